From an optimization exercise on the open Yosys and OpenROAD flow, aimed at small area, a short achievable clock period and few clock cycles per item; shortcuts taken in it are not production practice.
RTL that was checked went through simulation tests only; none was proved equivalent to the original.
Runs are listed by start time; runs that overlapped did not see each other's results, and the first one shown may already differ from the original design.
The series may have gaps, and a smaller design here may also do less where the tests do not look.
Only the layout flow was run in runs 2 to 5; the RTL was not checked for function there.
Power and IR drop assume default switching activity.

<file path="flow/config.mk">
export PLATFORM = sky130hd
export DESIGN_NAME = nco_phase_step
export DESIGN_NICKNAME = nco_phase_step
export VERILOG_FILES = /design/flow/design.v
export SDC_FILE = /design/flow/constraint.sdc
export NUM_CORES = 4
export LEC_CHECK = 0
export CAP_MARGIN = 20
export CORE_MARGIN = 2
export CORE_UTILIZATION = 40
export SLEW_MARGIN = 20
</file>
<file path="flow/constraint.sdc">
create_clock -name core_clock -period 25.0 [get_ports {clk}]
set_input_delay 5.0000 -clock core_clock [delete_from_list [all_inputs] [get_ports {clk}]]
set_output_delay 5.0000 -clock core_clock [all_outputs]
set_load 0.01 [all_outputs]
</file>
<file path="flow/design.v">
module nco_phase_step (
    input  wire        clk,
    input  wire        rst,         
    input  wire        in_valid,
    output wire        in_ready,
    input  wire [63:0] phase_in,
    input  wire [63:0] inc_in,
    output wire        out_valid,
    output reg  [63:0] phase_out,
    output reg  [31:0] p_out
);
    localparam [63:0] TWO_PI64 = 64'h401921FB54442D18;
    localparam [63:0] NAN64    = 64'h7FF8000000000000;
    localparam [31:0] NAN32    = 32'h7FC00000;
    localparam [10:0] Y_EXP    = TWO_PI64[62:52];
    localparam [52:0] Y_MANT   = {1'b1, TWO_PI64[51:0]};
    localparam [2:0] S_IDLE   = 3'd0,
                     S_ADD    = 3'd1,
                     S_CHECK  = 3'd2,
                     S_MOD    = 3'd3,
                     S_NARROW = 3'd4,
                     S_DONE   = 3'd5;
    reg  [2:0]  state;
    reg  [63:0] a_q, b_q;       
    reg  [63:0] sum_q;          
    reg  [63:0] res_q;          
    reg  [53:0] rem_q;          
    reg  [10:0] cnt_q;          
    reg         rsign_q;        
    assign in_ready  = (state == S_IDLE) || (state == S_DONE);
    assign out_valid = (state == S_DONE);
    wire        a_s = a_q[63];
    wire [10:0] a_e = a_q[62:52];
    wire [51:0] a_f = a_q[51:0];
    wire        b_s = b_q[63];
    wire [10:0] b_e = b_q[62:52];
    wire [51:0] b_f = b_q[51:0];
    wire a_nan = (a_e == 11'h7FF) && (a_f != 0);
    wire b_nan = (b_e == 11'h7FF) && (b_f != 0);
    wire a_inf = (a_e == 11'h7FF) && (a_f == 0);
    wire b_inf = (b_e == 11'h7FF) && (b_f == 0);
    wire        swap    = (b_q[62:0] > a_q[62:0]);
    wire        big_s   = swap ? b_s : a_s;
    wire        small_s = swap ? a_s : b_s;
    wire [10:0] big_e   = swap ? b_e : a_e;
    wire [10:0] small_e = swap ? a_e : b_e;
    wire [51:0] big_f   = swap ? b_f : a_f;
    wire [51:0] small_f = swap ? a_f : b_f;
    wire [52:0] big_m    = {(big_e != 0), big_f};
    wire [52:0] small_m  = {(small_e != 0), small_f};
    wire [10:0] big_ee   = (big_e == 0) ? 11'd1 : big_e;
    wire [10:0] small_ee = (small_e == 0) ? 11'd1 : small_e;
    wire [10:0] exp_diff = big_ee - small_ee;
    wire [5:0]  shamt    = (exp_diff > 11'd63) ? 6'd63 : exp_diff[5:0];
    wire [55:0]  big_x   = {big_m, 3'b000};
    wire [119:0] small_w = {small_m, 3'b000, 64'd0} >> shamt;
    wire [55:0]  small_x = {small_w[119:65], small_w[64] | (|small_w[63:0])};
    wire        eff_sub = big_s ^ small_s;
    wire [56:0] raw_sum = eff_sub ? ({1'b0, big_x} - {1'b0, small_x})
                                  : ({1'b0, big_x} + {1'b0, small_x});
    reg  [55:0] norm_x;
    reg  [11:0] norm_e;
    reg  [5:0]  lz;
    reg  [11:0] shl;
    integer     k;
    always @(*) begin
        lz = 6'd56;
        for (k = 0; k < 56; k = k + 1)
            if (raw_sum[k]) lz = 6'd55 - k[5:0];
        if (raw_sum[56]) begin
            norm_x = {raw_sum[56:2], raw_sum[1] | raw_sum[0]};
            norm_e = {1'b0, big_ee} + 12'd1;
        end else begin
            shl = ({6'd0, lz} < ({1'b0, big_ee} - 12'd1)) ? {6'd0, lz}
                                                          : ({1'b0, big_ee} - 12'd1);
            norm_x = raw_sum[55:0] << shl;
            norm_e = {1'b0, big_ee} - shl;
        end
    end
    wire [52:0] rnd_m    = norm_x[55:3];
    wire        rnd_g    = norm_x[2];
    wire        rnd_st   = norm_x[1] | norm_x[0];
    wire        rnd_up   = rnd_g & (rnd_st | rnd_m[0]);
    wire [53:0] rnd_sum  = {1'b0, rnd_m} + {53'd0, rnd_up};
    wire [52:0] fin_m    = rnd_sum[53] ? rnd_sum[53:1] : rnd_sum[52:0];
    wire [11:0] fin_e    = rnd_sum[53] ? norm_e + 12'd1 : norm_e;
    wire [10:0] fin_fld  = fin_m[52] ? fin_e[10:0] : 11'd0;
    wire        ovf      = fin_m[52] && (fin_e >= 12'd2047);
    reg [63:0] add_res;
    always @(*) begin
        if (a_nan || b_nan || (a_inf && b_inf && (a_s != b_s)))
            add_res = NAN64;
        else if (a_inf)
            add_res = a_q;
        else if (b_inf)
            add_res = b_q;
        else if (raw_sum == 57'd0)
            add_res = {(a_s & b_s), 63'd0};
        else if (ovf)
            add_res = {big_s, 11'h7FF, 52'd0};
        else
            add_res = {big_s, fin_fld, fin_m[51:0]};
    end
    wire        sum_special = (sum_q[62:52] == 11'h7FF);
    wire        sum_small   = (sum_q[62:0] < TWO_PI64[62:0]);
    wire [52:0] sum_m       = {1'b1, sum_q[51:0]};    
    wire [53:0] rem_sub = rem_q - {1'b0, Y_MANT};
    wire        rem_ge  = (rem_q >= {1'b0, Y_MANT});
    wire [52:0] rem_fin = rem_ge ? rem_sub[52:0] : rem_q[52:0];
    reg [5:0]  rlz;
    integer    j;
    always @(*) begin
        rlz = 6'd53;
        for (j = 0; j < 53; j = j + 1)
            if (rem_fin[j]) rlz = 6'd52 - j[5:0];
    end
    wire [52:0] rem_norm = rem_fin << rlz;
    wire [10:0] rem_exp  = Y_EXP - {5'd0, rlz};
    wire [63:0] mod_res  = (rem_fin == 53'd0) ? {rsign_q, 63'd0}
                                              : {rsign_q, rem_exp, rem_norm[51:0]};
    wire        n_s  = res_q[63];
    wire [10:0] n_e  = res_q[62:52];
    wire [51:0] n_f  = res_q[51:0];
    wire [52:0] n_m  = {(n_e != 0), n_f};
    wire [10:0] n_ee = (n_e == 0) ? 11'd1 : n_e;
    wire        n_normal = (n_ee >= 11'd897);           
    wire [11:0] n_e32    = {1'b0, n_ee} - 12'd896;
    wire [10:0] n_shr    = n_normal ? 11'd29 : (11'd926 - n_ee);
    wire [5:0]  n_sh     = (n_shr > 11'd60) ? 6'd60 : n_shr[5:0];
    wire [116:0] n_w     = {n_m, 64'd0} >> n_sh;
    wire [23:0] n_keep   = n_w[87:64];
    wire        n_g      = n_w[63];
    wire        n_st     = |n_w[62:0];
    wire        n_up     = n_g & (n_st | n_keep[0]);
    wire [24:0] n_rnd    = {1'b0, n_keep} + {24'd0, n_up};
    reg [31:0] narrow_res;
    always @(*) begin
        if (n_e == 11'h7FF)
            narrow_res = (n_f != 0) ? NAN32 : {n_s, 8'hFF, 23'd0};
        else if (n_normal) begin
            if (n_rnd[24]) begin
                if (n_e32 + 12'd1 >= 12'd255) narrow_res = {n_s, 8'hFF, 23'd0};
                else narrow_res = {n_s, n_e32[7:0] + 8'd1, n_rnd[23:1]};
            end else begin
                if (n_e32 >= 12'd255) narrow_res = {n_s, 8'hFF, 23'd0};
                else narrow_res = {n_s, n_e32[7:0], n_rnd[22:0]};
            end
        end else
            narrow_res = {n_s, 7'd0, n_rnd[23], n_rnd[22:0]};
    end
    always @(posedge clk) begin
        if (rst) begin
            state <= S_IDLE;
        end else begin
            case (state)
                S_IDLE, S_DONE: begin
                    if (in_valid) begin
                        a_q   <= phase_in;
                        b_q   <= inc_in;
                        state <= S_ADD;
                    end else begin
                        state <= S_IDLE;
                    end
                end
                S_ADD: begin
                    sum_q <= add_res;
                    state <= S_CHECK;
                end
                S_CHECK: begin
                    if (sum_special) begin
                        res_q <= NAN64;
                        state <= S_NARROW;
                    end else if (sum_small) begin
                        res_q <= sum_q;
                        state <= S_NARROW;
                    end else begin
                        rem_q   <= {1'b0, sum_m};
                        cnt_q   <= sum_q[62:52] - Y_EXP;
                        rsign_q <= sum_q[63];
                        state   <= S_MOD;
                    end
                end
                S_MOD: begin
                    if (cnt_q == 11'd0) begin
                        res_q <= mod_res;
                        state <= S_NARROW;
                    end else begin
                        rem_q <= {rem_fin, 1'b0};
                        cnt_q <= cnt_q - 11'd1;
                    end
                end
                S_NARROW: begin
                    phase_out <= res_q;
                    p_out     <= narrow_res;
                    state     <= S_DONE;
                end
                default: state <= S_IDLE;
            endcase
        end
    end
endmodule
</file>
<file path="flow/run.sh">
#!/bin/bash
# synth_recipe.tcl (not shown) runs the flow's synth.tcl, then flattens the netlist and writes it again
# the make line also repeats each setting of config.mk as NAME=value (left out here)
make -C /OpenROAD-flow-scripts/flow DESIGN_CONFIG=/design/flow/config.mk WORK_HOME=/design/flow/orfs CLKGATE_MAP_FILE= SYNTH_SCRIPT=/design/flow/synth_recipe.tcl finish
</file>
==> key figures, run 1 <==
Clock network
  – Clk Latency, worst-skew pair: 0.63 ns
  – Hold-fix buffers, CTS: 0
  – CTS Buffer Depth: 3
  – CTS clk-pin slew, worst paths: 0.06 ns
  – Max H-tree Level: 2
  – Inserted Clock Buffers: 46
  – Clk root buf: clkbuf_16
  – CTS sink cnt: 421
  – TritonCTS clock tree: done

Worst setup path
  – Max FO, Critical Path: 50
  – Slowest CP cell: mux2i_1
  – Crit path arrival time: 24.58 ns
  – CP Launch Type: flop
  – Setup CP Type: flop to flop
  – CP Capture Type: flop
  – Worst path bufs/invs: 11
  – CP delay by family, top: simple AND/OR/NAND/NOR gates
  – Worst path max stage delay: 0.75 ns
  – CP Data Required Time: 25.34 ns

Final layout
  – Util after Layout: 0.455
  – Layout area overhead: 12.7%
  – Design area: 0.0563 sq mm
  – Layout fillers: 12,400
  – Register area: 0.0126 sq mm
  – Final nets: 6,796
  – Share of layout cells above drive strength 1: 0.0916
  – Area of the multi-input gates: 0.0351 sq mm

Timing
  – Fmax achieved: 0.0412 GHz
  – Min Tclk post-route: 24.25 ns
  – Final hold vios: 0
  – Worst Clk Skew: 0.0310 ns
  – Fin crit share: 0.970
  – Setup violators final: 0
  – Final max-slew violation count: 0
  – TNS Setup: 0 ns
  – RSZ-0062 raised after global routing: no
  – Worst-margin pin slew: 1.30 ns
  – Worst slew margin: 0.127

Pwr
  – Maximum VDD drop: 0.0520 mV
  – Leakage: 0.0222 uW
  – Pwr dens: 80.4 mW/mm^2

Place
  – DP Area: 0.0548 sq mm
  – DP HPWL: 206 mm
  – Final GP Congestion: 1.09
  – I/O Buffers: 228

Floorplanning
  – Die Span X: 357 microns
  – Die Footprint: 0.128 sq mm
  – Placement row count: 129
  – Initial Util: 0.403
  – Core Area: 0.124 sq mm
  – Top-Level Pins: 229
  – Die Span Y: 357 microns

Route
  – Drt wl/cell: 32.1 microns
  – Via count: 55,000
  – Initial drt markers: 8,381
  – Drt pass-1 iters: 8
  – DRC viols: 0
  – Via/cell ratio: 6.76
  – Post-route ant nets: 0
  – WL final: 261 mm

Worst hold path
  – Hold Crit Class: flop to flop

Synthesis
  – Most frequent cell after synthesis: nand2_1
  – Syn nets: 6,660
  – Synth Instances: 6,319
  – Post-synth top cells: nand2_1 (816), nor2_1 (600), mux2i_1 (492)
  – Yosys cell types: 123
  – Fraction of registers with async set/reset: 0
  – Avg Inst Size Synth: 7.90 sq um
  – Yosys top cell area share: 0.251
  – Synth area leader: edfxtp_1
  – EDFF count, synth: 418
  – Synth area leaders: edfxtp_1 (25%), mux2i_1 (9.9%), nand2_1 (6.1%)
  – Yosys warning total: 1
  – Cell Area, Synth: 0.0499 sq mm
  – Seq/Total Area, Yosys: 0.253
  – #FFs+latches synth: 421
  – Dominant synthesized flop cell: edfxtp_1

GRT
  – Vias in the first global route: 50,400
  – Initial antenna violation count: 23
  – All-layer global routing usage: 0.393
  – Pin count of the biggest net entering global routing: 104
  – First-pass GRT wire length: 368 mm
  – Grt total ovfl: 0

Run status
  – Status: finished clean

Flow run
  – Max_cap viols: 0
[layer usage]
layer	global-route usage	part of all wire
met3	0.0998	0.11
met5	0	0.00031
met1	0.517	0.40
met2	0.575	0.42
met4	0.244	0.076
[path summary, 6_finish.rpt]
check        startpoint   endpoint  slack, ns  depth (start not counted)
max             a_q[46]  sum_q[38]       0.75                         72
max reg2reg     a_q[46]  sum_q[38]       0.75                         72
min           sum_q[63]    rsign_q       0.49                          0
min reg2reg   sum_q[63]    rsign_q       0.49                          0
[cells in the final DEF (no fill, tap or decap), drive strengths merged, types with 89 or more instances in the layout]
master         instances
nand2                818
nor2                 601
mux2i                493
o21ai                475
edfxtp               418
a21oi                377
inv                  261
buf                  242
clkdlybuf4s50        228
ha                   207
nand3                185
nor3                 175
xnor2                138
nor4                 104
xor2                  95
mux2                  92
nand4                 92
a31oi                 89
a211oi                89
[cell type report]
cell class / instances / share of cell area
Antenna cell: 16 / 0.000711
Inverter: 261 / 0.0175
Timing Repair Buffer: 470 / 0.0737
Sequential cell: 421 / 0.224
Tap cell: 1637 / 0.0364
Multi-Input combinational cell: 5255 / 0.623
Clock inverter: 25 / 0.00349
Clock buffer: 55 / 0.0211
[logic make-up after synthesis]
group / share of synthesized area
mux: 0.134
buf+inv: 0.0522
compound gates: 0.241
fa+ha+maj: 0.0531
flops: 0.253
xor+xnor: 0.0410
simple gates: 0.226
[sequential cells by signal, summed over array words and instances (netlist names)]
register and count:
state 3, p_out 32, phase_out 64, res_q 64, cnt_q 11, b_q 64
rem_q 54, a_q 64, sum_q 64, rsign_q 1
[report_power, final]
group / total, uW / internal, uW / switching (uW)
sequential: 932 / 869 / 63.2
clock: 650 / 350 / 300
combinational: 2940 / 911 / 2030
total: 4520 / 2130 / 2400
[through the flow]
step	power (uW)	cells	setup WS [ns]	hold WS, ns
6_report	4520	8140	0.751	0.495
5_1_grt	4660	8135	0.0331	0.503
4_1_cts	4360	8121	1.08	0.494
3_5_place_dp	3710	8041	1.19	0.487
3_3_place_gp	3730	8040	1.10	0.489
2_1_floorplan	2640	6319	5.39	0.418
[timing repair]
| action | in CTS | in global routing |
|---|---|---|
| setup buffers | 0 | 2 |
| resized for setup | 0 | 6 |
| setup endpoints to repair | 0 | 63 |
Testbench counts, summed over its fixed seeds: cycles 12,894, items 3,200.
==> inputs of run 2 (changes only) <==
==> flow/design.v (replaced) <==
module nco_phase_step (
    input  wire        clk,
    input  wire        rst,         
    input  wire        in_valid,
    output wire        in_ready,
    input  wire [63:0] phase_in,
    input  wire [63:0] inc_in,
    output wire        out_valid,
    output reg  [63:0] phase_out,
    output reg  [31:0] p_out
);
    localparam [63:0] NAN64 = 64'h7FF8000000000000;
    localparam [31:0] NAN32 = 32'h7FC00000;
    localparam [53:0] YM1   = {1'b0, 1'b1, 52'h921FB54442D18};    
    localparam [53:0] YM2   = {1'b1, 52'h921FB54442D18, 1'b0};    
    reg         busy_q;
    assign in_ready = ~busy_q;
    wire accept = in_valid & ~busy_q;
    wire        a_s = phase_in[63];
    wire        b_s = inc_in[63];
    wire [10:0] a_e = phase_in[62:52];
    wire [10:0] b_e = inc_in[62:52];
    wire        swap   = inc_in[62:0] > phase_in[62:0];
    wire        equal  = inc_in[62:0] == phase_in[62:0];
    wire [62:0] bgo    = swap ? inc_in[62:0] : phase_in[62:0];
    wire [62:0] sml  = swap ? phase_in[62:0] : inc_in[62:0];
    wire        big_s  = swap ? b_s : a_s;
    wire        eff_sub = a_s ^ b_s;
    wire [10:0] a_ee = (a_e == 11'd0) ? 11'd1 : a_e;
    wire [10:0] b_ee = (b_e == 11'd0) ? 11'd1 : b_e;
    wire [10:0] d_ab = a_ee - b_ee;
    wire [10:0] d_ba = b_ee - a_ee;
    wire [10:0] dd   = swap ? d_ba : d_ab;
    wire [5:0]  d    = (dd > 11'd63) ? 6'd63 : dd[5:0];
    wire in_nan  = (a_e == 11'h7FF) | (b_e == 11'h7FF);
    wire in_slow = (a_e >= 11'd1026) | (b_e >= 11'd1026) | (eff_sub & (a_ee == b_ee));
    reg         r1_valid, r1_nan, r1_slow, r1_sub, r1_zero, r1_s;
    reg  [62:0] r1_big;
    reg  [52:0] r1_small;
    reg  [5:0]  r1_d;
    always @(posedge clk) begin
        r1_valid <= ~rst & accept;
        r1_nan   <= in_nan;
        r1_slow  <= in_slow;
        r1_sub   <= eff_sub;
        r1_zero  <= eff_sub & equal;
        r1_s     <= big_s;
        r1_big   <= bgo;
        r1_small <= {sml[62:52] != 11'd0, sml[51:0]};
        r1_d     <= d;
    end
    wire [10:0] s1_be  = r1_big[62:52];
    wire [10:0] s1_bee = (s1_be == 11'd0) ? 11'd1 : s1_be;
    wire [55:0] big_x  = {s1_be != 11'd0, r1_big[51:0], 3'b000};
    reg  [55:0] al;
    reg         stk;
    integer     lv;
    always @(*) begin
        al  = {r1_small, 3'b000};
        stk = 1'b0;
        for (lv = 0; lv < 6; lv = lv + 1) begin
            if (r1_d[lv]) begin
                stk = stk | ((al & ((56'd1 << (1 << lv)) - 56'd1)) != 56'd0);
                al  = al >> (1 << lv);
            end
        end
    end
    wire [55:0] small_x = {al[55:1], al[0] | stk};
    wire [56:0] raw = r1_sub ? ({1'b0, big_x} - {1'b0, small_x})
                             : ({1'b0, big_x} + {1'b0, small_x});
    reg  [52:0] nm;
    reg         ng, nst;
    reg  [11:0] ne;
    always @(*) begin
        if (raw[56]) begin
            nm = raw[56:4]; ng = raw[3]; nst = raw[2] | raw[1] | raw[0];
            ne = {1'b0, s1_bee} + 12'd1;
        end else if (raw[55] || s1_bee == 11'd1) begin
            nm = raw[55:3]; ng = raw[2]; nst = raw[1] | raw[0];
            ne = {1'b0, s1_bee};
        end else begin
            nm = raw[54:2]; ng = raw[1]; nst = raw[0];
            ne = {1'b0, s1_bee} - 12'd1;
        end
    end
    wire        up   = ng & (nst | nm[0]);
    wire [53:0] rm   = {1'b0, nm} + {53'd0, up};
    wire [52:0] s1_m = rm[53] ? rm[53:1] : rm[52:0];
    wire [11:0] s1_e = rm[53] ? ne + 12'd1 : ne;
    wire        s1_ovf = (s1_e >= 12'd2047);
    reg         r2_valid, r2_nan, r2_slow, r2_s;
    reg  [10:0] r2_e;
    reg  [52:0] r2_m;
    wire e_ge1025 = (r2_e >= 11'd1025);
    wire e_ge1026 = (r2_e >= 11'd1026);
    wire e_ge1027 = (r2_e >= 11'd1027);
    wire loop_n   = ~e_ge1025 & (r2_e > 11'd1) & ~r2_m[52];
    wire loop     = r2_valid & r2_slow & ~r2_nan & (e_ge1027 | loop_n);
    wire [53:0] x   = (e_ge1026 | loop_n) ? {r2_m, 1'b0} : {1'b0, r2_m};
    wire [54:0] dx1 = {1'b0, x} - {1'b0, YM1};
    wire [54:0] dx2 = {1'b0, x} - {1'b0, YM2};
    wire [52:0] r   = (e_ge1025 & ~dx2[54]) ? dx2[52:0] :
                      (e_ge1025 & ~dx1[54]) ? dx1[52:0] : x[52:0];
    reg  [5:0]  lzr;
    integer     j;
    always @(*) begin
        lzr = 6'd53;
        for (j = 0; j < 53; j = j + 1)
            if (r[j]) lzr = 6'd52 - j[5:0];
    end
    wire [5:0]  lz = e_ge1025 ? lzr : 6'd0;
    wire [52:0] mn = r << lz;
    wire [10:0] en = (e_ge1025 ? 11'd1025 : r2_e) - {5'd0, lz};
    wire [63:0] ph = r2_nan ? NAN64 : {r2_s, mn[52] ? en : 11'd0, mn[51:0]};
    wire        use_sub = ~e_ge1025 & ~(r2_m[52] & (r2_e >= 11'd897));
    wire [10:0] ksub    = 11'd897 - r2_e;
    wire [4:0]  ks      = (r2_e <= 11'd871) ? 5'd26 : ksub[4:0];
    reg  [25:0] ts;
    integer     lv2;
    always @(*) begin
        ts = {r2_m[52:29], r2_m[28], r2_m[27:0] != 28'd0};
        for (lv2 = 0; lv2 < 5; lv2 = lv2 + 1) begin
            if (ks[lv2])
                ts = {26'd0, ts} >> (1 << lv2) |
                     {25'd0, (ts & ((26'd1 << (1 << lv2)) - 26'd1)) != 26'd0};
        end
    end
    wire [25:0] tn  = {mn[52:29], mn[28], mn[27:0] != 28'd0};
    wire [25:0] t   = use_sub ? ts : tn;
    wire [10:0] e32 = en - 11'd896;
    wire [7:0]  ef  = (~use_sub & mn[52]) ? e32[7:0] : 8'd0;
    wire        nup = t[1] & (t[0] | t[2]);
    wire [30:0] pb  = {ef, t[24:2]} + {30'd0, nup};
    wire [31:0] pn  = r2_nan ? NAN32 : {r2_s, pb};
    always @(posedge clk) begin
        if (loop) begin
            r2_m <= r;
            r2_e <= r2_e - 11'd1;
        end else begin
            r2_nan  <= r1_nan | s1_ovf;
            r2_slow <= r1_slow;
            r2_s    <= r1_s & ~r1_zero;
            r2_e    <= r1_zero ? 11'd1 : s1_e[10:0];
            r2_m    <= s1_m;
        end
        phase_out <= ph;
        p_out     <= pn;
    end
    reg r3_valid;
    assign out_valid = r3_valid;
    always @(posedge clk) begin
        if (rst) begin
            r2_valid <= 1'b0;
            r3_valid <= 1'b0;
            busy_q   <= 1'b0;
        end else begin
            if (!loop) r2_valid <= r1_valid;
            r3_valid <= r2_valid & ~loop;
            if (accept & in_slow)
                busy_q <= 1'b1;
            else if (r2_valid & r2_slow & ~loop)
                busy_q <= 1'b0;
        end
    end
endmodule
--- a/flow/config.mk
+++ b/flow/config.mk
@@ -5,6 +5,7 @@
 export SDC_FILE = /design/flow/constraint.sdc
 export NUM_CORES = 4
 export LEC_CHECK = 0
+export ABC_CLOCK_PERIOD_IN_PS = 4000
 export CAP_MARGIN = 20
 export CORE_MARGIN = 2
 export CORE_UTILIZATION = 40
==> run 2 against run 1 <==
Effect of this change:
- still clean
- hold slack got worse by 0.092 ns
- combinational power increased by 32%
- register-to-register slack improved by 11 ns
- sequential share of layout area fell by 8.8 points
- first-iteration DRC count is 42% lower
- critical path depth shrank 35
- final cell count is 18% lower
- via count fell by 21%
- area after synthesis fell by 21%
- global-route usage is 6.9 points lower
- clock power shrank 7.4%
- sequential power decreased by 14%
- largest cell class unchanged
==> key figures, run 2 <==
Run status
  – Status: finished clean

Worst setup path
  – Slowest CP cell: a311oi_1
  – CP Launch Type: flop
  – R2r startpoint: r2_e[2]
  – Worst path max stage delay: 0.87 ns
  – CP delay by family, top: compound AO/OA/AOI/OAI gates
  – CP Capture Type: flop
  – R2r setup slk: 12.13 ns
  – Max FO, Critical Path: 42
  – Worst path bufs/invs: 3
  – R2r worst-path depth: 37
  – Crit path arrival time: 13.38 ns
  – CP Data Required Time: 25.51 ns
  – R2R Path End: p_out[30]
  – Setup CP Type: flop to flop

GRT
  – First-pass GRT wire length: 257 mm
  – Pin count of the biggest net entering global routing: 91
  – Grt total ovfl: 0
  – GRT Max-Usage Layer: met2
  – Met1 usage: 0.403
  – GR Util met2: 0.546
  – Initial antenna violation count: 1
  – Vias in the first global route: 40,900
  – All-layer global routing usage: 0.325
  – Grt met3 use: 0.0600

Clock network
  – Post-CTS sizing: 0
  – Clk Latency, worst-skew pair: 0.62 ns
  – Setup repair bufs after CTS: 0
  – CTS sink cnt: 293
  – Inserted Clock Buffers: 38
  – Hold-fix buffers, CTS: 0
  – CTS clk-pin slew, worst paths: 0.06 ns
  – Max H-tree Level: 2
  – Clk root buf: clkbuf_16
  – CTS Buffer Depth: 3
  – TritonCTS clock tree: done

Synthesis
  – Yosys cell types: 144
  – #FFs+latches synth: 293
  – Dominant synthesized flop cell: dfxtp_1
  – Synth area leaders: dfxtp_1 (15%), ha_1 (6.6%), a21oi_1 (5.2%)
  – Seq/Total Area, Yosys: 0.150
  – Fraction of registers with async set/reset: 0
  – Avg Inst Size Synth: 7.30 sq um
  – Synth area leader: dfxtp_1
  – Syn nets: 5,729
  – EDFF count, synth: 3
  – Yosys top cell area share: 0.148
  – Post-synth top cells: nand2_1 (517), nor2_1 (465), a21oi_1 (407)
  – Synth Instances: 5,388
  – Cell Area, Synth: 0.0393 sq mm
  – Most frequent cell after synthesis: nand2_1
  – Yosys warning total: 1

Route
  – Post-route ant nets: 0
  – Via count: 43,500
  – Via/cell ratio: 6.52
  – DRC viols: 0
  – Drt pass-1 iters: 8
  – Drt wl/cell: 25.7 microns
  – WL final: 171 mm
  – Initial drt markers: 4,847

Flow run
  – Max_cap viols: 0

Worst hold path
  – Min-delay src: r1_slow
  – Hold Path End: r2_slow
  – Hold Crit Class: flop to flop
  – Worst hold stages: 0

Floorplanning
  – Top-Level Pins: 229
  – Die Span Y: 318 microns
  – Initial Util: 0.402
  – Core Area: 0.0980 sq mm
  – Placement row count: 115
  – Die Footprint: 0.101 sq mm
  – Die Span X: 318 microns

Timing
  – Worst slew margin: 0.184
  – Fmax achieved: 0.0777 GHz
  – Worst-margin pin slew: 1.22 ns
  – RSZ-0062 raised after global routing: no
  – Worst Clk Skew: 0.0312 ns
  – Final max-slew violation count: 0
  – TNS Setup: 0 ns
  – Fin crit share: 0.515
  – Final hold vios: 0
  – Setup violators final: 0
  – Min Tclk post-route: 12.87 ns

Pwr
  – Leakage: 0.0174 uW
  – Maximum VDD drop: 0.0608 mV
  – Tot Pwr: 5290 uW
  – Sw Ratio: 0.567
  – Flop pwr share: 0.152
  – Internal power: 2290 uW
  – Pwr dens: 122 mW/mm^2
  – Clk network pwr share: 0.114
  – Gate power share: 0.734
  – Switching Power: 3000 uW

Place
  – DP HPWL: 135 mm
  – Final GP Congestion: 1.08
  – I/O Buffers: 228

Final layout
  – Top flop regs: phase_out: 63 flops, r1_big: 63 flops
  – Most common cell after layout, fill and taps aside: nand2_1
  – Final nets: 5,702
  – Share of layout cells above drive strength 1: 0.0904
  – Layout area overhead: 10.6%
  – Layout fillers: 10,100
  – Most frequent cells in the layout: nand2_1 (515), nor2_1 (461), a21oi_1 (406)
[run 2: changes by cell type after synthesis, moves of 39 or more]
cell | before | now
edfxtp_1 | 418 | 3
nand2_1 | 816 | 517
mux2i_1 | 492 | 197
dfxtp_1 | 3 | 290
nor2_1 | 600 | 465
o21ai_0 | 453 | 330
o21bai_1 | 27 | 66
[run 2: kinds of logic (layout without fill, tap and decap cells)]
kind of cell | Yosys count | in the layout | synth area share
adder cells (fa/ha/maj) | 210 | 210 | 0.0674
XOR/XNOR | 205 | 205 | 0.0460
other | 1 | 3 | 0.0000953
flip-flops | 293 | 293 | 0.150
multiplexers | 367 | 367 | 0.116
buffers and inverters | 644 | 645 | 0.0729
AND/OR/NAND/NOR | 1909 | 1909 | 0.240
AO/OA/AOI/OAI | 1759 | 1759 | 0.308
[run 2: worst max path at each step]
| stage | start | endpoint | slack [ns] | depth (start not counted) |
|---|---|---|---|---|
| 3_3_place_gp | r2_e[1] | p_out[30] | 12.98 | 41 |
| 2_1_floorplan | r2_e[1] | p_out[30] | 15.36 | 44 |
| 3_5_place_dp | r2_e[2] | p_out[30] | 12.76 | 40 |
| 4_1_cts | r2_e[2] | p_out[30] | 12.69 | 40 |
| 5_1_grt | r2_e[2] | p_out[30] | 11.64 | 38 |
| 6_report | r2_e[2] | p_out[30] | 12.13 | 37 |
[run 2: metrics by stage]
step	hold slack (ns)	util	cells	setup WS [ns]	instance area, sq um
floorplan	0.386	-	5388	15.36	39300
global placement	0.389	0.430	6606	12.98	42200
detailed placement	0.389	0.430	6606	12.76	42200
CTS	0.402	0.444	6674	12.69	43500
global route	0.413	0.444	6676	11.64	43500
finish	0.403	0.444	6678	12.13	43500
[run 2: power groups by stage]
stage          sequential, uW  clock, uW  combinational [uW]
3_5_place_dp              807          0                3730
5_1_grt                   815        629                4080
3_3_place_gp              805          0                3760
4_1_cts                   797        610                3740
6_report                  804        602                3890
2_1_floorplan             727          0                2440
[run 2: routing by layer]
layer  routed length (microns)  up-vias  share of wire
met4                      8620        2          0.050
met5                        10        -       0.000058
li1                          -    20100              -
met3                     14400      477          0.084
met2                     79300     2238           0.46
met1                     69000    20700           0.40
[run 2: area by class of cell]
| class | instances | area [sq um] | area share |
|---|---|---|---|
| sequential | 293 | 5900 | 0.136 |
| multi-input combinational | 4451 | 30700 | 0.705 |
| tap | 1287 | 1610 | 0.0370 |
| clock inverter | 23 | 319 | 0.00733 |
| clock buffer | 45 | 1020 | 0.0234 |
| inverter | 251 | 942 | 0.0216 |
| antenna | 2 | 5.00 | 0.000115 |
| timing repair buffer | 326 | 3020 | 0.0694 |
==> inputs of run 3 (changes only) <==
--- a/flow/config.mk
+++ b/flow/config.mk
@@ -5,7 +5,6 @@
 export SDC_FILE = /design/flow/constraint.sdc
 export NUM_CORES = 4
 export LEC_CHECK = 0
-export ABC_CLOCK_PERIOD_IN_PS = 4000
 export CAP_MARGIN = 20
 export CORE_MARGIN = 2
 export CORE_UTILIZATION = 40
==> run 3 against run 2 <==
Effect of this change:
- critical path type unchanged
- final cell count stayed put
- first-iteration DRC count stayed put
- critical endpoint unchanged
- routed wire length did not move
- synthesized cell count stayed put
- highest routed layer unchanged
- non-clock buffer count did not move
- largest cell class unchanged
==> key figures, run 3 <==
Pwr
  – Gate power share: 0.734
  – Maximum VDD drop: 0.0608 mV
  – Sw Ratio: 0.567
  – Switching Power: 3000 uW
  – Clk network pwr share: 0.114
  – Internal power: 2290 uW
  – Leakage: 0.0174 uW
  – Flop pwr share: 0.152
  – Pwr dens: 122 mW/mm^2

Worst setup path
  – Slowest CP cell: a311oi_1
  – CP Launch Type: flop
  – R2r worst-path depth: 37
  – Worst Setup EP: p_out[30]
  – R2R Path End: p_out[30]
  – R2r setup slk: 12.13 ns
  – Crit path arrival time: 13.38 ns
  – Max FO, Critical Path: 42
  – Worst path max stage delay: 0.87 ns
  – Setup CP Type: flop to flop
  – CP Data Required Time: 25.51 ns
  – R2r startpoint: r2_e[2]
  – Crit. Startpoint: r2_e[2]
  – CP Capture Type: flop

Route
  – DRC viols: 0
  – Via/cell ratio: 6.52
  – Drt wl/cell: 25.7 microns
  – Initial drt markers: 4,847
  – Drt pass-1 iters: 8
  – Via count: 43,500
  – WL final: 171 mm
  – Post-route ant nets: 0

Synthesis
  – Yosys cell types: 144
  – Most frequent cell after synthesis: nand2_1
  – Dominant synthesized flop cell: dfxtp_1
  – Cell Area, Synth: 0.0393 sq mm
  – Fraction of registers with async set/reset: 0
  – #FFs+latches synth: 293
  – Syn nets: 5,729
  – Seq/Total Area, Yosys: 0.150
  – Synth area leader: dfxtp_1
  – Avg Inst Size Synth: 7.30 sq um
  – Synth Instances: 5,388
  – Synth area leaders: dfxtp_1 (15%), ha_1 (6.6%), a21oi_1 (5.2%)
  – Post-synth top cells: nand2_1 (517), nor2_1 (465), a21oi_1 (407)
  – Yosys top cell area share: 0.148
  – Yosys warning total: 1
  – EDFF count, synth: 3

Final layout
  – Final nets: 5,702
  – Util after Layout: 0.444
  – Area of the multi-input gates: 0.0307 sq mm
  – Top flop regs: phase_out: 63 flops, r1_big: 63 flops
  – Layout fillers: 10,100
  – Register area: 0.00590 sq mm
  – Share of layout cells above drive strength 1: 0.0904
  – Most frequent cells in the layout: nand2_1 (515), nor2_1 (461), a21oi_1 (406)
  – Most common cell after layout, fill and taps aside: nand2_1
  – Layout area overhead: 10.6%

Clock network
  – Inserted Clock Buffers: 38
  – Clk root buf: clkbuf_16
  – Setup repair bufs after CTS: 0
  – Max H-tree Level: 2
  – TritonCTS clock tree: done
  – Hold-fix buffers, CTS: 0
  – CTS sink cnt: 293
  – CTS Buffer Depth: 3
  – Post-CTS sizing: 0
  – CTS clk-pin slew, worst paths: 0.06 ns
  – Clk Latency, worst-skew pair: 0.62 ns

Timing
  – Min Hold Slack: 0.403 ns
  – Final max-slew violation count: 0
  – TNS Setup: 0 ns
  – Fin crit share: 0.515
  – Worst slew margin: 0.184
  – Setup violators final: 0
  – RSZ-0062 raised after global routing: no
  – Min Tclk post-route: 12.87 ns
  – Fmax achieved: 0.0777 GHz
  – Final worst setup slack: 12.13 ns
  – Final hold vios: 0
  – Worst Clk Skew: 0.0312 ns
  – Worst-margin pin slew: 1.22 ns

GRT
  – First-pass GRT wire length: 257 mm
  – Grt total ovfl: 0
  – Pin count of the biggest net entering global routing: 91
  – All-layer global routing usage: 0.325
  – Vias in the first global route: 40,900
  – Initial antenna violation count: 1

Place
  – DP HPWL: 135 mm
  – Placement Setup Slack: 12.76 ns
  – Final GP Congestion: 1.08
  – I/O Buffers: 228

Flow run
  – Max_cap viols: 0

Floorplanning
  – Initial Util: 0.402
  – Die Span X: 318 microns
  – Core Area: 0.0980 sq mm
  – Top-Level Pins: 229
  – Placement row count: 115
  – Die Footprint: 0.101 sq mm
  – Die Span Y: 318 microns

Worst hold path
  – Min-delay src: r1_slow
  – Hold Crit Class: flop to flop

Run status
  – Status: finished clean
run 3: cell counts in the layout (fill, tap and decap cells not counted):
No cell type changed its count.
run 3: metrics by stage:
step	std cells	cell area, sq um	power (uW)
3_5_place_dp	6606	42200	4530
5_1_grt	6676	43500	5530
6_report	6678	43500	5290
3_3_place_gp	6606	42200	4570
4_1_cts	6674	43500	5150
2_1_floorplan	5388	39300	3170
run 3: logic make-up (layout without fill, tap and decap cells):
logic type,after synthesis,after routing,synth area share
AOI/OAI and AO/OA,1759,1759,0.308
DFF,293,293,0.150
and+or+nand+nor,1909,1909,0.240
muxes,367,367,0.116
xor gates and xnor gates,205,205,0.0460
adders and majority gates,210,210,0.0674
other,1,3,0.0000953
buffers and inverters,644,645,0.0729
run 3: worst max-delay path: cells and delay by family, from the launching register on:
family | cells | cell delay, ns
adder cells (fa/ha/maj) | 3 | 0.81
buffers and inverters | 3 | 0.95
AND/OR/NAND/NOR | 10 | 2.65
AO/OA/AOI/OAI | 19 | 6.84
XOR/XNOR | 1 | 0.69
multiplexers | 1 | 0.29
flip-flops | 1 | 0.49
run 3: worst min path at each step:
stage	end	slack, ns	cells past startpoint
2_1_floorplan	r2_slow	0.39	0
3_3_place_gp	r2_slow	0.39	0
3_5_place_dp	r2_slow	0.39	0
4_1_cts	r2_slow	0.40	0
5_1_grt	r2_slow	0.41	0
6_report	r2_slow	0.40	0
run 3: cell type report:
class / count / area share
antenna: 2 / 0.000115
clock buffer: 45 / 0.0234
clock inverter: 23 / 0.00733
inverter: 251 / 0.0216
multi-input combinational: 4451 / 0.705
sequential: 293 / 0.136
tap: 1287 / 0.0370
timing repair buffer: 326 / 0.0694
run 3: power groups by stage:
stage | clock network (uW) | logic (uW) | registers [uW]
6_report | 602 | 3890 | 804
4_1_cts | 610 | 3740 | 797
3_5_place_dp | 0 | 3730 | 807
5_1_grt | 629 | 4080 | 815
2_1_floorplan | 0 | 2440 | 727
3_3_place_gp | 0 | 3760 | 805
run 3: routing by layer:
| metal | part of all wire | GRT usage | routed length [microns] | up-vias |
|---|---|---|---|---|
| met1 | 0.40 | 0.403 | 69000 | 20700 |
| li1 | - | - | - | 20100 |
| met2 | 0.46 | 0.546 | 79300 | 2238 |
| met3 | 0.084 | 0.0600 | 14400 | 477 |
| met5 | 0.000058 | 0 | 10 | - |
| met4 | 0.050 | 0.144 | 8620 | 2 |
==> inputs of run 4 (changes only) <==
==> flow/design.v (replaced) <==
module nco_phase_step (
    input  wire        clk,
    input  wire        rst,         
    input  wire        in_valid,
    output wire        in_ready,
    input  wire [63:0] phase_in,
    input  wire [63:0] inc_in,
    output wire        out_valid,
    output reg  [63:0] phase_out,
    output reg  [31:0] p_out
);
    localparam [63:0] NAN64 = 64'h7FF8000000000000;
    localparam [31:0] NAN32 = 32'h7FC00000;
    localparam [53:0] YM1   = {1'b0, 1'b1, 52'h921FB54442D18};    
    localparam [53:0] YM2   = {1'b1, 52'h921FB54442D18, 1'b0};    
    reg         busy_q;
    assign in_ready = ~busy_q;
    wire accept = in_valid & ~busy_q;
    wire [10:0] i_ae = phase_in[62:52];
    wire [10:0] i_be = inc_in[62:52];
    wire [10:0] i_aee = (i_ae == 11'd0) ? 11'd1 : i_ae;
    wire [10:0] i_bee = (i_be == 11'd0) ? 11'd1 : i_be;
    wire [10:0] i_dab = i_aee - i_bee;
    wire [10:0] i_dba = i_bee - i_aee;
    wire in_slow = (i_ae >= 11'd1026) | (i_be >= 11'd1026) |
                   ((phase_in[63] ^ inc_in[63]) &
                    ((i_dab[10:1] == 10'd0) | (i_dba[10:1] == 10'd0)));
    reg         r0_valid, r0_slow;
    reg  [63:0] r0_a, r0_b;
    always @(posedge clk) begin
        r0_valid <= ~rst & accept;
        r0_slow  <= in_slow;
        r0_a     <= phase_in;
        r0_b     <= inc_in;
    end
    wire [10:0] a_e = r0_a[62:52];
    wire [10:0] b_e = r0_b[62:52];
    wire        swap  = r0_b[62:0] > r0_a[62:0];
    wire        equal = r0_b[62:0] == r0_a[62:0];
    wire [62:0] bgo   = swap ? r0_b[62:0] : r0_a[62:0];
    wire [62:0] sml   = swap ? r0_a[62:0] : r0_b[62:0];
    wire        eff_sub = r0_a[63] ^ r0_b[63];
    wire [10:0] a_ee = (a_e == 11'd0) ? 11'd1 : a_e;
    wire [10:0] b_ee = (b_e == 11'd0) ? 11'd1 : b_e;
    wire [10:0] d_ab = a_ee - b_ee;
    wire [10:0] d_ba = b_ee - a_ee;
    wire [10:0] dd   = swap ? d_ba : d_ab;
    reg         r1_valid, r1_nan, r1_slow, r1_sub, r1_zero, r1_s;
    reg  [62:0] r1_big;
    reg  [52:0] r1_small;
    reg  [5:0]  r1_d;
    always @(posedge clk) begin
        r1_valid <= ~rst & r0_valid;
        r1_nan   <= (a_e == 11'h7FF) | (b_e == 11'h7FF);
        r1_slow  <= r0_slow;
        r1_sub   <= eff_sub;
        r1_zero  <= eff_sub & equal;
        r1_s     <= swap ? r0_b[63] : r0_a[63];
        r1_big   <= bgo;
        r1_small <= {sml[62:52] != 11'd0, sml[51:0]};
        r1_d     <= (dd > 11'd63) ? 6'd63 : dd[5:0];
    end
    wire [10:0] b_bge  = r1_big[62:52];
    wire [55:0] big_x  = {b_bge != 11'd0, r1_big[51:0], 3'b000};
    reg  [55:0] al;
    reg         stk;
    integer     lv;
    always @(*) begin
        al  = {r1_small, 3'b000};
        stk = 1'b0;
        for (lv = 0; lv < 6; lv = lv + 1) begin
            if (r1_d[lv]) begin
                stk = stk | ((al & ((56'd1 << (1 << lv)) - 56'd1)) != 56'd0);
                al  = al >> (1 << lv);
            end
        end
    end
    wire [55:0] small_x = {al[55:1], al[0] | stk};
    wire [56:0] raw = r1_sub ? ({1'b0, big_x} - {1'b0, small_x})
                             : ({1'b0, big_x} + {1'b0, small_x});
    reg         r2_valid, r2_nan, r2_slow, r2_zero, r2_s;
    reg  [56:0] r2_raw;
    reg  [10:0] r2_ee;
    always @(posedge clk) begin
        r2_valid <= ~rst & r1_valid;
        r2_nan   <= r1_nan;
        r2_slow  <= r1_slow;
        r2_zero  <= r1_zero;
        r2_s     <= r1_s & ~r1_zero;
        r2_raw   <= raw;
        r2_ee    <= (b_bge == 11'd0) ? 11'd1 : b_bge;
    end
    reg  [52:0] nm;
    reg         ng, nst;
    reg  [11:0] ne;
    always @(*) begin
        if (r2_raw[56]) begin
            nm = r2_raw[56:4]; ng = r2_raw[3]; nst = r2_raw[2] | r2_raw[1] | r2_raw[0];
            ne = {1'b0, r2_ee} + 12'd1;
        end else if (r2_raw[55] || r2_ee == 11'd1) begin
            nm = r2_raw[55:3]; ng = r2_raw[2]; nst = r2_raw[1] | r2_raw[0];
            ne = {1'b0, r2_ee};
        end else begin
            nm = r2_raw[54:2]; ng = r2_raw[1]; nst = r2_raw[0];
            ne = {1'b0, r2_ee} - 12'd1;
        end
    end
    wire        up   = ng & (nst | nm[0]);
    wire [53:0] rm   = {1'b0, nm} + {53'd0, up};
    wire [52:0] c_m  = rm[53] ? rm[53:1] : rm[52:0];
    wire [11:0] c_e  = rm[53] ? ne + 12'd1 : ne;
    wire        c_ovf = (c_e >= 12'd2047);
    reg         r3_valid, r3_nan, r3_slow, r3_s;
    reg  [10:0] r3_e;
    reg  [52:0] r3_m;
    wire e_ge1025 = (r3_e >= 11'd1025);
    wire e_ge1026 = (r3_e >= 11'd1026);
    wire e_ge1027 = (r3_e >= 11'd1027);
    wire loop_n   = ~e_ge1025 & (r3_e > 11'd1) & ~r3_m[52];
    wire loop     = r3_valid & r3_slow & ~r3_nan & (e_ge1027 | loop_n);
    wire [53:0] x   = (e_ge1026 | loop_n) ? {r3_m, 1'b0} : {1'b0, r3_m};
    wire [54:0] dx1 = {1'b0, x} - {1'b0, YM1};
    wire [54:0] dx2 = {1'b0, x} - {1'b0, YM2};
    wire [52:0] r   = (e_ge1025 & ~dx2[54]) ? dx2[52:0] :
                      (e_ge1025 & ~dx1[54]) ? dx1[52:0] : x[52:0];
    always @(posedge clk) begin
        if (loop) begin
            r3_m <= r;
            r3_e <= r3_e - 11'd1;
        end else begin
            r3_nan  <= r2_nan | c_ovf;
            r3_slow <= r2_slow;
            r3_s    <= r2_s;
            r3_e    <= r2_zero ? 11'd1 : c_e[10:0];
            r3_m    <= c_m;
        end
    end
    wire [10:0] ksub = 11'd897 - r3_e;
    reg         r4_valid, r4_nan, r4_s, r4_fm, r4_sub;
    reg  [52:0] r4_r;
    reg  [10:0] r4_eb;
    reg  [4:0]  r4_ks;
    always @(posedge clk) begin
        r4_valid <= ~rst & r3_valid & ~loop;
        r4_nan   <= r3_nan;
        r4_s     <= r3_s;
        r4_fm    <= e_ge1025;
        r4_sub   <= ~e_ge1025 & ~(r3_m[52] & (r3_e >= 11'd897));
        r4_r     <= r;
        r4_eb    <= e_ge1025 ? 11'd1025 : r3_e;
        r4_ks    <= (r3_e <= 11'd871) ? 5'd26 : ksub[4:0];
    end
    reg  [5:0]  lzr;
    integer     j;
    always @(*) begin
        lzr = 6'd53;
        for (j = 0; j < 53; j = j + 1)
            if (r4_r[j]) lzr = 6'd52 - j[5:0];
    end
    wire [5:0]  lz = r4_fm ? lzr : 6'd0;
    wire [52:0] mn = r4_r << lz;
    wire [10:0] en = r4_eb - {5'd0, lz};
    wire [63:0] ph = r4_nan ? NAN64 : {r4_s, mn[52] ? en : 11'd0, mn[51:0]};
    reg  [25:0] ts;
    integer     lv2;
    always @(*) begin
        ts = {r4_r[52:29], r4_r[28], r4_r[27:0] != 28'd0};
        for (lv2 = 0; lv2 < 5; lv2 = lv2 + 1) begin
            if (r4_ks[lv2])
                ts = {26'd0, ts} >> (1 << lv2) |
                     {25'd0, (ts & ((26'd1 << (1 << lv2)) - 26'd1)) != 26'd0};
        end
    end
    wire [25:0] tn  = {mn[52:29], mn[28], mn[27:0] != 28'd0};
    wire [25:0] t   = r4_sub ? ts : tn;
    wire [10:0] e32 = en - 11'd896;
    wire [7:0]  ef  = (~r4_sub & mn[52]) ? e32[7:0] : 8'd0;
    wire        nup = t[1] & (t[0] | t[2]);
    wire [30:0] pb  = {ef, t[24:2]} + {30'd0, nup};
    wire [31:0] pn  = r4_nan ? NAN32 : {r4_s, pb};
    reg r5_valid;
    assign out_valid = r5_valid;
    always @(posedge clk) begin
        r5_valid  <= ~rst & r4_valid;
        phase_out <= ph;
        p_out     <= pn;
    end
    always @(posedge clk) begin
        if (rst) begin
            r3_valid <= 1'b0;
            busy_q   <= 1'b0;
        end else begin
            if (!loop) r3_valid <= r2_valid;
            if (accept & in_slow)
                busy_q <= 1'b1;
            else if (r3_valid & r3_slow & ~loop)
                busy_q <= 1'b0;
        end
    end
endmodule
--- a/flow/config.mk
+++ b/flow/config.mk
@@ -5,6 +5,7 @@
 export SDC_FILE = /design/flow/constraint.sdc
 export NUM_CORES = 4
 export LEC_CHECK = 0
+export ABC_AREA = 1
 export CAP_MARGIN = 20
 export CORE_MARGIN = 2
 export CORE_UTILIZATION = 40
==> run 4 against run 3 <==
Effect of this change:
- synthesized cell count grew 17%
- total power down 4.0%
- via count is 5.7% lower
==> key figures, run 4 <==
Timing
  – Setup violators final: 0
  – Fin crit share: 0.329
  – TNS Setup: 0 ns
  – Worst slew margin: 0.303
  – Final hold vios: 0
  – Fmax achieved: 0.122 GHz
  – Worst Clk Skew: 0.0446 ns
  – Worst-margin pin slew: 1.04 ns
  – Final max-slew violation count: 0
  – Min Tclk post-route: 8.22 ns
  – RSZ-0062 raised after global routing: no

Run status
  – Status: finished clean

Floorplanning
  – Die Span Y: 324 microns
  – Die Span X: 324 microns
  – Initial Util: 0.402
  – Core Area: 0.102 sq mm
  – Placement row count: 117
  – Top-Level Pins: 229
  – Die Footprint: 0.105 sq mm

Synthesis
  – #FFs+latches synth: 570
  – Dominant synthesized flop cell: dfxtp_1
  – Most frequent cell after synthesis: nand2_1
  – Avg Inst Size Synth: 6.47 sq um
  – Yosys warning total: 1
  – Cell Area, Synth: 0.0409 sq mm
  – Synth Instances: 6,319
  – Synth area leaders: dfxtp_1 (28%), nand2_1 (13%), inv_1 (7.2%)
  – Post-synth top cells: nand2_1 (1,413), inv_1 (780), nand3_1 (572)
  – Seq/Total Area, Yosys: 0.280
  – EDFF count, synth: 3
  – Yosys top cell area share: 0.278
  – Synth area leader: dfxtp_1
  – Syn nets: 6,685
  – Fraction of registers with async set/reset: 0
  – Yosys cell types: 83

GRT
  – All-layer global routing usage: 0.250
  – Grt total ovfl: 0
  – Pin count of the biggest net entering global routing: 135
  – Vias in the first global route: 38,500
  – First-pass GRT wire length: 210 mm
  – Initial antenna violation count: 4

Worst setup path
  – CP Data Required Time: 25.57 ns
  – Worst path max stage delay: 0.46 ns
  – CP delay by family, top: compound AO/OA/AOI/OAI gates
  – Cell Chain, Critical Path: clkdlybuf4s50_1 -> inv_1 -> nand4_1 -> nor4_1 -> a21oi_1 -> inv_1 -> nor2_1 -> fa_1 -> o21ai_0 -> a21o_1 -> a21oi_1 -> o21ai_0 -> xor2_1 -> o211ai_1 -> nor3_1 -> nand2_1 -> o32ai_1 -> nand2_1 -> o221ai_1 -> nand2_1 -> o21ai_0
  – Max FO, Critical Path: 4
  – Crit path arrival time: 8.79 ns
  – Slowest CP cell: clkdlybuf4s50_1
  – CP Launch Type: input port
  – CP Capture Type: flop
  – Worst path bufs/invs: 3
  – Setup CP Type: input port to flop

Final layout
  – Layout Cells excl Fill: 7,758
  – Final nets: 6,703
  – Most common cell after layout, fill and taps aside: nand2_1
  – Layout area overhead: 12.8%
  – Share of layout cells above drive strength 1: 0.0482
  – Most frequent cells in the layout: nand2_1 (1,411), inv_1 (779), nand3_1 (572)
  – Top flop regs: phase_out: 64 flops, r0_a: 64 flops, r0_b: 64 flops

Route
  – Initial drt markers: 3,444
  – Via count: 41,000
  – Drt pass-1 iters: 8
  – DRC viols: 0
  – Drt wl/cell: 17.2 microns
  – WL final: 133 mm
  – Via/cell ratio: 5.29
  – Post-route ant nets: 0

Clock network
  – CTS clk-pin slew, worst paths: 0.05 ns
  – Inserted Clock Buffers: 67
  – Clk Latency, worst-skew pair: 0.66 ns
  – Max H-tree Level: 3
  – TritonCTS clock tree: done
  – Setup repair bufs after CTS: 0
  – CTS Buffer Depth: 3
  – Post-CTS sizing: 0
  – Clk root buf: clkbuf_16
  – Hold-fix buffers, CTS: 0
  – CTS sink cnt: 570

Pwr
  – Maximum VDD drop: 0.0678 mV
  – Flop pwr share: 0.261
  – Clk network pwr share: 0.202
  – Pwr dens: 110 mW/mm^2
  – Sw Ratio: 0.482
  – Leakage: 0.0215 uW
  – Switching Power: 2450 uW
  – Internal power: 2630 uW
  – Gate power share: 0.537

Place
  – I/O Buffers: 228
  – Dpl cells: 7,636
  – DP HPWL: 108 mm
  – Final GP Congestion: 0.965

Worst hold path
  – Hold Crit Class: flop to flop

Flow run
  – Max_cap viols: 0
## run 4: final cells by class
class                      instances  area [sq um]
antenna                            1          2.50
clock buffer                      83          1820
clock inverter                    38           541
fill                           10900         55500
inverter                         813          3060
multi-input combinational       4621         25000
sequential                       570         11400
tap                             1368          1710
timing repair buffer             264          2560
## run 4: power groups by stage
stage                     Combinational (uW)  Sequential [uW]  Clock (uW)
after floorplan                         1820             1310           0
final                                   2730             1330        1030
after global routing                    3040             1350        1090
after detailed placement                2680             1350           0
after global placement                  2690             1340           0
after CTS                               2700             1330        1050
## run 4: path summary, 6_finish.rpt
check                                   from         end  slack (ns)  cells after the start
worst min register to register       r1_slow     r2_slow        0.33                      0
worst max-delay path            phase_in[54]      busy_q       16.78                     21
worst max register to register       r1_d[0]  r2_raw[48]       17.38                     45
worst min-delay path                 r1_slow     r2_slow        0.33                      0
## run 4: cells by family (layout without fill, tap and decap cells)
group                      Yosys count  count (layout)  synth area share
AOI/OAI and AO/OA                 1279            1279             0.179
buffers and inverters             1128            1198             0.110
xor gates and xnor gates           203             203            0.0435
other                                0               1                 0
adders and majority gates          235             235            0.0730
muxes                               55              55            0.0135
DFF                                570             570             0.280
and+or+nand+nor                   2849            2849             0.300
## run 4: per-stage QoR
stage	instance area [sq um]	hold slack, ns	util	power, uW	worst slack, ns
6_report	46100	0.329	0.454	5080	16.78
3_3_place_gp	43700	0.313	0.431	4030	16.12
5_1_grt	46100	0.335	0.454	5480	16.36
4_1_cts	46100	0.329	0.454	5080	16.75
3_5_place_dp	43700	0.312	0.431	4030	16.09
2_1_floorplan	40900	0.310	-	3130	17.28
## run 4: layer usage
| metal | vias to the layer above | GRT usage | routed length [microns] |
|---|---|---|---|
| met5 | - | 0 | 0 |
| met4 | 0 | 0.0724 | 3430 |
| met3 | 195 | 0.0307 | 7460 |
| met2 | 1158 | 0.404 | 59500 |
| met1 | 18800 | 0.346 | 63000 |
| li1 | 20900 | - | - |
==> inputs of run 5 (changes only) <==
--- a/flow/config.mk
+++ b/flow/config.mk
@@ -5,7 +5,6 @@
 export SDC_FILE = /design/flow/constraint.sdc
 export NUM_CORES = 4
 export LEC_CHECK = 0
-export ABC_AREA = 1
 export CAP_MARGIN = 20
 export CORE_MARGIN = 2
 export CORE_UTILIZATION = 40
==> run 5 against run 4 <==
Effect of this change:
- fmax fell by 4.2%
- critical path depth fell by 3
- final area rose by 5.8%
- core utilization fell by 0.37 points
- combinational power barely moved
- area after synthesis rose by 6.4%
- register-to-register slack got worse by 0.14 ns
- routed wire length rose by 18%
- hold slack barely moved
- clock power barely moved
- setup slack got worse by 0.36 ns
==> key figures, run 5 <==
Clock network
  – Setup repair bufs after CTS: 0
  – Clk root buf: clkbuf_16
  – Post-CTS sizing: 0
  – CTS sink cnt: 570
  – TritonCTS clock tree: done
  – Max H-tree Level: 3
  – Hold-fix buffers, CTS: 0
  – CTS clk-pin slew, worst paths: 0.06 ns
  – Inserted Clock Buffers: 68
  – CTS Buffer Depth: 3
  – Clk Latency, worst-skew pair: 0.66 ns

Pwr
  – Maximum VDD drop: 0.0615 mV
  – Leakage: 0.0204 uW
  – Pwr dens: 108 mW/mm^2

Timing
  – Fmax achieved: 0.117 GHz
  – Final max-slew violation count: 0
  – Min Hold Slack: 0.329 ns
  – Worst Clk Skew: 0.0328 ns
  – Worst-margin pin slew: 1.17 ns
  – TNS Setup: 0 ns
  – Setup violators final: 0
  – Min Tclk post-route: 8.58 ns
  – Worst slew margin: 0.209
  – Final worst setup slack: 16.42 ns
  – Fin crit share: 0.343
  – Final hold vios: 0
  – RSZ-0062 raised after global routing: no

Route
  – Drt pass-1 iters: 6
  – DRC viols: 0
  – Via count: 42,200
  – Post-route ant nets: 0
  – WL final: 157 mm
  – Drt wl/cell: 22.3 microns
  – Via/cell ratio: 6.00
  – Initial drt markers: 3,991

Synthesis
  – Dominant synthesized flop cell: dfxtp_1
  – Yosys top cell area share: 0.261
  – Synth area leader: dfxtp_1
  – Synth Instances: 5,595
  – Yosys cell types: 114
  – Post-synth top cells: nand2_1 (660), dfxtp_1 (567), nor2_1 (453)
  – Synth area leaders: dfxtp_1 (26%), ha_1 (6.6%), nand2_1 (5.7%)
  – EDFF count, synth: 3
  – #FFs+latches synth: 570
  – Syn nets: 5,961
  – Most frequent cell after synthesis: nand2_1
  – Yosys warning total: 1
  – Seq/Total Area, Yosys: 0.263
  – Cell Area, Synth: 0.0435 sq mm
  – Avg Inst Size Synth: 7.78 sq um
  – Fraction of registers with async set/reset: 0

Floorplanning
  – Initial Util: 0.401
  – Core Area: 0.108 sq mm
  – Die Span Y: 334 microns
  – Placement row count: 121
  – Top-Level Pins: 229
  – Die Footprint: 0.111 sq mm
  – Die Span X: 334 microns

Worst setup path
  – Crit path arrival time: 9.11 ns
  – Max FO, Critical Path: 6
  – CP Data Required Time: 25.53 ns
  – CP Capture Type: flop
  – CP Launch Type: input port
  – Setup CP Type: input port to flop

Final layout
  – Layout area overhead: 12.1%
  – Most frequent cells in the layout: nand2_1 (659), dfxtp_1 (560), nor2_1 (451)
  – N_diodes: 0
  – Most common cell after layout, fill and taps aside: nand2_1
  – Final nets: 5,932
  – Share of layout cells above drive strength 1: 0.0758
  – Top flop regs: phase_out: 64 flops, r0_a: 64 flops, r0_b: 64 flops

Place
  – Final GP Congestion: 0.994
  – Placement Setup Slack: 15.82 ns
  – I/O Buffers: 228
  – DP HPWL: 121 mm

GRT
  – Vias in the first global route: 40,200
  – Grt total ovfl: 0
  – All-layer global routing usage: 0.273
  – Pin count of the biggest net entering global routing: 91
  – First-pass GRT wire length: 241 mm
  – Initial antenna violation count: 1

Run status
  – Status: finished clean

Flow run
  – Max_cap viols: 0

Worst hold path
  – Hold Crit Class: flop to flop
## run 5: cell types whose count changed in the layout (fill, tap and decap cells not counted), sizes merged, moves of 64 or more
| cell | change |
|---|---|
| nand3 | -457 |
| o21ai | -188 |
| inv | -518 |
| mux2i | +189 |
| xnor2 | +116 |
| nand2 | -758 |
| nor2 | -106 |
| mux4 | +77 |
| xor2 | -89 |
| a211oi | +64 |
| a21o | +102 |
## run 5: metal layers
metal	GRT usage	part of all wire	vias to the layer above	wire length [microns]
li1	-	-	20200	-
met1	0.355	0.43	20000	67500
met2	0.448	0.46	1645	71700
met3	0.0391	0.066	393	10400
met4	0.120	0.047	2	7450
met5	0	0.000051	-	8
## run 5: kinds of logic after synthesis
kind of cell             Yosys count  synth area share
AND/OR/NAND/NOR                 1885             0.205
AO/OA/AOI/OAI                   1616             0.243
buffers and inverters            677            0.0618
flip-flops                       570             0.263
multiplexers                     382             0.112
adder cells (fa/ha/maj)          235            0.0686
XOR/XNOR                         230            0.0463
## run 5: report_power, final
part	switching, uW	internal (uW)	leakage, uW
Sequential	340	1160	0.00480
Clock	419	603	0.00113
Combinational	1710	1040	0.0145
## run 5: worst max-delay path, stage by stage
cell	delay [ns]
clkdlybuf4s50_1	0.64
nor3_1	0.16
a41oi_1	0.47
nand2_1	0.13
fa_1	0.42
a21o_1	0.17
a21oi_1	0.22
o21bai_1	0.10
a21oi_1	0.22
nor2b_1	0.08
o21a_1	0.17
o21ai_0	0.14
nand2b_1	0.07
a21oi_1	0.21
xnor2_1	0.14
nor4_1	0.07
or4_1	0.50
a21o_1	0.19
## run 5: path summary, 6_finish.rpt
kind	from	endpoint	slack, ns	cells after the start
max reg2reg	r3_e[1]	r3_m[25]	17.24	24
min	r1_slow	r2_slow	0.33	0
min reg2reg	r1_slow	r2_slow	0.33	0
max	inc_in[53]	busy_q	16.42	18
## run 5: final cells by class
cell class,count,area [sq um]
sequential,570,11500
fill,10900,59600
tap,1414,1770
multi-input combinational,4348,29500
clock inverter,33,412
clock buffer,90,1900
inverter,291,1090
timing repair buffer,287,2730
## run 5: per-stage QoR
step | cells | util | total power (uW) | area [sq um]
floorplan | 5595 | - | 3180 | 43500
global placement | 6910 | 0.429 | 4180 | 46500
detailed placement | 6910 | 0.429 | 4180 | 46500
CTS | 7033 | 0.450 | 5220 | 48800
global route | 7033 | 0.450 | 5550 | 48800
finish | 7033 | 0.450 | 5270 | 48800
==> inputs of run 6 (changes only) <==
--- a/flow/design.v
+++ b/flow/design.v
@@ -18,13 +18,7 @@
     wire accept = in_valid & ~busy_q;
     wire [10:0] i_ae = phase_in[62:52];
     wire [10:0] i_be = inc_in[62:52];
-    wire [10:0] i_aee = (i_ae == 11'd0) ? 11'd1 : i_ae;
-    wire [10:0] i_bee = (i_be == 11'd0) ? 11'd1 : i_be;
-    wire [10:0] i_dab = i_aee - i_bee;
-    wire [10:0] i_dba = i_bee - i_aee;
-    wire in_slow = (i_ae >= 11'd1026) | (i_be >= 11'd1026) |
-                   ((phase_in[63] ^ inc_in[63]) &
-                    ((i_dab[10:1] == 10'd0) | (i_dba[10:1] == 10'd0)));
+    wire in_slow = (i_ae >= 11'd1026) | (i_be >= 11'd1026) | (phase_in[63] ^ inc_in[63]);
     reg         r0_valid, r0_slow;
     reg  [63:0] r0_a, r0_b;
     always @(posedge clk) begin
@@ -35,20 +29,34 @@
     end
     wire [10:0] a_e = r0_a[62:52];
     wire [10:0] b_e = r0_b[62:52];
-    wire        swap  = r0_b[62:0] > r0_a[62:0];
+    wire [10:0] a_ee = (a_e == 11'd0) ? 11'd1 : a_e;
+    wire [10:0] b_ee = (b_e == 11'd0) ? 11'd1 : b_e;
+    wire [11:0] d_ab = {1'b0, a_ee} - {1'b0, b_ee};
+    wire [10:0] d_ba = b_ee - a_ee;
+    wire        swap  = d_ab[11];                  
     wire        equal = r0_b[62:0] == r0_a[62:0];
     wire [62:0] bgo   = swap ? r0_b[62:0] : r0_a[62:0];
     wire [62:0] sml   = swap ? r0_a[62:0] : r0_b[62:0];
     wire        eff_sub = r0_a[63] ^ r0_b[63];
-    wire [10:0] a_ee = (a_e == 11'd0) ? 11'd1 : a_e;
-    wire [10:0] b_ee = (b_e == 11'd0) ? 11'd1 : b_e;
-    wire [10:0] d_ab = a_ee - b_ee;
-    wire [10:0] d_ba = b_ee - a_ee;
-    wire [10:0] dd   = swap ? d_ba : d_ab;
-    reg         r1_valid, r1_nan, r1_slow, r1_sub, r1_zero, r1_s;
+    wire [10:0] dd    = swap ? d_ba : d_ab[10:0];
+    wire [5:0]  d     = (dd > 11'd63) ? 6'd63 : dd[5:0];
+    reg  [55:0] ca;
+    reg         cst;
+    integer     lv;
+    always @(*) begin
+        ca  = {sml[62:52] != 11'd0, sml[51:0], 3'b000};
+        cst = 1'b0;
+        for (lv = 3; lv < 6; lv = lv + 1) begin
+            if (d[lv]) begin
+                cst = cst | ((ca & ((56'd1 << (1 << lv)) - 56'd1)) != 56'd0);
+                ca  = ca >> (1 << lv);
+            end
+        end
+    end
+    reg         r1_valid, r1_nan, r1_slow, r1_sub, r1_zero, r1_s, r1_st;
     reg  [62:0] r1_big;
-    reg  [52:0] r1_small;
-    reg  [5:0]  r1_d;
+    reg  [55:0] r1_small;
+    reg  [2:0]  r1_d;
     always @(posedge clk) begin
         r1_valid <= ~rst & r0_valid;
         r1_nan   <= (a_e == 11'h7FF) | (b_e == 11'h7FF);
@@ -57,18 +65,18 @@
         r1_zero  <= eff_sub & equal;
         r1_s     <= swap ? r0_b[63] : r0_a[63];
         r1_big   <= bgo;
-        r1_small <= {sml[62:52] != 11'd0, sml[51:0]};
-        r1_d     <= (dd > 11'd63) ? 6'd63 : dd[5:0];
+        r1_small <= ca;
+        r1_st    <= cst;
+        r1_d     <= d[2:0];
     end
     wire [10:0] b_bge  = r1_big[62:52];
     wire [55:0] big_x  = {b_bge != 11'd0, r1_big[51:0], 3'b000};
     reg  [55:0] al;
     reg         stk;
-    integer     lv;
-    always @(*) begin
-        al  = {r1_small, 3'b000};
-        stk = 1'b0;
-        for (lv = 0; lv < 6; lv = lv + 1) begin
+    always @(*) begin
+        al  = r1_small;
+        stk = r1_st;
+        for (lv = 0; lv < 3; lv = lv + 1) begin
             if (r1_d[lv]) begin
                 stk = stk | ((al & ((56'd1 << (1 << lv)) - 56'd1)) != 56'd0);
                 al  = al >> (1 << lv);
@@ -78,7 +86,7 @@
     wire [55:0] small_x = {al[55:1], al[0] | stk};
     wire [56:0] raw = r1_sub ? ({1'b0, big_x} - {1'b0, small_x})
                              : ({1'b0, big_x} + {1'b0, small_x});
-    reg         r2_valid, r2_nan, r2_slow, r2_zero, r2_s;
+    reg         r2_valid, r2_nan, r2_slow, r2_zero, r2_s, r2_sub, r2_ee1;
     reg  [56:0] r2_raw;
     reg  [10:0] r2_ee;
     always @(posedge clk) begin
@@ -87,52 +95,77 @@
         r2_slow  <= r1_slow;
         r2_zero  <= r1_zero;
         r2_s     <= r1_s & ~r1_zero;
+        r2_sub   <= r1_sub;
         r2_raw   <= raw;
         r2_ee    <= (b_bge == 11'd0) ? 11'd1 : b_bge;
-    end
+        r2_ee1   <= (b_bge[10:1] == 10'd0);
+    end
+    wire        neg = r2_sub & r2_raw[56];
     reg  [52:0] nm;
     reg         ng, nst;
-    reg  [11:0] ne;
-    always @(*) begin
-        if (r2_raw[56]) begin
+    reg  [1:0]  nsel;                  
+    always @(*) begin
+        if (neg) begin
+            nm = ~r2_raw[55:3]; ng = 1'b1; nst = 1'b1; nsel = 2'd1;
+        end else if (r2_raw[56]) begin
             nm = r2_raw[56:4]; ng = r2_raw[3]; nst = r2_raw[2] | r2_raw[1] | r2_raw[0];
-            ne = {1'b0, r2_ee} + 12'd1;
-        end else if (r2_raw[55] || r2_ee == 11'd1) begin
+            nsel = 2'd2;
+        end else if (r2_raw[55] || r2_ee1) begin
             nm = r2_raw[55:3]; ng = r2_raw[2]; nst = r2_raw[1] | r2_raw[0];
-            ne = {1'b0, r2_ee};
+            nsel = 2'd1;
         end else begin
             nm = r2_raw[54:2]; ng = r2_raw[1]; nst = r2_raw[0];
-            ne = {1'b0, r2_ee} - 12'd1;
-        end
-    end
-    wire        up   = ng & (nst | nm[0]);
+            nsel = 2'd0;
+        end
+    end
+    wire        up   = ng & (nst | nm[0] | neg);
     wire [53:0] rm   = {1'b0, nm} + {53'd0, up};
-    wire [52:0] c_m  = rm[53] ? rm[53:1] : rm[52:0];
-    wire [11:0] c_e  = rm[53] ? ne + 12'd1 : ne;
-    wire        c_ovf = (c_e >= 12'd2047);
+    wire [52:0] c_m  = {rm[53] | rm[52], rm[51:0]};     
+    wire [1:0]  inc  = {1'b0, rm[53]} + nsel;
+    wire [11:0] c_e  = {1'b0, r2_ee} - 12'd1 + {10'd0, inc};
+    wire [11:0] ee_m1 = {1'b0, r2_ee} - 12'd1;
+    function automatic ge_ee(input [10:0] ee, input [1:0] i, input [11:0] t);
+        ge_ee = ({1'b0, ee} + {10'd0, i}) >= t + 12'd1;
+    endfunction
+    wire        c_ovf  = ge_ee(r2_ee, inc, 12'd2047);
+    wire        c_ge25 = ge_ee(r2_ee, inc, 12'd1025);
+    wire        c_ge26 = ge_ee(r2_ee, inc, 12'd1026);
+    wire        c_ge27 = ge_ee(r2_ee, inc, 12'd1027);
+    wire        c_gt1  = ge_ee(r2_ee, inc, 12'd2);
+    wire        c_nan  = r2_nan | c_ovf;
+    wire        c_nc   = r2_slow & ~c_nan & ~r2_zero & ~c_ge25 & c_gt1;
+    wire        c_lp   = r2_slow & ~c_nan & ~r2_zero & c_ge27;
     reg         r3_valid, r3_nan, r3_slow, r3_s;
+    reg         r3_fm;       
+    reg         r3_d26;      
+    reg         r3_lp;       
+    reg         r3_nc;       
     reg  [10:0] r3_e;
     reg  [52:0] r3_m;
-    wire e_ge1025 = (r3_e >= 11'd1025);
-    wire e_ge1026 = (r3_e >= 11'd1026);
-    wire e_ge1027 = (r3_e >= 11'd1027);
-    wire loop_n   = ~e_ge1025 & (r3_e > 11'd1) & ~r3_m[52];
-    wire loop     = r3_valid & r3_slow & ~r3_nan & (e_ge1027 | loop_n);
-    wire [53:0] x   = (e_ge1026 | loop_n) ? {r3_m, 1'b0} : {1'b0, r3_m};
+    wire nstep = r3_nc & ~r3_m[52];
+    wire loop  = r3_valid & (r3_lp | nstep);
+    wire [53:0] x   = (r3_d26 | nstep) ? {r3_m, 1'b0} : {1'b0, r3_m};
     wire [54:0] dx1 = {1'b0, x} - {1'b0, YM1};
     wire [54:0] dx2 = {1'b0, x} - {1'b0, YM2};
-    wire [52:0] r   = (e_ge1025 & ~dx2[54]) ? dx2[52:0] :
-                      (e_ge1025 & ~dx1[54]) ? dx1[52:0] : x[52:0];
+    wire [52:0] r   = (r3_fm & ~dx2[54]) ? dx2[52:0] :
+                      (r3_fm & ~dx1[54]) ? dx1[52:0] : x[52:0];
+    wire e_ge1028 = (r3_e >= 11'd1028);
     always @(posedge clk) begin
         if (loop) begin
             r3_m <= r;
             r3_e <= r3_e - 11'd1;
+            r3_lp <= r3_lp & e_ge1028;
+            r3_nc <= r3_nc & (r3_e > 11'd2);
         end else begin
-            r3_nan  <= r2_nan | c_ovf;
+            r3_nan  <= c_nan;
             r3_slow <= r2_slow;
-            r3_s    <= r2_s;
+            r3_s    <= r2_s ^ neg;
             r3_e    <= r2_zero ? 11'd1 : c_e[10:0];
             r3_m    <= c_m;
+            r3_fm   <= ~r2_zero & c_ge25;
+            r3_d26  <= ~r2_zero & c_ge26;
+            r3_lp   <= c_lp;
+            r3_nc   <= c_nc;
         end
     end
     wire [10:0] ksub = 11'd897 - r3_e;
@@ -144,10 +177,10 @@
         r4_valid <= ~rst & r3_valid & ~loop;
         r4_nan   <= r3_nan;
         r4_s     <= r3_s;
-        r4_fm    <= e_ge1025;
-        r4_sub   <= ~e_ge1025 & ~(r3_m[52] & (r3_e >= 11'd897));
+        r4_fm    <= r3_fm;
+        r4_sub   <= ~r3_fm & ~(r3_m[52] & (r3_e >= 11'd897));
         r4_r     <= r;
-        r4_eb    <= e_ge1025 ? 11'd1025 : r3_e;
+        r4_eb    <= r3_fm ? 11'd1025 : r3_e;
         r4_ks    <= (r3_e <= 11'd871) ? 5'd26 : ksub[4:0];
     end
     reg  [5:0]  lzr;
==> run 6 against run 5 <==
Effect of this change:
- largest power group unchanged
- via count down 3.5%
- total power down 1.7%
- highest routed layer is now met4
- hold slack worse by 0.0035 ns
- combinational power down 3%
- critical path type is now flop to flop
- final area down 4.7%
- critical path depth up 8
- final cell count down 3.2%
- non-clock buffer count down 4
- synthesized cell count down 3.4%
- still clean on timing, DRC and antenna
==> key figures, run 6 <==
Worst setup path
  – R2R Path End: r3_nc
  – CP Capture Type: flop
  – R2r worst-path depth: 26
  – R2r startpoint: r2_raw[56]
  – Slowest CP cell: a2111oi_0
  – Setup CP Type: flop to flop
  – CP delay by family, top: simple AND/OR/NAND/NOR gates
  – Crit path arrival time: 7.80 ns
  – CP Data Required Time: 25.51 ns
  – Worst Setup EP: r3_nc
  – Crit. Startpoint: r2_raw[56]
  – R2r setup slk: 17.71 ns
  – CP Launch Type: flop
  – Worst path bufs/invs: 4
  – Worst path max stage delay: 0.84 ns
  – Stages on worst setup path: 26
  – Max FO, Critical Path: 87

Route
  – Via/cell ratio: 5.98
  – Initial drt markers: 4,253
  – Via count: 40,700
  – Post-route ant nets: 0
  – DRC viols: 0
  – Drt wl/cell: 23.3 microns
  – WL final: 159 mm
  – Drt pass-1 iters: 6

Pwr
  – Gate power share: 0.518
  – Switching Power: 2420 uW
  – Maximum VDD drop: 0.0582 mV
  – Leakage: 0.0190 uW
  – Flop pwr share: 0.287
  – Clk network pwr share: 0.195
  – Internal power: 2760 uW
  – Sw Ratio: 0.466
  – Pwr dens: 111 mW/mm^2

Timing
  – Worst Clk Skew: 0.0278 ns
  – Min Hold Slack: 0.325 ns
  – Worst-margin pin slew: 1.09 ns
  – Final worst setup slack: 17.71 ns
  – TNS Setup: 0 ns
  – RSZ-0062 raised after global routing: no
  – Worst slew margin: 0.269
  – Min Tclk post-route: 7.29 ns
  – Final max-slew violation count: 0
  – Final hold vios: 0
  – Fmax achieved: 0.137 GHz
  – Fin crit share: 0.291
  – Setup violators final: 0

Synthesis
  – Yosys warning total: 1
  – Fraction of registers with async set/reset: 0
  – Seq/Total Area, Yosys: 0.281
  – Yosys cell types: 116
  – Avg Inst Size Synth: 7.64 sq um
  – Synth area leader: dfxtp_1
  – Synth area leaders: dfxtp_1 (28%), nand2_1 (7.4%), ha_1 (5.1%)
  – Yosys top cell area share: 0.277
  – Synth Instances: 5,402
  – Cell Area, Synth: 0.0413 sq mm
  – Post-synth top cells: nand2_1 (810), dfxtp_1 (572), nor2_1 (452)
  – Dominant synthesized flop cell: dfxtp_1
  – #FFs+latches synth: 577
  – Syn nets: 5,708
  – EDFF count, synth: 5
  – Most frequent cell after synthesis: nand2_1

Final layout
  – Layout Cells excl Fill: 6,809
  – Design area: 0.0465 sq mm
  – Top flop regs: r0_a: 64 flops, r0_b: 64 flops
  – Most frequent cells in the layout: nand2_1 (809), dfxtp_1 (566), nor2_1 (449)
  – Final nets: 5,696
  – Share of layout cells above drive strength 1: 0.0722
  – Layout area overhead: 12.7%
  – Most common cell after layout, fill and taps aside: nand2_1
  – Layout fillers: 10,300

Clock network
  – Post-CTS sizing: 0
  – Setup repair bufs after CTS: 0
  – Hold-fix buffers, CTS: 0
  – CTS sink cnt: 577
  – Inserted Clock Buffers: 68
  – Clk root buf: clkbuf_16
  – Clk Latency, worst-skew pair: 0.63 ns
  – Max H-tree Level: 3
  – CTS clk-pin slew, worst paths: 0.06 ns
  – TritonCTS clock tree: done
  – CTS Buffer Depth: 3

GRT
  – First-pass GRT wire length: 238 mm
  – Initial antenna violation count: 3
  – Pin count of the biggest net entering global routing: 135
  – All-layer global routing usage: 0.288
  – Grt total ovfl: 0
  – Vias in the first global route: 38,400

Place
  – Placement Setup Slack: 17.64 ns
  – Final GP Congestion: 1.03
  – DP HPWL: 124 mm
  – Dpl cells: 6,687
  – DP Area: 0.0442 sq mm
  – I/O Buffers: 228

Floorplanning
  – Top-Level Pins: 229
  – Placement row count: 117
  – Die Span Y: 325 microns
  – Initial Util: 0.405
  – Die Footprint: 0.106 sq mm
  – Core Area: 0.102 sq mm
  – Die Span X: 325 microns

Run status
  – Status: finished clean

Worst hold path
  – Hold Crit Class: flop to flop

Flow run
  – Max_cap viols: 0
-- run 6: cell count changes after synthesis, moves of 23 or more --
| cell | change |
|---|---|
| o21a_1 | -24 |
| nand2_1 | +150 |
| nand2b_1 | -23 |
| mux4_2 | -24 |
| ha_1 | -60 |
| o31ai_1 | -25 |
| and2_1 | +43 |
| nand3_1 | +58 |
| mux2i_1 | -60 |
| a21o_1 | -48 |
| inv_1 | -72 |
| o21ai_0 | -80 |
-- run 6: cells by family (layout without fill, tap and decap cells) --
group / Yosys count / after routing / synth area share
flops: 577 / 577 / 0.281
compound gates: 1402 / 1402 / 0.220
fa+ha+maj: 175 / 175 / 0.0541
simple gates: 2086 / 2086 / 0.237
xor+xnor: 265 / 265 / 0.0562
mux: 313 / 313 / 0.0947
buf+inv: 584 / 622 / 0.0570
other cells: 0 / 1 / 0
-- run 6: layer usage --
| metal | part of all wire | vias to the layer above | GRT usage |
|---|---|---|---|
| li1 | - | 19300 | - |
| met1 | 0.41 | 19200 | 0.359 |
| met2 | 0.46 | 1771 | 0.479 |
| met3 | 0.065 | 442 | 0.0379 |
| met4 | 0.066 | 0 | 0.167 |
| met5 | 0 | - | 0 |
-- run 6: cell type report --
type / count / area, sq um / area share
Multi-Input combinational cell: 4241 / 27400 / 0.589
Clock buffer: 90 / 1950 / 0.0419
Inverter: 219 / 825 / 0.0177
Tap cell: 1368 / 1710 / 0.0368
Antenna cell: 1 / 2.50 / 0.0000538
Timing Repair Buffer: 283 / 2710 / 0.0582
Sequential cell: 577 / 11600 / 0.250
Clock inverter: 30 / 332 / 0.00713
-- run 6: how the worst min path moves through the flow --
stage	to	startpoint	cells past startpoint	slack, ns
final	r2_slow	r1_slow	0	0.33
after global routing	r2_nan	r1_nan	0	0.33
after CTS	r2_slow	r1_slow	0	0.32
after detailed placement	r2_nan	r1_nan	0	0.31
after global placement	r1_slow	r0_slow	0	0.31
after floorplan	r1_slow	r0_slow	0	0.31
-- run 6: worst reg2reg max path, stage by stage, from the launching register on --
cell	delay, ns
dfxtp_2	0.31
buf_4	0.66
inv_1	0.40
a311oi_1	0.32
ha_1	0.22
nand2_1	0.10
or4b_1	0.64
nor3b_1	0.62
nand3_1	0.20
nor2_1	0.13
nand3_1	0.08
nor2_1	0.11
nand2_1	0.10
nor2_1	0.24
ha_1	0.20
xnor2_1	0.16
inv_1	0.12
ha_1	0.30
a21oi_1	0.10
or4_1	0.46
o21ai_0	0.08
nand2_1	0.07
a2111oi_0	0.84
o21ai_0	0.30
inv_1	0.11
o21ai_0	0.08
a32o_1	0.21
-- run 6: power by group through the flow --
| stage | Sequential [uW] | Clock, uW | Combinational, uW |
|---|---|---|---|
| global placement | 1500 | 0 | 2620 |
| detailed placement | 1500 | 0 | 2610 |
| global route | 1520 | 1070 | 2870 |
| CTS | 1480 | 1030 | 2620 |
| finish | 1490 | 1010 | 2680 |
| floorplan | 1360 | 0 | 1760 |
-- run 6: per-stage QoR --
step	total power [uW]	utilization
detailed placement	4110	0.433
finish	5180	0.456
floorplan	3120	-
global route	5450	0.456
CTS	5130	0.456
global placement	4110	0.433
Testbench counts for the RTL of run 6, summed over its fixed seeds: cycles 3,248, items 3,200.
==> inputs of run 7 (changes only) <==
--- a/flow/config.mk
+++ b/flow/config.mk
@@ -5,6 +5,7 @@
 export SDC_FILE = /design/flow/constraint.sdc
 export NUM_CORES = 4
 export LEC_CHECK = 0
+export ABC_AREA = 1
 export CAP_MARGIN = 20
 export CORE_MARGIN = 2
 export CORE_UTILIZATION = 40
==> run 7 against run 6 <==
Effect of this change:
- total power is 2.0% lower
- setup slack got worse by 1.8 ns
- via count fell by 1.0%
- core utilization hardly changed
- synthesized cell count is 17% higher
- area after synthesis is 3.8% lower
- routed wire length fell by 14%
- combinational power is essentially flat
- critical path type unchanged
- highest routed layer unchanged
==> key figures, run 7 <==
Synthesis
  – #FFs+latches synth: 577
  – Post-synth top cells: nand2_1 (1,513), inv_1 (836), o21ai_0 (647)
  – Yosys top cell area share: 0.288
  – Synth Instances: 6,309
  – Seq/Total Area, Yosys: 0.292
  – Avg Inst Size Synth: 6.29 sq um
  – Cell Area, Synth: 0.0397 sq mm
  – Yosys cell types: 72
  – Synth area leaders: dfxtp_1 (29%), nand2_1 (14%), o21ai_0 (8.2%)
  – Syn nets: 6,615
  – EDFF count, synth: 5
  – Most frequent cell after synthesis: nand2_1
  – Synth area leader: dfxtp_1
  – Fraction of registers with async set/reset: 0
  – Dominant synthesized flop cell: dfxtp_1
  – Yosys warning total: 1

Final layout
  – Top flop regs: r0_a: 64 flops, r0_b: 64 flops
  – Share of layout cells above drive strength 1: 0.0412
  – Design area: 0.0449 sq mm
  – Layout area overhead: 13.1%
  – Layout fillers: 10,500
  – Most common cell after layout, fill and taps aside: nand2_1
  – Most frequent cells in the layout: nand2_1 (1,508), inv_1 (833), o21ai_0 (646)
  – Final nets: 6,646

Clock network
  – Hold-fix buffers, CTS: 0
  – CTS Buffer Depth: 3
  – CTS clk-pin slew, worst paths: 0.06 ns
  – Clk root buf: clkbuf_16
  – Clk Latency, worst-skew pair: 0.68 ns
  – Inserted Clock Buffers: 61
  – TritonCTS clock tree: done
  – Setup repair bufs after CTS: 0
  – Post-CTS sizing: 0
  – Max H-tree Level: 2
  – CTS sink cnt: 577

GRT
  – Pin count of the biggest net entering global routing: 118
  – Grt total ovfl: 0
  – First-pass GRT wire length: 213 mm
  – Vias in the first global route: 38,100
  – Initial antenna violation count: 3
  – All-layer global routing usage: 0.263

Floorplanning
  – Initial Util: 0.403
  – Die Span Y: 319 microns
  – Die Footprint: 0.102 sq mm
  – Die Span X: 319 microns
  – Placement row count: 115
  – Top-Level Pins: 229
  – Core Area: 0.0984 sq mm

Place
  – Placement Setup Slack: 15.97 ns
  – DP HPWL: 110 mm
  – DP Area: 0.0427 sq mm
  – Final GP Congestion: 0.979
  – I/O Buffers: 228

Route
  – Drt pass-1 iters: 6
  – Top Metal Used: met4
  – WL final: 137 mm
  – Via/cell ratio: 5.25
  – WL met3: 6.88 mm
  – DRC viols: 0
  – Via count: 40,300
  – Routed wl met2: 63.9 mm
  – Initial drt markers: 3,363
  – Metal-1 WL: 60.5 mm
  – Drt wl/cell: 17.8 microns
  – Post-route ant nets: 0

Timing
  – Worst slew margin: 0.297
  – Worst Clk Skew: 0.0219 ns
  – Final max-slew violation count: 0
  – Setup violators final: 0
  – Final hold vios: 0
  – Fmax achieved: 0.111 GHz
  – RSZ-0062 raised after global routing: no
  – Worst-margin pin slew: 1.05 ns
  – TNS Setup: 0 ns
  – Min Tclk post-route: 9.04 ns
  – Min Hold Slack: 0.329 ns
  – Final worst setup slack: 15.96 ns
  – Fin crit share: 0.362

Worst hold path
  – Hold Crit Class: flop to flop
  – Min-delay src: r0_slow
  – Worst hold stages: 0
  – Hold Path End: r1_slow

Worst setup path
  – R2r setup slk: 15.96 ns
  – Crit path top cell by count: nor2_1
  – R2R Path End: r3_e[9]
  – R2r worst-path depth: 49
  – Max FO, Critical Path: 56
  – Worst path max stage delay: 0.74 ns
  – R2r startpoint: r2_raw[56]
  – CP Data Required Time: 25.55 ns
  – Setup CP Type: flop to flop
  – Crit path arrival time: 9.59 ns
  – CP Launch Type: flop
  – Slowest CP cell: nand2_2
  – CP Capture Type: flop

Pwr
  – Pwr dens: 113 mW/mm^2
  – Maximum VDD drop: 0.0649 mV
  – Tot Pwr: 5080 uW
  – Leakage: 0.0213 uW

Run status
  – Status: finished clean

Flow run
  – Max_cap viols: 0
## run 7: where the power goes
part / leakage, uW / switching (uW) / internal (uW)
clock: 0.00105 / 403 / 571
sequential: 0.00485 / 224 / 1190
combinational: 0.0154 / 1800 / 885
total: 0.0213 / 2420 / 2650
## run 7: critical path, delay by kind of cell (launching register included)
family	cells	cell delay [ns]
and+or+nand+nor	29	4.97
xor gates and xnor gates	1	0.47
adders and majority gates	5	1.15
AOI/OAI and AO/OA	6	1.03
DFF	1	0.31
buffers and inverters	8	0.96
## run 7: cells by family after synthesis
family | synth area share
mux | 0.0113
xor+xnor | 0.0402
buf+inv | 0.112
simple gates | 0.309
fa+ha+maj | 0.0563
compound gates | 0.179
flops | 0.292
## run 7: area by class of cell
| class | count | area, sq um | share of cell area |
|---|---|---|---|
| multi-input combinational | 4574 | 23700 | 0.528 |
| sequential | 577 | 11600 | 0.258 |
| inverter | 859 | 3220 | 0.0718 |
| timing repair buffer | 267 | 2570 | 0.0573 |
| clock buffer | 76 | 1670 | 0.0373 |
| tap | 1287 | 1610 | 0.0359 |
| clock inverter | 38 | 492 | 0.0110 |
| antenna | 5 | 12.5 | 0.000279 |
## run 7: metal layers
layer | vias up | GRT usage
met3 | 237 | 0.0307
met5 | - | 0
met2 | 1194 | 0.452
li1 | 20700 | -
met4 | 0 | 0.104
met1 | 18200 | 0.335
## run 7: worst max-delay path by stage
stage               startpoint       end  slack, ns  depth (start not counted)
finish              r2_raw[56]   r3_e[9]      15.96                         49
global route        r2_raw[56]  r3_e[10]      14.76                         52
CTS                 r2_raw[56]   r3_e[9]      15.94                         49
detailed placement  r2_raw[56]   r3_e[9]      15.97                         49
global placement    r2_raw[56]   r3_e[9]      16.14                         49
floorplan           r2_raw[55]   r3_e[9]      16.45                         57
## run 7: stage by stage
| step | instances | utilization |
|---|---|---|
| 6_report | 7683 | 0.456 |
| 5_1_grt | 7681 | 0.456 |
| 4_1_cts | 7678 | 0.456 |
| 3_5_place_dp | 7564 | 0.434 |
| 3_3_place_gp | 7564 | 0.434 |
| 2_1_floorplan | 6309 | - |
==> inputs of run 8 (changes only) <==
--- a/flow/design.v
+++ b/flow/design.v
@@ -13,9 +13,9 @@
     localparam [31:0] NAN32 = 32'h7FC00000;
     localparam [53:0] YM1   = {1'b0, 1'b1, 52'h921FB54442D18};    
     localparam [53:0] YM2   = {1'b1, 52'h921FB54442D18, 1'b0};    
-    reg         busy_q;
-    assign in_ready = ~busy_q;
-    wire accept = in_valid & ~busy_q;
+    reg         ready_q;
+    assign in_ready = ready_q;
+    wire accept = in_valid & ready_q;
     wire [10:0] i_ae = phase_in[62:52];
     wire [10:0] i_be = inc_in[62:52];
     wire in_slow = (i_ae >= 11'd1026) | (i_be >= 11'd1026) | (phase_in[63] ^ inc_in[63]);
@@ -41,18 +41,24 @@
     wire [10:0] dd    = swap ? d_ba : d_ab[10:0];
     wire [5:0]  d     = (dd > 11'd63) ? 6'd63 : dd[5:0];
     reg  [55:0] ca;
-    reg         cst;
     integer     lv;
     always @(*) begin
         ca  = {sml[62:52] != 11'd0, sml[51:0], 3'b000};
-        cst = 1'b0;
-        for (lv = 3; lv < 6; lv = lv + 1) begin
-            if (d[lv]) begin
-                cst = cst | ((ca & ((56'd1 << (1 << lv)) - 56'd1)) != 56'd0);
-                ca  = ca >> (1 << lv);
-            end
-        end
-    end
+        for (lv = 3; lv < 6; lv = lv + 1)
+            if (d[lv]) ca = ca >> (1 << lv);
+    end
+    function automatic [7:0] pre_or(input [52:0] m);
+        integer k;
+        begin
+            pre_or[0] = 1'b0;
+            for (k = 1; k < 8; k = k + 1)
+                pre_or[k] = ({m, 3'b000} & ((56'd1 << (8 * k)) - 56'd1)) != 56'd0;
+        end
+    endfunction
+    wire [7:0] po_a = pre_or({a_e != 11'd0, r0_a[51:0]});
+    wire [7:0] po_b = pre_or({b_e != 11'd0, r0_b[51:0]});
+    wire [2:0] dk   = d[5:3];
+    wire       cst  = swap ? po_a[dk] : po_b[dk];
     reg         r1_valid, r1_nan, r1_slow, r1_sub, r1_zero, r1_s, r1_st;
     reg  [62:0] r1_big;
     reg  [55:0] r1_small;
@@ -121,17 +127,30 @@
     wire        up   = ng & (nst | nm[0] | neg);
     wire [53:0] rm   = {1'b0, nm} + {53'd0, up};
     wire [52:0] c_m  = {rm[53] | rm[52], rm[51:0]};     
-    wire [1:0]  inc  = {1'b0, rm[53]} + nsel;
-    wire [11:0] c_e  = {1'b0, r2_ee} - 12'd1 + {10'd0, inc};
-    wire [11:0] ee_m1 = {1'b0, r2_ee} - 12'd1;
-    function automatic ge_ee(input [10:0] ee, input [1:0] i, input [11:0] t);
-        ge_ee = ({1'b0, ee} + {10'd0, i}) >= t + 12'd1;
+    wire [10:0] e_m1 = r2_ee - 11'd1;
+    wire [10:0] e_p1 = r2_ee + 11'd1;
+    wire [10:0] e_p2 = r2_ee + 11'd2;
+    wire [10:0] e_lo = (nsel == 2'd0) ? e_m1 : (nsel == 2'd1) ? r2_ee : e_p1;
+    wire [10:0] e_hi = (nsel == 2'd0) ? r2_ee : (nsel == 2'd1) ? e_p1 : e_p2;
+    wire [10:0] c_e  = rm[53] ? e_hi : e_lo;
+    function automatic ge_ee(input [10:0] ee, input [1:0] ns, input cy, input [11:0] t);
+        reg [3:0] g;
+        reg       h0, h1;
+        begin
+            g[0] = {1'b0, ee} >= t + 12'd1;
+            g[1] = {1'b0, ee} >= t;
+            g[2] = {1'b0, ee} >= t - 12'd1;
+            g[3] = {1'b0, ee} >= t - 12'd2;
+            h0 = g[ns];
+            h1 = g[ns + 2'd1];
+            ge_ee = cy ? h1 : h0;
+        end
     endfunction
-    wire        c_ovf  = ge_ee(r2_ee, inc, 12'd2047);
-    wire        c_ge25 = ge_ee(r2_ee, inc, 12'd1025);
-    wire        c_ge26 = ge_ee(r2_ee, inc, 12'd1026);
-    wire        c_ge27 = ge_ee(r2_ee, inc, 12'd1027);
-    wire        c_gt1  = ge_ee(r2_ee, inc, 12'd2);
+    wire        c_ovf  = ge_ee(r2_ee, nsel, rm[53], 12'd2047);
+    wire        c_ge25 = ge_ee(r2_ee, nsel, rm[53], 12'd1025);
+    wire        c_ge26 = ge_ee(r2_ee, nsel, rm[53], 12'd1026);
+    wire        c_ge27 = ge_ee(r2_ee, nsel, rm[53], 12'd1027);
+    wire        c_gt1  = ge_ee(r2_ee, nsel, rm[53], 12'd2);
     wire        c_nan  = r2_nan | c_ovf;
     wire        c_nc   = r2_slow & ~c_nan & ~r2_zero & ~c_ge25 & c_gt1;
     wire        c_lp   = r2_slow & ~c_nan & ~r2_zero & c_ge27;
@@ -160,7 +179,7 @@
             r3_nan  <= c_nan;
             r3_slow <= r2_slow;
             r3_s    <= r2_s ^ neg;
-            r3_e    <= r2_zero ? 11'd1 : c_e[10:0];
+            r3_e    <= r2_zero ? 11'd1 : c_e;
             r3_m    <= c_m;
             r3_fm   <= ~r2_zero & c_ge25;
             r3_d26  <= ~r2_zero & c_ge26;
@@ -221,13 +240,13 @@
     always @(posedge clk) begin
         if (rst) begin
             r3_valid <= 1'b0;
-            busy_q   <= 1'b0;
+            ready_q  <= 1'b1;
         end else begin
             if (!loop) r3_valid <= r2_valid;
             if (accept & in_slow)
-                busy_q <= 1'b1;
+                ready_q <= 1'b0;
             else if (r3_valid & r3_slow & ~loop)
-                busy_q <= 1'b0;
+                ready_q <= 1'b1;
         end
     end
 endmodule
--- a/flow/config.mk
+++ b/flow/config.mk
@@ -5,7 +5,6 @@
 export SDC_FILE = /design/flow/constraint.sdc
 export NUM_CORES = 4
 export LEC_CHECK = 0
-export ABC_AREA = 1
 export CAP_MARGIN = 20
 export CORE_MARGIN = 2
 export CORE_UTILIZATION = 40
==> run 8 against run 7 <==
Effect of this change:
- setup slack improved by 1.9 ns
- final area increased by 4.1%
- core utilization decreased by 0.34 points
- clock skew increased by 0.0071 ns
- global-route usage is 1.2 points higher
- first-iteration DRC count increased by 16%
- critical path depth shrank 29
- combinational power shrank 8.6%
- routed wire length up 11%
- final cell count is 13% lower
- total power down 1.7%
- largest power group unchanged
- via count shrank 1.0%
- largest cell class unchanged
- still clean
==> key figures, run 8 <==
Timing
  – Worst Clk Skew: 0.0291 ns
  – Worst slew margin: 0.241
  – Final worst setup slack: 17.85 ns
  – Worst-margin pin slew: 1.13 ns
  – Fin crit share: 0.286
  – TNS Setup: 0 ns
  – Final hold vios: 0
  – Fmax achieved: 0.140 GHz
  – RSZ-0062 raised after global routing: no
  – Setup violators final: 0
  – Min Tclk post-route: 7.15 ns
  – Final max-slew violation count: 0
  – Min Hold Slack: 0.325 ns

Clock network
  – Setup repair bufs after CTS: 0
  – Clk Latency, worst-skew pair: 0.66 ns
  – Hold-fix buffers, CTS: 0
  – Clk root buf: clkbuf_16
  – Max H-tree Level: 3
  – Inserted Clock Buffers: 69
  – CTS clk-pin slew, worst paths: 0.06 ns
  – Post-CTS sizing: 0
  – CTS Buffer Depth: 3
  – CTS sink cnt: 577
  – TritonCTS clock tree: done

Final layout
  – Top flop regs: phase_out: 64 flops, r0_a: 64 flops, r0_b: 64 flops
  – Most common cell after layout, fill and taps aside: nand2_1
  – Share of layout cells above drive strength 1: 0.0805
  – Layout fillers: 10,400
  – Most frequent cells in the layout: nand2_1 (748), dfxtp_1 (565), nor2_1 (440)
  – Final nets: 5,566
  – Layout area overhead: 12.6%

Route
  – Initial drt markers: 3,911
  – Post-route ant nets: 0
  – DRC viols: 0
  – WL final: 151 mm
  – Via/cell ratio: 5.94
  – Via count: 39,900
  – Drt wl/cell: 22.6 microns
  – Drt pass-1 iters: 6

Worst setup path
  – Max FO, Critical Path: 74
  – CP Capture Type: flop
  – Crit path arrival time: 7.65 ns
  – CP Launch Type: flop
  – Setup CP Type: flop to flop
  – CP Data Required Time: 25.50 ns

Pwr
  – Pwr dens: 107 mW/mm^2
  – Leakage: 0.0193 uW
  – Maximum VDD drop: 0.0631 mV

Synthesis
  – Yosys top cell area share: 0.276
  – Synth Instances: 5,295
  – Post-synth top cells: nand2_1 (749), dfxtp_1 (572), nor2_1 (442)
  – EDFF count, synth: 5
  – #FFs+latches synth: 577
  – Cell Area, Synth: 0.0415 sq mm
  – Avg Inst Size Synth: 7.84 sq um
  – Yosys cell types: 133
  – Synth area leaders: dfxtp_1 (28%), nand2_1 (6.8%), mux2i_1 (5.7%)
  – Fraction of registers with async set/reset: 0
  – Syn nets: 5,587
  – Synth area leader: dfxtp_1
  – Seq/Total Area, Yosys: 0.280
  – Dominant synthesized flop cell: dfxtp_1
  – Yosys warning total: 1
  – Most frequent cell after synthesis: nand2_1

GRT
  – Grt total ovfl: 0
  – Pin count of the biggest net entering global routing: 89
  – Initial antenna violation count: 2
  – All-layer global routing usage: 0.275
  – First-pass GRT wire length: 230 mm
  – Vias in the first global route: 37,700

Place
  – DP HPWL: 117 mm
  – I/O Buffers: 228
  – Placement Setup Slack: 17.99 ns
  – Final GP Congestion: 0.998

Floorplanning
  – Die Span X: 326 microns
  – Die Footprint: 0.106 sq mm
  – Core Area: 0.103 sq mm
  – Top-Level Pins: 229
  – Initial Util: 0.402
  – Placement row count: 118
  – Die Span Y: 326 microns

Run status
  – Status: finished clean

Flow run
  – Max_cap viols: 0

Worst hold path
  – Hold Crit Class: flop to flop
[run 8: changes by cell type after synthesis, sizes merged, moves of 64 or more]
| cell | before | now |
|---|---|---|
| a211oi | 11 | 92 |
| buf | 89 | 153 |
| inv | 854 | 226 |
| mux2i | 45 | 238 |
| nand2 | 1527 | 752 |
| nand3 | 551 | 119 |
| nor2 | 571 | 444 |
| nor3 | 97 | 161 |
| o21ai | 693 | 320 |
| xnor2 | 40 | 167 |
[run 8: logic make-up after synthesis]
group | Yosys count | share of synthesized area
compound gates | 1384 | 0.225
xor+xnor | 281 | 0.0593
fa+ha+maj | 161 | 0.0493
buf+inv | 600 | 0.0620
flops | 577 | 0.280
mux | 350 | 0.103
simple gates | 1942 | 0.222
[run 8: final timing paths]
path,startpoint,end,slack [ns],cells past startpoint
worst max-delay path,r0_b[53],r1_small[6],17.85,20
worst min register to register,r1_slow,r2_slow,0.32,0
worst max register to register,r0_b[53],r1_small[6],17.85,20
worst min-delay path,r1_slow,r2_slow,0.32,0
[run 8: worst max-delay path, cell delays in order, from the launching register on]
cell and delay (ns):
dfxtp_1 0.42, nor4_1 0.31, nand3_1 0.20, nand2b_1 0.15, ha_1 0.18, nor2b_1 0.05, o21ai_0 0.23, a21oi_1 0.14
nor4_1 0.20, o31a_1 0.36, o21a_4 0.75, buf_4 0.72, mux2i_1 0.40, a21oi_1 0.12, a311oi_1 0.25, a211o_1 0.14
and2_1 0.49, nand3_1 0.81, a31o_2 0.50, a311oi_1 0.45, a221oi_1 0.09
[run 8: final cells by class]
| cell class | instances | area, sq um | share of cell area |
|---|---|---|---|
| antenna | 1 | 2.50 | 0.0000535 |
| clock buffer | 89 | 1980 | 0.0423 |
| clock inverter | 36 | 492 | 0.0105 |
| inverter | 227 | 855 | 0.0183 |
| multi-input combinational | 4118 | 27400 | 0.586 |
| sequential | 577 | 11600 | 0.248 |
| tap | 1380 | 1730 | 0.0369 |
| timing repair buffer | 281 | 2680 | 0.0573 |
[run 8: per-stage QoR]
step	utilization	std cells	power (uW)	instance area, sq um
floorplan	-	5295	2990	41500
global placement	0.429	6583	3860	44300
global route	0.453	6709	5250	46700
finish	0.453	6709	4990	46700
detailed placement	0.429	6583	3850	44300
CTS	0.453	6708	4940	46700
[run 8: layer usage]
metal / track usage / routed length [microns] / vias up
met5: 0 / 12 / -
met4: 0.160 / 9800 / 2
met3: 0.0363 / 9180 / 404
met2: 0.436 / 67200 / 1616
met1: 0.359 / 65300 / 18900
li1: - / - / 19000
[run 8: power by group]
| group | internal (uW) | total [uW] | leakage (uW) | switching, uW |
|---|---|---|---|---|
| Sequential | 1160 | 1470 | 0.00485 | 302 |
| Clock | 649 | 1080 | 0.00120 | 426 |
| Combinational | 926 | 2450 | 0.0132 | 1530 |
Testbench counts for the RTL of run 8, summed over its fixed seeds: cycles 3,248, items 3,200.
==> inputs of run 9 (changes only) <==
--- a/flow/config.mk
+++ b/flow/config.mk
@@ -7,5 +7,5 @@
 export LEC_CHECK = 0
 export CAP_MARGIN = 20
 export CORE_MARGIN = 2
-export CORE_UTILIZATION = 40
+export CORE_UTILIZATION = 60
 export SLEW_MARGIN = 20
==> run 9 against run 8 <==
Effect of this change:
- hold slack better by 0.0033 ns
- final area decreased by 2.2%
- critical path type unchanged
- setup slack improved by 0.32 ns
- still clean on timing, DRC and antenna
- flip-flop and latch count stayed put
- area after synthesis unchanged
- clock power shrank 13%
==> key figures, run 9 <==
Run status
  – Status: finished clean

Floorplanning
  – Top-Level Pins: 229
  – Core Area: 0.0686 sq mm
  – Initial Util: 0.605
  – Die Footprint: 0.0713 sq mm
  – Die Span Y: 267 microns
  – Die Span X: 267 microns
  – Placement row count: 96

Route
  – DRC viols: 0
  – Post-route ant nets: 0
  – Drt wl/cell: 23.8 microns
  – Drt pass-1 iters: 9
  – Via/cell ratio: 6.57
  – Initial drt markers: 4,965
  – WL final: 148 mm
  – Via count: 41,000

Clock network
  – Clk root buf: clkbuf_16
  – Hold-fix buffers, CTS: 0
  – CTS clk-pin slew, worst paths: 0.07 ns
  – CTS Buffer Depth: 3
  – Post-CTS sizing: 0
  – CTS sink cnt: 577
  – Max H-tree Level: 2
  – Clk Latency, worst-skew pair: 0.68 ns
  – Setup repair bufs after CTS: 0
  – Inserted Clock Buffers: 59
  – TritonCTS clock tree: done

GRT
  – Vias in the first global route: 37,500
  – Pin count of the biggest net entering global routing: 113
  – GRT Max-Usage Layer: met2
  – Initial antenna violation count: 2
  – All-layer global routing usage: 0.402
  – GR Util met2: 0.661
  – Grt total ovfl: 0
  – First-pass GRT wire length: 223 mm
  – Grt met3 use: 0.0640
  – Met1 usage: 0.478

Synthesis
  – Yosys warning total: 1
  – Fraction of registers with async set/reset: 0
  – Post-synth top cells: nand2_1 (749), dfxtp_1 (572), nor2_1 (442)
  – Synth area leader: dfxtp_1
  – EDFF count, synth: 5
  – Most frequent cell after synthesis: nand2_1
  – Synth Instances: 5,295
  – Seq/Total Area, Yosys: 0.280
  – Synth area leaders: dfxtp_1 (28%), nand2_1 (6.8%), mux2i_1 (5.7%)
  – Avg Inst Size Synth: 7.84 sq um
  – Yosys cell types: 133
  – Cell Area, Synth: 0.0415 sq mm
  – Syn nets: 5,587
  – #FFs+latches synth: 577
  – Yosys top cell area share: 0.276
  – Dominant synthesized flop cell: dfxtp_1

Worst setup path
  – Slowest CP cell: nand3_1
  – CP Launch Type: flop
  – Max FO, Critical Path: 59
  – Cell Chain, Critical Path: nor4_1 -> nand3_1 -> nand2b_1 -> inv_1 -> ha_1 -> nor2b_1 -> o21ai_0 -> a21oi_1 -> nor4_1 -> o31a_1 -> o21ai_4 -> buf_4 -> mux2_2 -> a22oi_1 -> mux2i_1 -> a211o_1 -> and2_1 -> nand3_1 -> a31o_2 -> a311oi_1 -> a221oi_1
  – Crit path arrival time: 7.33 ns
  – Worst path max stage delay: 0.86 ns
  – CP Data Required Time: 25.49 ns
  – Setup CP Type: flop to flop
  – CP Capture Type: flop
  – R2r setup slk: 18.17 ns

Flow run
  – Max_cap viols: 0

Pwr
  – Leakage: 0.0190 uW
  – Pwr dens: 107 mW/mm^2
  – Tot Pwr: 4900 uW
  – Maximum VDD drop: 0.0633 mV

Timing
  – TNS Setup: 0 ns
  – Worst-margin pin slew: 1.11 ns
  – Fin crit share: 0.273
  – Min Tclk post-route: 6.83 ns
  – Fmax achieved: 0.146 GHz
  – Setup violators final: 0
  – Worst slew margin: 0.252
  – Worst Clk Skew: 0.0658 ns
  – RSZ-0062 raised after global routing: no
  – Final hold vios: 0
  – Final max-slew violation count: 0

Place
  – Dpl cells: 6,125
  – Final GP Congestion: 1.04
  – I/O Buffers: 228
  – DP Area: 0.0436 sq mm
  – DP HPWL: 113 mm

Final layout
  – Final nets: 5,547
  – Top flop regs: phase_out: 64 flops, r0_a: 64 flops, r0_b: 64 flops
  – Most frequent cells in the layout: nand2_1 (748), dfxtp_1 (564), nor2_1 (440)
  – Design area: 0.0457 sq mm
  – Layout Cells excl Fill: 6,232
  – Most common cell after layout, fill and taps aside: nand2_1
  – Share of layout cells above drive strength 1: 0.0760
  – Layout area overhead: 10.2%
  – N_diodes: 0
  – Util after Layout: 0.667

Worst hold path
  – Hold Crit Class: flop to flop
run 9: power by group:
group | switching (uW) | internal (uW) | leakage (uW)
Clock | 391 | 545 | 0.00100
Combinational | 1570 | 920 | 0.0132
Sequential | 307 | 1160 | 0.00485
run 9: per-stage QoR:
step	setup slack, ns	hold slack (ns)
global route	17.65	0.337
CTS	18.25	0.328
global placement	18.44	0.311
floorplan	19.13	0.310
finish	18.17	0.328
detailed placement	18.29	0.312
run 9: critical path, delay by kind of cell, from the launching register on:
family | cells | cell delay [ns]
AO/OA/AOI/OAI | 9 | 2.42
AND/OR/NAND/NOR | 7 | 2.33
buffers and inverters | 2 | 0.65
multiplexers | 2 | 0.65
flip-flops | 1 | 0.38
adder cells (fa/ha/maj) | 1 | 0.18
run 9: layout make-up:
cell class	instances	area, sq um
flip-flops and latches	577	11600
inverters	227	855
well taps	931	1160
fillers	5893	22900
clock buffers	75	1630
repair buffers	272	2610
clock inverters	32	442
multi-input cells	4118	27400
run 9: cells by family (layout without fill, tap and decap cells):
logic type / count (synthesis) / in the layout / share of synthesized area
simple gates: 1942 / 1942 / 0.222
compound gates: 1384 / 1384 / 0.225
buf+inv: 600 / 606 / 0.0620
flops: 577 / 577 / 0.280
mux: 350 / 350 / 0.103
xor+xnor: 281 / 281 / 0.0593
fa+ha+maj: 161 / 161 / 0.0493
run 9: path summary, 6_finish.rpt:
kind,end,start,cells after the start
setup / recovery,r1_small[5],r0_a[54],21
hold / removal,r2_nan,r1_nan,0
setup reg to reg,r1_small[5],r0_a[54],21
hold reg to reg,r2_nan,r1_nan,0
run 9: metal layers:
layer / wire [microns] / vias to the layer above / part of all wire
li1: - / 18900 / -
met2: 68300 / 2312 / 0.46
met1: 55400 / 19200 / 0.37
met4: 12400 / 0 / 0.084
met5: 0 / - / 0
met3: 12100 / 567 / 0.081
==> inputs of run 10 (changes only) <==
--- a/flow/design.v
+++ b/flow/design.v
@@ -19,27 +19,34 @@
     wire [10:0] i_ae = phase_in[62:52];
     wire [10:0] i_be = inc_in[62:52];
     wire in_slow = (i_ae >= 11'd1026) | (i_be >= 11'd1026) | (phase_in[63] ^ inc_in[63]);
-    reg         r0_valid, r0_slow;
+    wire        i_gth = i_be[10:5] >  i_ae[10:5];
+    wire        i_eqh = i_be[10:5] == i_ae[10:5];
+    wire        i_gtl = i_be[4:0]  >  i_ae[4:0];
+    reg         r0_valid, r0_slow, r0_gth, r0_eqh, r0_gtl;
     reg  [63:0] r0_a, r0_b;
     always @(posedge clk) begin
         r0_valid <= ~rst & accept;
         r0_slow  <= in_slow;
         r0_a     <= phase_in;
         r0_b     <= inc_in;
+        r0_gth   <= i_gth;
+        r0_eqh   <= i_eqh;
+        r0_gtl   <= i_gtl;
     end
     wire [10:0] a_e = r0_a[62:52];
     wire [10:0] b_e = r0_b[62:52];
-    wire [10:0] a_ee = (a_e == 11'd0) ? 11'd1 : a_e;
-    wire [10:0] b_ee = (b_e == 11'd0) ? 11'd1 : b_e;
-    wire [11:0] d_ab = {1'b0, a_ee} - {1'b0, b_ee};
+    wire        swap  = r0_gth | (r0_eqh & r0_gtl);     
+    wire [10:0] a_ee = {a_e[10:1], a_e[0] | (a_e[10:1] == 10'd0)};
+    wire [10:0] b_ee = {b_e[10:1], b_e[0] | (b_e[10:1] == 10'd0)};
+    wire [10:0] d_ab = a_ee - b_ee;
     wire [10:0] d_ba = b_ee - a_ee;
-    wire        swap  = d_ab[11];                  
+    wire [5:0]  c_ab = (d_ab[10:6] != 5'd0) ? 6'd63 : d_ab[5:0];
+    wire [5:0]  c_ba = (d_ba[10:6] != 5'd0) ? 6'd63 : d_ba[5:0];
     wire        equal = r0_b[62:0] == r0_a[62:0];
     wire [62:0] bgo   = swap ? r0_b[62:0] : r0_a[62:0];
     wire [62:0] sml   = swap ? r0_a[62:0] : r0_b[62:0];
     wire        eff_sub = r0_a[63] ^ r0_b[63];
-    wire [10:0] dd    = swap ? d_ba : d_ab[10:0];
-    wire [5:0]  d     = (dd > 11'd63) ? 6'd63 : dd[5:0];
+    wire [5:0]  d     = swap ? c_ba : c_ab;
     reg  [55:0] ca;
     integer     lv;
     always @(*) begin
--- a/flow/config.mk
+++ b/flow/config.mk
@@ -7,5 +7,5 @@
 export LEC_CHECK = 0
 export CAP_MARGIN = 20
 export CORE_MARGIN = 2
-export CORE_UTILIZATION = 60
+export CORE_UTILIZATION = 40
 export SLEW_MARGIN = 20
==> run 10 against run 9 <==
Effect of this change:
- non-clock buffer count grew 11
- sequential power about the same
- fmax grew 0.37%
- clock skew decreased by 0.036 ns
- flip-flop and latch count grew 3
- hold slack worse by 0.0020 ns
- register-to-register slack improved by 0.03 ns
- synthesized cell count fell by 3.1%
- core utilization down 21 points
- critical path depth decreased by 3
- combinational power about the same
- critical path type unchanged
- largest power group unchanged
==> key figures, run 10 <==
Synthesis
  – Synth Instances: 5,132
  – Yosys cell types: 108
  – Synth area leader: dfxtp_1
  – Dominant synthesized flop cell: dfxtp_1
  – Post-synth top cells: nand2_1 (694), dfxtp_1 (575), nor2_1 (417)
  – Yosys top cell area share: 0.286
  – Seq/Total Area, Yosys: 0.290
  – Most frequent cell after synthesis: nand2_1
  – Fraction of registers with async set/reset: 0
  – Avg Inst Size Synth: 7.83 sq um
  – Synth area leaders: dfxtp_1 (29%), nand2_1 (6.5%), mux2i_1 (5.3%)
  – EDFF count, synth: 5
  – Cell Area, Synth: 0.0402 sq mm
  – Syn nets: 5,434
  – #FFs+latches synth: 580
  – Yosys warning total: 1

Worst setup path
  – Setup CP Type: flop to flop
  – CP Data Required Time: 25.53 ns
  – R2r setup slk: 18.19 ns
  – Crit path arrival time: 7.34 ns
  – Max FO, Critical Path: 59
  – CP Launch Type: flop
  – R2r startpoint: r4_r[51]
  – R2r worst-path depth: 18
  – CP Capture Type: flop
  – R2R Path End: p_out[24]

Timing
  – RSZ-0062 raised after global routing: no
  – Min Tclk post-route: 6.81 ns
  – Worst Clk Skew: 0.0299 ns
  – Final max-slew violation count: 0
  – TNS Setup: 0 ns
  – Final hold vios: 0
  – Fmax achieved: 0.147 GHz
  – Final worst setup slack: 18.19 ns
  – Worst slew margin: 0.168
  – Worst-margin pin slew: 1.24 ns
  – Fin crit share: 0.272
  – Setup violators final: 0

Final layout
  – Share of layout cells above drive strength 1: 0.0722
  – Most common cell after layout, fill and taps aside: nand2_1
  – Top flop regs: phase_out: 64 flops, r0_a: 64 flops, r0_b: 64 flops
  – Register area: 0.0117 sq mm
  – Layout area overhead: 13.5%
  – Layout fillers: 10,100
  – Most frequent cells in the layout: nand2_1 (693), dfxtp_1 (568), nor2_1 (414)
  – Area of the multi-input gates: 0.0264 sq mm
  – Final nets: 5,472

Clock network
  – Hold-fix buffers, CTS: 0
  – CTS clk-pin slew, worst paths: 0.06 ns
  – CTS sink cnt: 580
  – Setup repair bufs after CTS: 0
  – Clk root buf: clkbuf_16
  – TritonCTS clock tree: done
  – Clk Latency, worst-skew pair: 0.65 ns
  – CTS Buffer Depth: 3
  – Inserted Clock Buffers: 68
  – Post-CTS sizing: 0
  – Max H-tree Level: 3

GRT
  – Initial antenna violation count: 2
  – Pin count of the biggest net entering global routing: 112
  – Grt total ovfl: 0
  – Vias in the first global route: 37,300
  – All-layer global routing usage: 0.276
  – First-pass GRT wire length: 223 mm

Worst hold path
  – Hold Path End: r2_slow
  – Hold Crit Class: flop to flop
  – Worst hold stages: 0
  – Min-delay src: r1_slow

Route
  – Drt wl/cell: 22.4 microns
  – Via count: 39,200
  – Drt pass-1 iters: 8
  – Initial drt markers: 4,546
  – Via/cell ratio: 6.01
  – Post-route ant nets: 0
  – WL final: 146 mm
  – DRC viols: 0

Flow run
  – Max_cap viols: 0

Floorplanning
  – Top-Level Pins: 229
  – Die Span Y: 321 microns
  – Initial Util: 0.403
  – Die Footprint: 0.103 sq mm
  – Core Area: 0.0999 sq mm
  – Die Span X: 321 microns
  – Placement row count: 116

Place
  – DP HPWL: 114 mm
  – I/O Buffers: 228
  – Final GP Congestion: 1.02
  – Placement Setup Slack: 18.19 ns

Pwr
  – Leakage: 0.0186 uW
  – Pwr dens: 110 mW/mm^2
  – Maximum VDD drop: 0.0603 mV

Run status
  – Status: finished clean
## run 10: cell types whose count changed after synthesis, sizes merged, moves of 23 or more
cell,before,now
a211oi,92,51
nand2,752,695
mux2i,238,215
xor2,114,85
o21ai,320,399
nor3,161,132
and2,29,54
nor2,444,421
buf,153,98
nand3,119,160
## run 10: where the power goes
part,switching (uW),internal (uW),leakage [uW]
clock,417,617,0.00115
sequential,306,1170,0.00487
combinational,1570,952,0.0126
total,2300,2740,0.0186
## run 10: cells by family after synthesis
family          synth area share
simple gates               0.216
fa+ha+maj                 0.0540
flops                      0.290
xor+xnor                  0.0527
mux                        0.111
compound gates             0.222
buf+inv                   0.0542
## run 10: final cells by class
cell class                 count  share of cell area
antenna                        1           0.0000548
clock buffer                  92              0.0426
clock inverter                32             0.00897
inverter                     227              0.0187
multi-input combinational   4010               0.579
sequential                   580               0.256
tap                         1298              0.0356
timing repair buffer         283              0.0591
## run 10: worst max-delay path by stage
stage	startpoint	to	slack, ns
global placement	phase_in[58]	r0_gth	18.13
detailed placement	phase_in[58]	r0_gth	18.19
floorplan	phase_in[58]	r0_gth	18.79
CTS	ready_q	in_ready	18.41
global route	r4_r[51]	p_out[24]	17.88
finish	r4_r[51]	p_out[24]	18.19
## run 10: worst max-delay path, stage by stage (launching register included)
cell and delay, ns:
dfxtp_1 0.40, nor3b_1 0.57, and2_1 0.30, o21ai_1 0.25, nor2_4 0.14, buf_4 0.55, inv_2 0.37, buf_4 0.39
nand2_1 0.39, o2111ai_1 0.44, a22oi_1 0.42, a41oi_1 0.26, nor2b_1 0.18, ha_1 0.17, and2_1 0.19, nand4b_1 0.32
or4_4 0.59, or4b_1 0.52, a31o_1 0.21
## run 10: per-stage QoR
step / cell area, sq um / total power (uW) / instances / hold slack [ns] / utilization
floorplan: 40200 / 3030 / 5132 / 0.310 / -
global placement: 43200 / 3930 / 6396 / 0.314 / 0.433
detailed placement: 43200 / 3940 / 6396 / 0.313 / 0.433
CTS: 45600 / 4990 / 6520 / 0.327 / 0.457
global route: 45600 / 5320 / 6522 / 0.336 / 0.457
finish: 45600 / 5040 / 6523 / 0.326 / 0.457
## run 10: routing by layer
| layer | vias up | global-route usage | wire (microns) |
|---|---|---|---|
| li1 | 18600 | - | - |
| met1 | 18400 | 0.349 | 60100 |
| met2 | 1790 | 0.453 | 67100 |
| met3 | 389 | 0.0351 | 9690 |
| met4 | 0 | 0.161 | 9550 |
| met5 | - | 0 | 0 |
Testbench counts for the RTL of run 10, summed over its fixed seeds: cycles 3,248, items 3,200.
==> inputs of run 11 (changes only) <==
--- a/flow/design.v
+++ b/flow/design.v
@@ -54,6 +54,8 @@
         for (lv = 3; lv < 6; lv = lv + 1)
             if (d[lv]) ca = ca >> (1 << lv);
     end
+    wire [55:0] ca4 = d[2] ? {4'd0, ca[55:4]} : ca;
+    wire        cs4 = d[2] & (ca[3:0] != 4'd0);
     function automatic [7:0] pre_or(input [52:0] m);
         integer k;
         begin
@@ -65,11 +67,11 @@
     wire [7:0] po_a = pre_or({a_e != 11'd0, r0_a[51:0]});
     wire [7:0] po_b = pre_or({b_e != 11'd0, r0_b[51:0]});
     wire [2:0] dk   = d[5:3];
-    wire       cst  = swap ? po_a[dk] : po_b[dk];
+    wire       cst  = (swap ? po_a[dk] : po_b[dk]) | cs4;
     reg         r1_valid, r1_nan, r1_slow, r1_sub, r1_zero, r1_s, r1_st;
     reg  [62:0] r1_big;
     reg  [55:0] r1_small;
-    reg  [2:0]  r1_d;
+    reg  [1:0]  r1_d;
     always @(posedge clk) begin
         r1_valid <= ~rst & r0_valid;
         r1_nan   <= (a_e == 11'h7FF) | (b_e == 11'h7FF);
@@ -78,9 +80,9 @@
         r1_zero  <= eff_sub & equal;
         r1_s     <= swap ? r0_b[63] : r0_a[63];
         r1_big   <= bgo;
-        r1_small <= ca;
+        r1_small <= ca4;
         r1_st    <= cst;
-        r1_d     <= d[2:0];
+        r1_d     <= d[1:0];
     end
     wire [10:0] b_bge  = r1_big[62:52];
     wire [55:0] big_x  = {b_bge != 11'd0, r1_big[51:0], 3'b000};
@@ -89,7 +91,7 @@
     always @(*) begin
         al  = r1_small;
         stk = r1_st;
-        for (lv = 0; lv < 3; lv = lv + 1) begin
+        for (lv = 0; lv < 2; lv = lv + 1) begin
             if (r1_d[lv]) begin
                 stk = stk | ((al & ((56'd1 << (1 << lv)) - 56'd1)) != 56'd0);
                 al  = al >> (1 << lv);
==> run 11 against run 10 <==
Effect of this change:
- clock skew decreased by 0.00093 ns
- sequential power barely moved
- final cell count is 3.3% higher
- combinational power increased by 11%
- area after synthesis increased by 1.5%
- core utilization down 0.17 points
- clock power decreased by 3%
- global-route usage increased by 0.080 points
- critical endpoint is now p_out[30]
- largest power group unchanged
==> key figures, run 11 <==
Route
  – Initial drt markers: 3,889
  – WL final: 149 mm
  – DRC viols: 0
  – Post-route ant nets: 0
  – Via count: 39,600
  – Drt wl/cell: 22.1 microns
  – Via/cell ratio: 5.88
  – Drt pass-1 iters: 6

Worst setup path
  – Setup CP Type: flop to flop
  – R2r setup slk: 17.52 ns
  – Max FO, Critical Path: 49
  – CP Launch Type: flop
  – CP Data Required Time: 25.57 ns
  – Worst path max stage delay: 0.81 ns
  – CP Capture Type: flop
  – Worst path bufs/invs: 1
  – Slowest CP cell: clkinv_2
  – Crit path top cell by count: mux2_2
  – CP delay by family, top: simple AND/OR/NAND/NOR gates
  – Cell Chain, Critical Path: nor4_1 -> o2111ai_1 -> a211oi_2 -> or2_4 -> clkinv_2 -> mux2i_1 -> mux2_2 -> mux2_2 -> a211oi_1 -> a32oi_1 -> nor2_1 -> ha_1 -> and3_1 -> a41o_1 -> or4b_4 -> or3_1 -> or4_1 -> nand3_1
  – Crit path arrival time: 8.05 ns

Pwr
  – Gate power share: 0.529
  – Flop pwr share: 0.284
  – Clk network pwr share: 0.187
  – Tot Pwr: 5320 uW
  – Maximum VDD drop: 0.0583 mV
  – Switching Power: 2450 uW
  – Sw Ratio: 0.460
  – Pwr dens: 115 mW/mm^2
  – Leakage: 0.0190 uW
  – Internal power: 2880 uW

Timing
  – Final hold vios: 0
  – Worst Clk Skew: 0.0290 ns
  – Setup violators final: 0
  – RSZ-0062 raised after global routing: no
  – TNS Setup: 0 ns
  – Fmax achieved: 0.134 GHz
  – Worst slew margin: 0.205
  – Worst-margin pin slew: 1.19 ns
  – Min Tclk post-route: 7.48 ns
  – Fin crit share: 0.299
  – Final max-slew violation count: 0

Clock network
  – Clk Latency, worst-skew pair: 0.63 ns
  – TritonCTS clock tree: done
  – Max H-tree Level: 3
  – CTS Buffer Depth: 3
  – Post-CTS sizing: 0
  – Setup repair bufs after CTS: 0
  – Inserted Clock Buffers: 66
  – Clk root buf: clkbuf_16
  – CTS clk-pin slew, worst paths: 0.07 ns
  – CTS sink cnt: 579
  – Hold-fix buffers, CTS: 0

Floorplanning
  – Core Area: 0.101 sq mm
  – Initial Util: 0.402
  – Die Span X: 323 microns
  – Placement row count: 117
  – Die Span Y: 323 microns
  – Die Footprint: 0.105 sq mm
  – Top-Level Pins: 229

Run status
  – Status: finished clean

Synthesis
  – Syn nets: 5,604
  – Yosys warning total: 1
  – Yosys top cell area share: 0.282
  – Synth Instances: 5,302
  – Synth area leaders: dfxtp_1 (28%), nand2_1 (6.8%), mux2i_1 (5.9%)
  – Yosys cell types: 109
  – Synth area leader: dfxtp_1
  – Dominant synthesized flop cell: dfxtp_1
  – Fraction of registers with async set/reset: 0
  – #FFs+latches synth: 579
  – EDFF count, synth: 5
  – Post-synth top cells: nand2_1 (742), dfxtp_1 (574), nor2_1 (472)
  – Avg Inst Size Synth: 7.69 sq um
  – Cell Area, Synth: 0.0408 sq mm
  – Seq/Total Area, Yosys: 0.285
  – Most frequent cell after synthesis: nand2_1

Final layout
  – Design area: 0.0462 sq mm
  – Share of layout cells above drive strength 1: 0.0849
  – N_diodes: 0
  – Most common cell after layout, fill and taps aside: nand2_1
  – Most frequent cells in the layout: nand2_1 (740), dfxtp_1 (569), nor2_1 (469)
  – Top flop regs: phase_out: 64 flops, r0_a: 64 flops, r0_b: 64 flops
  – Final nets: 5,625
  – Layout area overhead: 13.2%

GRT
  – Vias in the first global route: 37,700
  – First-pass GRT wire length: 226 mm
  – Pin count of the biggest net entering global routing: 86
  – Grt total ovfl: 0
  – Initial antenna violation count: 8
  – All-layer global routing usage: 0.277

Flow run
  – Max_cap viols: 0

Place
  – DP HPWL: 116 mm
  – I/O Buffers: 228
  – DP Area: 0.0440 sq mm
  – Final GP Congestion: 1.04

Worst hold path
  – Hold Crit Class: flop to flop
-- run 11: metal layers --
metal	track usage	share of wire	vias up
met4	0.150	0.061	6
li1	-	-	19000
met5	0	0.00028	-
met1	0.336	0.41	18600
met2	0.469	0.47	1641
met3	0.0431	0.064	396
-- run 11: through the flow --
step,hold slack (ns),utilization,setup slack (ns),std cells
floorplan,0.310,-,18.79,5302
global placement,0.310,0.433,17.91,6622
detailed placement,0.312,0.433,17.76,6622
CTS,0.319,0.455,17.73,6739
global route,0.326,0.455,17.01,6740
finish,0.322,0.455,17.52,6740
-- run 11: final cells by class --
class                           instances  area (sq um)
Multi-Input combinational cell       4170         27100
Timing Repair Buffer                  283          2700
Clock inverter                         29           347
Clock buffer                           88          1870
Inverter                              223           838
Fill cell                           10200         55300
Sequential cell                       579         11600
Tap cell                             1368          1710
-- run 11: final timing paths --
check | from | endpoint | depth (start not counted)
setup / recovery | r4_r[20] | p_out[30] | 18
hold / removal | r1_nan | r2_nan | 0
setup reg to reg | r4_r[20] | p_out[30] | 18
hold reg to reg | r1_nan | r2_nan | 0
-- run 11: power groups by stage --
stage               Combinational [uW]  Clock (uW)  Sequential [uW]
floorplan                         1860           0             1400
global placement                  2760           0             1520
detailed placement                2740           0             1530
CTS                               2750        1020             1510
global route                      3010        1050             1550
finish                            2820         994             1510
-- run 11: worst reg2reg max path, stage by stage, from the launching register on --
cell and delay (ns):
dfxtp_1 0.38, nor4_1 0.69, o2111ai_1 0.31, a211oi_2 0.55
or2_4 0.55, clkinv_2 0.83, mux2i_1 0.41, mux2_2 0.35
mux2_2 0.27, a211oi_1 0.63, a32oi_1 0.23, nor2_1 0.17
ha_1 0.19, and3_1 0.15, a41o_1 0.23, or4b_4 0.51
or3_1 0.35, or4_1 0.51, nand3_1 0.09
-- run 11: cells by family (layout without fill, tap and decap cells) --
kind of cell | Yosys count | in the layout | synth area share
simple gates | 1954 | 1954 | 0.223
xor+xnor | 250 | 250 | 0.0537
buf+inv | 553 | 623 | 0.0526
flops | 579 | 579 | 0.285
mux | 402 | 402 | 0.110
fa+ha+maj | 171 | 171 | 0.0532
compound gates | 1393 | 1393 | 0.222
Testbench counts for the RTL of run 11, summed over its fixed seeds: cycles 3,248, items 3,200.
==> inputs of run 12 (changes only) <==
--- a/flow/design.v
+++ b/flow/design.v
@@ -42,7 +42,6 @@
     wire [10:0] d_ba = b_ee - a_ee;
     wire [5:0]  c_ab = (d_ab[10:6] != 5'd0) ? 6'd63 : d_ab[5:0];
     wire [5:0]  c_ba = (d_ba[10:6] != 5'd0) ? 6'd63 : d_ba[5:0];
-    wire        equal = r0_b[62:0] == r0_a[62:0];
     wire [62:0] bgo   = swap ? r0_b[62:0] : r0_a[62:0];
     wire [62:0] sml   = swap ? r0_a[62:0] : r0_b[62:0];
     wire        eff_sub = r0_a[63] ^ r0_b[63];
@@ -54,8 +53,6 @@
         for (lv = 3; lv < 6; lv = lv + 1)
             if (d[lv]) ca = ca >> (1 << lv);
     end
-    wire [55:0] ca4 = d[2] ? {4'd0, ca[55:4]} : ca;
-    wire        cs4 = d[2] & (ca[3:0] != 4'd0);
     function automatic [7:0] pre_or(input [52:0] m);
         integer k;
         begin
@@ -67,22 +64,21 @@
     wire [7:0] po_a = pre_or({a_e != 11'd0, r0_a[51:0]});
     wire [7:0] po_b = pre_or({b_e != 11'd0, r0_b[51:0]});
     wire [2:0] dk   = d[5:3];
-    wire       cst  = (swap ? po_a[dk] : po_b[dk]) | cs4;
-    reg         r1_valid, r1_nan, r1_slow, r1_sub, r1_zero, r1_s, r1_st;
+    wire       cst  = swap ? po_a[dk] : po_b[dk];
+    reg         r1_valid, r1_nan, r1_slow, r1_sub, r1_s, r1_st;
     reg  [62:0] r1_big;
     reg  [55:0] r1_small;
-    reg  [1:0]  r1_d;
+    reg  [2:0]  r1_d;
     always @(posedge clk) begin
         r1_valid <= ~rst & r0_valid;
         r1_nan   <= (a_e == 11'h7FF) | (b_e == 11'h7FF);
         r1_slow  <= r0_slow;
         r1_sub   <= eff_sub;
-        r1_zero  <= eff_sub & equal;
         r1_s     <= swap ? r0_b[63] : r0_a[63];
         r1_big   <= bgo;
-        r1_small <= ca4;
+        r1_small <= ca;
         r1_st    <= cst;
-        r1_d     <= d[1:0];
+        r1_d     <= d[2:0];
     end
     wire [10:0] b_bge  = r1_big[62:52];
     wire [55:0] big_x  = {b_bge != 11'd0, r1_big[51:0], 3'b000};
@@ -91,7 +87,7 @@
     always @(*) begin
         al  = r1_small;
         stk = r1_st;
-        for (lv = 0; lv < 2; lv = lv + 1) begin
+        for (lv = 0; lv < 3; lv = lv + 1) begin
             if (r1_d[lv]) begin
                 stk = stk | ((al & ((56'd1 << (1 << lv)) - 56'd1)) != 56'd0);
                 al  = al >> (1 << lv);
@@ -101,21 +97,21 @@
     wire [55:0] small_x = {al[55:1], al[0] | stk};
     wire [56:0] raw = r1_sub ? ({1'b0, big_x} - {1'b0, small_x})
                              : ({1'b0, big_x} + {1'b0, small_x});
-    reg         r2_valid, r2_nan, r2_slow, r2_zero, r2_s, r2_sub, r2_ee1;
+    reg         r2_valid, r2_nan, r2_slow, r2_s, r2_sub, r2_ee1;
     reg  [56:0] r2_raw;
     reg  [10:0] r2_ee;
     always @(posedge clk) begin
         r2_valid <= ~rst & r1_valid;
         r2_nan   <= r1_nan;
         r2_slow  <= r1_slow;
-        r2_zero  <= r1_zero;
-        r2_s     <= r1_s & ~r1_zero;
+        r2_s     <= r1_s;
         r2_sub   <= r1_sub;
         r2_raw   <= raw;
         r2_ee    <= (b_bge == 11'd0) ? 11'd1 : b_bge;
         r2_ee1   <= (b_bge[10:1] == 10'd0);
     end
     wire        neg = r2_sub & r2_raw[56];
+    wire        r2_zero = r2_sub & (r2_raw == 57'd0);
     reg  [52:0] nm;
     reg         ng, nst;
     reg  [1:0]  nsel;                  
@@ -187,7 +183,7 @@
         end else begin
             r3_nan  <= c_nan;
             r3_slow <= r2_slow;
-            r3_s    <= r2_s ^ neg;
+            r3_s    <= (r2_s ^ neg) & ~r2_zero;
             r3_e    <= r2_zero ? 11'd1 : c_e;
             r3_m    <= c_m;
             r3_fm   <= ~r2_zero & c_ge25;
@@ -211,13 +207,29 @@
         r4_eb    <= r3_fm ? 11'd1025 : r3_e;
         r4_ks    <= (r3_e <= 11'd871) ? 5'd26 : ksub[4:0];
     end
-    reg  [5:0]  lzr;
-    integer     j;
-    always @(*) begin
-        lzr = 6'd53;
-        for (j = 0; j < 53; j = j + 1)
-            if (r4_r[j]) lzr = 6'd52 - j[5:0];
-    end
+    function automatic [6:0] lzc64(input [63:0] v);
+        reg [1:0] c2 [0:31];
+        reg [2:0] c4 [0:15];
+        reg [3:0] c8 [0:7];
+        reg [4:0] c16 [0:3];
+        reg [5:0] c32 [0:1];
+        integer i;
+        begin
+            for (i = 0; i < 32; i = i + 1)
+                c2[i] = v[2*i+1] ? 2'd0 : v[2*i] ? 2'd1 : 2'd2;
+            for (i = 0; i < 16; i = i + 1)
+                c4[i] = c2[2*i+1][1] ? {1'b0, c2[2*i]} + 3'd2 : {1'b0, c2[2*i+1]};
+            for (i = 0; i < 8; i = i + 1)
+                c8[i] = c4[2*i+1][2] ? {1'b0, c4[2*i]} + 4'd4 : {1'b0, c4[2*i+1]};
+            for (i = 0; i < 4; i = i + 1)
+                c16[i] = c8[2*i+1][3] ? {1'b0, c8[2*i]} + 5'd8 : {1'b0, c8[2*i+1]};
+            for (i = 0; i < 2; i = i + 1)
+                c32[i] = c16[2*i+1][4] ? {1'b0, c16[2*i]} + 6'd16 : {1'b0, c16[2*i+1]};
+            lzc64 = c32[1][5] ? {1'b0, c32[0]} + 7'd32 : {1'b0, c32[1]};
+        end
+    endfunction
+    wire [6:0]  lzf = lzc64({r4_r, 11'h7FF});
+    wire [5:0]  lzr = lzf[5:0];
     wire [5:0]  lz = r4_fm ? lzr : 6'd0;
     wire [52:0] mn = r4_r << lz;
     wire [10:0] en = r4_eb - {5'd0, lz};
--- a/flow/config.mk
+++ b/flow/config.mk
@@ -7,5 +7,5 @@
 export LEC_CHECK = 0
 export CAP_MARGIN = 20
 export CORE_MARGIN = 2
-export CORE_UTILIZATION = 40
+export CORE_UTILIZATION = 60
 export SLEW_MARGIN = 20
==> run 12 against run 11 <==
Effect of this change:
- fmax shrank 1.8%
- highest routed layer unchanged
- critical path type unchanged
- critical endpoint unchanged
- flip-flop and latch count fell by 1
- area after synthesis down 1.3%
==> key figures, run 12 <==
Timing
  – TNS Setup: 0 ns
  – Min Tclk post-route: 7.61 ns
  – Setup violators final: 0
  – Final max-slew violation count: 0
  – Min Hold Slack: 0.326 ns
  – Worst-margin pin slew: 1.08 ns
  – Final hold vios: 0
  – Fmax achieved: 0.131 GHz
  – Worst slew margin: 0.275
  – RSZ-0062 raised after global routing: no
  – Fin crit share: 0.304
  – Worst Clk Skew: 0.0284 ns

Worst setup path
  – Slowest CP cell: a21oi_1
  – Cell Chain, Critical Path: nor4_1 -> nand2_1 -> nor2_1 -> a21oi_1 -> a21oi_4 -> buf_4 -> inv_6 -> mux2_2 -> a32oi_1 -> nor3_1 -> a21oi_1 -> a21oi_1 -> nand2_1 -> or4_1 -> a211o_1 -> a211o_1
  – CP Data Required Time: 25.53 ns
  – Stages on worst setup path: 16
  – Max FO, Critical Path: 64
  – Worst path bufs/invs: 2
  – CP Launch Type: flop
  – R2r startpoint: r4_r[42]
  – R2R Path End: p_out[30]
  – R2r worst-path depth: 16
  – Worst Setup EP: p_out[30]
  – Setup CP Type: flop to flop
  – CP delay by family, top: simple AND/OR/NAND/NOR gates
  – Crit path top cell by count: a21oi_1
  – Crit. Startpoint: r4_r[42]
  – Worst path max stage delay: 0.94 ns
  – Crit path arrival time: 8.14 ns
  – R2r setup slk: 17.39 ns
  – CP Capture Type: flop

Clock network
  – CTS Buffer Depth: 3
  – Max H-tree Level: 2
  – TritonCTS clock tree: done
  – CTS clk-pin slew, worst paths: 0.06 ns
  – Inserted Clock Buffers: 57
  – Clk root buf: clkbuf_16
  – Hold-fix buffers, CTS: 0
  – Clk Latency, worst-skew pair: 0.64 ns
  – Post-CTS sizing: 0
  – Setup repair bufs after CTS: 0
  – CTS sink cnt: 578

Synthesis
  – Synth area leader: dfxtp_1
  – EDFF count, synth: 5
  – Synth area leaders: dfxtp_1 (28%), nand2_1 (6.4%), mux2i_1 (6.2%)
  – Seq/Total Area, Yosys: 0.289
  – Yosys top cell area share: 0.285
  – Avg Inst Size Synth: 7.95 sq um
  – Fraction of registers with async set/reset: 0
  – Dominant synthesized flop cell: dfxtp_1
  – Cell Area, Synth: 0.0403 sq mm
  – Yosys cell types: 111
  – Most frequent cell after synthesis: nand2_1
  – Yosys warning total: 6
  – Synth Instances: 5,067
  – #FFs+latches synth: 578
  – Post-synth top cells: nand2_1 (689), dfxtp_1 (573), nor2_1 (428)
  – Syn nets: 5,369

Run status
  – Status: finished clean

Flow run
  – Max_cap viols: 0

Final layout
  – Most common cell after layout, fill and taps aside: nand2_1
  – N_diodes: 0
  – Util after Layout: 0.678
  – Layout fillers: 5,743
  – Layout area overhead: 11.2%
  – Top flop regs: phase_out: 64 flops, r0_a: 64 flops, r0_b: 64 flops
  – Most frequent cells in the layout: nand2_1 (688), dfxtp_1 (567), nor2_1 (426)
  – Share of layout cells above drive strength 1: 0.0783
  – Final nets: 5,375

Pwr
  – Tot Pwr: 5060 uW
  – Leakage: 0.0189 uW
  – Pwr dens: 113 mW/mm^2
  – Maximum VDD drop: 0.0687 mV

GRT
  – Initial antenna violation count: 1
  – All-layer global routing usage: 0.366
  – Grt total ovfl: 0
  – First-pass GRT wire length: 204 mm
  – Vias in the first global route: 35,600
  – Pin count of the biggest net entering global routing: 105

Route
  – DRC viols: 0
  – Drt wl/cell: 22.2 microns
  – Post-route ant nets: 0
  – Via count: 39,000
  – Via/cell ratio: 6.52
  – Initial drt markers: 4,793
  – Drt pass-1 iters: 8
  – WL final: 133 mm

Place
  – DP HPWL: 102 mm
  – Final GP Congestion: 1.00
  – I/O Buffers: 228

Floorplanning
  – Die Footprint: 0.0692 sq mm
  – Die Span X: 263 microns
  – Placement row count: 94
  – Core Area: 0.0661 sq mm
  – Die Span Y: 263 microns
  – Top-Level Pins: 229
  – Initial Util: 0.609

Worst hold path
  – Hold Crit Class: flop to flop
run 12: cell count changes in the layout (fill, tap and decap cells not counted), moves of 13 or more:
cell	change
a221oi_1	-13
a22oi_1	-17
and2_1	+15
mux2_2	-69
mux4_2	+64
nand2_1	-52
nand3_1	+17
nor2_1	-43
nor3_1	-15
o21ai_0	-55
or2_2	-42
xnor2_1	-35
run 12: cells by family after synthesis:
family | Yosys count | synth area share
buf+inv | 554 | 0.0546
mux | 409 | 0.130
compound gates | 1323 | 0.214
simple gates | 1829 | 0.215
xor+xnor | 203 | 0.0441
fa+ha+maj | 171 | 0.0539
flops | 578 | 0.289
run 12: worst register-to-register path, delay by kind of cell, from the launching register on:
family,cells,cell delay (ns)
flops,1,0.40
simple gates,6,3.36
mux,1,0.37
compound gates,7,2.27
buf+inv,2,1.11
run 12: power breakdown:
| part | internal, uW | total (uW) | switching (uW) | leakage [uW] |
|---|---|---|---|---|
| Combinational | 1010 | 2640 | 1640 | 0.0130 |
| Clock | 543 | 926 | 383 | 0.00100 |
| Sequential | 1180 | 1490 | 305 | 0.00486 |
run 12: how the worst min path moves through the flow:
| stage | endpoint | start | cells after the start |
|---|---|---|---|
| after global routing | r2_slow | r1_slow | 0 |
| after CTS | r2_slow | r1_slow | 0 |
| after floorplan | r1_slow | r0_slow | 0 |
| final | r1_slow | r0_slow | 0 |
| after global placement | r2_slow | r1_slow | 0 |
| after detailed placement | r2_slow | r1_slow | 0 |
run 12: stage by stage:
step	cell area (sq um)	worst slack, ns	instances
after global placement	42700	17.88	5876
after detailed placement	42700	17.71	5876
final	44800	17.39	5984
after CTS	44800	17.66	5982
after floorplan	40300	18.95	5067
after global routing	44800	16.93	5984
run 12: layout make-up:
type                    instances  area [sq um]  share of cell area
clock inverters                30           397             0.00886
well taps                     864          1080              0.0241
multi-input cells            3935         26500               0.593
flip-flops and latches        578         11600               0.260
repair buffers                272          2610              0.0583
inverters                     229           865              0.0193
clock buffers                  76          1660              0.0370
run 12: per-layer routing:
metal,routed length (microns),GRT usage
met1,53400,0.471
met2,61500,0.600
met3,10200,0.0506
met4,7690,0.189
met5,12,0
Testbench counts for the RTL of run 12, summed over its fixed seeds: cycles 3,248, items 3,200.
==> inputs of run 13 (changes only) <==
--- a/flow/config.mk
+++ b/flow/config.mk
@@ -7,5 +7,5 @@
 export LEC_CHECK = 0
 export CAP_MARGIN = 20
 export CORE_MARGIN = 2
-export CORE_UTILIZATION = 60
+export CORE_UTILIZATION = 70
 export SLEW_MARGIN = 20
==> run 13 against run 12 <==
Effect of this change:
- hold slack better by 0.0020 ns
- clock skew is 0.020 ns higher
- final area is 0.47% lower
- count of clock-buffer cells in the layout is 7 higher
- setup slack better by 0.074 ns
- sequential share of layout area is 0.12 points higher
- routed wire length is 5.1% higher
- non-clock buffer count is 5 lower
- sequential power hardly changed
- largest cell class unchanged
- final cell count is 1.9% lower
- area after synthesis stayed put
==> key figures, run 13 <==
Run status
  – Status: finished clean

Timing
  – Worst Clk Skew: 0.0480 ns
  – Final hold vios: 0
  – Worst-margin pin slew: 1.11 ns
  – Worst slew margin: 0.259
  – Fmax achieved: 0.133 GHz
  – Fin crit share: 0.301
  – Final max-slew violation count: 0
  – Min Hold Slack: 0.328 ns
  – RSZ-0062 raised after global routing: no
  – Setup violators final: 0
  – Min Tclk post-route: 7.54 ns
  – TNS Setup: 0 ns

Clock network
  – Hold-fix buffers, CTS: 0
  – CTS clk-pin slew, worst paths: 0.07 ns
  – Post-CTS sizing: 0
  – TritonCTS clock tree: done
  – Max H-tree Level: 2
  – Clk Latency, worst-skew pair: 0.66 ns
  – Setup repair bufs after CTS: 0
  – CTS sink cnt: 578
  – CTS Buffer Depth: 3
  – Clk root buf: clkbuf_16
  – Inserted Clock Buffers: 56

Route
  – DRC viols: 0
  – Initial drt markers: 5,834
  – Post-route ant nets: 0
  – Drt pass-1 iters: 14
  – Via count: 41,000
  – Via/cell ratio: 6.98
  – Drt wl/cell: 23.8 microns
  – WL final: 140 mm

GRT
  – All-layer global routing usage: 0.455
  – Initial antenna violation count: 4
  – Pin count of the biggest net entering global routing: 105
  – First-pass GRT wire length: 217 mm
  – Vias in the first global route: 38,500
  – Grt total ovfl: 0

Place
  – Final GP Congestion: 1.05
  – I/O Buffers: 228
  – DP HPWL: 102 mm
  – DP Area: 0.0425 sq mm

Floorplanning
  – Core Area: 0.0566 sq mm
  – Placement row count: 87
  – Die Span Y: 244 microns
  – Die Span X: 244 microns
  – Top-Level Pins: 229
  – Die Footprint: 0.0595 sq mm
  – Initial Util: 0.712

Final layout
  – Design area: 0.0446 sq mm
  – Share of layout cells above drive strength 1: 0.0763
  – Top flop regs: phase_out: 64 flops, r0_a: 64 flops, r0_b: 64 flops
  – Most common cell after layout, fill and taps aside: nand2_1
  – Final nets: 5,369
  – Layout area overhead: 10.7%
  – Most frequent cells in the layout: nand2_1 (688), dfxtp_1 (567), nor2_1 (426)

Pwr
  – Maximum VDD drop: 0.0965 mV
  – Leakage: 0.0188 uW
  – Pwr dens: 113 mW/mm^2

Synthesis
  – Synth Instances: 5,067
  – Fraction of registers with async set/reset: 0
  – Seq/Total Area, Yosys: 0.289
  – EDFF count, synth: 5
  – Dominant synthesized flop cell: dfxtp_1
  – Synth area leader: dfxtp_1
  – Yosys top cell area share: 0.285
  – Yosys warning total: 6
  – Post-synth top cells: nand2_1 (689), dfxtp_1 (573), nor2_1 (428)
  – Most frequent cell after synthesis: nand2_1
  – Syn nets: 5,369
  – Yosys cell types: 111
  – Avg Inst Size Synth: 7.95 sq um
  – Synth area leaders: dfxtp_1 (28%), nand2_1 (6.4%), mux2i_1 (6.2%)
  – #FFs+latches synth: 578
  – Cell Area, Synth: 0.0403 sq mm

Worst setup path
  – Max FO, Critical Path: 64
  – CP Data Required Time: 25.52 ns
  – Setup CP Type: flop to flop
  – Cell Chain, Critical Path: nor4_2 -> nand3_1 -> nor2_1 -> a21oi_1 -> a21oi_4 -> buf_4 -> inv_6 -> mux2_2 -> a32oi_1 -> nor3_1 -> a21oi_1 -> a21oi_1 -> nand2_1 -> or4_1 -> a211o_1 -> a211o_1
  – CP Capture Type: flop
  – Crit path arrival time: 8.05 ns
  – Crit path top cell by count: a21oi_1
  – CP Launch Type: flop
  – Worst path max stage delay: 0.95 ns
  – Slowest CP cell: nor2_1

Worst hold path
  – Hold Crit Class: flop to flop

Flow run
  – Max_cap viols: 0
run 13: final timing paths:
kind                            startpoint        end  slack (ns)  cells past startpoint
worst max-delay path              r4_r[50]  p_out[30]       17.46                     16
worst min-delay path                  r1_s       r2_s        0.33                      0
worst max register to register    r4_r[50]  p_out[30]       17.46                     16
worst min register to register        r1_s       r2_s        0.33                      0
run 13: metal layers:
metal,part of all wire,global-route usage,wire [microns],vias up
met2,0.46,0.751,63700,3050
met1,0.35,0.533,49300,18800
li1,-,-,-,18300
met4,0.087,0.319,12100,8
met5,0.00039,0,54,-
met3,0.10,0.0866,14500,816
run 13: critical path: cells and delay by family (launching register included):
| kind | cells | cell delay (ns) |
|---|---|---|
| buf+inv | 2 | 1.11 |
| compound gates | 7 | 2.16 |
| simple gates | 6 | 3.34 |
| mux | 1 | 0.34 |
| flops | 1 | 0.39 |
run 13: cell type report:
class / instances / area (sq um)
clock buffers: 83 / 1700
inverters: 229 / 865
flip-flops and latches: 578 / 11600
clock inverters: 22 / 310
repair buffers: 267 / 2570
multi-input cells: 3935 / 26500
fillers: 3853 / 12000
well taps: 756 / 946
diodes: 3 / 7.51
run 13: where the power goes:
| part | total (uW) | internal (uW) | leakage (uW) | switching [uW] |
|---|---|---|---|---|
| Clock | 912 | 524 | 0.000973 | 388 |
| Sequential | 1500 | 1180 | 0.00486 | 321 |
| Combinational | 2640 | 1010 | 0.0130 | 1630 |
| Total | 5050 | 2710 | 0.0188 | 2340 |
run 13: stage by stage:
stage / power (uW) / utilization / worst slack, ns / cells
final: 5050 / 0.787 / 17.46 / 5873
after global routing: 5260 / 0.787 / 17.09 / 5870
after CTS: 4930 / 0.787 / 17.82 / 5868
after detailed placement: 4010 / 0.752 / 17.86 / 5763
after global placement: 3970 / 0.752 / 17.97 / 5763
after floorplan: 3130 / - / 18.95 / 5067
run 13: cell families after synthesis:
kind of cell	after synthesis	synth area share
compound gates	1323	0.214
fa+ha+maj	171	0.0539
mux	409	0.130
simple gates	1829	0.215
buf+inv	554	0.0546
flops	578	0.289
xor+xnor	203	0.0441
==> inputs of run 14 (changes only) <==
--- a/flow/design.v
+++ b/flow/design.v
@@ -231,7 +231,12 @@
     wire [6:0]  lzf = lzc64({r4_r, 11'h7FF});
     wire [5:0]  lzr = lzf[5:0];
     wire [5:0]  lz = r4_fm ? lzr : 6'd0;
-    wire [52:0] mn = r4_r << lz;
+    wire [52:0] sh32 = lz[5] ? {r4_r[20:0], 32'd0} : r4_r;
+    wire [52:0] sh16 = lz[4] ? {sh32[36:0], 16'd0} : sh32;
+    wire [52:0] sh8  = lz[3] ? {sh16[44:0], 8'd0}  : sh16;
+    wire [52:0] sh4  = lz[2] ? {sh8[48:0], 4'd0}   : sh8;
+    wire [52:0] sh2  = lz[1] ? {sh4[50:0], 2'd0}   : sh4;
+    wire [52:0] mn   = lz[0] ? {sh2[51:0], 1'd0}   : sh2;
     wire [10:0] en = r4_eb - {5'd0, lz};
     wire [63:0] ph = r4_nan ? NAN64 : {r4_s, mn[52] ? en : 11'd0, mn[51:0]};
     reg  [25:0] ts;
--- a/flow/config.mk
+++ b/flow/config.mk
@@ -7,5 +7,5 @@
 export LEC_CHECK = 0
 export CAP_MARGIN = 20
 export CORE_MARGIN = 2
-export CORE_UTILIZATION = 70
+export CORE_UTILIZATION = 60
 export SLEW_MARGIN = 20
==> run 14 against run 13 <==
Effect of this change:
- still clean on timing, DRC and antenna
- final cell count up 3.6%
- combinational power about the same
- final area up 1.6%
- critical endpoint is now p_out[26]
- largest power group unchanged
==> key figures, run 14 <==
Run status
  – Status: finished clean

GRT
  – Vias in the first global route: 37,100
  – Initial antenna violation count: 2
  – All-layer global routing usage: 0.377
  – First-pass GRT wire length: 211 mm
  – Grt total ovfl: 0
  – Pin count of the biggest net entering global routing: 92

Floorplanning
  – Die Span Y: 265 microns
  – Die Span X: 265 microns
  – Top-Level Pins: 229
  – Placement row count: 95
  – Initial Util: 0.607
  – Die Footprint: 0.0700 sq mm
  – Core Area: 0.0672 sq mm

Final layout
  – Design area: 0.0453 sq mm
  – Most frequent cells in the layout: nand2_1 (607), dfxtp_1 (566), a21oi_1 (433)
  – Final nets: 5,461
  – Most common cell after layout, fill and taps aside: nand2_1
  – Top flop regs: phase_out: 64 flops, r0_a: 64 flops, r0_b: 64 flops
  – Share of layout cells above drive strength 1: 0.0783
  – Layout area overhead: 11.2%

Synthesis
  – Yosys warning total: 6
  – Synth area leader: dfxtp_1
  – Cell Area, Synth: 0.0407 sq mm
  – Fraction of registers with async set/reset: 0
  – Seq/Total Area, Yosys: 0.285
  – Syn nets: 5,483
  – Dominant synthesized flop cell: dfxtp_1
  – EDFF count, synth: 5
  – Most frequent cell after synthesis: nand2_1
  – #FFs+latches synth: 578
  – Yosys cell types: 106
  – Post-synth top cells: nand2_1 (609), dfxtp_1 (573), a21oi_1 (435)
  – Yosys top cell area share: 0.282
  – Synth area leaders: dfxtp_1 (28%), mux2i_1 (6.1%), nand2_1 (5.6%)
  – Avg Inst Size Synth: 7.86 sq um
  – Synth Instances: 5,181

Timing
  – Min Tclk post-route: 6.65 ns
  – Final hold vios: 0
  – Worst slew margin: 0.277
  – RSZ-0062 raised after global routing: no
  – Worst Clk Skew: 0.0286 ns
  – Fmax achieved: 0.150 GHz
  – Final max-slew violation count: 0
  – Fin crit share: 0.266
  – TNS Setup: 0 ns
  – Worst-margin pin slew: 1.08 ns
  – Setup violators final: 0

Clock network
  – Clk root buf: clkbuf_16
  – CTS clk-pin slew, worst paths: 0.06 ns
  – CTS sink cnt: 578
  – Hold-fix buffers, CTS: 0
  – Post-CTS sizing: 0
  – Setup repair bufs after CTS: 0
  – CTS Buffer Depth: 3
  – TritonCTS clock tree: done
  – Inserted Clock Buffers: 60
  – Max H-tree Level: 2
  – Clk Latency, worst-skew pair: 0.68 ns

Worst setup path
  – Crit path top cell by count: o31ai_1
  – Max FO, Critical Path: 26
  – CP Capture Type: flop
  – Worst path max stage delay: 0.90 ns
  – R2r worst-path depth: 16
  – Cell Chain, Critical Path: nor3b_1 -> and3_1 -> nand2_1 -> o31ai_1 -> o21a_1 -> mux2i_1 -> mux4_2 -> o31ai_1 -> ha_1 -> inv_1 -> nor4b_1 -> o21ai_1 -> nor3_2 -> nand4b_2 -> or4_1 -> nand3_1
  – CP Data Required Time: 25.60 ns
  – Crit path arrival time: 7.25 ns
  – Slowest CP cell: and3_1
  – Setup CP Type: flop to flop
  – CP Launch Type: flop

Pwr
  – Leakage: 0.0183 uW
  – Sw Ratio: 0.461
  – Flop pwr share: 0.311
  – Clk network pwr share: 0.188
  – Switching Power: 2400 uW
  – Internal power: 2810 uW
  – Maximum VDD drop: 0.0653 mV
  – Gate power share: 0.501
  – Pwr dens: 115 mW/mm^2

Worst hold path
  – Hold Crit Class: flop to flop
  – Worst hold stages: 0

Route
  – Initial drt markers: 4,507
  – Routed wl met2: 63.1 mm
  – Via/cell ratio: 6.53
  – Metal-1 WL: 53.8 mm
  – Top Metal Used: met5
  – Via count: 39,700
  – WL final: 136 mm
  – Drt wl/cell: 22.4 microns
  – Post-route ant nets: 0
  – Drt pass-1 iters: 10
  – WL met3: 10.3 mm
  – DRC viols: 0

Place
  – DP Area: 0.0431 sq mm
  – Final GP Congestion: 1.01
  – DP HPWL: 103 mm
  – I/O Buffers: 228

Flow run
  – Max_cap viols: 0
-- run 14: cell types whose count changed after synthesis, sizes merged, moves of 14 or more --
| cell | before | now |
|---|---|---|
| o22ai | 50 | 26 |
| nor3 | 105 | 165 |
| and2 | 56 | 42 |
| mux4 | 85 | 63 |
| a21oi | 359 | 437 |
| buf | 76 | 99 |
| nand2 | 690 | 609 |
| o21ai | 289 | 356 |
| a211oi | 74 | 89 |
| nand3 | 134 | 117 |
| a221o | 24 | 7 |
-- run 14: path summary, 6_finish.rpt --
| kind | from | to | slack, ns |
|---|---|---|---|
| worst max-delay path | r4_r[52] | p_out[26] | 18.35 |
| worst max register to register | r4_r[52] | p_out[26] | 18.35 |
| worst min-delay path | r1_nan | r2_nan | 0.33 |
| worst min register to register | r1_nan | r2_nan | 0.33 |
-- run 14: logic make-up after synthesis --
family	after synthesis	synth area share
AO/OA/AOI/OAI	1470	0.232
XOR/XNOR	212	0.0456
adder cells (fa/ha/maj)	171	0.0533
buffers and inverters	579	0.0563
flip-flops	578	0.285
multiplexers	392	0.118
AND/OR/NAND/NOR	1779	0.210
-- run 14: per-stage QoR --
step	hold slack [ns]	setup slack, ns	instances	utilization	total power (uW)
4_1_cts	0.330	18.35	6083	0.674	5130
6_report	0.326	18.35	6085	0.674	5210
3_3_place_gp	0.311	18.29	5970	0.642	4130
3_5_place_dp	0.314	18.31	5970	0.642	4140
5_1_grt	0.345	17.95	6083	0.674	5480
2_1_floorplan	0.310	18.95	5181	-	3240
-- run 14: power groups by stage --
stage / logic, uW / clock network (uW) / registers, uW
3_5_place_dp: 2530 / 0 / 1610
3_3_place_gp: 2530 / 0 / 1610
2_1_floorplan: 1830 / 0 / 1410
6_report: 2610 / 977 / 1620
4_1_cts: 2550 / 987 / 1600
5_1_grt: 2820 / 1020 / 1640
-- run 14: metal layers --
metal / global-route usage / vias up
met5: 0 / -
met4: 0.224 / 2
met3: 0.0558 / 468
li1: - / 18700
met1: 0.468 / 18500
met2: 0.623 / 2044
-- run 14: critical path: cells and delay by family (launching register included) --
family / cells / cell delay, ns
flip-flops: 1 / 0.39
multiplexers: 2 / 0.69
adder cells (fa/ha/maj): 1 / 0.18
AND/OR/NAND/NOR: 8 / 3.71
AO/OA/AOI/OAI: 4 / 1.52
buffers and inverters: 1 / 0.09
-- run 14: cell type report --
class                   instances  area, sq um
multi-input cells            4024        26900
inverters                     218          821
clock buffers                  80         1730
diodes                          2         5.00
repair buffers                277         2650
clock inverters                33          478
well taps                     873         1090
flip-flops and latches        578        11600
fillers                      5766        21900
Testbench counts for the RTL of run 14, summed over its fixed seeds: cycles 3,248, items 3,200.
==> inputs of run 15 (changes only) <==
==> flow/flow/run.sh (new file) <==
#!/bin/bash
# The standard layout with two changes: buf_4 cells as the port buffers
# in place of the cell the resizer picks by default, and the resizer's
# setup repair asked to keep 19 ns of slack, which it would otherwise not
# try for at this clock period. The make output goes to standard.log; each
# ORFS step keeps its own log under orfs/logs/.
set -euo pipefail
bash standard.sh "BUFFER_PORTS_ARGS=-buffer_cell sky130_fd_sc_hd__buf_4" \
    SETUP_SLACK_MARGIN=19 finish > standard.log 2>&1
==> flow/standard.sh (new file) <==
#!/bin/bash
# synth_recipe.tcl (not shown) runs the flow's synth.tcl, then flattens the netlist and writes it again
# the make line also repeats each setting of config.mk as NAME=value (left out here)
make -C /OpenROAD-flow-scripts/flow DESIGN_CONFIG=/design/flow/config.mk WORK_HOME=/design/flow/orfs CLKGATE_MAP_FILE= SYNTH_SCRIPT=/design/flow/synth_recipe.tcl "${@:-finish}"
removed: flow/run.sh
==> run 15 against run 14 <==
Effect of this change:
- final cell count rose by 0.20%
- sequential power rose by 3%
- total power up 0.63%
- via count increased by 0.62%
- synthesized cell count stayed put
- critical path type is now flop to output port
- critical path depth shrank 15
- first-iteration DRC count increased by 11%
- routed wire length rose by 0.87%
- clock skew shrank 0.012 ns
==> key figures, run 15 <==
Route
  – Initial drt markers: 4,983
  – DRC viols: 0
  – WL final: 137 mm
  – Drt wl/cell: 22.5 microns
  – Via count: 40,000
  – Post-route ant nets: 0
  – Drt pass-1 iters: 9
  – Via/cell ratio: 6.56

Worst setup path
  – Crit path arrival time: 1.16 ns
  – R2R Path End: r3_m[38]
  – R2r worst-path depth: 18
  – R2r startpoint: r3_d26
  – CP Data Required Time: 20.00 ns
  – Worst path bufs/invs: 1
  – Max FO, Critical Path: 1
  – Worst path max stage delay: 0.39 ns
  – Setup CP Type: flop to output port
  – R2r setup slk: 19.14 ns
  – Slowest CP cell: dfxtp_4
  – Crit. Startpoint: phase_out[62]
  – CP Launch Type: flop
  – CP Capture Type: output port
  – Cell Chain, Critical Path: buf_6
  – CP delay by family, top: flip-flops

GRT
  – Vias in the first global route: 36,700
  – All-layer global routing usage: 0.376
  – Grt total ovfl: 0
  – Pin count of the biggest net entering global routing: 100
  – Initial antenna violation count: 1
  – First-pass GRT wire length: 210 mm

Place
  – DP HPWL: 103 mm
  – Placement Setup Slack: 18.54 ns
  – Final GP Congestion: 1.04
  – I/O Buffers: 228

Timing
  – Worst Clk Skew: 0.0166 ns
  – Fin crit share: 0.246
  – Min Hold Slack: 0.328 ns
  – Worst slew margin: 0.202
  – Min Tclk post-route: 6.16 ns
  – Final worst setup slack: 18.84 ns
  – Setup violators final: 0
  – Final hold vios: 0
  – TNS Setup: 0 ns
  – Worst-margin pin slew: 1.17 ns
  – Final max-slew violation count: 0
  – RSZ-0062 raised after global routing: yes
  – Fmax achieved: 0.162 GHz

Clock network
  – TritonCTS clock tree: done
  – Hold-fix buffers, CTS: 0
  – Inserted Clock Buffers: 61
  – Clk root buf: clkbuf_16
  – CTS sink cnt: 578
  – Max H-tree Level: 2
  – CTS clk-pin slew, worst paths: 0.06 ns
  – Clk Latency, worst-skew pair: 0.67 ns
  – CTS Buffer Depth: 3

Synthesis
  – EDFF count, synth: 5
  – Fraction of registers with async set/reset: 0
  – Syn nets: 5,483
  – Dominant synthesized flop cell: dfxtp_1
  – Yosys cell types: 106
  – Yosys top cell area share: 0.282
  – Synth area leaders: dfxtp_1 (28%), mux2i_1 (6.1%), nand2_1 (5.6%)
  – #FFs+latches synth: 578
  – Seq/Total Area, Yosys: 0.285
  – Synth area leader: dfxtp_1
  – Most frequent cell after synthesis: nand2_1
  – Cell Area, Synth: 0.0407 sq mm
  – Synth Instances: 5,181
  – Yosys warning total: 6
  – Post-synth top cells: nand2_1 (609), dfxtp_1 (573), a21oi_1 (435)
  – Avg Inst Size Synth: 7.86 sq um

Floorplanning
  – Die Span Y: 265 microns
  – Placement row count: 95
  – Die Footprint: 0.0700 sq mm
  – Core Area: 0.0672 sq mm
  – Top-Level Pins: 229
  – Die Span X: 265 microns
  – Initial Util: 0.607

Pwr
  – Flop pwr share: 0.319
  – Clk network pwr share: 0.181
  – Internal power: 2810 uW
  – Pwr dens: 115 mW/mm^2
  – Gate power share: 0.500
  – Switching Power: 2430 uW
  – Sw Ratio: 0.464
  – Leakage: 0.0187 uW
  – Maximum VDD drop: 0.0634 mV

Final layout
  – Most frequent cells in the layout: nand2_1 (605), dfxtp_1 (473), a21oi_1 (433)
  – Layout area overhead: 11.6%
  – Final nets: 5,477
  – Util after Layout: 0.677
  – Top flop regs: phase_out: 64 flops, r0_a: 64 flops, r0_b: 64 flops
  – Share of layout cells above drive strength 1: 0.146
  – Most common cell after layout, fill and taps aside: nand2_1
  – N_diodes: 0

Flow run
  – Max_cap viols: 0

Run status
  – Status: finished clean

Worst hold path
  – Hold Path End: r2_nan
  – Hold Crit Class: flop to flop
  – Worst hold stages: 0
  – Min-delay src: r1_nan
run 15: cell counts after synthesis:
Identical to the previous run, type by type.
run 15: per-layer routing:
metal	up-vias	wire length [microns]	GRT usage
met5	-	12	0
met4	2	9740	0.237
met3	475	11100	0.0543
met2	2214	62900	0.615
met1	18600	53600	0.468
li1	18700	-	-
run 15: cell families after synthesis:
kind of cell / count (synthesis) / share of synthesized area
buf+inv: 579 / 0.0563
flops: 578 / 0.285
fa+ha+maj: 171 / 0.0533
compound gates: 1470 / 0.232
mux: 392 / 0.118
simple gates: 1779 / 0.210
xor+xnor: 212 / 0.0456
run 15: worst max path at each step:
stage	end	slack, ns	cells after the start
after detailed placement	p_out[28]	18.54	16
final	phase_out[62]	18.84	1
after global routing	phase_out[62]	18.83	1
after CTS	phase_out[62]	18.83	1
after global placement	p_out[26]	18.62	16
after floorplan	r0_gtl	19.05	8
run 15: power by group through the flow:
stage | logic [uW] | registers (uW) | clock network (uW)
after global placement | 2470 | 1620 | 0
after floorplan | 1830 | 1410 | 0
final | 2620 | 1670 | 951
after CTS | 2540 | 1630 | 959
after global routing | 2830 | 1690 | 997
after detailed placement | 2480 | 1620 | 0
run 15: area by class of cell:
cell class | count | area (sq um)
multi-input combinational | 4026 | 27100
fill | 5788 | 21700
sequential | 578 | 11800
timing repair buffer | 290 | 2580
clock buffer | 77 | 1690
tap | 873 | 1090
inverter | 218 | 850
clock inverter | 35 | 439
run 15: stage by stage:
step	instances	area, sq um	power, uW
floorplan	5181	40700	3240
global placement	5971	42500	4090
detailed placement	5971	42500	4100
CTS	6085	45200	5130
global route	6097	45500	5520
finish	6097	45500	5240
run 15: what timing repair did:
item / 4_1_cts / 5_1_grt
gates cloned: 0 / 2
setup buffers: 2 / 10
setup endpoints to repair: 115 / 193
pin swaps: 0 / 5
gates resized for setup: 177 / 63
==> inputs of run 16 (changes only) <==
--- a/flow/config.mk
+++ b/flow/config.mk
@@ -5,6 +5,7 @@
 export SDC_FILE = /design/flow/constraint.sdc
 export NUM_CORES = 4
 export LEC_CHECK = 0
+export ABC_AREA = 1
 export CAP_MARGIN = 20
 export CORE_MARGIN = 2
 export CORE_UTILIZATION = 60
==> run 16 against run 15 <==
Effect of this change:
- still clean on timing, DRC and antenna
- hold slack got worse by 0.020 ns
- setup slack better by 0.0043 ns
- synthesized cell count up 40%
- fmax about the same
- area after synthesis grew 8.1%
- global-route usage up 3.0 points
- flip-flop and latch count unchanged
- final cell count grew 36%
- die area grew 7.9%
==> key figures, run 16 <==
Synthesis
  – EDFF count, synth: 5
  – Synth area leaders: dfxtp_1 (26%), nand2_1 (15%), inv_1 (8.5%)
  – Yosys warning total: 6
  – Yosys cell types: 74
  – Post-synth top cells: nand2_1 (1,806), inv_1 (1,000), nor2_1 (724)
  – Yosys top cell area share: 0.261
  – #FFs+latches synth: 578
  – Syn nets: 7,568
  – Seq/Total Area, Yosys: 0.264
  – Synth Instances: 7,266
  – Dominant synthesized flop cell: dfxtp_1
  – Fraction of registers with async set/reset: 0
  – Most frequent cell after synthesis: nand2_1
  – Cell Area, Synth: 0.0440 sq mm
  – Avg Inst Size Synth: 6.06 sq um
  – Synth area leader: dfxtp_1

Floorplanning
  – Die Span Y: 275 microns
  – Die Span X: 275 microns
  – Top-Level Pins: 229
  – Placement row count: 99
  – Core Area: 0.0728 sq mm
  – Die Footprint: 0.0755 sq mm
  – Initial Util: 0.604

Timing
  – Fmax achieved: 0.162 GHz
  – TNS Setup: 0 ns
  – Worst Clk Skew: 0.0400 ns
  – Min Tclk post-route: 6.16 ns
  – Fin crit share: 0.246
  – Final hold vios: 0
  – Worst-margin pin slew: 1.21 ns
  – RSZ-0062 raised after global routing: yes
  – Worst slew margin: 0.186
  – Min Hold Slack: 0.308 ns
  – Final max-slew violation count: 0
  – Setup violators final: 0

Final layout
  – Final nets: 7,571
  – Most common cell after layout, fill and taps aside: nand2_1
  – Share of layout cells above drive strength 1: 0.0857
  – Layout area overhead: 9.76%
  – Layout fillers: 6,766
  – Most frequent cells in the layout: nand2_1 (1,805), inv_1 (997), nor2_1 (723)
  – Top flop regs: phase_out: 64 flops, r0_a: 64 flops, r0_b: 64 flops

Route
  – Via/cell ratio: 5.89
  – Metal-1 WL: 59.6 mm
  – Via count: 48,800
  – Initial drt markers: 6,297
  – DRC viols: 0
  – Top Metal Used: met5
  – Drt wl/cell: 19.4 microns
  – Routed wl met2: 74.7 mm
  – Post-route ant nets: 0
  – Drt pass-1 iters: 10
  – WL met3: 13.0 mm
  – WL final: 161 mm

Pwr
  – Tot Pwr: 5680 uW
  – Pwr dens: 118 mW/mm^2
  – Maximum VDD drop: 0.130 mV
  – Leakage: 0.0231 uW

Clock network
  – TritonCTS clock tree: done
  – Hold-fix buffers, CTS: 0
  – CTS Buffer Depth: 3
  – CTS clk-pin slew, worst paths: 0.06 ns
  – Clk Latency, worst-skew pair: 0.67 ns
  – CTS sink cnt: 578
  – Clk root buf: clkbuf_16
  – Max H-tree Level: 2
  – Inserted Clock Buffers: 58

Place
  – I/O Buffers: 228
  – DP HPWL: 126 mm
  – Final GP Congestion: 1.06

Worst setup path
  – CP Data Required Time: 20.00 ns
  – Slowest CP cell: dfxtp_4
  – CP Capture Type: output port
  – Setup CP Type: flop to output port
  – CP delay by family, top: flip-flops
  – Max FO, Critical Path: 2
  – Cell Chain, Critical Path: buf_6
  – CP Launch Type: flop
  – Worst path bufs/invs: 1
  – Crit path arrival time: 1.16 ns
  – Worst path max stage delay: 0.39 ns

Flow run
  – Max_cap viols: 0

Run status
  – Status: finished clean

GRT
  – Grt total ovfl: 0
  – First-pass GRT wire length: 241 mm
  – Pin count of the biggest net entering global routing: 130
  – All-layer global routing usage: 0.406
  – Initial antenna violation count: 3
  – Vias in the first global route: 44,500

Worst hold path
  – Hold Crit Class: flop to flop
run 16: cell types whose count changed after synthesis, sizes merged, moves of 83 or more:
cell    before   now
nand2      609  1828
inv        215  1022
nand3      117   611
o21ai      356   791
nor2       419   758
mux2i      248    18
xnor2      142    27
xor2        70   174
a211oi      89     6
run 16: final cells by class:
cell class	count	area, sq um	area share
repair buffers	257	2320	0.0480
clock inverters	34	473	0.00979
clock buffers	75	1590	0.0328
multi-input cells	5345	27100	0.561
well taps	959	1200	0.0248
inverters	1028	3860	0.0800
diodes	1	2.50	0.0000518
repair inverters	1	7.51	0.000155
flip-flops and latches	578	11800	0.243
run 16: power breakdown:
group | total (uW) | switching [uW] | internal (uW)
Combinational | 3260 | 2260 | 993
Sequential | 1490 | 272 | 1220
Clock | 935 | 406 | 529
Total | 5680 | 2940 | 2740
run 16: per-stage QoR:
step / utilization / cells / setup WS [ns] / area, sq um
2_1_floorplan: - / 7266 / 19.12 / 44000
3_3_place_gp: 0.628 / 8165 / 18.61 / 45700
3_5_place_dp: 0.628 / 8166 / 18.62 / 45700
4_1_cts: 0.663 / 8276 / 18.85 / 48300
5_1_grt: 0.663 / 8277 / 18.84 / 48300
6_report: 0.663 / 8278 / 18.84 / 48300
run 16: metal layers:
| layer | up-vias | track usage |
|---|---|---|
| li1 | 23500 | - |
| met1 | 22000 | 0.475 |
| met2 | 2533 | 0.682 |
| met3 | 630 | 0.0577 |
| met4 | 2 | 0.295 |
| met5 | - | 0 |
run 16: what timing repair did:
action | in CTS | in global routing
resized for setup | 165 | 34
hold endpoints to repair | 0 | 0
setup buffers | 1 | 0
gates cloned | 0 | 1
setup endpoints to repair | 98 | 111
run 16: path summary, 6_finish.rpt:
check / from / to / slack (ns) / cells past startpoint
max: ready_q / in_ready / 18.84 / 1
min reg2reg: r0_slow / r1_slow / 0.31 / 0
max reg2reg: r0_a[53] / r1_small[13] / 19.37 / 18
min: r0_slow / r1_slow / 0.31 / 0
run 16: cell families after synthesis:
family / Yosys count / share of synthesized area
simple gates: 3514 / 0.339
compound gates: 1441 / 0.183
buf+inv: 1343 / 0.121
flops: 578 / 0.264
xor+xnor: 201 / 0.0400
fa+ha+maj: 171 / 0.0493
mux: 18 / 0.00409
==> inputs of run 17 (changes only) <==
==> flow/flow/run.sh (replaced) <==
#!/bin/bash
# The standard layout with two changes: buf_2 cells as the port buffers
# in place of the cell the resizer picks by default, and the resizer's
# setup repair asked to keep 19 ns of slack, which it would otherwise not
# try for at this clock period. The make output goes to standard.log; each
# ORFS step keeps its own log under orfs/logs/.
set -euo pipefail
bash standard.sh "BUFFER_PORTS_ARGS=-buffer_cell sky130_fd_sc_hd__buf_2" \
    SETUP_SLACK_MARGIN=19 finish > standard.log 2>&1
--- a/flow/config.mk
+++ b/flow/config.mk
@@ -5,7 +5,6 @@
 export SDC_FILE = /design/flow/constraint.sdc
 export NUM_CORES = 4
 export LEC_CHECK = 0
-export ABC_AREA = 1
 export CAP_MARGIN = 20
 export CORE_MARGIN = 2
 export CORE_UTILIZATION = 60
==> run 17 against run 16 <==
Effect of this change:
- register-to-register slack worse by 0.15 ns
- critical endpoint is now phase_out[62]
- largest cell class unchanged
- area after synthesis fell by 7.5%
- fmax barely moved
- total power fell by 8.8%
- setup slack better by 0.0025 ns
- hold slack better by 0.021 ns
- flip-flop and latch count stayed put
- global-route usage down 3.3 points
- clock power grew 2%
- synthesized cell count fell by 29%
- sequential power is 9% higher
- combinational power shrank about 20%
==> key figures, run 17 <==
Final layout
  – Layout fillers: 5,807
  – Share of layout cells above drive strength 1: 0.137
  – Final nets: 5,474
  – Top flop regs: phase_out: 64 flops, r0_a: 64 flops, r0_b: 64 flops
  – Register area: 0.0117 sq mm
  – Layout Cells excl Fill: 6,096
  – Area of the multi-input gates: 0.0271 sq mm
  – Most frequent cells in the layout: nand2_1 (605), dfxtp_1 (524), a21oi_1 (433)
  – Most common cell after layout, fill and taps aside: nand2_1
  – Layout area overhead: 9.85%
  – Design area: 0.0447 sq mm
  – Util after Layout: 0.666

Synthesis
  – Syn nets: 5,483
  – Cell Area, Synth: 0.0407 sq mm
  – Synth area leader: dfxtp_1
  – EDFF count, synth: 5
  – Synth area leaders: dfxtp_1 (28%), mux2i_1 (6.1%), nand2_1 (5.6%)
  – Dominant synthesized flop cell: dfxtp_1
  – Yosys cell types: 106
  – Yosys warning total: 6
  – Seq/Total Area, Yosys: 0.285
  – Yosys top cell area share: 0.282
  – Most frequent cell after synthesis: nand2_1
  – Fraction of registers with async set/reset: 0
  – Synth Instances: 5,181
  – Avg Inst Size Synth: 7.86 sq um
  – Post-synth top cells: nand2_1 (609), dfxtp_1 (573), a21oi_1 (435)
  – #FFs+latches synth: 578

Place
  – Dpl cells: 5,973
  – I/O Buffers: 228
  – DP HPWL: 103 mm
  – Final GP Congestion: 1.02
  – DP Area: 0.0420 sq mm

GRT
  – Vias in the first global route: 36,200
  – Grt total ovfl: 0
  – All-layer global routing usage: 0.373
  – Pin count of the biggest net entering global routing: 115
  – Initial antenna violation count: 0
  – First-pass GRT wire length: 208 mm

Timing
  – Final hold vios: 0
  – Fmax achieved: 0.163 GHz
  – Worst-margin pin slew: 1.07 ns
  – Worst slew margin: 0.269
  – TNS Setup: 0 ns
  – Fin crit share: 0.246
  – RSZ-0062 raised after global routing: yes
  – Worst Clk Skew: 0.0200 ns
  – Min Tclk post-route: 6.15 ns
  – Setup violators final: 0
  – Final max-slew violation count: 0

Floorplanning
  – Core Area: 0.0672 sq mm
  – Top-Level Pins: 229
  – Die Footprint: 0.0700 sq mm
  – Initial Util: 0.607
  – Placement row count: 95
  – Die Span X: 265 microns
  – Die Span Y: 265 microns

Worst setup path
  – CP Data Required Time: 20.00 ns
  – Slowest CP cell: dfxtp_4
  – CP Capture Type: output port
  – R2r worst-path depth: 19
  – CP delay by family, top: flip-flops
  – Setup CP Type: flop to output port
  – Max FO, Critical Path: 1
  – Worst path bufs/invs: 1
  – Worst path max stage delay: 0.39 ns
  – Crit path arrival time: 1.15 ns
  – Stages on worst setup path: 1
  – CP Launch Type: flop
  – Cell Chain, Critical Path: buf_6

Clock network
  – Clk Latency, worst-skew pair: 0.65 ns
  – Inserted Clock Buffers: 61
  – Hold-fix buffers, CTS: 0
  – Clk root buf: clkbuf_16
  – CTS Buffer Depth: 3
  – CTS sink cnt: 578
  – CTS clk-pin slew, worst paths: 0.06 ns
  – Max H-tree Level: 2
  – TritonCTS clock tree: done

Route
  – Via count: 39,700
  – Drt wl/cell: 22.4 microns
  – Drt pass-1 iters: 6
  – WL final: 137 mm
  – Post-route ant nets: 0
  – Via/cell ratio: 6.52
  – Initial drt markers: 4,538
  – DRC viols: 0

Pwr
  – Pwr dens: 116 mW/mm^2
  – Leakage: 0.0185 uW
  – Maximum VDD drop: 0.0682 mV

Worst hold path
  – Worst hold stages: 0
  – Hold Crit Class: flop to flop

Flow run
  – Max_cap viols: 0

Run status
  – Status: finished clean
-- run 17: worst paths after layout --
check	startpoint	end	slack, ns
worst min-delay path	r1_slow	r2_slow	0.33
worst max-delay path	phase_out[62]	phase_out[62]	18.85
worst max register to register	r3_m[52]	r3_m[51]	19.22
worst min register to register	r1_slow	r2_slow	0.33
-- run 17: per-layer routing --
metal | global-route usage | part of all wire
met5 | 0 | 0
met4 | 0.228 | 0.071
met3 | 0.0465 | 0.070
met2 | 0.610 | 0.46
met1 | 0.471 | 0.40
-- run 17: layout make-up --
class | instances | area share
multi-input cells | 4026 | 0.605
repair buffers | 287 | 0.0418
well taps | 873 | 0.0244
clock buffers | 76 | 0.0381
diodes | 2 | 0.000112
flip-flops and latches | 578 | 0.261
clock inverters | 36 | 0.0102
inverters | 218 | 0.0187
-- run 17: stage by stage --
| step | hold slack [ns] | setup WS [ns] | total power (uW) |
|---|---|---|---|
| 4_1_cts | 0.332 | 18.83 | 5060 |
| 2_1_floorplan | 0.310 | 19.05 | 3240 |
| 3_5_place_dp | 0.317 | 18.40 | 4070 |
| 6_report | 0.329 | 18.85 | 5180 |
| 5_1_grt | 0.339 | 18.82 | 5450 |
| 3_3_place_gp | 0.313 | 18.50 | 4060 |
-- run 17: cell families (layout without fill, tap and decap cells) --
kind of cell / count (synthesis) / after routing / share of synthesized area
simple gates: 1779 / 1780 / 0.210
compound gates: 1470 / 1471 / 0.232
buf+inv: 579 / 617 / 0.0563
flops: 578 / 578 / 0.285
mux: 392 / 392 / 0.118
xor+xnor: 212 / 212 / 0.0456
fa+ha+maj: 171 / 171 / 0.0533
other cells: 0 / 2 / 0
-- run 17: timing repair --
action	in CTS	in global routing
pin swaps	1	6
setup buffers	3	4
resized for setup	57	79
gates cloned	0	2
endpoints found under the setup margin	122	172
-- run 17: power by group --
part / total (uW) / internal (uW) / switching, uW
sequential: 1630 / 1210 / 420
combinational: 2600 / 994 / 1610
clock: 954 / 560 / 393
total: 5180 / 2760 / 2420
==> inputs of run 18 (changes only) <==
--- a/flow/design.v
+++ b/flow/design.v
@@ -192,20 +192,16 @@
             r3_nc   <= c_nc;
         end
     end
-    wire [10:0] ksub = 11'd897 - r3_e;
-    reg         r4_valid, r4_nan, r4_s, r4_fm, r4_sub;
+    reg         r4_valid, r4_nan, r4_s, r4_fm;
     reg  [52:0] r4_r;
     reg  [10:0] r4_eb;
-    reg  [4:0]  r4_ks;
     always @(posedge clk) begin
         r4_valid <= ~rst & r3_valid & ~loop;
         r4_nan   <= r3_nan;
         r4_s     <= r3_s;
         r4_fm    <= r3_fm;
-        r4_sub   <= ~r3_fm & ~(r3_m[52] & (r3_e >= 11'd897));
         r4_r     <= r;
         r4_eb    <= r3_fm ? 11'd1025 : r3_e;
-        r4_ks    <= (r3_e <= 11'd871) ? 5'd26 : ksub[4:0];
     end
     function automatic [6:0] lzc64(input [63:0] v);
         reg [1:0] c2 [0:31];
@@ -239,6 +235,9 @@
     wire [52:0] mn   = lz[0] ? {sh2[51:0], 1'd0}   : sh2;
     wire [10:0] en = r4_eb - {5'd0, lz};
     wire [63:0] ph = r4_nan ? NAN64 : {r4_s, mn[52] ? en : 11'd0, mn[51:0]};
+    wire        r4_sub = ~r4_fm & ~(r4_r[52] & (r4_eb >= 11'd897));
+    wire [10:0] ksub   = 11'd897 - r4_eb;
+    wire [4:0]  r4_ks  = (r4_eb <= 11'd871) ? 5'd26 : ksub[4:0];
     reg  [25:0] ts;
     integer     lv2;
     always @(*) begin
==> run 18 against run 17 <==
Effect of this change:
- still clean
- final area down 0.65%
- non-clock buffer count is 2 lower
- clock skew up 0.012 ns
- setup slack better by 0.0022 ns
- via count fell by 1.7%
- critical path type unchanged
==> key figures, run 18 <==
Synthesis
  – Synth area leaders: dfxtp_1 (28%), nand2_1 (5.4%), mux4_2 (5.3%)
  – Avg Inst Size Synth: 8.04 sq um
  – Seq/Total Area, Yosys: 0.284
  – Most frequent cell after synthesis: nand2_1
  – Yosys top cell area share: 0.280
  – EDFF count, synth: 5
  – Dominant synthesized flop cell: dfxtp_1
  – Yosys warning total: 6
  – Post-synth top cells: nand2_1 (585), dfxtp_1 (567), nor2_1 (408)
  – Yosys cell types: 114
  – Synth area leader: dfxtp_1
  – Cell Area, Synth: 0.0405 sq mm
  – Fraction of registers with async set/reset: 0
  – #FFs+latches synth: 572
  – Synth Instances: 5,036
  – Syn nets: 5,335

Place
  – DP Area: 0.0417 sq mm
  – DP HPWL: 104 mm
  – I/O Buffers: 228
  – Final GP Congestion: 0.993

GRT
  – Vias in the first global route: 35,900
  – First-pass GRT wire length: 210 mm
  – All-layer global routing usage: 0.379
  – Grt total ovfl: 0
  – Pin count of the biggest net entering global routing: 100
  – Initial antenna violation count: 7

Worst setup path
  – Setup CP Type: flop to output port
  – CP Data Required Time: 20.00 ns
  – Slowest CP cell: dfxtp_4
  – Crit path arrival time: 1.15 ns
  – Worst path max stage delay: 0.39 ns
  – Max FO, Critical Path: 1
  – Cell Chain, Critical Path: buf_6
  – CP Launch Type: flop
  – CP delay by family, top: flip-flops
  – CP Capture Type: output port
  – Worst path bufs/invs: 1

Timing
  – Final hold vios: 0
  – RSZ-0062 raised after global routing: yes
  – Worst slew margin: 0.335
  – TNS Setup: 0 ns
  – Worst Clk Skew: 0.0323 ns
  – Setup violators final: 0
  – Min Tclk post-route: 6.15 ns
  – Fmax achieved: 0.163 GHz
  – Fin crit share: 0.246
  – Min Hold Slack: 0.329 ns
  – Worst-margin pin slew: 0.984 ns
  – Final max-slew violation count: 0

Floorplanning
  – Core Area: 0.0670 sq mm
  – Initial Util: 0.604
  – Die Footprint: 0.0696 sq mm
  – Top-Level Pins: 229
  – Die Span X: 264 microns
  – Placement row count: 95
  – Die Span Y: 264 microns

Clock network
  – Hold-fix buffers, CTS: 0
  – CTS Buffer Depth: 3
  – TritonCTS clock tree: done
  – Max H-tree Level: 2
  – Clk Latency, worst-skew pair: 0.66 ns
  – Inserted Clock Buffers: 60
  – Clk root buf: clkbuf_16
  – CTS clk-pin slew, worst paths: 0.06 ns
  – CTS sink cnt: 572

Final layout
  – Most frequent cells in the layout: nand2_1 (583), dfxtp_1 (499), nor2_1 (404)
  – Final nets: 5,338
  – Share of layout cells above drive strength 1: 0.154
  – Design area: 0.0445 sq mm
  – Layout area overhead: 9.81%
  – Top flop regs: phase_out: 64 flops, r0_a: 64 flops, r0_b: 64 flops
  – Most common cell after layout, fill and taps aside: nand2_1

Flow run
  – Max_cap viols: 0

Route
  – Via count: 39,000
  – Via/cell ratio: 6.54
  – WL final: 138 mm
  – Drt pass-1 iters: 8
  – Initial drt markers: 4,617
  – DRC viols: 0
  – Post-route ant nets: 0
  – Drt wl/cell: 23.1 microns

Pwr
  – Tot Pwr: 4890 uW
  – Maximum VDD drop: 0.0635 mV
  – Pwr dens: 110 mW/mm^2
  – Leakage: 0.0181 uW

Run status
  – Status: finished clean

Worst hold path
  – Hold Crit Class: flop to flop
[run 18: changes by cell type in the layout (fill, tap and decap cells not counted), moves of 32 or more]
cell / previous run / this run
mux4_2: 63 / 96
nor3_1: 159 / 116
and2_1: 40 / 81
mux2i_1: 246 / 191
mux2_2: 81 / 113
a21oi_1: 433 / 378
[run 18: stage by stage]
stage	setup slack (ns)	cells	utilization
after global routing	18.83	5965	0.663
after floorplan	19.05	5036	-
after detailed placement	18.71	5828	0.622
final	18.85	5968	0.663
after global placement	18.78	5828	0.622
after CTS	18.82	5945	0.658
[run 18: routing by layer]
metal	vias up	global-route usage	routed length (microns)
li1	18200	-	-
met2	2049	0.636	64000
met5	-	0	27
met4	4	0.203	9050
met3	488	0.0504	10200
met1	18200	0.475	54700
[run 18: repair_timing]
action	4_1_cts	5_1_grt
gates cloned	1	2
gates resized for setup	100	51
endpoints found under the setup margin	112	183
pin swaps	2	5
setup buffers	4	14
[run 18: area by class of cell]
class                   count  area [sq um]
diodes                      6          15.0
clock buffers              77          1670
fillers                  5785         22600
repair buffers            285          2010
well taps                 873          1090
multi-input cells        3887         26900
clock inverters            35           323
flip-flops and latches    572         11600
inverters                 233           887
[run 18: power by group]
group          total (uW)  switching, uW  internal [uW]
sequential           1540            360           1180
clock                 908            409            500
combinational        2440           1490            953
total                4890           2260           2630
[run 18: cells by family after synthesis]
| logic type | count (synthesis) | synth area share |
|---|---|---|
| adder cells (fa/ha/maj) | 169 | 0.0529 |
| flip-flops | 572 | 0.284 |
| AO/OA/AOI/OAI | 1386 | 0.221 |
| XOR/XNOR | 210 | 0.0454 |
| buffers and inverters | 580 | 0.0567 |
| multiplexers | 404 | 0.134 |
| AND/OR/NAND/NOR | 1715 | 0.206 |
[run 18: worst paths after layout]
check / start / endpoint / slack (ns) / cells after the start
setup / recovery: r5_valid / out_valid / 18.85 / 1
hold / removal: r1_s / r2_s / 0.33 / 0
setup reg to reg: r4_r[45] / p_out[29] / 19.21 / 16
hold reg to reg: r1_s / r2_s / 0.33 / 0
Testbench counts for the RTL of run 18, summed over its fixed seeds: cycles 3,248, items 3,200.
==> inputs of run 19 (changes only) <==
==> flow/flow/run.sh (replaced) <==
#!/bin/bash
# The standard layout with two changes: buf_1 cells as the port buffers
# in place of the cell the resizer picks by default, and the resizer's
# setup repair asked to keep 19 ns of slack, which it would otherwise not
# try for at this clock period. The make output goes to standard.log; each
# ORFS step keeps its own log under orfs/logs/.
set -euo pipefail
bash standard.sh "BUFFER_PORTS_ARGS=-buffer_cell sky130_fd_sc_hd__buf_1" \
    SETUP_SLACK_MARGIN=19 finish > standard.log 2>&1
==> run 19 against run 18 <==
Effect of this change:
- sequential power about the same
- synthesized cell count unchanged
- die area unchanged
- highest routed layer unchanged
==> key figures, run 19 <==
Run status
  – Status: finished clean

Timing
  – TNS Setup: 0 ns
  – Fmax achieved: 0.163 GHz
  – Min Tclk post-route: 6.12 ns
  – Worst Clk Skew: 0.0348 ns
  – RSZ-0062 raised after global routing: yes
  – Final max-slew violation count: 0
  – Final hold vios: 0
  – Fin crit share: 0.245
  – Worst-margin pin slew: 1.07 ns
  – Worst slew margin: 0.281
  – Setup violators final: 0

GRT
  – All-layer global routing usage: 0.382
  – First-pass GRT wire length: 212 mm
  – Initial antenna violation count: 9
  – Pin count of the biggest net entering global routing: 101
  – Vias in the first global route: 36,200
  – Grt total ovfl: 0

Worst setup path
  – Crit path arrival time: 1.12 ns
  – R2r worst-path depth: 16
  – Stages on worst setup path: 1
  – Slowest CP cell: dfxtp_1
  – CP delay by family, top: flip-flops
  – CP Launch Type: flop
  – Worst path bufs/invs: 1
  – CP Capture Type: output port
  – Max FO, Critical Path: 1
  – Worst path max stage delay: 0.33 ns
  – Setup CP Type: flop to output port
  – Cell Chain, Critical Path: buf_2
  – CP Data Required Time: 20.00 ns

Synthesis
  – Yosys cell types: 114
  – Yosys warning total: 6
  – Syn nets: 5,335
  – Dominant synthesized flop cell: dfxtp_1
  – Mux share of post-synthesis cell area: 0.134
  – Seq/Total Area, Yosys: 0.284
  – Yosys top cell area share: 0.280
  – #FFs+latches synth: 572
  – Synth Instances: 5,036
  – Most frequent cell after synthesis: nand2_1
  – XOR/XNOR Fraction of Synth Area: 0.0454
  – Simple-Gate Fraction of Synth Area: 0.206
  – Fraction of registers with async set/reset: 0
  – Cell Area, Synth: 0.0405 sq mm
  – Largest family of logic cells by synthesized area: compound AO/OA/AOI/OAI gates
  – Compound-Gate Fraction of Synth Area: 0.221
  – Adder-cell share of the synthesized area: 0.0529
  – Synth area leader: dfxtp_1
  – EDFF count, synth: 5
  – Avg Inst Size Synth: 8.04 sq um
  – Post-synth top cells: nand2_1 (585), dfxtp_1 (567), nor2_1 (408)
  – Synth area leaders: dfxtp_1 (28%), nand2_1 (5.4%), mux4_2 (5.3%)

Route
  – WL final: 139 mm
  – WL met3: 10.3 mm
  – Post-route ant nets: 0
  – Routed wl met2: 65.3 mm
  – Initial drt markers: 4,593
  – Via count: 39,200
  – Drt wl/cell: 23.3 microns
  – Drt pass-1 iters: 6
  – Top Metal Used: met5
  – Via/cell ratio: 6.57
  – DRC viols: 0
  – Metal-1 WL: 54.8 mm

Clock network
  – Max H-tree Level: 2
  – Inserted Clock Buffers: 60
  – CTS Buffer Depth: 3
  – Clk Latency, worst-skew pair: 0.65 ns
  – CTS sink cnt: 572
  – CTS clk-pin slew, worst paths: 0.07 ns
  – TritonCTS clock tree: done
  – Hold-fix buffers, CTS: 0
  – Clk root buf: clkbuf_16

Place
  – DP Area: 0.0414 sq mm
  – Final GP Congestion: 1.02
  – DP HPWL: 104 mm
  – Dpl cells: 5,826
  – I/O Buffers: 228

Pwr
  – Sw Ratio: 0.456
  – Leakage: 0.0178 uW
  – Flop pwr share: 0.313
  – Gate power share: 0.490
  – Pwr dens: 111 mW/mm^2
  – Clk network pwr share: 0.197
  – Internal power: 2690 uW
  – Maximum VDD drop: 0.0724 mV
  – Switching Power: 2260 uW

Final layout
  – Most common cell after layout, fill and taps aside: nand2_1
  – Most frequent cells in the layout: nand2_1 (584), dfxtp_1 (501), nor2_1 (404)
  – Final nets: 5,339
  – Layout Cells excl Fill: 5,973
  – Util after Layout: 0.663
  – Layout fillers: 5,834
  – Design area: 0.0445 sq mm
  – Layout area overhead: 9.82%
  – Top flop regs: phase_out: 64 flops, r0_a: 64 flops, r0_b: 64 flops
  – Share of layout cells above drive strength 1: 0.129

Floorplanning
  – Placement row count: 95
  – Initial Util: 0.604
  – Die Span X: 264 microns
  – Die Footprint: 0.0696 sq mm
  – Core Area: 0.0670 sq mm
  – Die Span Y: 264 microns
  – Top-Level Pins: 229

Worst hold path
  – Worst hold stages: 0
  – Hold Crit Class: flop to flop

Flow run
  – Max_cap viols: 0
## run 19: cell types whose count changed in the layout (fill, tap and decap cells not counted), sizes merged
cell | before | now
inv | 245 | 239
clkbuf | 79 | 77
clkinvlp | 8 | 12
bufinv | 2 | 8
diode | 6 | 9
## run 19: worst paths after layout
check / to / start / slack, ns
max: p_out[4] / p_out[4] / 18.88
min: r2_s / r1_s / 0.33
max reg2reg: p_out[29] / r4_r[42] / 19.22
min reg2reg: r2_s / r1_s / 0.33
## run 19: power by group through the flow
stage	registers, uW	clock network, uW	logic [uW]
2_1_floorplan	1360	0	1700
3_3_place_gp	1530	0	2250
3_5_place_dp	1530	0	2260
4_1_cts	1520	981	2330
5_1_grt	1570	1020	2600
6_report	1550	976	2420
## run 19: cell families after synthesis
| logic type | after synthesis |
|---|---|
| buffers and inverters | 580 |
| AND/OR/NAND/NOR | 1715 |
| XOR/XNOR | 210 |
| AO/OA/AOI/OAI | 1386 |
| flip-flops | 572 |
| adder cells (fa/ha/maj) | 169 |
| multiplexers | 404 |
## run 19: stage by stage
step | worst slack (ns) | hold WS, ns | power [uW]
5_1_grt | 18.85 | 0.337 | 5180
3_3_place_gp | 18.74 | 0.312 | 3780
3_5_place_dp | 18.65 | 0.312 | 3790
2_1_floorplan | 19.05 | 0.310 | 3060
6_report | 18.88 | 0.333 | 4950
4_1_cts | 18.84 | 0.336 | 4830
## run 19: what timing repair did
item / 4_1_cts / 5_1_grt
gates resized for setup: 183 / 62
pin swaps: 3 / 5
cloned: 1 / 2
setup buffers: 6 / 16
setup endpoints to repair: 120 / 231
## run 19: metal layers
layer	vias up	track usage
met4	2	0.208
met1	18400	0.476
li1	18200	-
met2	2078	0.642
met3	488	0.0492
met5	-	0
## run 19: layout make-up
cell class              instances  area, sq um  share of cell area
multi-input cells            3887        26900               0.604
flip-flops and latches        572        11600               0.261
repair buffers                286         1840              0.0413
clock buffers                  74         1680              0.0377
well taps                     873         1090              0.0246
inverters                     233          891              0.0200
clock inverters                39          483              0.0109
diodes                          9         22.5            0.000507

static timing again, ports no longer ideal:
The flow's constraints put no driver on any port. The routed layouts listed below were extracted and timed again, unchanged, in two steps.
Step 1: set_driving_cell puts a clkbuf_16 on clk and a buf_2 on each other input, an assumption about the parent block.
Step 2 times the ports against the registers' clock, not the clock port: input delays grow and output delays shrink by t, the midpoint of the rising clock arrivals with the driver on.
Slacks: ideal ports / drivers / drivers and shift; pairs: ideal ports / drivers.
run	shift t [ns]	slack for setup (ns)	clock arrival spread, ns
run 1	0.691	0.751 / 0.751 / 0.751	0.031 / 0.031
run 2	0.676	12.131 / 12.131 / 12.131	0.031 / 0.031
run 3	0.676	12.131 / 12.131 / 12.131	0.031 / 0.031
run 4	0.710	16.781 / 16.825 / 16.115	0.045 / 0.046
run 5	0.712	16.419 / 16.469 / 15.756	0.033 / 0.033
run 6	0.685	17.713 / 17.713 / 17.713	0.035 / 0.035
run 7	0.736	15.957 / 15.957 / 15.957	0.025 / 0.025
run 8	0.711	17.848 / 17.848 / 17.848	0.033 / 0.034
run 9	0.715	18.165 / 18.165 / 18.165	0.069 / 0.069
run 10	0.708	18.191 / 18.191 / 18.148	0.032 / 0.032
run 11	0.686	17.524 / 17.524 / 17.524	0.029 / 0.029
run 12	0.700	17.390 / 17.390 / 17.390	0.043 / 0.042
run 13	0.710	17.464 / 17.464 / 17.464	0.052 / 0.052
run 14	0.731	18.349 / 18.315 / 18.294	0.030 / 0.030
run 15	0.732	18.840 / 18.771 / 18.816	0.017 / 0.017
run 16	0.722	18.844 / 18.773 / 18.573	0.041 / 0.041
run 17	0.712	18.847 / 18.776 / 18.805	0.021 / 0.021
run 18	0.709	18.849 / 18.779 / 18.821	0.034 / 0.034
run 19	0.703	18.881 / 18.813 / 18.751	0.039 / 0.038
After both steps every run listed still meets setup and hold. The setup slack of run 4, which loses most, moves by +0.044 ns with the drivers and by -0.666 ns with both steps.
